This is an optimization exercise on Yosys and OpenROAD, whose aim is small area, a short achievable clock period and few clock cycles per item, not a production implementation.
Where RTL was checked, it was by simulation tests only, not by an equivalence proof against the original.
Runs are listed by start time; runs that overlapped did not see each other's results, and the first one shown may already differ from the original design.
Not every run is shown, and edits may drop behaviour that the tests do not exercise.
For runs 3 to 8, 15 to 20 and 23, only the layout was checked, not whether the RTL still works.

[design/flow/run.sh]
#!/bin/bash
# synth_recipe.tcl (not shown) runs the flow's synth.tcl, then flattens the netlist and writes it again
# the make line also repeats each setting of config.mk as NAME=value (left out here)
make -C /OpenROAD-flow-scripts/flow DESIGN_CONFIG=/design/flow/config.mk WORK_HOME=/design/flow/orfs CLKGATE_MAP_FILE= SYNTH_SCRIPT=/design/flow/synth_recipe.tcl finish
[design/flow/design.v]
module swar_scan (
    input  wire        clk,
    input  wire        rst,
    input  wire        cmd_valid,
    output wire        cmd_ready,
    input  wire [31:0] cmd,
    input  wire [63:0] a,
    input  wire [63:0] b,
    input  wire [7:0]  c,
    output reg         done,
    output reg         err,
    output reg  [63:0] res,
    output wire        mem_req_valid,
    input  wire        mem_req_ready,
    output wire [63:0] mem_req_addr,
    input  wire        mem_rsp_valid,
    input  wire [63:0] mem_rsp_data
);
    localparam [7:0] OP_MEMCHR = 8'h05, OP_MEMRCHR = 8'h06, OP_STRLEN = 8'h08;
    localparam [1:0] S_IDLE = 2'd0, S_REQ = 2'd1, S_WAIT = 2'd2;
    localparam [63:0] NOT_FOUND = 64'h0000_0000_FFFF_FFFF;
    reg [1:0] state;
    assign cmd_ready = (state == S_IDLE);
    wire fire = cmd_valid && cmd_ready;
    wire [7:0] in_opc = cmd[7:0];
    wire in_legal = ((in_opc == OP_MEMCHR || in_opc == OP_MEMRCHR) &&
                     cmd[31:12] == 20'd0 && cmd[10:8] == 3'd0)
                 || (in_opc == OP_STRLEN && cmd[31:8] == 24'd0);
    reg [7:0]  opc_q;
    reg [7:0]  tgt_q;       
    reg [31:0] len_q;
    reg [63:0] addr_q;      
    reg [63:0] off_q;       
    wire rev    = (opc_q == OP_MEMRCHR);
    wire strlen = (opc_q == OP_STRLEN);
    assign mem_req_valid = (state == S_REQ);
    assign mem_req_addr  = addr_q;
    wire [63:0] remain = {32'd0, len_q} - off_q;
    wire [3:0]  nvalid = strlen ? 4'd8 : ((remain >= 64'd8) ? 4'd8 : remain[3:0]);
    reg [7:0] mlane;
    reg [2:0] first_pos, last_pos;
    integer   i, j, m;
    always @* begin
        for (i = 0; i < 8; i = i + 1)
            mlane[i] = (mem_rsp_data[8*i +: 8] == tgt_q) && (i < nvalid);
    end
    always @* begin
        first_pos = 3'd0;
        for (j = 7; j >= 0; j = j - 1)
            if (mlane[j]) first_pos = j[2:0];
    end
    always @* begin
        last_pos = 3'd0;
        for (m = 0; m < 8; m = m + 1)
            if (mlane[m]) last_pos = m[2:0];
    end
    wire [31:0] in_len  = b[31:0];
    wire [31:0] in_top  = (in_len - 32'd1) & ~32'd7;
    always @(posedge clk) begin
        done <= 1'b0;
        if (rst) begin
            state <= S_IDLE;
            err   <= 1'b0;
        end else begin
            case (state)
                S_IDLE:
                    if (fire) begin
                        opc_q <= in_opc;
                        tgt_q <= (in_opc == OP_STRLEN) ? 8'h00 : c;
                        len_q <= in_len;
                        if (!in_legal) begin
                            err  <= 1'b1;
                            done <= 1'b1;
                        end else if (in_opc != OP_STRLEN && in_len == 32'd0) begin
                            err  <= 1'b0;
                            res  <= NOT_FOUND;
                            done <= 1'b1;
                        end else begin
                            if (in_opc == OP_MEMRCHR) begin
                                off_q  <= {32'd0, in_top};
                                addr_q <= a + {32'd0, in_top};
                            end else begin
                                off_q  <= 64'd0;
                                addr_q <= a;
                            end
                            state <= S_REQ;
                        end
                    end
                S_REQ:
                    if (mem_req_ready) state <= S_WAIT;
                S_WAIT:
                    if (mem_rsp_valid) begin
                        if (mlane != 8'd0) begin
                            res   <= off_q + {61'd0, rev ? last_pos : first_pos};
                            err   <= 1'b0;
                            done  <= 1'b1;
                            state <= S_IDLE;
                        end else if (rev ? (off_q == 64'd0)
                                         : (!strlen && remain <= 64'd8)) begin
                            res   <= NOT_FOUND;
                            err   <= 1'b0;
                            done  <= 1'b1;
                            state <= S_IDLE;
                        end else begin
                            addr_q <= rev ? addr_q - 64'd8 : addr_q + 64'd8;
                            off_q  <= rev ? off_q - 64'd8 : off_q + 64'd8;
                            state  <= S_REQ;
                        end
                    end
                default: state <= S_IDLE;
            endcase
        end
    end
endmodule
[design/flow/constraint.sdc]
create_clock -name core_clock -period 6.5 [get_ports {clk}]
set_input_delay 1.3000 -clock core_clock [delete_from_list [all_inputs] [get_ports {clk}]]
set_output_delay 1.3000 -clock core_clock [all_outputs]
set_load 0.01 [all_outputs]
[design/flow/config.mk]
export PLATFORM = sky130hd
export DESIGN_NAME = swar_scan
export DESIGN_NICKNAME = swar_scan
export VERILOG_FILES = /design/flow/design.v
export SDC_FILE = /design/flow/constraint.sdc
export NUM_CORES = 4
export LEC_CHECK = 0
export CAP_MARGIN = 20
export CORE_MARGIN = 2
export CORE_UTILIZATION = 40
export SLEW_MARGIN = 20
==> summary.txt, run 1 <==
STA
  • Setup Skew: ~0.03 ns
  • Fin crit period: around 6.3 ns
  • Tightest Pin Transition: approximately 1.0 ns
  • Relative slew slack: 0.309
  • Setup violators final: 0
  • Setup TNS: 0 ns
  • Fin crit share: 0.974
  • Final hold violations: 0
  • Slew Limit Fails: 0
  • Max Freq: ~160 MHz

Setup path
  • Most used cell, CP: nand2b_4
  • Slowest CP cell: or4_4
  • Crit-path max cell delay: between 0.5 and 0.6 ns
  • Top delay family on crit path: simple AND/OR/NAND/NOR gates
  • Critical Path AT: between 6 and 7 ns
  • CP bufs+invs: 4
  • Startpoint types: input pin
  • Max FO, Critical Path: 7
  • CP required: 6.81 ns
  • Setup CP Type: input pin to flop
  • CP Capture Type: flop

Yosys
  • Yosys top cell by area: edfxtp_1
  • Compound-Gate Fraction of Synth Area: 0.221
  • Post-synthesis xor/xnor area fraction: 0.106
  • EDFF count, synth: 237
  • Count leader, synth: edfxtp_1
  • Post-Syn Instances: between 2,000 and 3,000
  • Main synth FF type: edfxtp_1
  • Mean Syn Cell Area: 8.77 µm²
  • Adder-cell area share of the yosys netlist: 0.103
  • Post-synth cell types: between 90 and 100
  • Synth Register Bits: approximately 240
  • Largest family of logic cells by synthesized area: compound AO/OA/AOI/OAI gates
  • Synth top area share: 0.324
  • Simple-gate portion of the synthesized area: 0.210
  • Warnings from Yosys: 1
  • Multiplexer share of the synthesized area: 0.00381
  • Mapped Area: ~0.022 mm²
  • Commonest cells in the netlist: edfxtp_1 (237), a21oi_1 (209), nand2_1 (205)
  • Ys async rst share: 0
  • Ranking of synthesized cells by area: edfxtp_1 (32%), ha_1 (10%), xnor2_1 (5.4%)
  • Syn_nets: 2,924
  • Sequential share of the synthesized area: 0.327

Detailed routing
  • Via count: about 21,000
  • Vias per cell: approximately 5.8
  • DR iter-0 viols: ~1,700
  • # DRC: 0
  • Max layer used: met5
  • Met2 WL: 36,300 µm
  • M1 WL: about 36,000 µm
  • Wire per inst: 21.0 µm
  • Routed Wire Length: 77,900 µm
  • Antenna Nets Post-Route: 0
  • DRT Pass-1 Iters: 7
  • DR WL met3: around 4100 µm

Clock network
  • CTS H-Tree Depth: 1
  • CTS Buf Count: 31
  • Root buf cell: clkbuf_16
  • CTS sink count: ~240
  • Worst skew pair latency: around 0.61 ns
  • CTS tree: done
  • Clock-pin slew on the worst setup and hold paths: around 0.06 ns
  • Post-CTS Hold Buffers: 0
  • Clk buf depth: 3

Final layout
  • Post-Route Utilization: 0.528
  • # nets final: roughly 3,400
  • Register Area: 0.00720 mm²
  • Design Area, Final: 0.0286 mm²
  • Fill cell count: 5,065
  • Final cell count without fillers: 3,703
  • Area Overhead vs Synth: 29.9%
  • Fraction of layout cells with a size suffix above 1: 0.100
  • Multi-input gate area: around 0.014 mm²

Floorplanning
  • Initial core utilization: 0.406
  • FP Rows: 85
  • Core region area: 0.0541 mm²
  • Die width: approximately 240 µm
  • Die height: about 240 µm
  • Die ar.: roughly 0.057 mm²
  • Ports: 369

Status
  • Status: complete, no violations

Placement
  • Detailed placement HPWL: 61,500 µm
  • Post-DP Area: 0.0274 mm²
  • RePlAce Congestion: between 0.9 and 1
  • Dpl cells: approximately 3,600
  • Number of port buffers: 336

Worst hold path
  • Min-delay worst type: flop to flop

Job
  • Max-cap violations: 0

Global routing
  • First-pass GRT wire length: around 120,000 µm
  • Antenna violations before repair: 3
  • Largest net degree at the start of global routing: 90
  • Total congestion overflow: 0
  • Vias in the first global route: about 21,000
  • Tot GR Track Use: 0.266
[cell usage in the layout, fill, tap and decap left out, drive strengths merged, types with 54 or more instances in the layout]
| cell type | count |
|---|---|
| edfxtp | 237 |
| inv | 90 |
| and2 | 54 |
| buf | 187 |
| clkdlybuf4s50 | 336 |
| ha | 176 |
| nor2 | 181 |
| a21o | 116 |
| a21oi | 210 |
| o21ai | 182 |
| xor2 | 130 |
| nand3 | 90 |
| nand2 | 205 |
| xnor2 | 135 |
[layer usage]
layer / vias up / GRT usage
li1: 10400 / -
met4: 2 / 0.0544
met5: - / 0
met3: 86 / 0.0273
met2: 624 / 0.445
met1: 10300 / 0.372
[what timing repair did]
action                     CTS  global route
cloned                       0             0
resized for setup            5            26
setup buffers                0            11
setup endpoints to repair   14            32
pin swaps                    0            11
[worst reg2reg max path, cell delays in order (launching register included)]
cell and delay [ns]:
edfxtp_1 0.34, or2_2 0.31, or4_1 0.41, or3_1 0.46, clkinvlp_4 0.29, buf_4 0.37, buf_6 0.32, ha_1 0.39
a21o_1 0.20, a21o_1 0.18, a221oi_1 0.36, o21ai_0 0.18, a21o_1 0.20, a21oi_1 0.41, o31a_1 0.25, a221oi_1 0.16
nand4_1 0.15, nand4_1 0.18, a221oi_1 0.40, xnor2_1 0.10, nand2_1 0.07, o21ai_0 0.09
[cells by family (layout without fill, tap and decap cells)]
kind of cell	after synthesis	in the layout
and+or+nand+nor	887	887
AOI/OAI and AO/OA	756	756
xor gates and xnor gates	265	265
DFF	241	241
adders and majority gates	179	179
buffers and inverters	172	669
muxes	8	8
other	0	2
[through the flow]
stage               setup slack, ns  hold WS, ns
finish                        0.167        0.548
floorplan                    0.0708        0.523
global placement             -0.687        0.536
global route                -0.0240        0.636
detailed placement           -0.805        0.545
CTS                         0.00912        0.553
[sequential cells by signal, summed over array words and instances, names as in the netlist]
signal  cells
addr_q     64
opc_q       8
tgt_q       8
done        1
res        64
err         1
len_q      32
state       2
off_q      61
[cell type report]
cell class                 instances  area share
inverter                          89      0.0118
tap                              696      0.0305
clock inverter                    17     0.00469
sequential                       241       0.252
timing repair buffer             523       0.171
antenna                            2    0.000175
multi-input combinational       2095       0.502
clock buffer                      40      0.0283
[path summary, 6_finish.rpt]
kind	startpoint	to	slack (ns)	depth (start not counted)
setup / recovery	b[2]	addr_q[47]	0.17	27
hold reg to reg	err	err	0.55	2
hold / removal	err	err	0.55	2
setup reg to reg	opc_q[5]	addr_q[62]	0.38	21
Testbench counts, summed over its fixed seeds: cycles 29,016, commands 1,600.
Power of run 1 is not shown: the default activity estimate is doubtful for this run.
==> inputs of run 2 (changes only) <==
==> design/flow/design.v (replaced) <==
module swar_scan (
    input  wire        clk,
    input  wire        rst,
    input  wire        cmd_valid,
    output wire        cmd_ready,
    input  wire [31:0] cmd,
    input  wire [63:0] a,
    input  wire [63:0] b,
    input  wire [7:0]  c,
    output reg         done,
    output reg         err,
    output wire [63:0] res,
    output wire        mem_req_valid,
    input  wire        mem_req_ready,
    output wire [63:0] mem_req_addr,
    input  wire        mem_rsp_valid,
    input  wire [63:0] mem_rsp_data
);
    reg        busy;        
    reg        s1, s2;      
    reg        more;        
    reg        first;       
    reg        rev, str;    
    reg [7:0]  tgt;         
    reg [2:0]  lenlo;       
    reg [28:0] remhi;       
    reg [63:0] addr;        
    reg [60:0] idx;         
    reg [1:0]  out;         
    reg [1:0]  drop;        
    reg [2:0]  pos;
    reg        nf;
    assign cmd_ready = !busy;
    wire fire = cmd_valid && !busy;
    wire [1:0] cur  = out - drop;
    assign mem_req_valid = busy && more && !s1 && !s2 &&
                           (str ? (cur == 2'd0) : (out != 2'd3));
    assign mem_req_addr  = addr;
    wire req_fire = mem_req_valid && mem_req_ready;
    wire rsp  = mem_rsp_valid && (drop == 2'd0);
    wire last = !more && (cur == 2'd1);
    wire mask_en = (rev ? first : last) && (lenlo != 3'd0);
    reg  [7:0] hit;
    integer i;
    always @* begin
        for (i = 0; i < 8; i = i + 1)
            hit[i] = (mem_rsp_data[8*i +: 8] == tgt) && !(mask_en && (i >= lenlo));
    end
    wire any = |hit;
    reg [2:0] fpos, lpos;
    integer j, k;
    always @* begin
        fpos = 3'd0;
        for (j = 7; j >= 0; j = j - 1)
            if (hit[j]) fpos = j[2:0];
        lpos = 3'd0;
        for (k = 0; k < 8; k = k + 1)
            if (hit[k]) lpos = k[2:0];
    end
    wire decide = rsp && (any || (!str && last));
    wire [1:0] out_n = out + {1'b0, req_fire} - {1'b0, mem_rsp_valid};
    wire in_legal = ((cmd[7:0] == 8'h05 || cmd[7:0] == 8'h06) &&
                     cmd[31:12] == 20'd0 && cmd[10:8] == 3'd0)
                 || (cmd[31:0] == 32'h08);
    wire in_rev = cmd[1];
    wire in_str = cmd[3];
    wire in_run = in_legal && (in_str || b[31:0] != 32'd0);
    wire [60:0] step = s1 ? {32'd0, idx[28:0]} : ((rev || s2) ? {61{1'b1}} : 61'd1);
    wire final_req = (remhi == {28'd0, lenlo == 3'd0});
    always @(posedge clk) begin
        done <= 1'b0;
        if (rsp) begin
            idx   <= rev ? idx - 61'd1 : idx + 61'd1;
            first <= 1'b0;
            pos   <= rev ? lpos : fpos;
            nf    <= !any;
        end
        if (s1) begin
            idx <= idx + {60'd0, lenlo != 3'd0};
            s1  <= 1'b0;
        end else if (s2)
            s2  <= 1'b0;
        if (s1 || s2 || req_fire)
            addr <= {addr[63:3] + step, addr[2:0]};
        if (req_fire) begin
            remhi <= remhi - 29'd1;
            if (!str && final_req) more <= 1'b0;
        end
        out <= out_n;
        if (mem_rsp_valid && drop != 2'd0) drop <= drop - 2'd1;
        if (decide) begin
            busy <= 1'b0;
            more <= 1'b0;
            done <= 1'b1;
            drop <= out_n;
        end
        if (fire) begin
            err   <= !in_legal;
            tgt   <= in_str ? 8'h00 : c;
            addr  <= a;
            idx   <= in_rev ? {32'd0, b[31:3]} : {61{1'b1}};
            remhi <= b[31:3];
            lenlo <= b[2:0];
            rev   <= in_rev;
            str   <= in_str;
            first <= 1'b1;
            more  <= 1'b1;
            s1    <= in_rev;
            s2    <= in_rev && (b[2:0] == 3'd0);
            if (in_run)
                busy <= 1'b1;
            else begin
                done <= 1'b1;
                nf   <= 1'b1;
            end
        end
        if (rst) begin
            busy <= 1'b0;
            done <= 1'b0;
            out  <= 2'd0;
            drop <= 2'd0;
        end
    end
    assign res = nf ? 64'h0000_0000_FFFF_FFFF : {idx, pos};
endmodule
==> run 2 against run 1 <==
Worst hold slack got worse by 0.090 ns. Die area shrank 22%. Fmax rose by 22%. Register-to-register slack better by 0.93 ns. Flip-flop and latch count is 59 lower. Final cell count is 22% lower. Via count decreased by 20%. Synthesized area is 22% lower. Utilization shrank 2.1 points. Critical path type is now flop to flop.
==> summary.txt, run 2 <==
Yosys
  • Ranking of synthesized cells by area: edfxtp_1 (30%), xnor2_1 (7.1%), nand2_1 (6.1%)
  • Main synth FF type: edfxtp_1
  • Sequential share of the synthesized area: 0.313
  • Mapped Area: around 0.017 mm²
  • Synth top area share: 0.302
  • Synth Register Bits: approximately 180
  • Post-Syn Instances: 2,115
  • Ys async rst share: 0
  • Yosys top cell by area: edfxtp_1
  • Mean Syn Cell Area: slightly above 8 µm²
  • Syn_nets: ~2,400
  • Commonest cells in the netlist: nand2_1 (278), a21oi_1 (184), edfxtp_1 (172)
  • Count leader, synth: nand2_1
  • Warnings from Yosys: 1
  • Post-synth cell types: 96
  • EDFF count, synth: approximately 170

Detailed routing
  • # DRC: 0
  • Via count: roughly 17,000
  • DR iter-0 viols: 1,256
  • Routed Wire Length: around 62,000 µm
  • Max layer used: met5
  • Met2 WL: about 29,000 µm
  • DRT Pass-1 Iters: 7
  • Wire per inst: ~22 µm
  • Vias per cell: around 5.9
  • DR WL met3: roughly 4600 µm
  • Antenna Nets Post-Route: 0
  • M1 WL: roughly 27,000 µm

Placement
  • RePlAce Congestion: slightly above 0.9
  • Number of port buffers: about 340
  • Detailed placement HPWL: about 48,000 µm

Floorplanning
  • Die width: around 210 µm
  • FP Rows: 75
  • Initial core utilization: 0.406
  • Core region area: 0.0421 mm²
  • Die ar.: 0.0445 mm²
  • Ports: 369
  • Die height: around 210 µm

Job
  • Max-cap violations: 0

Clock network
  • Post-CTS Hold Buffers: 0
  • CTS Buf Count: 17
  • Root buf cell: clkbuf_16
  • CTS sink count: around 180
  • Clock-pin slew on the worst setup and hold paths: approximately 0.07 ns
  • Worst skew pair latency: between 0.4 and 0.5 ns
  • Post-CTS sizing: 0
  • CTS tree: done
  • Clk buf depth: 2
  • CTS H-Tree Depth: 4
  • Post-CTS Setup Bufs: 0

Final layout
  • Register Area: approximately 0.0054 mm²
  • Fraction of layout cells with a size suffix above 1: 0.0579
  • Largest regs: addr (64), idx (61), remhi (29)
  • Multi-input gate area: approximately 0.011 mm²
  • # nets final: between 2,000 and 3,000
  • Commonest non-fill, non-tap cell in the layout: clkdlybuf4s50_1
  • Biggest register: addr
  • Fill cell count: 4,099
  • Area Overhead vs Synth: 24.7%
  • Max FFs per register: 64
  • Most frequent cells in the layout: clkdlybuf4s50_1 (336), nand2_1 (276), a21oi_1 (184)

STA
  • Setup TNS: 0 ns
  • Setup violators final: 0
  • Fin crit period: around 5.2 ns
  • Slew Limit Fails: 0
  • Fin crit share: 0.798
  • Setup Skew: between 0.01 and 0.015 ns
  • Max Freq: ~190 MHz
  • Relative slew slack: 0.260
  • RSZ-0062 raised after global routing: no
  • Tightest Pin Transition: about 1.1 ns
  • Final hold violations: 0

Setup path
  • Critical Path AT: between 5 and 6 ns
  • CP required: approximately 6.7 ns
  • CP Capture Type: flop
  • Startpoint types: flop
  • Setup CP Type: flop to flop
  • Max FO, Critical Path: 23

Worst hold path
  • Min-delay worst type: flop to flop

Global routing
  • Largest net degree at the start of global routing: 140
  • Vias in the first global route: roughly 16,000
  • Antenna violations before repair: 6
  • Tot GR Track Use: 0.274
  • Total congestion overflow: 0
  • First-pass GRT wire length: around 94,000 µm

Status
  • Status: complete, no violations
[run 2: layout make-up]
class | count | share of cell area
Sequential cell | 182 | 0.251
Multi-Input combinational cell | 1736 | 0.515
Antenna cell | 2 | 0.000234
Inverter | 43 | 0.00768
Clock buffer | 18 | 0.0201
Tap cell | 539 | 0.0316
Clock inverter | 14 | 0.00744
Timing Repair Buffer | 357 | 0.167
[run 2: cells by family (layout without fill, tap and decap cells)]
kind of cell	count (synthesis)	count (layout)	share of synthesized area
and+or+nand+nor	891	891	0.264
AOI/OAI and AO/OA	540	540	0.204
muxes	13	13	0.00767
adders and majority gates	71	71	0.0523
other	0	2	0
buffers and inverters	197	432	0.0452
DFF	182	182	0.313
xor gates and xnor gates	221	221	0.114
[run 2: worst paths after layout]
kind / start / to / slack [ns] / depth (start not counted)
worst max-delay path: rev / addr[49] / 1.31 / 12
worst min-delay path: first / first / 0.46 / 2
worst max register to register: rev / addr[49] / 1.31 / 12
worst min register to register: first / first / 0.46 / 2
[run 2: routing by layer]
metal,up-vias,GRT usage
li1,8165,-
met1,8121,0.351
met2,684,0.460
met3,108,0.0525
met4,8,0.100
met5,-,0
[run 2: critical path: stages, from the launching register on]
cell      delay (ns)
edfxtp_1        0.62
o21bai_2        0.78
nand2_1         0.22
fa_1            0.49
a21o_1          0.20
a41o_1          0.26
nor4_1          0.52
nor4b_2         0.17
o211ai_1        0.47
nand3_1         0.34
a31oi_1         0.46
nor4b_1         0.30
nor3_1          0.10
[run 2: per-stage QoR]
stage | setup slack (ns) | hold slack, ns | cells | instance area, µm² | utilization
floorplan | 2.29 | 0.423 | 2115 | 17100 | -
global placement | 1.59 | 0.433 | 2857 | 20800 | 0.493
detailed placement | 1.45 | 0.451 | 2857 | 20800 | 0.493
CTS | 1.44 | 0.463 | 2889 | 21300 | 0.507
global route | 0.946 | 0.502 | 2889 | 21300 | 0.507
finish | 1.31 | 0.458 | 2891 | 21400 | 0.507
Testbench counts for the RTL of run 2, summed over its fixed seeds: cycles 19,806, commands 1,600.
Power of run 2 is not shown: the default activity estimate is doubtful for this run.
==> inputs of run 3 (changes only) <==
==> design/flow/design.v (replaced) <==
module swar_scan (
    input  wire        clk,
    input  wire        rst,
    input  wire        cmd_valid,
    output wire        cmd_ready,
    input  wire [31:0] cmd,
    input  wire [63:0] a,
    input  wire [63:0] b,
    input  wire [7:0]  c,
    output reg         done,
    output reg         err,
    output wire [63:0] res,
    output wire        mem_req_valid,
    input  wire        mem_req_ready,
    output wire [63:0] mem_req_addr,
    input  wire        mem_rsp_valid,
    input  wire [63:0] mem_rsp_data
);
    reg        idle;        
    reg        go;          
    reg        thr;         
    reg        s1, s2;      
    reg        first;       
    reg        rev, str;    
    reg [7:0]  tgt;         
    reg [2:0]  lenlo;       
    reg [63:0] addr;        
    reg [28:0] idx;         
    reg [31:0] u;           
    reg [1:0]  out;         
    reg [1:0]  drop;        
    reg [2:0]  pos;
    reg        nf;          
    reg        hi;          
    assign cmd_ready     = idle;
    assign mem_req_valid = go && thr;
    assign mem_req_addr  = addr;
    wire req_fire = go && thr && mem_req_ready;
    wire fire = cmd_valid && idle;
    wire [1:0] cur  = out - drop;
    wire rsp  = mem_rsp_valid && (drop == 2'd0);
    wire last = !go && (cur == 2'd1);
    wire mask_en = (rev ? first : last) && (lenlo != 3'd0);
    reg  [7:0] hit;
    integer i;
    always @* begin
        for (i = 0; i < 8; i = i + 1)
            hit[i] = (mem_rsp_data[8*i +: 8] == tgt) && !(mask_en && (i >= lenlo));
    end
    wire any = |hit;
    reg [2:0] fpos, lpos;
    integer j, k;
    always @* begin
        fpos = 3'd0;
        for (j = 7; j >= 0; j = j - 1)
            if (hit[j]) fpos = j[2:0];
        lpos = 3'd0;
        for (k = 0; k < 8; k = k + 1)
            if (hit[k]) lpos = k[2:0];
    end
    wire decide = rsp && (any || (!str && last));
    wire in_legal = ((cmd[7:0] == 8'h05 || cmd[7:0] == 8'h06) &&
                     cmd[31:12] == 20'd0 && cmd[10:8] == 3'd0)
                 || (cmd[31:0] == 32'h08);
    wire in_rev = cmd[1];
    wire in_str = cmd[3];
    wire in_run = in_legal && (in_str || b[31:0] != 32'd0);
    wire final_req = !str && (u == {31'd0, lenlo == 3'd0});
    wire [1:0] out_n = out + {1'b0, req_fire} - {1'b0, mem_rsp_valid};
    reg  [1:0] drop_n;
    reg        go_n, str_n;
    always @* begin
        drop_n = drop;
        if (mem_rsp_valid && drop != 2'd0) drop_n = drop - 2'd1;
        if (decide) drop_n = out_n;
        go_n = go;
        if (s1) go_n = !s2;
        else if (s2) go_n = 1'b1;
        if (req_fire && final_req) go_n = 1'b0;
        if (decide) go_n = 1'b0;
        str_n = str;
        if (fire) begin
            go_n  = in_run && !in_rev;
            str_n = in_str;
        end
        if (rst) begin
            drop_n = 2'd0;
            go_n   = 1'b0;
        end
    end
    wire [1:0] rst_out_n = rst ? 2'd0 : out_n;
    wire [60:0] step = s1 ? {32'd0, idx} : ((rev || s2) ? {61{1'b1}} : 61'd1);
    always @(posedge clk) begin
        done <= 1'b0;
        out  <= rst_out_n;
        drop <= drop_n;
        go   <= go_n;
        str  <= str_n;
        thr  <= str_n ? (rst_out_n == drop_n) : (rst_out_n != 2'd3);
        if (rsp) begin
            idx   <= rev ? idx - 29'd1 : idx + 29'd1;
            first <= 1'b0;
            pos   <= rev ? lpos : fpos;
            nf    <= !any;
            hi    <= str && !(!any);
            if (str && idx == {29{1'b1}}) u <= u + 32'd1;
        end
        if (s1) begin
            idx <= idx + {28'd0, lenlo != 3'd0};
            s1  <= 1'b0;
        end else if (s2)
            s2  <= 1'b0;
        if (s1 || s2 || req_fire)
            addr <= {addr[63:3] + step, addr[2:0]};
        if (req_fire && !str)
            u <= u - 32'd1;
        if (decide) begin
            idle <= 1'b1;
            done <= 1'b1;
        end
        if (fire) begin
            err   <= !in_legal;
            tgt   <= in_str ? 8'h00 : c;
            addr  <= a;
            idx   <= in_rev ? b[31:3] : {29{1'b1}};
            u     <= in_str ? {32{1'b1}} : {3'd0, b[31:3]};
            lenlo <= b[2:0];
            rev   <= in_rev;
            first <= 1'b1;
            s1    <= in_run && in_rev;
            s2    <= in_run && in_rev && (b[2:0] == 3'd0);
            if (in_run)
                idle <= 1'b0;
            else begin
                done <= 1'b1;
                nf   <= 1'b1;
                hi   <= 1'b0;
            end
        end
        if (rst) begin
            idle <= 1'b1;
            done <= 1'b0;
            s1   <= 1'b0;
            s2   <= 1'b0;
        end
    end
    assign res = {u & {32{hi}}, {idx, pos} | {32{nf}}};
endmodule
==> run 3 against run 2 <==
Register-to-register slack improved by 0.18 ns. Non-clock buffer count fell by 7. Still clean on timing, DRC and antenna. Largest cell class unchanged. Via count fell by 19%. Setup slack improved by 0.075 ns. Global-route usage fell by 3.1 points. Die area fell by 16%. Utilization rose by 2.0 points.
==> summary.txt, run 3 <==
Status
  • Status: complete, no violations

Final layout
  • Multi-input gate area: around 0.0094 mm²
  • Fraction of layout cells with a size suffix above 1: 0.0549
  • Antenna Cells: 0
  • Max FFs per register: 64
  • # nets final: 2,336
  • Commonest non-fill, non-tap cell in the layout: clkdlybuf4s50_1
  • Design Area, Final: around 0.019 mm²
  • Area Overhead vs Synth: 30.1%
  • Largest regs: addr (64), u (32), idx (29)
  • Fill cell count: ~3,400
  • Register Area: ~0.0045 mm²
  • Biggest register: addr
  • Most frequent cells in the layout: clkdlybuf4s50_1 (335), a21oi_1 (186), nand2_1 (157)

STA
  • Fin crit share: 0.786
  • Tightest Pin Transition: around 0.98 ns
  • RSZ-0062 raised after global routing: no
  • Final hold violations: 0
  • Fin crit period: 5.11 ns
  • Setup Skew: roughly 0.014 ns
  • Worst setup margin: roughly 1.4 ns
  • Slew Limit Fails: 0
  • Setup TNS: 0 ns
  • Relative slew slack: 0.345
  • Max Freq: approximately 200 MHz
  • Setup violators final: 0

Placement
  • Post-DP Area: around 0.018 mm²
  • Number of port buffers: ~340
  • Setup WS pre-CTS: between 1 and 1.5 ns
  • Detailed placement HPWL: approximately 36,000 µm
  • RePlAce Congestion: roughly 0.90

Clock network
  • CTS H-Tree Depth: 4
  • Post-CTS sizing: 0
  • Root buf cell: clkbuf_16
  • Post-CTS Setup Bufs: 0
  • CTS Buf Count: 17
  • Clk buf depth: 2
  • CTS sink count: between 150 and 200
  • Worst skew pair latency: between 0.4 and 0.5 ns
  • Clock-pin slew on the worst setup and hold paths: 0.07 ns
  • CTS tree: done
  • Post-CTS Hold Buffers: 0

Setup path
  • Top delay family on crit path: compound AO/OA/AOI/OAI gates
  • Critical path, cell by cell: clkdlybuf4s50_1 > nand2_1 > nor2_2 > buf_4 > buf_4 > ha_1 > a21o_1 > a21oi_1 > nand3b_1 > o21ai_0 > a31oi_1 > a41o_1 > a221oi_1 > mux2i_1 > nand4_1
  • Most used cell, CP: buf_4
  • CP bufs+invs: 3
  • Critical Path AT: 5.31 ns
  • Slowest CP cell: nor2_2
  • Setup CP Type: input pin to flop
  • Startpoint types: input pin
  • CP Capture Type: flop
  • CP required: between 6 and 7 ns
  • Setup slack, reg-to-reg: about 1.5 ns
  • Max FO, Critical Path: 17
  • Crit-path max cell delay: 0.46 ns

Yosys
  • Warnings from Yosys: 1
  • Yosys top cell by area: edfxtp_1
  • Ys async rst share: 0
  • Count leader, synth: a21oi_1
  • Commonest cells in the netlist: a21oi_1 (186), nand2_1 (159), edfxtp_1 (141)
  • Ranking of synthesized cells by area: edfxtp_1 (30%), ha_1 (11%), a21oi_1 (6.5%)
  • Post-Syn Instances: approximately 1,700
  • Synth top area share: 0.295
  • Post-synth cell types: about 80
  • Main synth FF type: edfxtp_1
  • Synth Register Bits: ~160
  • Syn_nets: 2,038
  • Mean Syn Cell Area: ~8.6 µm²
  • Mapped Area: 0.0143 mm²
  • EDFF count, synth: between 100 and 150
  • Sequential share of the synthesized area: 0.315

Floorplanning
  • Core region area: 0.0354 mm²
  • FP Rows: 69
  • Initial core utilization: 0.405
  • Die width: about 190 µm
  • Die ar.: approximately 0.037 mm²
  • Die height: 193 µm
  • Ports: ~370

Worst hold path
  • Min-delay worst type: flop to flop

Job
  • Max-cap violations: 0

Global routing
  • Largest net degree at the start of global routing: 79
  • Tot GR Track Use: 0.243
  • Antenna violations before repair: 0
  • Total congestion overflow: 0
  • Vias in the first global route: roughly 13,000
  • First-pass GRT wire length: approximately 73,000 µm

Detailed routing
  • Antenna Nets Post-Route: 0
  • Vias per cell: ~5.6
  • Via count: 13,800
  • Routed Wire Length: 46,400 µm
  • Wire per inst: roughly 19 µm
  • DRT Pass-1 Iters: 5
  • # DRC: 0
  • DR iter-0 viols: between 900 and 1,000
## run 3: cell types whose count changed in the layout (fill, tap and decap cells not counted), moves of 31 or more
cell and delta:
nor2_1 -42, nand2_1 -119, ha_1 +52, edfxtp_1 -31, nand3_1 -38, xnor2_1 -58
## run 3: layout make-up
| cell class | count | share of cell area |
|---|---|---|
| flip-flops and latches | 155 | 0.242 |
| multi-input cells | 1405 | 0.502 |
| inverters | 45 | 0.00912 |
| clock inverters | 13 | 0.00577 |
| repair buffers | 350 | 0.186 |
| clock buffers | 19 | 0.0243 |
| well taps | 461 | 0.0309 |
## run 3: cell families after synthesis
group / count (synthesis) / share of synthesized area
multiplexers: 3 / 0.00218
buffers and inverters: 116 / 0.0330
AND/OR/NAND/NOR: 607 / 0.216
XOR/XNOR: 167 / 0.103
adder cells (fa/ha/maj): 125 / 0.111
flip-flops: 155 / 0.315
AO/OA/AOI/OAI: 503 / 0.220
## run 3: routing by layer
| layer | track usage | part of all wire | wire, µm |
|---|---|---|---|
| met1 | 0.356 | 0.49 | 22500 |
| met2 | 0.374 | 0.44 | 20300 |
| met3 | 0.0432 | 0.060 | 2770 |
| met4 | 0.0509 | 0.017 | 771 |
| met5 | 0 | 0 | 0 |
## run 3: per-stage QoR
step           instances   util  hold WS (ns)
2_1_floorplan       1676      -         0.415
3_3_place_gp        2416  0.511         0.425
3_5_place_dp        2416  0.511         0.431
4_1_cts             2448  0.527         0.440
5_1_grt             2448  0.527         0.446
6_report            2448  0.527         0.439
## run 3: final timing paths
check / end / cells after the start / startpoint
worst max-delay path: u[29] / 15 / mem_req_ready
worst min-delay path: first / 2 / first
worst max register to register: addr[60] / 14 / rev
worst min register to register: first / 2 / first
## run 3: worst min-delay path, stage by stage, from the launching register on
cell and delay (ns):
dfxtp_1 0.31, nand2_1 0.05, nand2_1 0.04
Power of run 3 is not shown: the default activity estimate is doubtful for this run.
==> inputs of run 4 (changes only) <==
==> design/flow/flow/run.sh (new file) <==
#!/bin/bash
# Standard ORFS layout, with plain buf_1 cells as the port buffers.
set -euo pipefail
export BUFFER_PORTS_ARGS="-buffer_cell sky130_fd_sc_hd__buf_1"
bash standard.sh synth > synth.log 2>&1
bash standard.sh > layout.log 2>&1
==> design/flow/standard.sh (new file) <==
#!/bin/bash
# synth_recipe.tcl (not shown) runs the flow's synth.tcl, then flattens the netlist and writes it again
# the make line also repeats each setting of config.mk as NAME=value (left out here)
make -C /OpenROAD-flow-scripts/flow DESIGN_CONFIG=/design/flow/config.mk WORK_HOME=/design/flow/orfs CLKGATE_MAP_FILE= SYNTH_SCRIPT=/design/flow/synth_recipe.tcl "${@:-finish}"
--- a/design/flow/config.mk
+++ b/design/flow/config.mk
@@ -5,7 +5,9 @@
 export SDC_FILE = /design/flow/constraint.sdc
 export NUM_CORES = 4
 export LEC_CHECK = 0
+export ABC_CLOCK_PERIOD_IN_PS = 3000
 export CAP_MARGIN = 20
 export CORE_MARGIN = 2
 export CORE_UTILIZATION = 40
+export SETUP_SLACK_MARGIN = 3.0
 export SLEW_MARGIN = 20
removed: design/flow/run.sh
==> run 4 against run 3 <==
Largest cell class unchanged. Global-route usage rose by 2.3 points. Final area rose by 8.6%. Final cell count rose by 6.8%. Flip-flop and latch count did not move. Via count rose by 8.7%. Critical endpoint is now u[26].
==> summary.txt, run 4 <==
Yosys
  • Warnings from Yosys: 1
  • Commonest cells in the netlist: a21oi_1 (186), nand2_1 (159), edfxtp_1 (141)
  • Post-Syn Instances: 1,676
  • Syn_nets: between 2,000 and 2,500
  • Yosys top cell by area: edfxtp_1
  • Main synth FF type: edfxtp_1
  • Sequential share of the synthesized area: 0.315
  • EDFF count, synth: roughly 140
  • Synth top area share: 0.295
  • Ranking of synthesized cells by area: edfxtp_1 (30%), ha_1 (11%), a21oi_1 (6.5%)
  • Synth Register Bits: 155
  • Post-synth cell types: between 80 and 90
  • Ys async rst share: 0
  • Mapped Area: between 0.01 and 0.015 mm²
  • Mean Syn Cell Area: roughly 8.6 µm²
  • Count leader, synth: a21oi_1

Detailed routing
  • Antenna Nets Post-Route: 0
  • DRT Pass-1 Iters: 5
  • DR iter-0 viols: ~1,000
  • Routed Wire Length: 52,500 µm
  • # DRC: 0
  • Vias per cell: ~5.7
  • Via count: around 15,000
  • Wire per inst: 20.1 µm

Floorplanning
  • Die width: between 150 and 200 µm
  • Core region area: about 0.035 mm²
  • Ports: ~370
  • FP Rows: 69
  • Die height: around 190 µm
  • Initial core utilization: 0.405
  • Die ar.: 0.0374 mm²

STA
  • Tightest Pin Transition: between 0.8 and 0.9 ns
  • Relative slew slack: 0.403
  • Slew Limit Fails: 0
  • Max Freq: between 200 and 250 MHz
  • Setup Skew: ~0.013 ns
  • Fin crit period: 4.01 ns
  • RSZ-0062 raised after global routing: yes
  • Setup violators final: 0
  • Setup TNS: 0 ns
  • Fin crit share: 0.617
  • Final hold violations: 0

Final layout
  • Antenna Cells: 0
  • Largest regs: addr (64), u (32), idx (29)
  • Max FFs per register: between 60 and 70
  • # nets final: between 2,000 and 3,000
  • Fill cell count: roughly 3,200
  • Commonest non-fill, non-tap cell in the layout: buf_1
  • Area Overhead vs Synth: 41.3%
  • Most frequent cells in the layout: buf_1 (334), edfxtp_1 (141), a21oi_1 (134)
  • Fraction of layout cells with a size suffix above 1: 0.247
  • Biggest register: addr

Clock network
  • Clk buf depth: 2
  • Clock-pin slew on the worst setup and hold paths: 0.07 ns
  • CTS tree: done
  • Worst skew pair latency: 0.45 ns
  • CTS Buf Count: 17
  • CTS sink count: approximately 160
  • CTS H-Tree Depth: 4
  • Root buf cell: clkbuf_16

Setup path
  • Max FO, Critical Path: 5
  • Critical Path AT: 4.19 ns
  • Crit path from: mem_req_ready
  • R2R Path Start: rev
  • CP Capture Type: flop
  • Critical Path Sink: u[26]
  • R2R Path End: addr[60]
  • Cell count of the worst reg-to-reg path: 18
  • Setup slack, reg-to-reg: between 2 and 3 ns
  • Startpoint types: input pin
  • CP required: ~6.7 ns
  • Setup CP Type: input pin to flop

Global routing
  • Total congestion overflow: 0
  • Tot GR Track Use: 0.266
  • Largest net degree at the start of global routing: 77
  • First-pass GRT wire length: roughly 80,000 µm
  • Vias in the first global route: 14,600
  • Antenna violations before repair: 2

Placement
  • Number of port buffers: between 300 and 400
  • RePlAce Congestion: roughly 0.91
  • Detailed placement HPWL: roughly 36,000 µm

Worst hold path
  • Min-delay worst type: flop to flop

Job
  • Max-cap violations: 0

Status
  • Status: complete, no violations
run 4: metrics by stage:
stage / hold slack (ns) / cells / setup slack [ns] / area, µm² / utilization
global placement: 0.425 / 2416 / 1.61 / 16400 / 0.463
floorplan: 0.415 / 1676 / 2.11 / 14800 / -
detailed placement: 0.435 / 2416 / 1.55 / 16400 / 0.463
global route: 0.467 / 2614 / 2.36 / 20300 / 0.573
CTS: 0.446 / 2557 / 2.56 / 19100 / 0.539
finish: 0.445 / 2614 / 2.49 / 20300 / 0.573
run 4: logic make-up (layout without fill, tap and decap cells):
logic type,after synthesis,count (layout),share of synthesized area
simple gates,607,608,0.216
compound gates,503,503,0.220
xor+xnor,167,167,0.103
flops,155,155,0.315
fa+ha+maj,125,125,0.111
buf+inv,116,592,0.0330
mux,3,3,0.00218
run 4: critical path, cell delays in order:
cell	delay, ns
buf_8	0.08
nand2_8	0.05
nor2_4	0.22
buf_6	0.14
inv_4	0.03
fa_2	0.36
nor2b_4	0.14
o2111ai_2	0.13
a311oi_2	0.39
o221ai_2	0.17
o31ai_2	0.28
a311o_1	0.35
o31ai_4	0.11
buf_4	0.15
nand3b_1	0.08
xnor2_1	0.12
a21oi_1	0.08
run 4: final cells by class:
cell class	count	area (µm²)	share of cell area
timing repair buffer	515	2990	0.148
inverter	45	181	0.00895
sequential	155	4520	0.223
clock inverter	14	170	0.00840
clock buffer	18	429	0.0212
tap	461	577	0.0285
multi-input combinational	1406	11400	0.563
run 4: how the worst min path moves through the flow:
stage | startpoint | to | slack (ns) | cells after the start
3_5_place_dp | first | first | 0.44 | 2
6_report | first | first | 0.45 | 2
3_3_place_gp | first | first | 0.43 | 2
4_1_cts | first | first | 0.45 | 2
5_1_grt | first | first | 0.47 | 2
2_1_floorplan | first | first | 0.42 | 2
run 4: timing repair:
action / CTS / global route
hold buffers: 0 / 0
setup endpoints to repair: 79 / 98
pin swaps: 108 / 142
gates resized for setup: 233 / 158
setup buffers: 104 / 57
cloned: 5 / 0
run 4: layer usage:
metal	GRT usage	wire (µm)	vias up	share of wire
met2	0.450	25800	496	0.49
met4	0.0794	1370	4	0.026
met1	0.354	22600	7221	0.43
met3	0.0335	2700	97	0.051
li1	-	-	7154	-
met5	0	33	-	0.00063
Power of run 4 is not shown: the default activity estimate is doubtful for this run.
==> inputs of run 5 (changes only) <==
--- a/design/flow/design.v
+++ b/design/flow/design.v
@@ -89,7 +89,40 @@
         end
     end
     wire [1:0] rst_out_n = rst ? 2'd0 : out_n;
-    wire [60:0] step = s1 ? {32'd0, idx} : ((rev || s2) ? {61{1'b1}} : 61'd1);
+    wire        dn = (rev || s2) && !s1;
+    wire [28:0] alo_op = s1 ? idx : {{28{dn}}, 1'b1};
+    wire [29:0] alo_sum = {1'b0, addr[31:3]} + {1'b0, alo_op};
+    wire        acy = alo_sum[29] ^ dn;           
+    wire [31:0] ahi_p = addr[63:32] ^ {32{dn}};
+    reg  [31:0] ahi_t;
+    integer m;
+    always @* begin
+        ahi_t[0] = 1'b1;
+        for (m = 1; m < 32; m = m + 1)
+            ahi_t[m] = ahi_t[m-1] & ahi_p[m-1];
+    end
+    wire [63:0] addr_n = {addr[63:32] ^ (ahi_t & {32{acy}}), alo_sum[28:0], addr[2:0]};
+    wire        idn = rev && !s1;
+    wire [28:0] idx_p = idx ^ {29{idn}};
+    reg  [29:0] idx_t;
+    integer n;
+    always @* begin
+        idx_t[0] = 1'b1;
+        for (n = 1; n < 30; n = n + 1)
+            idx_t[n] = idx_t[n-1] & idx_p[n-1];
+    end
+    wire [28:0] idx_n = idx ^ idx_t[28:0];
+    wire        idx_wrap = idx_t[29];             
+    wire [31:0] u_p = u ^ {32{!str}};
+    reg  [31:0] u_t;
+    integer q;
+    always @* begin
+        u_t[0] = 1'b1;
+        for (q = 1; q < 32; q = q + 1)
+            u_t[q] = u_t[q-1] & u_p[q-1];
+    end
+    wire [31:0] u_n = u ^ u_t;
+    wire        u_en = str ? (rsp && idx_wrap) : req_fire;
     always @(posedge clk) begin
         done <= 1'b0;
         out  <= rst_out_n;
@@ -98,22 +131,21 @@
         str  <= str_n;
         thr  <= str_n ? (rst_out_n == drop_n) : (rst_out_n != 2'd3);
         if (rsp) begin
-            idx   <= rev ? idx - 29'd1 : idx + 29'd1;
             first <= 1'b0;
             pos   <= rev ? lpos : fpos;
             nf    <= !any;
-            hi    <= str && !(!any);
-            if (str && idx == {29{1'b1}}) u <= u + 32'd1;
+            hi    <= str && any;
         end
-        if (s1) begin
-            idx <= idx + {28'd0, lenlo != 3'd0};
+        if (rsp || (s1 && lenlo != 3'd0))
+            idx <= idx_n;
+        if (s1)
             s1  <= 1'b0;
-        end else if (s2)
+        else if (s2)
             s2  <= 1'b0;
         if (s1 || s2 || req_fire)
-            addr <= {addr[63:3] + step, addr[2:0]};
-        if (req_fire && !str)
-            u <= u - 32'd1;
+            addr <= addr_n;
+        if (u_en)
+            u <= u_n;
         if (decide) begin
             idle <= 1'b1;
             done <= 1'b1;
--- a/design/flow/config.mk
+++ b/design/flow/config.mk
@@ -5,7 +5,6 @@
 export SDC_FILE = /design/flow/constraint.sdc
 export NUM_CORES = 4
 export LEC_CHECK = 0
-export ABC_CLOCK_PERIOD_IN_PS = 3000
 export CAP_MARGIN = 20
 export CORE_MARGIN = 2
 export CORE_UTILIZATION = 40
==> run 5 against run 4 <==
Still clean on timing, DRC and antenna. Global-route usage shrank 2.4 points. Setup slack better by 0.20 ns. Count of clock-buffer cells in the layout shrank 1. Register-to-register slack improved by 0.18 ns. Die area decreased by 13%. Fmax is 5.3% higher. Wire length down 22%.
==> summary.txt, run 5 <==
Status
  • Status: complete, no violations

Setup path
  • Max FO, Critical Path: 8
  • Critical Path AT: about 4.0 ns
  • Slowest CP cell: a221o_1
  • Setup CP Type: flop to flop
  • CP Capture Type: flop
  • Crit-path max cell delay: about 0.45 ns
  • Startpoint types: flop
  • CP required: 6.69 ns
  • Critical path, cell by cell: o21bai_4 > buf_6 > nand2_2 > ha_4 > a211o_1 > a21oi_2 > o211ai_1 > a221o_1 > o21a_4 > buf_4 > buf_6 > nor2_4 > mux2i_4 > nor4_1 > a211o_1

Yosys
  • Main synth FF type: edfxtp_1
  • Count leader, synth: nand2_1
  • Mapped Area: ~0.012 mm²
  • Syn_nets: between 1,500 and 2,000
  • Sequential share of the synthesized area: 0.362
  • Commonest cells in the netlist: nand2_1 (151), a21oi_1 (142), edfxtp_1 (141)
  • Synth top area share: 0.340
  • Synth Register Bits: approximately 160
  • Mean Syn Cell Area: between 8 and 9 µm²
  • Ranking of synthesized cells by area: edfxtp_1 (34%), xnor2_1 (8.1%), xor2_1 (6.3%)
  • Yosys top cell by area: edfxtp_1
  • Warnings from Yosys: 1
  • Post-Syn Instances: ~1,400
  • Post-synth cell types: 90
  • Ys async rst share: 0
  • EDFF count, synth: ~140

Floorplanning
  • Core region area: 0.0307 mm²
  • FP Rows: 64
  • Die ar.: about 0.033 mm²
  • Ports: roughly 370
  • Die height: ~180 µm
  • Die width: approximately 180 µm
  • Initial core utilization: 0.406

Job
  • Max-cap violations: 0

Detailed routing
  • Routed Wire Length: approximately 40,000 µm
  • Wire per inst: 18.9 µm
  • Vias per cell: between 5 and 6
  • Antenna Nets Post-Route: 0
  • Via count: approximately 12,000
  • DR iter-0 viols: 740
  • # DRC: 0
  • DRT Pass-1 Iters: 5

Clock network
  • CTS tree: done
  • Post-CTS Hold Buffers: 0
  • CTS Buf Count: 17
  • Clk buf depth: 2
  • Clock-pin slew on the worst setup and hold paths: approximately 0.070 ns
  • Worst skew pair latency: between 0.4 and 0.5 ns
  • CTS H-Tree Depth: 4
  • CTS sink count: between 150 and 200
  • Root buf cell: clkbuf_16

STA
  • Fin crit period: between 3 and 4 ns
  • Relative slew slack: 0.288
  • Slew Limit Fails: 0
  • Setup violators final: 0
  • Setup Skew: 0.0143 ns
  • Final hold violations: 0
  • Tightest Pin Transition: 1.07 ns
  • Fin crit share: 0.586
  • Setup TNS: 0 ns
  • Max Freq: approximately 260 MHz
  • RSZ-0062 raised after global routing: yes

Final layout
  • Commonest non-fill, non-tap cell in the layout: buf_1
  • Most frequent cells in the layout: buf_1 (335), edfxtp_1 (141), nand2_1 (137)
  • # nets final: 2,017
  • Fraction of layout cells with a size suffix above 1: 0.140
  • Max FFs per register: 64
  • Largest regs: addr (64), u (32), idx (29)
  • Biggest register: addr
  • Fill cell count: between 2,000 and 3,000
  • Final cell count without fillers: ~2,200
  • Post-Route Utilization: 0.510
  • Area Overhead vs Synth: 25.6%

Global routing
  • Total congestion overflow: 0
  • Antenna violations before repair: 3
  • Largest net degree at the start of global routing: 82
  • Tot GR Track Use: 0.242
  • Vias in the first global route: approximately 11,000
  • First-pass GRT wire length: roughly 63,000 µm

Placement
  • Number of port buffers: ~340
  • Detailed placement HPWL: 29,300 µm
  • RePlAce Congestion: a little under 0.9
  • Dpl cells: approximately 2,100

Worst hold path
  • Min-delay worst type: flop to flop
-- run 5: cell count changes in the layout (fill, tap and decap cells not counted), sizes merged, moves of 35 or more --
cell	previous run	this run
ha	122	33
o21ai	94	56
a21oi	186	142
a21o	65	18
buf	513	395
xnor2	80	115
nor2	119	84
-- run 5: final timing paths --
check / from / end / slack (ns) / cells after the start
max: rev / addr[57] / 2.69 / 15
min reg2reg: first / first / 0.45 / 2
max reg2reg: rev / addr[57] / 2.69 / 15
min: first / first / 0.45 / 2
-- run 5: timing repair --
action / 4_1_cts / 5_1_grt
setup buffers: 39 / 9
gates resized for setup: 54 / 53
endpoints found under the setup margin: 118 / 104
pin swaps: 33 / 37
cloned: 2 / 0
-- run 5: final cells by class --
| type | count | area, µm² | share of cell area |
|---|---|---|---|
| antenna | 1 | 2.50 | 0.000160 |
| clock buffer | 17 | 425 | 0.0272 |
| clock inverter | 15 | 156 | 0.0100 |
| inverter | 19 | 76.3 | 0.00488 |
| multi-input combinational | 1156 | 8100 | 0.518 |
| sequential | 155 | 4520 | 0.289 |
| tap | 396 | 495 | 0.0317 |
| timing repair buffer | 397 | 1870 | 0.119 |
-- run 5: cells by family (layout without fill, tap and decap cells) --
group	count (synthesis)	count (layout)	synth area share
AO/OA/AOI/OAI	308	309	0.154
AND/OR/NAND/NOR	589	589	0.250
flip-flops	155	155	0.362
multiplexers	19	19	0.0160
adder cells (fa/ha/maj)	34	34	0.0347
XOR/XNOR	205	205	0.145
other	0	1	0
buffers and inverters	106	448	0.0385
-- run 5: worst max-delay path, delay by kind of cell (launching register included) --
kind	cells	cell delay (ns)
fa+ha+maj	1	0.18
simple gates	3	0.29
buf+inv	3	0.43
mux	1	0.37
flops	1	0.43
compound gates	7	1.86
-- run 5: per-stage QoR --
step,hold WS [ns],worst slack [ns],area (µm²)
floorplan,0.415,2.63,12700
global route,0.465,2.56,15600
detailed placement,0.435,1.81,14100
CTS,0.447,2.74,15300
finish,0.446,2.69,15600
global placement,0.427,1.87,14100
-- run 5: metal layers --
metal	vias to the layer above	track usage	routed length [µm]
met5	-	0	27
met4	4	0.0894	1230
met3	71	0.0505	2510
met2	448	0.413	19900
met1	5684	0.301	17000
li1	5808	-	-
Power of run 5 is not shown: the default activity estimate is doubtful for this run.
==> inputs of run 6 (changes only) <==
--- a/design/flow/config.mk
+++ b/design/flow/config.mk
@@ -8,5 +8,5 @@
 export CAP_MARGIN = 20
 export CORE_MARGIN = 2
 export CORE_UTILIZATION = 40
-export SETUP_SLACK_MARGIN = 3.0
+export SETUP_SLACK_MARGIN = 3.5
 export SLEW_MARGIN = 20
==> run 6 against run 5 <==
Via count up 2.8%. Worst hold slack worse by 0.0043 ns. Synthesized area unchanged. Wire length up 4.6%. Clock skew down 0.0049 ns. Final area up 5.9%. Count of clock-buffer cells in the layout unchanged. Flip-flop and latch count unchanged. Critical path depth down 1. Highest routed layer unchanged.
==> summary.txt, run 6 <==
Yosys
  • Compound-Gate Fraction of Synth Area: 0.154
  • Synth Register Bits: between 150 and 200
  • Ranking of synthesized cells by area: edfxtp_1 (34%), xnor2_1 (8.1%), xor2_1 (6.3%)
  • Synth top area share: 0.340
  • Largest family of logic cells by synthesized area: simple AND/OR/NAND/NOR gates
  • Syn_nets: roughly 1,700
  • Warnings from Yosys: 1
  • Sequential share of the synthesized area: 0.362
  • Post-synth cell types: 90
  • Simple-gate portion of the synthesized area: 0.250
  • Multiplexer share of the synthesized area: 0.0160
  • Ys async rst share: 0
  • Commonest cells in the netlist: nand2_1 (151), a21oi_1 (142), edfxtp_1 (141)
  • Mean Syn Cell Area: approximately 8.8 µm²
  • Main synth FF type: edfxtp_1
  • Mapped Area: roughly 0.012 mm²
  • EDFF count, synth: around 140
  • Adder-cell area share of the yosys netlist: 0.0347
  • Post-synthesis xor/xnor area fraction: 0.145
  • Count leader, synth: nand2_1
  • Yosys top cell by area: edfxtp_1
  • Post-Syn Instances: about 1,400

Setup path
  • Critical Path AT: ~3.9 ns
  • Crit-path max cell delay: around 0.42 ns
  • Max FO, Critical Path: 6
  • Startpoint types: flop
  • Setup slack, reg-to-reg: between 2 and 3 ns
  • CP Capture Type: flop
  • Most used cell, CP: a211o_1
  • Slowest CP cell: edfxtp_1
  • Critical path, cell by cell: buf_6 > o21bai_4 > buf_12 > nand2_4 > ha_4 > a211o_1 > a21oi_2 > o211ai_1 > a221o_1 > o21a_4 > nor2_2 > mux2i_4 > nor4_1 > a211o_1
  • Setup CP Type: flop to flop
  • CP required: roughly 6.7 ns

Detailed routing
  • Vias per cell: ~5.6
  • DR iter-0 viols: roughly 800
  • Routed Wire Length: 42,600 µm
  • Via count: about 12,000
  • Antenna Nets Post-Route: 0
  • Wire per inst: 19.3 µm
  • DRT Pass-1 Iters: 7
  • # DRC: 0

Placement
  • Dpl cells: between 2,000 and 2,500
  • Detailed placement HPWL: around 29,000 µm
  • RePlAce Congestion: 0.868
  • Post-DP Area: approximately 0.014 mm²
  • Number of port buffers: between 300 and 400

Final layout
  • Fraction of layout cells with a size suffix above 1: 0.193
  • Multi-input gate area: between 0.008 and 0.009 mm²
  • Fill cell count: 2,860
  • Largest regs: addr (64), u (32), idx (29)
  • Area Overhead vs Synth: 33.0%
  • # nets final: around 2,100
  • Max FFs per register: 64
  • Final cell count without fillers: ~2,200
  • Biggest register: addr
  • Most frequent cells in the layout: buf_1 (334), edfxtp_1 (141), nand2_1 (135)
  • Commonest non-fill, non-tap cell in the layout: buf_1
  • Design Area, Final: about 0.017 mm²
  • Register Area: between 0.004 and 0.005 mm²

STA
  • Fin crit period: between 3 and 4 ns
  • Setup Skew: between 0.009 and 0.01 ns
  • Setup TNS: 0 ns
  • Fin crit share: 0.576
  • Final hold violations: 0
  • RSZ-0062 raised after global routing: yes
  • Tightest Pin Transition: a little under 0.8 ns
  • Slew Limit Fails: 0
  • Setup violators final: 0
  • Hold WS: between 0.4 and 0.5 ns
  • Relative slew slack: 0.478
  • Max Freq: 267 MHz

Global routing
  • Total congestion overflow: 0
  • Tot GR Track Use: 0.243
  • First-pass GRT wire length: 62,700 µm
  • Largest net degree at the start of global routing: 100
  • Vias in the first global route: between 10,000 and 15,000
  • Antenna violations before repair: 3

Floorplanning
  • Die ar.: 0.0326 mm²
  • Ports: between 300 and 400
  • Die height: around 180 µm
  • Initial core utilization: 0.406
  • FP Rows: 64
  • Core region area: ~0.031 mm²
  • Die width: ~180 µm

Clock network
  • Clock-pin slew on the worst setup and hold paths: around 0.070 ns
  • CTS H-Tree Depth: 4
  • CTS tree: done
  • Clk buf depth: 2
  • Root buf cell: clkbuf_16
  • CTS sink count: around 160
  • Worst skew pair latency: around 0.44 ns
  • CTS Buf Count: 17

Status
  • Status: complete, no violations

Worst hold path
  • Min-delay worst type: flop to flop

Job
  • Max-cap violations: 0
[run 6: cell counts after synthesis]
No cell type changed its count.
[run 6: cell type report]
type                       count  area share
multi-input combinational   1161       0.514
sequential                   155       0.273
timing repair buffer         441       0.142
tap                          396      0.0299
clock buffer                  17      0.0257
clock inverter                15     0.00981
inverter                      19     0.00438
antenna                        2    0.000302
[run 6: per-stage QoR]
| step | utilization | setup WS [ns] |
|---|---|---|
| finish | 0.540 | 2.76 |
| global route | 0.540 | 2.66 |
| CTS | 0.508 | 2.76 |
| global placement | 0.461 | 1.63 |
| floorplan | - | 2.63 |
| detailed placement | 0.462 | 1.57 |
[run 6: path summary, 6_finish.rpt]
path / from / end / cells past startpoint
max reg2reg: rev / addr[57] / 14
max: rev / addr[57] / 14
min: first / first / 2
min reg2reg: first / first / 2
[run 6: metal layers]
| metal | wire (µm) | vias to the layer above | track usage |
|---|---|---|---|
| li1 | - | 5897 | - |
| met1 | 17900 | 5902 | 0.311 |
| met2 | 20600 | 488 | 0.416 |
| met3 | 3030 | 62 | 0.0515 |
| met4 | 1060 | 2 | 0.0623 |
| met5 | 16 | - | 0 |
[run 6: cells by family (layout without fill, tap and decap cells)]
group | Yosys count | in the layout
simple gates | 589 | 591
compound gates | 308 | 311
xor+xnor | 205 | 205
flops | 155 | 155
buf+inv | 106 | 492
fa+ha+maj | 34 | 34
mux | 19 | 20
other cells | 0 | 2
[run 6: timing repair]
| item | 4_1_cts | 5_1_grt |
|---|---|---|
| pin swaps | 35 | 74 |
| resized for setup | 73 | 110 |
| hold buffers | 0 | 0 |
| setup endpoints to repair | 209 | 189 |
| setup buffers | 43 | 45 |
| gates cloned | 8 | 4 |
[run 6: critical path: cells and delay by family (launching register included)]
kind            cells  cell delay [ns]
mux                 1             0.39
simple gates        3             0.46
compound gates      7             1.68
buf+inv             2             0.31
fa+ha+maj           1             0.24
flops               1             0.42
Power of run 6 is not shown: the default activity estimate is doubtful for this run.
==> inputs of run 7 (changes only) <==
--- a/design/flow/design.v
+++ b/design/flow/design.v
@@ -19,7 +19,7 @@
     reg        idle;        
     reg        go;          
     reg        thr;         
-    reg        s1, s2;      
+    reg        s1;          
     reg        first;       
     reg        rev, str;    
     reg [7:0]  tgt;         
@@ -65,7 +65,16 @@
     wire in_rev = cmd[1];
     wire in_str = cmd[3];
     wire in_run = in_legal && (in_str || b[31:0] != 32'd0);
-    wire final_req = !str && (u == {31'd0, lenlo == 3'd0});
+    wire final_req = !str && (u == 32'd0);
+    wire [28:0] in_hi = b[31:3];
+    reg  [28:0] in_bt;
+    integer r;
+    always @* begin
+        in_bt[0] = (b[2:0] == 3'd0);
+        for (r = 1; r < 29; r = r + 1)
+            in_bt[r] = in_bt[r-1] & !in_hi[r-1];
+    end
+    wire [28:0] in_top = in_hi ^ in_bt;
     wire [1:0] out_n = out + {1'b0, req_fire} - {1'b0, mem_rsp_valid};
     reg  [1:0] drop_n;
     reg        go_n, str_n;
@@ -74,8 +83,7 @@
         if (mem_rsp_valid && drop != 2'd0) drop_n = drop - 2'd1;
         if (decide) drop_n = out_n;
         go_n = go;
-        if (s1) go_n = !s2;
-        else if (s2) go_n = 1'b1;
+        if (s1) go_n = 1'b1;
         if (req_fire && final_req) go_n = 1'b0;
         if (decide) go_n = 1'b0;
         str_n = str;
@@ -89,10 +97,19 @@
         end
     end
     wire [1:0] rst_out_n = rst ? 2'd0 : out_n;
-    wire        dn = (rev || s2) && !s1;
-    wire [28:0] alo_op = s1 ? idx : {{28{dn}}, 1'b1};
-    wire [29:0] alo_sum = {1'b0, addr[31:3]} + {1'b0, alo_op};
-    wire        acy = alo_sum[29] ^ dn;           
+    wire        dn = rev && !s1;
+    wire [28:0] alo = addr[31:3];
+    wire [28:0] alo_p = alo ^ {29{dn}};
+    reg  [29:0] alo_t;
+    integer l;
+    always @* begin
+        alo_t[0] = 1'b1;
+        for (l = 1; l < 30; l = l + 1)
+            alo_t[l] = alo_t[l-1] & alo_p[l-1];
+    end
+    wire [29:0] alo_add = {1'b0, alo} + {1'b0, idx};
+    wire [28:0] alo_n = s1 ? alo_add[28:0] : (alo ^ alo_t[28:0]);
+    wire        acy = s1 ? alo_add[29] : alo_t[29];
     wire [31:0] ahi_p = addr[63:32] ^ {32{dn}};
     reg  [31:0] ahi_t;
     integer m;
@@ -101,7 +118,7 @@
         for (m = 1; m < 32; m = m + 1)
             ahi_t[m] = ahi_t[m-1] & ahi_p[m-1];
     end
-    wire [63:0] addr_n = {addr[63:32] ^ (ahi_t & {32{acy}}), alo_sum[28:0], addr[2:0]};
+    wire [63:0] addr_n = {addr[63:32] ^ (ahi_t & {32{acy}}), alo_n, addr[2:0]};
     wire        idn = rev && !s1;
     wire [28:0] idx_p = idx ^ {29{idn}};
     reg  [29:0] idx_t;
@@ -136,13 +153,10 @@
             nf    <= !any;
             hi    <= str && any;
         end
-        if (rsp || (s1 && lenlo != 3'd0))
+        if (rsp || s1)
             idx <= idx_n;
-        if (s1)
-            s1  <= 1'b0;
-        else if (s2)
-            s2  <= 1'b0;
-        if (s1 || s2 || req_fire)
+        s1 <= 1'b0;
+        if (s1 || req_fire)
             addr <= addr_n;
         if (u_en)
             u <= u_n;
@@ -154,13 +168,12 @@
             err   <= !in_legal;
             tgt   <= in_str ? 8'h00 : c;
             addr  <= a;
-            idx   <= in_rev ? b[31:3] : {29{1'b1}};
-            u     <= in_str ? {32{1'b1}} : {3'd0, b[31:3]};
+            idx   <= in_rev ? in_top : {29{1'b1}};
+            u     <= in_str ? {32{1'b1}} : {3'd0, in_top};
             lenlo <= b[2:0];
             rev   <= in_rev;
             first <= 1'b1;
             s1    <= in_run && in_rev;
-            s2    <= in_run && in_rev && (b[2:0] == 3'd0);
             if (in_run)
                 idle <= 1'b0;
             else begin
@@ -173,7 +186,6 @@
             idle <= 1'b1;
             done <= 1'b0;
             s1   <= 1'b0;
-            s2   <= 1'b0;
         end
     end
     assign res = {u & {32{hi}}, {idx, pos} | {32{nf}}};
--- a/design/flow/config.mk
+++ b/design/flow/config.mk
@@ -8,5 +8,5 @@
 export CAP_MARGIN = 20
 export CORE_MARGIN = 2
 export CORE_UTILIZATION = 40
-export SETUP_SLACK_MARGIN = 3.5
+export SETUP_SLACK_MARGIN = 2.5
 export SLEW_MARGIN = 20
==> run 7 against run 6 <==
Clock skew rose by 0.0086 ns. Register-to-register slack got worse by 0.14 ns. Sequential share of layout area fell by 0.59 points. Count of clock-buffer cells in the layout rose by 6. First-iteration DRC count rose by 34%. Global-route usage rose by 0.81 points. Synthesized cell count rose by 13%. Wire length rose by 8.4%. Critical path depth rose by 18. Final cell count rose by 7.7%. Largest cell class unchanged.
==> summary.txt, run 7 <==
Status
  • Status: complete, no violations

STA
  • Fin crit period: 5.94 ns
  • Setup violators final: 0
  • Relative slew slack: 0.332
  • Fin crit share: 0.913
  • Worst setup margin: between 0.5 and 0.6 ns
  • Setup Skew: 0.0180 ns
  • Max Freq: between 150 and 200 MHz
  • Slew Limit Fails: 0
  • Tightest Pin Transition: around 1 ns
  • RSZ-0062 raised after global routing: yes
  • Final hold violations: 0

Clock network
  • Worst skew pair latency: about 0.45 ns
  • CTS tree: done
  • Clk buf depth: 2
  • CTS H-Tree Depth: 4
  • CTS sink count: roughly 150
  • Clock-pin slew on the worst setup and hold paths: ~0.070 ns
  • Root buf cell: clkbuf_16
  • CTS Buf Count: 17
  • Post-CTS Hold Buffers: 0

Final layout
  • Commonest non-fill, non-tap cell in the layout: buf_1
  • Most frequent cells in the layout: buf_1 (331), xnor2_1 (143), edfxtp_1 (141)
  • Biggest register: addr
  • Max FFs per register: 64
  • Post-Route Utilization: 0.489
  • Fraction of layout cells with a size suffix above 1: 0.105
  • # nets final: 2,205
  • Largest regs: addr (64), u (32), idx (29)
  • Area Overhead vs Synth: 21.2%

Setup path
  • Startpoint types: input pin
  • Most used cell, CP: ha_4
  • Cell count of the worst reg-to-reg path: 9
  • Slowest CP cell: ha_4
  • Crit-path max cell delay: approximately 0.26 ns
  • CP Capture Type: flop
  • CP required: ~6.7 ns
  • Setup CP Type: input pin to flop
  • R2R Path End: addr[59]
  • Setup slack, reg-to-reg: about 2.6 ns
  • Critical Path AT: around 6.1 ns
  • R2R Path Start: idx[3]
  • Max FO, Critical Path: 2

Floorplanning
  • FP Rows: 68
  • Initial core utilization: 0.404
  • Die width: around 190 µm
  • Ports: approximately 370
  • Die ar.: between 0.03 and 0.04 mm²
  • Die height: ~190 µm
  • Core region area: about 0.034 mm²

Global routing
  • Met3 GRT Util: 0.0298
  • Tot GR Track Use: 0.251
  • Top Usage Layer GRT: met2
  • Largest net degree at the start of global routing: 81
  • Met2 usage: 0.395
  • First-pass GRT wire length: about 70,000 µm
  • Vias in the first global route: between 10,000 and 15,000
  • Antenna violations before repair: 2
  • Met1 Resource Use GR: 0.360
  • Total congestion overflow: 0

Yosys
  • Ranking of synthesized cells by area: edfxtp_1 (31%), xnor2_1 (9.1%), xor2_1 (6.1%)
  • Count leader, synth: xnor2_1
  • Post-Syn Instances: 1,606
  • Syn_nets: between 1,500 and 2,000
  • Commonest cells in the netlist: xnor2_1 (144), edfxtp_1 (141), nor2_1 (131)
  • Mean Syn Cell Area: ~8.6 µm²
  • EDFF count, synth: ~140
  • Main synth FF type: edfxtp_1
  • Post-synth cell types: 86
  • Sequential share of the synthesized area: 0.324
  • Warnings from Yosys: 1
  • Yosys top cell by area: edfxtp_1
  • Mapped Area: 0.0139 mm²
  • Synth top area share: 0.305
  • Ys async rst share: 0
  • Synth Register Bits: approximately 150

Placement
  • Number of port buffers: ~340
  • RePlAce Congestion: ~0.88
  • Detailed placement HPWL: 34,100 µm
  • Setup WS pre-CTS: -0.0348 ns

Worst hold path
  • Hold Path End: first
  • Hold Path Origin: first
  • Hold Path Depth: 2
  • Min-delay worst type: flop to flop

Detailed routing
  • DRT Pass-1 Iters: 5
  • Via count: about 14,000
  • DR iter-0 viols: roughly 1,100
  • Vias per cell: approximately 5.7
  • Wire per inst: approximately 20 µm
  • Antenna Nets Post-Route: 0
  • Routed Wire Length: between 40,000 and 50,000 µm
  • # DRC: 0

Job
  • Max-cap violations: 0
[run 7: repair_timing]
item	in CTS	in global routing
cloned	0	0
gates resized for setup	18	16
setup buffers	4	13
pin swaps	3	4
setup endpoints to repair	67	72
[run 7: worst max-delay path by stage]
stage | start | end | cells past startpoint
after detailed placement | b[0] | u[27] | 32
final | b[1] | u[27] | 32
after floorplan | b[0] | u[27] | 31
after CTS | b[1] | u[27] | 32
after global routing | b[2] | u[27] | 32
after global placement | b[0] | u[27] | 32
[run 7: cell families after synthesis]
kind of cell / after synthesis / share of synthesized area
adders and majority gates: 62 / 0.0565
DFF: 154 / 0.324
muxes: 22 / 0.0172
xor gates and xnor gates: 241 / 0.153
AOI/OAI and AO/OA: 351 / 0.164
and+or+nand+nor: 635 / 0.244
buffers and inverters: 141 / 0.0403
[run 7: routing by layer]
metal | part of all wire | routed length (µm)
met5 | 0 | 0
met4 | 0.024 | 1100
met3 | 0.067 | 3110
met2 | 0.45 | 20900
met1 | 0.46 | 21100
[run 7: through the flow]
step | cell area (µm²) | TNS [ns] | hold WS, ns | instances
2_1_floorplan | 14300 | 0 | 0.423 | 1606
3_3_place_gp | 15900 | 0 | 0.434 | 2325
3_5_place_dp | 15900 | -0.0348 | 0.451 | 2325
4_1_cts | 16600 | 0 | 0.460 | 2361
5_1_grt | 16800 | 0 | 0.503 | 2375
6_report | 16800 | 0 | 0.463 | 2376
[run 7: area by class of cell]
class | instances | area, µm²
fill | 3437 | 17600
multi-input combinational | 1311 | 9380
clock buffer | 23 | 510
inverter | 48 | 183
sequential | 154 | 4500
timing repair buffer | 374 | 1600
antenna | 2 | 5.00
clock inverter | 9 | 71.3
tap | 455 | 569
[run 7: critical path: cells and delay by family]
kind | cells | cell delay [ns]
adders and majority gates | 28 | 4.39
AOI/OAI and AO/OA | 1 | 0.06
buffers and inverters | 1 | 0.08
and+or+nand+nor | 2 | 0.22
Power of run 7 is not shown: the default activity estimate is doubtful for this run.
==> inputs of run 8 (changes only) <==
--- a/design/flow/config.mk
+++ b/design/flow/config.mk
@@ -8,5 +8,5 @@
 export CAP_MARGIN = 20
 export CORE_MARGIN = 2
 export CORE_UTILIZATION = 40
-export SETUP_SLACK_MARGIN = 2.5
+export SETUP_SLACK_MARGIN = 3.0
 export SLEW_MARGIN = 20
==> run 8 against run 7 <==
Non-clock buffer count increased by 48. Die area unchanged. Global-route usage increased by 1.0 points. Clock skew decreased by 0.0034 ns. Register-to-register slack improved by 0.39 ns. Flip-flop and latch count unchanged. Critical path type unchanged. Largest cell class unchanged.
==> summary.txt, run 8 <==
Setup path
  • CP Capture Type: flop
  • Crit-path max cell delay: approximately 0.26 ns
  • Max FO, Critical Path: 2
  • R2R Path Start: idx[0]
  • Startpoint types: input pin
  • Most used cell, CP: ha_4
  • Critical Path AT: just over 6 ns
  • Slowest CP cell: ha_4
  • Setup CP Type: input pin to flop
  • Crit path from: b[2]
  • CP required: between 6 and 7 ns

Placement
  • Number of port buffers: between 300 and 400
  • RePlAce Congestion: roughly 0.9
  • Detailed placement HPWL: roughly 34,000 µm

Global routing
  • Tot GR Track Use: 0.261
  • Vias in the first global route: 12,800
  • Total congestion overflow: 0
  • Antenna violations before repair: 1
  • First-pass GRT wire length: about 73,000 µm
  • Largest net degree at the start of global routing: 74

STA
  • Fin crit period: ~6 ns
  • Slew Limit Fails: 0
  • Relative slew slack: 0.250
  • Setup Skew: 0.0146 ns
  • Max Freq: 170 MHz
  • Tightest Pin Transition: between 1 and 1.5 ns
  • Final hold violations: 0
  • RSZ-0062 raised after global routing: yes
  • Fin crit share: 0.906
  • Setup violators final: 0

Final layout
  • Fraction of layout cells with a size suffix above 1: 0.148
  • Max FFs per register: 64
  • # nets final: 2,254
  • Area Overhead vs Synth: 26.8%
  • Commonest non-fill, non-tap cell in the layout: buf_1
  • Fill cell count: around 3,300
  • Biggest register: addr
  • Most frequent cells in the layout: buf_1 (332), xnor2_1 (143), edfxtp_1 (141)
  • Post-Route Utilization: 0.512
  • Largest regs: addr (64), u (32), idx (29)

Floorplanning
  • Die width: between 150 and 200 µm
  • Initial core utilization: 0.404
  • Core region area: between 0.03 and 0.04 mm²
  • FP Rows: 68
  • Die ar.: 0.0362 mm²
  • Die height: roughly 190 µm
  • Ports: 369

Detailed routing
  • M1 WL: approximately 21,000 µm
  • Max layer used: met4
  • Routed Wire Length: roughly 48,000 µm
  • DR WL met3: ~2800 µm
  • DRT Pass-1 Iters: 6
  • Vias per cell: between 5 and 6
  • DR iter-0 viols: 950
  • Wire per inst: about 20 µm
  • Via count: 13,700
  • Met2 WL: about 23,000 µm
  • # DRC: 0
  • Antenna Nets Post-Route: 0

Yosys
  • Syn_nets: roughly 1,900
  • EDFF count, synth: around 140
  • Post-synth cell types: 86
  • Synth Register Bits: roughly 150
  • Commonest cells in the netlist: xnor2_1 (144), edfxtp_1 (141), nor2_1 (131)
  • Mean Syn Cell Area: between 8 and 9 µm²
  • Mapped Area: ~0.014 mm²
  • Ys async rst share: 0
  • Count leader, synth: xnor2_1
  • Yosys top cell by area: edfxtp_1
  • Post-Syn Instances: 1,606
  • Ranking of synthesized cells by area: edfxtp_1 (31%), xnor2_1 (9.1%), xor2_1 (6.1%)
  • Main synth FF type: edfxtp_1
  • Warnings from Yosys: 1
  • Sequential share of the synthesized area: 0.324
  • Synth top area share: 0.305

Worst hold path
  • Min-delay worst type: flop to flop
  • Hold Path Origin: first

Clock network
  • CTS Buf Count: 17
  • CTS H-Tree Depth: 4
  • Clk buf depth: 2
  • CTS sink count: between 150 and 200
  • Root buf cell: clkbuf_16
  • CTS tree: done
  • Worst skew pair latency: between 0.4 and 0.5 ns
  • Clock-pin slew on the worst setup and hold paths: about 0.070 ns

Status
  • Status: complete, no violations

Job
  • Max-cap violations: 0
run 8: cell types whose count changed in the layout (fill, tap and decap cells not counted), sizes merged:
cell	previous run	this run
buf	372	420
bufbuf	0	1
clkbuf	25	20
clkinv	3	6
clkinvlp	0	1
diode	2	1
nand2b	14	15
run 8: layout make-up:
cell class / count / area, µm² / area share
multi-input cells: 1312 / 9750 / 0.554
flip-flops and latches: 154 / 4500 / 0.256
repair buffers: 422 / 2010 / 0.114
well taps: 455 / 569 / 0.0324
clock buffers: 19 / 464 / 0.0264
inverters: 48 / 188 / 0.0107
clock inverters: 13 / 105 / 0.00597
diodes: 1 / 2.50 / 0.000142
run 8: per-layer routing:
metal | vias to the layer above | GRT usage
li1 | 6576 | -
met5 | - | 0
met3 | 71 | 0.0300
met4 | 0 | 0.0909
met1 | 6590 | 0.357
met2 | 509 | 0.428
run 8: kinds of logic after synthesis:
logic type / synth area share
XOR/XNOR: 0.153
adder cells (fa/ha/maj): 0.0565
buffers and inverters: 0.0403
flip-flops: 0.324
multiplexers: 0.0172
AO/OA/AOI/OAI: 0.164
AND/OR/NAND/NOR: 0.244
run 8: path summary, 6_finish.rpt:
path | slack, ns | depth (start not counted) | end
setup / recovery | 0.61 | 32 | idx[27]
hold / removal | 0.45 | 2 | first
setup reg to reg | 3.01 | 14 | addr[29]
hold reg to reg | 0.45 | 2 | first
run 8: metrics by stage:
stage	instance area (µm²)	setup WS, ns	hold WS [ns]	setup TNS, ns	cells
3_3_place_gp	15900	0.0498	0.431	0	2318
6_report	17600	0.611	0.448	0	2424
4_1_cts	17300	0.632	0.448	0	2415
5_1_grt	17600	0.505	0.469	0	2424
2_1_floorplan	14400	0.382	0.423	0	1606
3_5_place_dp	15900	-0.0219	0.437	-0.0269	2318
run 8: critical path: cells and delay by family:
family / cells / cell delay, ns
adder cells (fa/ha/maj): 28 / 4.38
AND/OR/NAND/NOR: 2 / 0.22
buffers and inverters: 1 / 0.08
AO/OA/AOI/OAI: 1 / 0.03
run 8: what timing repair did:
item,in CTS,in global routing
hold buffers,0,0
pin swaps,21,10
cloned,1,0
endpoints found under the setup margin,148,121
setup buffers,64,8
gates resized for setup,57,33
Power of run 8 is not shown: the default activity estimate is doubtful for this run.
==> inputs of run 9 (changes only) <==
--- a/design/flow/design.v
+++ b/design/flow/design.v
@@ -19,7 +19,7 @@
     reg        idle;        
     reg        go;          
     reg        thr;         
-    reg        s1;          
+    reg        s1, s2;      
     reg        first;       
     reg        rev, str;    
     reg [7:0]  tgt;         
@@ -65,16 +65,7 @@
     wire in_rev = cmd[1];
     wire in_str = cmd[3];
     wire in_run = in_legal && (in_str || b[31:0] != 32'd0);
-    wire final_req = !str && (u == 32'd0);
-    wire [28:0] in_hi = b[31:3];
-    reg  [28:0] in_bt;
-    integer r;
-    always @* begin
-        in_bt[0] = (b[2:0] == 3'd0);
-        for (r = 1; r < 29; r = r + 1)
-            in_bt[r] = in_bt[r-1] & !in_hi[r-1];
-    end
-    wire [28:0] in_top = in_hi ^ in_bt;
+    wire final_req = !str && (u == {31'd0, lenlo == 3'd0});
     wire [1:0] out_n = out + {1'b0, req_fire} - {1'b0, mem_rsp_valid};
     reg  [1:0] drop_n;
     reg        go_n, str_n;
@@ -83,7 +74,8 @@
         if (mem_rsp_valid && drop != 2'd0) drop_n = drop - 2'd1;
         if (decide) drop_n = out_n;
         go_n = go;
-        if (s1) go_n = 1'b1;
+        if (s1) go_n = !s2;
+        else if (s2) go_n = 1'b1;
         if (req_fire && final_req) go_n = 1'b0;
         if (decide) go_n = 1'b0;
         str_n = str;
@@ -97,48 +89,63 @@
         end
     end
     wire [1:0] rst_out_n = rst ? 2'd0 : out_n;
-    wire        dn = rev && !s1;
+    integer lv, ii;
+    wire        dn = (rev || s2) && !s1;
     wire [28:0] alo = addr[31:3];
-    wire [28:0] alo_p = alo ^ {29{dn}};
-    reg  [29:0] alo_t;
-    integer l;
-    always @* begin
-        alo_t[0] = 1'b1;
-        for (l = 1; l < 30; l = l + 1)
-            alo_t[l] = alo_t[l-1] & alo_p[l-1];
-    end
-    wire [29:0] alo_add = {1'b0, alo} + {1'b0, idx};
-    wire [28:0] alo_n = s1 ? alo_add[28:0] : (alo ^ alo_t[28:0]);
-    wire        acy = s1 ? alo_add[29] : alo_t[29];
-    wire [31:0] ahi_p = addr[63:32] ^ {32{dn}};
-    reg  [31:0] ahi_t;
-    integer m;
-    always @* begin
-        ahi_t[0] = 1'b1;
-        for (m = 1; m < 32; m = m + 1)
-            ahi_t[m] = ahi_t[m-1] & ahi_p[m-1];
-    end
-    wire [63:0] addr_n = {addr[63:32] ^ (ahi_t & {32{acy}}), alo_n, addr[2:0]};
+    reg  [28:0] alo_pp;                   
+    always @* begin
+        alo_pp = alo ^ {29{dn}};
+        for (lv = 0; lv < 5; lv = lv + 1)
+            for (ii = 0; ii < 29; ii = ii + 1)
+                if ((ii >> lv) & 1)
+                    alo_pp[ii] = alo_pp[ii] & alo_pp[((ii >> lv) << lv) - 1];
+    end
+    wire [28:0] alo_cnt = alo ^ {alo_pp[27:0], 1'b1};
+    reg  [28:0] ag, ap;
+    always @* begin
+        ag = alo & idx;
+        ap = alo ^ idx;
+        for (lv = 0; lv < 5; lv = lv + 1)
+            for (ii = 0; ii < 29; ii = ii + 1)
+                if ((ii >> lv) & 1) begin
+                    ag[ii] = ag[ii] | (ap[ii] & ag[((ii >> lv) << lv) - 1]);
+                    ap[ii] = ap[ii] & ap[((ii >> lv) << lv) - 1];
+                end
+    end
+    wire [28:0] alo_add = alo ^ idx ^ {ag[27:0], 1'b0};
+    wire [28:0] alo_n = s1 ? alo_add : alo_cnt;
+    wire        acy = s1 ? ag[28] : alo_pp[28];
+    wire [31:0] ahi = addr[63:32];
+    reg  [31:0] ahi_pp;
+    always @* begin
+        ahi_pp = ahi ^ {32{dn}};
+        for (lv = 0; lv < 5; lv = lv + 1)
+            for (ii = 0; ii < 32; ii = ii + 1)
+                if ((ii >> lv) & 1)
+                    ahi_pp[ii] = ahi_pp[ii] & ahi_pp[((ii >> lv) << lv) - 1];
+    end
+    wire [31:0] ahi_n = ahi ^ ({ahi_pp[30:0], 1'b1} & {32{acy}});
+    wire [63:0] addr_n = {ahi_n, alo_n, addr[2:0]};
     wire        idn = rev && !s1;
-    wire [28:0] idx_p = idx ^ {29{idn}};
-    reg  [29:0] idx_t;
-    integer n;
-    always @* begin
-        idx_t[0] = 1'b1;
-        for (n = 1; n < 30; n = n + 1)
-            idx_t[n] = idx_t[n-1] & idx_p[n-1];
-    end
-    wire [28:0] idx_n = idx ^ idx_t[28:0];
-    wire        idx_wrap = idx_t[29];             
-    wire [31:0] u_p = u ^ {32{!str}};
-    reg  [31:0] u_t;
-    integer q;
-    always @* begin
-        u_t[0] = 1'b1;
-        for (q = 1; q < 32; q = q + 1)
-            u_t[q] = u_t[q-1] & u_p[q-1];
-    end
-    wire [31:0] u_n = u ^ u_t;
+    reg  [28:0] idx_pp;
+    always @* begin
+        idx_pp = idx ^ {29{idn}};
+        for (lv = 0; lv < 5; lv = lv + 1)
+            for (ii = 0; ii < 29; ii = ii + 1)
+                if ((ii >> lv) & 1)
+                    idx_pp[ii] = idx_pp[ii] & idx_pp[((ii >> lv) << lv) - 1];
+    end
+    wire [28:0] idx_n = idx ^ {idx_pp[27:0], 1'b1};
+    wire        idx_wrap = idx_pp[28];        
+    reg  [31:0] u_pp;
+    always @* begin
+        u_pp = ~u;
+        for (lv = 0; lv < 5; lv = lv + 1)
+            for (ii = 0; ii < 32; ii = ii + 1)
+                if ((ii >> lv) & 1)
+                    u_pp[ii] = u_pp[ii] & u_pp[((ii >> lv) << lv) - 1];
+    end
+    wire [31:0] u_n = u ^ {u_pp[30:0], 1'b1};
     wire        u_en = str ? (rsp && idx_wrap) : req_fire;
     always @(posedge clk) begin
         done <= 1'b0;
@@ -153,10 +160,13 @@
             nf    <= !any;
             hi    <= str && any;
         end
-        if (rsp || s1)
+        if (rsp || (s1 && lenlo != 3'd0))
             idx <= idx_n;
-        s1 <= 1'b0;
-        if (s1 || req_fire)
+        if (s1)
+            s1  <= 1'b0;
+        else if (s2)
+            s2  <= 1'b0;
+        if (s1 || s2 || req_fire)
             addr <= addr_n;
         if (u_en)
             u <= u_n;
@@ -168,12 +178,13 @@
             err   <= !in_legal;
             tgt   <= in_str ? 8'h00 : c;
             addr  <= a;
-            idx   <= in_rev ? in_top : {29{1'b1}};
-            u     <= in_str ? {32{1'b1}} : {3'd0, in_top};
+            idx   <= in_rev ? b[31:3] : {29{1'b1}};
+            u     <= in_str ? 32'd0 : {3'd0, b[31:3]};
             lenlo <= b[2:0];
             rev   <= in_rev;
             first <= 1'b1;
             s1    <= in_run && in_rev;
+            s2    <= in_run && in_rev && (b[2:0] == 3'd0);
             if (in_run)
                 idle <= 1'b0;
             else begin
@@ -186,7 +197,8 @@
             idle <= 1'b1;
             done <= 1'b0;
             s1   <= 1'b0;
-        end
-    end
-    assign res = {u & {32{hi}}, {idx, pos} | {32{nf}}};
+            s2   <= 1'b0;
+        end
+    end
+    assign res = {~u & {32{hi}}, {idx, pos} | {32{nf}}};
 endmodule
--- a/design/flow/config.mk
+++ b/design/flow/config.mk
@@ -8,5 +8,5 @@
 export CAP_MARGIN = 20
 export CORE_MARGIN = 2
 export CORE_UTILIZATION = 40
-export SETUP_SLACK_MARGIN = 3.0
+export SETUP_SLACK_MARGIN = 2.5
 export SLEW_MARGIN = 20
==> run 9 against run 8 <==
Still clean on timing, DRC and antenna. Count of clock-buffer cells in the layout stayed put. Non-clock buffer count is 67 lower. Final area decreased by 15%. Via count shrank 12%. Clock skew down 0.0011 ns. Utilization down 3.6 points. Highest routed layer unchanged.
==> summary.txt, run 9 <==
Final layout
  • Most frequent cells in the layout: buf_1 (336), edfxtp_1 (141), nor2_1 (121)
  • # nets final: slightly above 2,000
  • Fraction of layout cells with a size suffix above 1: 0.0643
  • Max FFs per register: 64
  • Area Overhead vs Synth: 17.2%
  • Multi-input gate area: between 0.007 and 0.008 mm²
  • Biggest register: addr
  • Register Area: around 0.0045 mm²
  • Largest regs: addr (64), u (32), idx (29)
  • Fill cell count: 3,160
  • Commonest non-fill, non-tap cell in the layout: buf_1

Global routing
  • Largest net degree at the start of global routing: a little under 100
  • Total congestion overflow: 0
  • Tot GR Track Use: 0.230
  • Vias in the first global route: 11,200
  • First-pass GRT wire length: 60,800 µm
  • Antenna violations before repair: 1

Yosys
  • Synth top area share: 0.332
  • Main synth FF type: edfxtp_1
  • Ys async rst share: 0
  • Mean Syn Cell Area: ~8.6 µm²
  • Post-synth cell types: 74
  • Synth Register Bits: 155
  • Mapped Area: around 0.013 mm²
  • Ranking of synthesized cells by area: edfxtp_1 (33%), xnor2_1 (8.2%), xor2_1 (5.3%)
  • Commonest cells in the netlist: edfxtp_1 (141), nor2_1 (121), xnor2_1 (120)
  • Yosys top cell by area: edfxtp_1
  • Warnings from Yosys: 1
  • EDFF count, synth: 141
  • Sequential share of the synthesized area: 0.353
  • Post-Syn Instances: approximately 1,500
  • Syn_nets: ~1,800
  • Count leader, synth: edfxtp_1

Detailed routing
  • DR iter-0 viols: 892
  • DRT Pass-1 Iters: 7
  • # DRC: 0
  • Met2 WL: between 15,000 and 20,000 µm
  • Vias per cell: around 5.6
  • Via count: about 12,000
  • M1 WL: ~18,000 µm
  • Antenna Nets Post-Route: 0
  • Wire per inst: between 15 and 20 µm
  • Routed Wire Length: between 30,000 and 40,000 µm
  • Max layer used: met4
  • DR WL met3: around 2000 µm

Clock network
  • CTS Buf Count: 17
  • Clock-pin slew on the worst setup and hold paths: 0.08 ns
  • Root buf cell: clkbuf_16
  • Clk buf depth: 2
  • CTS tree: done
  • CTS H-Tree Depth: 4
  • Worst skew pair latency: between 0.4 and 0.5 ns
  • CTS sink count: ~160

Status
  • Status: complete, no violations

Placement
  • RePlAce Congestion: ~0.86
  • Number of port buffers: 336
  • Detailed placement HPWL: approximately 29,000 µm

Floorplanning
  • Ports: about 370
  • Die width: between 150 and 200 µm
  • Initial core utilization: 0.406
  • Die height: 183 µm
  • FP Rows: 65
  • Core region area: 0.0315 mm²
  • Die ar.: between 0.03 and 0.04 mm²

Setup path
  • Cell count of the worst reg-to-reg path: 10
  • Setup slack, reg-to-reg: 2.68 ns
  • Startpoint types: flop
  • Most used cell, CP: a31oi_1
  • Crit-path max cell delay: between 0.5 and 0.6 ns
  • Top delay family on crit path: compound AO/OA/AOI/OAI gates
  • Critical Path AT: between 4 and 5 ns
  • Critical Path Sink: addr[62]
  • CP required: a little under 7 ns
  • R2R Path End: addr[62]
  • Levels on crit path: 10
  • Critical path, cell by cell: buf_8 > o21bai_4 > buf_4 > mux2i_4 > o221ai_2 > nor4b_4 > a31oi_1 > o31a_4 > or4_1 > a31oi_1
  • Max FO, Critical Path: 63
  • Setup CP Type: flop to flop
  • Crit path from: s1
  • CP bufs+invs: 2
  • CP Capture Type: flop
  • R2R Path Start: s1
  • Slowest CP cell: or4_1

STA
  • RSZ-0062 raised after global routing: no
  • Setup TNS: 0 ns
  • Tightest Pin Transition: just over 1 ns
  • Setup Skew: 0.0135 ns
  • Slew Limit Fails: 0
  • Max Freq: ~260 MHz
  • Fin crit period: about 3.8 ns
  • Setup violators final: 0
  • Final hold violations: 0
  • Relative slew slack: 0.324
  • Fin crit share: 0.587

Worst hold path
  • Min-delay worst type: flop to flop

Job
  • Max-cap violations: 0
[run 9: cells by family after synthesis]
| logic type | Yosys count | share of synthesized area |
|---|---|---|
| XOR/XNOR | 199 | 0.138 |
| buffers and inverters | 126 | 0.0391 |
| AO/OA/AOI/OAI | 333 | 0.159 |
| adder cells (fa/ha/maj) | 42 | 0.0441 |
| AND/OR/NAND/NOR | 611 | 0.256 |
| multiplexers | 12 | 0.0106 |
| flip-flops | 155 | 0.353 |
[run 9: routing by layer]
layer / up-vias / GRT usage
met1: 5777 / 0.311
met3: 30 / 0.0369
met5: - / 0
li1: 5973 / -
met2: 351 / 0.379
met4: 0 / 0.0658
[run 9: cell type report]
class,instances,area share
Antenna cell,1,0.000167
Clock buffer,19,0.0318
Clock inverter,13,0.00936
Inverter,33,0.00828
Multi-Input combinational cell,1197,0.521
Sequential cell,155,0.302
Tap cell,402,0.0336
Timing Repair Buffer,355,0.0943
[run 9: what timing repair did]
action / in CTS / in global routing
gates cloned: 0 / 0
setup endpoints to repair: 46 / 58
setup buffers: 0 / 5
hold buffers: 0 / 0
resized for setup: 3 / 3
[run 9: tightest hold or removal path, cell delays in order, from the launching register on]
cell and delay, ns:
dfxtp_1 0.31, nand2_1 0.05, nand2_1 0.04
[run 9: metrics by stage]
step	util	hold WS [ns]	area (µm²)	cells	setup WS [ns]
floorplan	-	0.423	12800	1478	2.71
global placement	0.454	0.433	14300	2137	2.27
detailed placement	0.454	0.433	14300	2137	2.23
CTS	0.474	0.445	14900	2169	2.49
global route	0.475	0.481	15000	2175	2.52
finish	0.475	0.445	15000	2175	2.68
[run 9: how the worst min path moves through the flow]
stage          cells past startpoint    end  start
3_3_place_gp                       2  first  first
5_1_grt                            2  first  first
2_1_floorplan                      2  first  first
6_report                           2  first  first
3_5_place_dp                       2  first  first
4_1_cts                            2  first  first
Testbench counts for the RTL of run 9, summed over its fixed seeds: cycles 19,806, commands 1,600.
Power of run 9 is not shown: the default activity estimate is doubtful for this run.
==> inputs of run 10 (changes only) <==
--- a/design/flow/config.mk
+++ b/design/flow/config.mk
@@ -8,5 +8,5 @@
 export CAP_MARGIN = 20
 export CORE_MARGIN = 2
 export CORE_UTILIZATION = 40
-export SETUP_SLACK_MARGIN = 2.5
+export SETUP_SLACK_MARGIN = 3.5
 export SLEW_MARGIN = 20
==> run 10 against run 9 <==
Highest routed layer unchanged. Still clean on timing, DRC and antenna. Utilization is 4.9 points higher. Synthesized cell count stayed put. Non-clock buffer count is 95 higher. Die area stayed put. Via count is 8.0% higher. Worst hold slack better by 0.0052 ns.
==> summary.txt, run 10 <==
Yosys
  • Simple-gate portion of the synthesized area: 0.256
  • Ranking of synthesized cells by area: edfxtp_1 (33%), xnor2_1 (8.2%), xor2_1 (5.3%)
  • Warnings from Yosys: 1
  • Ys async rst share: 0
  • Count leader, synth: edfxtp_1
  • Yosys top cell by area: edfxtp_1
  • Synth top area share: 0.332
  • Compound-Gate Fraction of Synth Area: 0.159
  • Post-synth cell types: 74
  • Multiplexer share of the synthesized area: 0.0106
  • EDFF count, synth: ~140
  • Post-Syn Instances: 1,478
  • Main synth FF type: edfxtp_1
  • Commonest cells in the netlist: edfxtp_1 (141), nor2_1 (121), xnor2_1 (120)
  • Mapped Area: approximately 0.013 mm²
  • Adder-cell area share of the yosys netlist: 0.0441
  • Largest family of logic cells by synthesized area: simple AND/OR/NAND/NOR gates
  • Syn_nets: 1,757
  • Sequential share of the synthesized area: 0.353
  • Mean Syn Cell Area: 8.64 µm²
  • Post-synthesis xor/xnor area fraction: 0.138
  • Synth Register Bits: 155

Setup path
  • Setup CP Type: flop to flop
  • Top delay family on crit path: compound AO/OA/AOI/OAI gates
  • CP required: 6.79 ns
  • CP Capture Type: flop
  • Critical Path AT: around 3.5 ns
  • Critical path, cell by cell: ha_2 > fa_2 > a211oi_2 > o211ai_1 > nand3_1 > o311a_4 > a21o_4 > buf_12 > o31a_4 > or3_1 > a31oi_1
  • Startpoint types: flop
  • Max FO, Critical Path: 9
  • Slowest CP cell: edfxtp_1
  • CP bufs+invs: 1
  • Crit-path max cell delay: 0.48 ns

Final layout
  • Max FFs per register: between 60 and 70
  • Biggest register: addr
  • Most frequent cells in the layout: buf_1 (336), edfxtp_1 (141), xnor2_1 (119)
  • Area Overhead vs Synth: 29.3%
  • Post-Route Utilization: 0.525
  • Largest regs: addr (64), u (32), idx (29)
  • # nets final: between 2,000 and 2,500
  • Commonest non-fill, non-tap cell in the layout: buf_1
  • Fraction of layout cells with a size suffix above 1: 0.150

Detailed routing
  • Via count: 13,100
  • Wire per inst: approximately 19 µm
  • Vias per cell: between 5 and 6
  • DR iter-0 viols: approximately 1,100
  • Antenna Nets Post-Route: 0
  • # DRC: 0
  • Routed Wire Length: 43,900 µm
  • DRT Pass-1 Iters: 5

Clock network
  • CTS tree: done
  • CTS sink count: about 160
  • CTS H-Tree Depth: 4
  • Clk buf depth: 2
  • Clock-pin slew on the worst setup and hold paths: around 0.07 ns
  • Root buf cell: clkbuf_16
  • Worst skew pair latency: between 0.4 and 0.5 ns
  • CTS Buf Count: 17

STA
  • Max Freq: roughly 310 MHz
  • Fin crit share: 0.493
  • Relative slew slack: 0.384
  • Slew Limit Fails: 0
  • Tightest Pin Transition: approximately 0.9 ns
  • RSZ-0062 raised after global routing: yes
  • Final hold violations: 0
  • Setup violators final: 0
  • Setup Skew: 0.0131 ns
  • Fin crit period: 3.21 ns
  • Setup TNS: 0 ns

Floorplanning
  • Initial core utilization: 0.406
  • FP Rows: 65
  • Core region area: between 0.03 and 0.04 mm²
  • Die height: 183 µm
  • Ports: 369
  • Die width: 183 µm
  • Die ar.: between 0.03 and 0.04 mm²

Global routing
  • Vias in the first global route: approximately 12,000
  • Met3 GRT Util: 0.0369
  • Met1 Resource Use GR: 0.341
  • First-pass GRT wire length: 65,400 µm
  • Largest net degree at the start of global routing: around 110
  • Top Usage Layer GRT: met2
  • Antenna violations before repair: 1
  • Tot GR Track Use: 0.249
  • Total congestion overflow: 0
  • Met2 usage: 0.403

Placement
  • RePlAce Congestion: about 0.85
  • Number of port buffers: about 340
  • Detailed placement HPWL: ~29,000 µm

Status
  • Status: complete, no violations

Job
  • Max-cap violations: 0

Worst hold path
  • Min-delay worst type: flop to flop
-- run 10: cell counts after synthesis --
Identical to the previous run, type by type.
-- run 10: final timing paths --
check                             from  cells after the start  slack [ns]       end
worst min-delay path             first                      2        0.45     first
worst max-delay path            idx[0]                     11        3.29  addr[40]
worst max register to register  idx[0]                     11        3.29  addr[40]
worst min register to register   first                      2        0.45     first
-- run 10: what timing repair did --
item | CTS | global route
hold buffers | 0 | 0
endpoints found under the setup margin | 180 | 98
gates resized for setup | 60 | 72
pin swaps | 83 | 69
gates cloned | 10 | 2
setup buffers | 42 | 58
-- run 10: logic make-up after synthesis --
logic type | Yosys count
AOI/OAI and AO/OA | 333
xor gates and xnor gates | 199
adders and majority gates | 42
buffers and inverters | 126
DFF | 155
muxes | 12
and+or+nand+nor | 611
-- run 10: layer usage --
metal / share of wire / up-vias
met2: 0.47 / 541
li1: - / 6218
met3: 0.071 / 67
met4: 0.023 / 0
met1: 0.44 / 6276
met5: 0 / -
-- run 10: worst reg2reg max path: cells and delay by family, from the launching register on --
family	cells	cell delay, ns
fa+ha+maj	2	0.49
flops	1	0.48
buf+inv	1	0.15
simple gates	2	0.49
compound gates	6	1.45
-- run 10: final cells by class --
type                            count  area [µm²]
Tap cell                          402         503
Fill cell                        2987       15000
Antenna cell                        1        2.50
Clock buffer                       17         425
Clock inverter                     15         208
Multi-Input combinational cell   1207        8430
Sequential cell                   155        4520
Inverter                           33         128
Timing Repair Buffer              450        2290
-- run 10: per-stage QoR --
stage          instances  instance area, µm²  hold slack [ns]  worst slack [ns]
5_1_grt             2280               16500            0.482              3.18
3_5_place_dp        2135               14300            0.442              2.21
4_1_cts             2219               15700            0.454              3.29
2_1_floorplan       1478               12900            0.423              3.49
3_3_place_gp        2135               14300            0.434              2.27
6_report            2280               16500            0.450              3.29
Power of run 10 is not shown: the default activity estimate is doubtful for this run.
==> inputs of run 11 (changes only) <==
--- a/design/flow/config.mk
+++ b/design/flow/config.mk
@@ -8,5 +8,5 @@
 export CAP_MARGIN = 20
 export CORE_MARGIN = 2
 export CORE_UTILIZATION = 40
-export SETUP_SLACK_MARGIN = 3.5
+export SETUP_SLACK_MARGIN = 4.0
 export SLEW_MARGIN = 20
==> run 11 against run 10 <==
Synthesized area stayed put. Register-to-register slack got worse by 0.07 ns. First-iteration DRC count is 1.6% higher. Highest routed layer unchanged.
==> summary.txt, run 11 <==
Status
  • Status: complete, no violations

Setup path
  • Critical Path AT: about 3.6 ns
  • Crit-path max cell delay: around 0.46 ns
  • Cell count of the worst reg-to-reg path: 11
  • Setup CP Type: flop to flop
  • R2R Path End: addr[51]
  • Slowest CP cell: edfxtp_1
  • Critical path, cell by cell: ha_2 > fa_2 > a211oi_2 > o211ai_1 > nand3_1 > o311a_4 > a21o_4 > o31a_4 > buf_12 > or3_1 > a31oi_1
  • CP required: about 6.8 ns
  • Max FO, Critical Path: 6
  • Setup slack, reg-to-reg: approximately 3.2 ns
  • CP bufs+invs: 1
  • CP Capture Type: flop
  • R2R Path Start: idx[0]
  • Startpoint types: flop
  • Top delay family on crit path: compound AO/OA/AOI/OAI gates

Floorplanning
  • Core region area: roughly 0.031 mm²
  • Die height: roughly 180 µm
  • FP Rows: 65
  • Die width: ~180 µm
  • Initial core utilization: 0.406
  • Die ar.: 0.0334 mm²
  • Ports: around 370

Global routing
  • Largest net degree at the start of global routing: 85
  • Met1 Resource Use GR: 0.360
  • Vias in the first global route: roughly 12,000
  • Antenna violations before repair: 0
  • Tot GR Track Use: 0.274
  • Top Usage Layer GRT: met2
  • Met2 usage: 0.450
  • First-pass GRT wire length: about 71,000 µm
  • Total congestion overflow: 0
  • Met3 GRT Util: 0.0553

Worst hold path
  • Min-delay worst type: flop to flop
  • Hold Path End: first
  • Hold Path Depth: 2
  • Hold Path Origin: first

Yosys
  • Mean Syn Cell Area: around 8.6 µm²
  • Post-synth cell types: 74
  • Yosys top cell by area: edfxtp_1
  • Ranking of synthesized cells by area: edfxtp_1 (33%), xnor2_1 (8.2%), xor2_1 (5.3%)
  • Post-Syn Instances: around 1,500
  • Synth top area share: 0.332
  • Count leader, synth: edfxtp_1
  • Mapped Area: about 0.013 mm²
  • Commonest cells in the netlist: edfxtp_1 (141), nor2_1 (121), xnor2_1 (120)
  • Ys async rst share: 0
  • EDFF count, synth: approximately 140
  • Main synth FF type: edfxtp_1
  • Sequential share of the synthesized area: 0.353
  • Syn_nets: around 1,800
  • Warnings from Yosys: 1
  • Synth Register Bits: approximately 160

Clock network
  • Clk buf depth: 2
  • CTS Buf Count: 17
  • Post-CTS Hold Buffers: 0
  • Worst skew pair latency: around 0.45 ns
  • CTS tree: done
  • Root buf cell: clkbuf_16
  • Clock-pin slew on the worst setup and hold paths: roughly 0.08 ns
  • CTS sink count: 155
  • CTS H-Tree Depth: 4

Final layout
  • Most frequent cells in the layout: buf_1 (262), edfxtp_1 (141), xnor2_1 (114)
  • # nets final: ~2,200
  • Antenna Cells: 0
  • Area Overhead vs Synth: 44.2%
  • Max FFs per register: 64
  • Biggest register: addr
  • Largest regs: addr (64), u (32), idx (29)
  • Commonest non-fill, non-tap cell in the layout: buf_1
  • Fill cell count: 2,746
  • Fraction of layout cells with a size suffix above 1: 0.264

STA
  • Setup Skew: around 0.022 ns
  • Fin crit share: 0.504
  • Setup TNS: 0 ns
  • Fin crit period: around 3.3 ns
  • Setup violators final: 0
  • Slew Limit Fails: 0
  • Hold WS: between 0.4 and 0.5 ns
  • Relative slew slack: 0.550
  • RSZ-0062 raised after global routing: yes
  • Tightest Pin Transition: roughly 0.67 ns
  • Final hold violations: 0
  • Max Freq: 305 MHz

Placement
  • Number of port buffers: roughly 340
  • Detailed placement HPWL: approximately 29,000 µm
  • RePlAce Congestion: approximately 0.89

Detailed routing
  • Routed Wire Length: 48,700 µm
  • Vias per cell: between 5 and 6
  • DR iter-0 viols: roughly 1,100
  • Wire per inst: approximately 21 µm
  • # DRC: 0
  • Antenna Nets Post-Route: 0
  • DRT Pass-1 Iters: 6
  • Via count: between 10,000 and 15,000

Job
  • Max-cap violations: 0
-- run 11: cell counts after synthesis --
Identical to the previous run, type by type.
-- run 11: how the worst max path moves through the flow --
| stage | from | endpoint | slack, ns | cells after the start |
|---|---|---|---|---|
| 2_1_floorplan | cmd_valid | idx[0] | 3.49 | 5 |
| 3_3_place_gp | rev | addr[37] | 2.66 | 10 |
| 3_5_place_dp | rev | addr[38] | 2.58 | 10 |
| 4_1_cts | addr[6] | addr[37] | 3.27 | 9 |
| 5_1_grt | idx[12] | addr[59] | 3.18 | 9 |
| 6_report | idx[0] | addr[51] | 3.23 | 11 |
-- run 11: routing by layer --
| layer | vias to the layer above | part of all wire |
|---|---|---|
| met5 | - | 0 |
| met4 | 0 | 0.028 |
| met3 | 79 | 0.083 |
| met2 | 584 | 0.48 |
| met1 | 6545 | 0.41 |
| li1 | 6364 | - |
-- run 11: stage by stage --
| step | area, µm² | util | std cells | setup slack (ns) |
|---|---|---|---|---|
| final | 18400 | 0.585 | 2342 | 3.23 |
| after detailed placement | 14500 | 0.461 | 2133 | 2.58 |
| after CTS | 17100 | 0.543 | 2285 | 3.27 |
| after global routing | 18400 | 0.585 | 2342 | 3.18 |
| after floorplan | 13100 | - | 1478 | 3.49 |
| after global placement | 14500 | 0.461 | 2133 | 2.66 |
-- run 11: area by class of cell --
class                   instances  area [µm²]  share of cell area
well taps                     402         503              0.0273
inverters                      33         144             0.00781
multi-input cells            1210        9100               0.494
repair buffers                509        3530               0.192
clock buffers                  20         489              0.0266
flip-flops and latches        155        4530               0.246
repair inverters                1        8.76            0.000476
clock inverters                12         111             0.00605
-- run 11: cell families (layout without fill, tap and decap cells) --
kind of cell / count (synthesis) / in the layout / synth area share
AO/OA/AOI/OAI: 333 / 341 / 0.159
flip-flops: 155 / 155 / 0.353
AND/OR/NAND/NOR: 611 / 616 / 0.256
adder cells (fa/ha/maj): 42 / 42 / 0.0441
buffers and inverters: 126 / 575 / 0.0391
XOR/XNOR: 199 / 199 / 0.138
multiplexers: 12 / 12 / 0.0106
-- run 11: worst register-to-register path: cells and delay by family (launching register included) --
family,cells,cell delay [ns]
AOI/OAI and AO/OA,6,1.53
adders and majority gates,2,0.47
buffers and inverters,1,0.16
DFF,1,0.46
and+or+nand+nor,2,0.48
-- run 11: repair_timing --
item | in CTS | in global routing
resized for setup | 263 | 187
endpoints found under the setup margin | 338 | 242
gates cloned | 18 | 4
pin swaps | 81 | 113
setup buffers | 102 | 53
Power of run 11 is not shown: the default activity estimate is doubtful for this run.
==> inputs of run 12 (changes only) <==
--- a/design/flow/config.mk
+++ b/design/flow/config.mk
@@ -8,5 +8,5 @@
 export CAP_MARGIN = 20
 export CORE_MARGIN = 2
 export CORE_UTILIZATION = 40
-export SETUP_SLACK_MARGIN = 4.0
+export SETUP_SLACK_MARGIN = 3.0
 export SLEW_MARGIN = 20
==> run 12 against run 11 <==
Utilization fell by 9.4 points. Critical path depth decreased by 1. Clock skew decreased by 0.0077 ns. Final cell count is 5.3% lower. Register-to-register slack got worse by 0.13 ns. Worst hold slack got worse by 0.026 ns. Final area shrank 16%. Sequential share of layout area rose by 4.6 points. Global-route usage shrank 3.4 points. Synthesized area did not move. Fmax down 3.9%. First-iteration DRC count shrank 22%.
==> summary.txt, run 12 <==
Clock network
  • Post-CTS Hold Buffers: 0
  • CTS tree: done
  • Root buf cell: clkbuf_16
  • Clock-pin slew on the worst setup and hold paths: about 0.070 ns
  • CTS H-Tree Depth: 4
  • Clk buf depth: 2
  • CTS Buf Count: 17
  • Worst skew pair latency: between 0.4 and 0.5 ns
  • CTS sink count: 155

Yosys
  • Post-Syn Instances: around 1,500
  • Mean Syn Cell Area: between 8 and 9 µm²
  • Synth top area share: 0.332
  • Main synth FF type: edfxtp_1
  • Syn_nets: between 1,500 and 2,000
  • Mapped Area: about 0.013 mm²
  • Yosys top cell by area: edfxtp_1
  • Warnings from Yosys: 1
  • EDFF count, synth: 141
  • Post-synth cell types: 74
  • Ys async rst share: 0
  • Ranking of synthesized cells by area: edfxtp_1 (33%), xnor2_1 (8.2%), xor2_1 (5.3%)
  • Synth Register Bits: roughly 160
  • Commonest cells in the netlist: edfxtp_1 (141), nor2_1 (121), xnor2_1 (120)
  • Sequential share of the synthesized area: 0.353
  • Count leader, synth: edfxtp_1

Setup path
  • Startpoint types: flop
  • Max FO, Critical Path: 11
  • CP Capture Type: flop
  • Critical Path AT: between 3 and 4 ns
  • CP required: between 6 and 7 ns
  • Setup CP Type: flop to flop

STA
  • Setup TNS: 0 ns
  • Final hold violations: 0
  • Max Freq: 293 MHz
  • Slew Limit Fails: 0
  • Worst setup margin: approximately 3 ns
  • Tightest Pin Transition: between 1 and 1.5 ns
  • RSZ-0062 raised after global routing: yes
  • Setup Skew: roughly 0.014 ns
  • Fin crit share: 0.524
  • Fin crit period: 3.41 ns
  • Relative slew slack: 0.288
  • Setup violators final: 0

Detailed routing
  • # DRC: 0
  • Via count: around 13,000
  • Vias per cell: around 5.7
  • Routed Wire Length: just over 40,000 µm
  • Wire per inst: between 15 and 20 µm
  • Antenna Nets Post-Route: 0
  • DRT Pass-1 Iters: 7
  • DR iter-0 viols: 842

Final layout
  • Max FFs per register: 64
  • Fraction of layout cells with a size suffix above 1: 0.0926
  • Commonest non-fill, non-tap cell in the layout: buf_1
  • Final cell count without fillers: 2,218
  • # nets final: approximately 2,100
  • Area Overhead vs Synth: 21.1%
  • Largest regs: addr (64), u (32), idx (29)
  • Most frequent cells in the layout: buf_1 (336), edfxtp_1 (141), nor2_1 (120), xnor2_1 (120), a21oi_1 (102)
  • Biggest register: addr

Global routing
  • First-pass GRT wire length: between 60,000 and 70,000 µm
  • Tot GR Track Use: 0.240
  • Total congestion overflow: 0
  • Largest net degree at the start of global routing: slightly above 100
  • Antenna violations before repair: 1
  • Vias in the first global route: around 12,000

Floorplanning
  • Die ar.: roughly 0.033 mm²
  • FP Rows: 65
  • Die height: about 180 µm
  • Die width: between 150 and 200 µm
  • Ports: roughly 370
  • Core region area: around 0.031 mm²
  • Initial core utilization: 0.406

Job
  • Max-cap violations: 0

Placement
  • Detailed placement HPWL: 29,000 µm
  • Dpl cells: approximately 2,100
  • Number of port buffers: around 340
  • RePlAce Congestion: approximately 0.89
  • Setup WS pre-CTS: ~2.3 ns

Status
  • Status: complete, no violations

Worst hold path
  • Min-delay worst type: flop to flop
==> run 12: worst paths after layout <==
kind                              from       end  slack (ns)  cells past startpoint
worst max-delay path            idx[0]  addr[61]        3.09                     10
worst min-delay path             first     first        0.45                      2
worst max register to register  idx[0]  addr[61]        3.09                     10
worst min register to register   first     first        0.45                      2
==> run 12: layout make-up <==
cell class | instances | area, µm²
Antenna cell | 1 | 2.50
Clock buffer | 18 | 429
Clock inverter | 14 | 160
Fill cell | 3042 | 16000
Inverter | 33 | 124
Multi-Input combinational cell | 1200 | 7950
Sequential cell | 155 | 4520
Tap cell | 402 | 503
Timing Repair Buffer | 395 | 1780
==> run 12: timing repair <==
item                                    CTS  global route
setup buffers                             8            37
gates resized for setup                  16            18
endpoints found under the setup margin   81           101
gates cloned                              4             0
pin swaps                                 5             7
==> run 12: per-stage QoR <==
stage	area (µm²)	hold WS, ns	util
detailed placement	14300	0.435	0.454
global placement	14300	0.429	0.454
floorplan	12800	0.423	-
CTS	15100	0.446	0.479
global route	15500	0.484	0.491
finish	15500	0.447	0.491
==> run 12: kinds of logic (layout without fill, tap and decap cells) <==
kind of cell	count (synthesis)	in the layout	share of synthesized area
AO/OA/AOI/OAI	333	336	0.159
XOR/XNOR	199	199	0.138
adder cells (fa/ha/maj)	42	42	0.0441
buffers and inverters	126	460	0.0391
flip-flops	155	155	0.353
multiplexers	12	12	0.0106
other	0	1	0
AND/OR/NAND/NOR	611	611	0.256
==> run 12: metal layers <==
layer / GRT usage / vias to the layer above / wire length (µm)
li1: - / 6084 / -
met5: 0 / - / 0
met2: 0.393 / 401 / 19700
met4: 0.0635 / 0 / 778
met1: 0.326 / 6045 / 18800
met3: 0.0441 / 53 / 2280
==> run 12: critical path, cell delays in order (launching register included) <==
cell	delay (ns)
edfxtp_1	0.52
ha_1	0.22
fa_1	0.25
a211oi_1	0.11
o211ai_1	0.37
nand3_1	0.14
o311a_1	0.20
a21o_4	0.30
o31a_4	0.42
or4_1	0.51
a31oi_1	0.19
Power of run 12 is not shown: the default activity estimate is doubtful for this run.
==> inputs of run 13 (changes only) <==
--- a/design/flow/design.v
+++ b/design/flow/design.v
@@ -20,6 +20,7 @@
     reg        go;          
     reg        thr;         
     reg        s1, s2;      
+    reg        sc;          
     reg        first;       
     reg        rev, str;    
     reg [7:0]  tgt;         
@@ -66,6 +67,63 @@
     wire in_str = cmd[3];
     wire in_run = in_legal && (in_str || b[31:0] != 32'd0);
     wire final_req = !str && (u == {31'd0, lenlo == 3'd0});
+    integer lv, ii;
+    wire        dn = (rev || s2) && !s1 && !sc;
+    wire [28:0] alo = addr[31:3];
+    reg  [28:0] alo_pp;                   
+    always @* begin
+        alo_pp = alo ^ {29{dn}};
+        for (lv = 0; lv < 5; lv = lv + 1)
+            for (ii = 0; ii < 29; ii = ii + 1)
+                if ((ii >> lv) & 1)
+                    alo_pp[ii] = alo_pp[ii] & alo_pp[((ii >> lv) << lv) - 1];
+    end
+    wire [28:0] alo_cnt = alo ^ {alo_pp[27:0], 1'b1};
+    reg  [28:0] ag, ap;
+    always @* begin
+        ag = alo & idx;
+        ap = alo ^ idx;
+        for (lv = 0; lv < 5; lv = lv + 1)
+            for (ii = 0; ii < 29; ii = ii + 1)
+                if ((ii >> lv) & 1) begin
+                    ag[ii] = ag[ii] | (ap[ii] & ag[((ii >> lv) << lv) - 1]);
+                    ap[ii] = ap[ii] & ap[((ii >> lv) << lv) - 1];
+                end
+    end
+    wire [28:0] alo_add = alo ^ idx ^ {ag[27:0], 1'b0};
+    wire [28:0] alo_n = s1 ? alo_add : alo_cnt;
+    wire        acy = sc || alo_pp[28];
+    wire [31:0] ahi = addr[63:32];
+    reg  [31:0] ahi_pp;
+    always @* begin
+        ahi_pp = ahi ^ {32{dn}};
+        for (lv = 0; lv < 5; lv = lv + 1)
+            for (ii = 0; ii < 32; ii = ii + 1)
+                if ((ii >> lv) & 1)
+                    ahi_pp[ii] = ahi_pp[ii] & ahi_pp[((ii >> lv) << lv) - 1];
+    end
+    wire [31:0] ahi_n = ahi ^ ({ahi_pp[30:0], 1'b1} & {32{acy}});
+    wire        idn = rev && !s1;
+    reg  [28:0] idx_pp;
+    always @* begin
+        idx_pp = idx ^ {29{idn}};
+        for (lv = 0; lv < 5; lv = lv + 1)
+            for (ii = 0; ii < 29; ii = ii + 1)
+                if ((ii >> lv) & 1)
+                    idx_pp[ii] = idx_pp[ii] & idx_pp[((ii >> lv) << lv) - 1];
+    end
+    wire [28:0] idx_n = idx ^ {idx_pp[27:0], 1'b1};
+    wire        idx_wrap = idx_pp[28];        
+    reg  [31:0] u_pp;
+    always @* begin
+        u_pp = ~u;
+        for (lv = 0; lv < 5; lv = lv + 1)
+            for (ii = 0; ii < 32; ii = ii + 1)
+                if ((ii >> lv) & 1)
+                    u_pp[ii] = u_pp[ii] & u_pp[((ii >> lv) << lv) - 1];
+    end
+    wire [31:0] u_n = u ^ {u_pp[30:0], 1'b1};
+    wire        u_en = str ? (rsp && idx_wrap) : req_fire;
     wire [1:0] out_n = out + {1'b0, req_fire} - {1'b0, mem_rsp_valid};
     reg  [1:0] drop_n;
     reg        go_n, str_n;
@@ -74,7 +132,8 @@
         if (mem_rsp_valid && drop != 2'd0) drop_n = drop - 2'd1;
         if (decide) drop_n = out_n;
         go_n = go;
-        if (s1) go_n = !s2;
+        if (s1) go_n = !s2 && !ag[28];
+        else if (sc) go_n = !s2;
         else if (s2) go_n = 1'b1;
         if (req_fire && final_req) go_n = 1'b0;
         if (decide) go_n = 1'b0;
@@ -89,64 +148,6 @@
         end
     end
     wire [1:0] rst_out_n = rst ? 2'd0 : out_n;
-    integer lv, ii;
-    wire        dn = (rev || s2) && !s1;
-    wire [28:0] alo = addr[31:3];
-    reg  [28:0] alo_pp;                   
-    always @* begin
-        alo_pp = alo ^ {29{dn}};
-        for (lv = 0; lv < 5; lv = lv + 1)
-            for (ii = 0; ii < 29; ii = ii + 1)
-                if ((ii >> lv) & 1)
-                    alo_pp[ii] = alo_pp[ii] & alo_pp[((ii >> lv) << lv) - 1];
-    end
-    wire [28:0] alo_cnt = alo ^ {alo_pp[27:0], 1'b1};
-    reg  [28:0] ag, ap;
-    always @* begin
-        ag = alo & idx;
-        ap = alo ^ idx;
-        for (lv = 0; lv < 5; lv = lv + 1)
-            for (ii = 0; ii < 29; ii = ii + 1)
-                if ((ii >> lv) & 1) begin
-                    ag[ii] = ag[ii] | (ap[ii] & ag[((ii >> lv) << lv) - 1]);
-                    ap[ii] = ap[ii] & ap[((ii >> lv) << lv) - 1];
-                end
-    end
-    wire [28:0] alo_add = alo ^ idx ^ {ag[27:0], 1'b0};
-    wire [28:0] alo_n = s1 ? alo_add : alo_cnt;
-    wire        acy = s1 ? ag[28] : alo_pp[28];
-    wire [31:0] ahi = addr[63:32];
-    reg  [31:0] ahi_pp;
-    always @* begin
-        ahi_pp = ahi ^ {32{dn}};
-        for (lv = 0; lv < 5; lv = lv + 1)
-            for (ii = 0; ii < 32; ii = ii + 1)
-                if ((ii >> lv) & 1)
-                    ahi_pp[ii] = ahi_pp[ii] & ahi_pp[((ii >> lv) << lv) - 1];
-    end
-    wire [31:0] ahi_n = ahi ^ ({ahi_pp[30:0], 1'b1} & {32{acy}});
-    wire [63:0] addr_n = {ahi_n, alo_n, addr[2:0]};
-    wire        idn = rev && !s1;
-    reg  [28:0] idx_pp;
-    always @* begin
-        idx_pp = idx ^ {29{idn}};
-        for (lv = 0; lv < 5; lv = lv + 1)
-            for (ii = 0; ii < 29; ii = ii + 1)
-                if ((ii >> lv) & 1)
-                    idx_pp[ii] = idx_pp[ii] & idx_pp[((ii >> lv) << lv) - 1];
-    end
-    wire [28:0] idx_n = idx ^ {idx_pp[27:0], 1'b1};
-    wire        idx_wrap = idx_pp[28];        
-    reg  [31:0] u_pp;
-    always @* begin
-        u_pp = ~u;
-        for (lv = 0; lv < 5; lv = lv + 1)
-            for (ii = 0; ii < 32; ii = ii + 1)
-                if ((ii >> lv) & 1)
-                    u_pp[ii] = u_pp[ii] & u_pp[((ii >> lv) << lv) - 1];
-    end
-    wire [31:0] u_n = u ^ {u_pp[30:0], 1'b1};
-    wire        u_en = str ? (rsp && idx_wrap) : req_fire;
     always @(posedge clk) begin
         done <= 1'b0;
         out  <= rst_out_n;
@@ -162,12 +163,14 @@
         end
         if (rsp || (s1 && lenlo != 3'd0))
             idx <= idx_n;
-        if (s1)
-            s1  <= 1'b0;
-        else if (s2)
-            s2  <= 1'b0;
-        if (s1 || s2 || req_fire)
-            addr <= addr_n;
+        sc <= s1 && ag[28];
+        s1 <= 1'b0;
+        if (s2 && !s1 && !sc)
+            s2 <= 1'b0;
+        if (s1 || (s2 && !sc) || req_fire)
+            addr[31:3] <= alo_n;
+        if (sc || (s2 && !s1) || req_fire)
+            addr[63:32] <= ahi_n;
         if (u_en)
             u <= u_n;
         if (decide) begin
@@ -198,6 +201,7 @@
             done <= 1'b0;
             s1   <= 1'b0;
             s2   <= 1'b0;
+            sc   <= 1'b0;
         end
     end
     assign res = {~u & {32{hi}}, {idx, pos} | {32{nf}}};
==> run 13 against run 12 <==
Largest cell class unchanged. Count of clock-buffer cells in the layout is 3 higher. Sequential share of layout area is 1.1 points higher. Highest routed layer is now met5. Via count is 4.3% lower. Worst hold slack better by 0.013 ns.
==> summary.txt, run 13 <==
Status
  • Status: complete, no violations

Global routing
  • Vias in the first global route: 11,400
  • First-pass GRT wire length: between 60,000 and 70,000 µm
  • Largest net degree at the start of global routing: 88
  • Total congestion overflow: 0
  • Antenna violations before repair: 1
  • Tot GR Track Use: 0.244

Floorplanning
  • FP Rows: between 60 and 70
  • Initial core utilization: 0.409
  • Ports: 369
  • Die width: between 150 and 200 µm
  • Die ar.: roughly 0.033 mm²
  • Die height: between 150 and 200 µm
  • Core region area: 0.0307 mm²

Setup path
  • Max FO, Critical Path: 5
  • CP required: around 6.7 ns
  • Setup CP Type: flop to flop
  • Startpoint types: flop
  • Critical Path AT: between 3 and 4 ns
  • CP Capture Type: flop
  • Setup slack, reg-to-reg: 3.10 ns

Final layout
  • Max FFs per register: 64
  • Antenna Cells: 0
  • Largest regs: addr (64), u (32), idx (29)
  • Biggest register: addr
  • Commonest non-fill, non-tap cell in the layout: buf_1
  • # nets final: a little over 2,000
  • Post-Route Utilization: 0.486
  • Design Area, Final: between 0.01 and 0.015 mm²
  • Fraction of layout cells with a size suffix above 1: 0.0736
  • Fill cell count: between 3,000 and 4,000
  • Area Overhead vs Synth: 18.9%
  • Most frequent cells in the layout: buf_1 (336), edfxtp_1 (141), a21oi_1 (136)

STA
  • Fin crit share: 0.522
  • Relative slew slack: 0.372
  • Max Freq: between 200 and 300 MHz
  • Fin crit period: around 3.4 ns
  • Setup TNS: 0 ns
  • Final hold violations: 0
  • Tightest Pin Transition: around 0.94 ns
  • RSZ-0062 raised after global routing: no
  • Slew Limit Fails: 0
  • Setup Skew: between 0.015 and 0.02 ns
  • Setup violators final: 0

Clock network
  • Clk buf depth: 2
  • CTS sink count: between 150 and 200
  • CTS Buf Count: 17
  • Root buf cell: clkbuf_16
  • Clock-pin slew on the worst setup and hold paths: around 0.07 ns
  • CTS tree: done
  • Worst skew pair latency: around 0.45 ns
  • CTS H-Tree Depth: 4

Yosys
  • Mean Syn Cell Area: between 8 and 9 µm²
  • Main synth FF type: edfxtp_1
  • Syn_nets: 1,724
  • Synth Register Bits: between 150 and 200
  • Ys async rst share: 0
  • Count leader, synth: edfxtp_1
  • Post-Syn Instances: 1,445
  • Synth top area share: 0.337
  • Commonest cells in the netlist: edfxtp_1 (141), a21oi_1 (136), xnor2_1 (125)
  • EDFF count, synth: between 100 and 150
  • Ranking of synthesized cells by area: edfxtp_1 (34%), xnor2_1 (8.7%), xor2_1 (6.6%)
  • Mapped Area: between 0.01 and 0.015 mm²
  • Yosys top cell by area: edfxtp_1
  • Sequential share of the synthesized area: 0.361
  • Warnings from Yosys: 1
  • Post-synth cell types: between 70 and 80

Detailed routing
  • Antenna Nets Post-Route: 0
  • Routed Wire Length: between 40,000 and 50,000 µm
  • # DRC: 0
  • Wire per inst: between 15 and 20 µm
  • Vias per cell: between 5 and 6
  • Via count: 12,000
  • DRT Pass-1 Iters: 5
  • DR iter-0 viols: between 800 and 900

Placement
  • Post-DP Area: ~0.014 mm²
  • Number of port buffers: around 340
  • Detailed placement HPWL: between 20,000 and 30,000 µm
  • RePlAce Congestion: between 0.9 and 1

Worst hold path
  • Min-delay worst type: flop to flop

Job
  • Max-cap violations: 0
==> run 13: worst paths after layout <==
check | start | to | depth (start not counted)
worst max-delay path | idx[0] | addr[20] | 13
worst min-delay path | first | first | 2
worst max register to register | idx[0] | addr[20] | 13
worst min register to register | first | first | 2
==> run 13: layer usage <==
metal	vias up	track usage	share of wire
met1	5714	0.322	0.44
li1	5832	-	-
met5	-	0	0.00032
met4	2	0.0816	0.024
met3	65	0.0361	0.055
met2	423	0.409	0.48
==> run 13: what timing repair did <==
action                     CTS  global route
resized for setup            5            12
gates cloned                 1             1
setup buffers                7             7
pin swaps                    2             6
hold buffers                 0             0
setup endpoints to repair   77            64
==> run 13: cell families (layout without fill, tap and decap cells) <==
kind of cell | after synthesis | count (layout) | synth area share
AO/OA/AOI/OAI | 308 | 309 | 0.146
XOR/XNOR | 221 | 221 | 0.155
adder cells (fa/ha/maj) | 42 | 42 | 0.0448
buffers and inverters | 115 | 436 | 0.0363
flip-flops | 156 | 156 | 0.361
multiplexers | 12 | 12 | 0.00966
AND/OR/NAND/NOR | 591 | 591 | 0.248
==> run 13: final cells by class <==
cell class | count | area [µm²] | share of cell area
Multi-Input combinational cell | 1175 | 7680 | 0.514
Inverter | 40 | 159 | 0.0106
Timing Repair inverter | 1 | 5.00 | 0.000335
Clock inverter | 11 | 90.1 | 0.00603
Timing Repair Buffer | 363 | 1480 | 0.0987
Clock buffer | 21 | 503 | 0.0337
Tap cell | 396 | 495 | 0.0332
Sequential cell | 156 | 4540 | 0.304
==> run 13: stage by stage <==
| step | instances | worst slack, ns | hold slack (ns) |
|---|---|---|---|
| after global routing | 2163 | 3.01 | 0.502 |
| final | 2163 | 3.10 | 0.460 |
| after detailed placement | 2115 | 2.07 | 0.455 |
| after CTS | 2155 | 3.03 | 0.465 |
| after floorplan | 1445 | 3.00 | 0.415 |
| after global placement | 2115 | 2.12 | 0.428 |
==> run 13: critical path, cell delays in order, from the launching register on <==
cell and delay, ns:
edfxtp_1 0.48, ha_1 0.24, fa_1 0.40, nand3_1 0.12
a21oi_1 0.12, o2111a_2 0.32, o211ai_1 0.25, and2_1 0.21
o21ai_0 0.15, fa_2 0.40, xnor2_2 0.15, a21oi_1 0.09
o21ai_0 0.14, nand2_1 0.08
Testbench counts for the RTL of run 13, summed over its fixed seeds: cycles 19,806, commands 1,600.
Power of run 13 is not shown: the default activity estimate is doubtful for this run.
==> inputs of run 14 (changes only) <==
--- a/design/flow/config.mk
+++ b/design/flow/config.mk
@@ -8,5 +8,5 @@
 export CAP_MARGIN = 20
 export CORE_MARGIN = 2
 export CORE_UTILIZATION = 40
-export SETUP_SLACK_MARGIN = 3.0
+export SETUP_SLACK_MARGIN = 3.5
 export SLEW_MARGIN = 20
==> run 14 against run 13 <==
Final area up 7.7%. Flip-flop and latch count did not move. First-iteration DRC count up 24%. Non-clock buffer count increased by 63. Critical path type unchanged.
==> summary.txt, run 14 <==
Status
  • Status: complete, no violations

Yosys
  • Warnings from Yosys: 1
  • Synth top area share: 0.337
  • Synth Register Bits: 156
  • Main synth FF type: edfxtp_1
  • Sequential share of the synthesized area: 0.361
  • Ranking of synthesized cells by area: edfxtp_1 (34%), xnor2_1 (8.7%), xor2_1 (6.6%)
  • Post-synth cell types: between 70 and 80
  • Count leader, synth: edfxtp_1
  • Commonest cells in the netlist: edfxtp_1 (141), a21oi_1 (136), xnor2_1 (125)
  • EDFF count, synth: between 100 and 150
  • Syn_nets: between 1,500 and 2,000
  • Ys async rst share: 0
  • Mean Syn Cell Area: between 8 and 9 µm²
  • Post-Syn Instances: 1,445
  • Mapped Area: 0.0126 mm²
  • Yosys top cell by area: edfxtp_1

Final layout
  • Most frequent cells in the layout: buf_1 (335), edfxtp_1 (141), a21oi_1 (127)
  • # nets final: around 2,100
  • Fraction of layout cells with a size suffix above 1: 0.139
  • Largest regs: addr (64), u (32), idx (29)
  • Biggest register: addr
  • Max FFs per register: 64
  • Final cell count without fillers: between 2,000 and 2,500
  • Area Overhead vs Synth: 28.1%
  • Antenna Cells: 0
  • Commonest non-fill, non-tap cell in the layout: buf_1

Global routing
  • Met3 GRT Util: 0.0506
  • Largest net degree at the start of global routing: about 110
  • Top Usage Layer GRT: met2
  • Vias in the first global route: around 12,000
  • Tot GR Track Use: 0.259
  • Met2 usage: 0.433
  • Antenna violations before repair: 1
  • Met1 Resource Use GR: 0.335
  • First-pass GRT wire length: between 60,000 and 70,000 µm
  • Total congestion overflow: 0

Floorplanning
  • Die width: 181 µm
  • Initial core utilization: 0.409
  • Ports: 369
  • Die ar.: 0.0328 mm²
  • Die height: 181 µm
  • FP Rows: 64
  • Core region area: roughly 0.031 mm²

STA
  • Slew Limit Fails: 0
  • Hold WS: 0.438 ns
  • Setup violators final: 0
  • Setup TNS: 0 ns
  • Tightest Pin Transition: about 0.92 ns
  • Relative slew slack: 0.385
  • Worst setup margin: roughly 3.4 ns
  • Max Freq: 321 MHz
  • Setup Skew: around 0.017 ns
  • Final hold violations: 0
  • Fin crit period: roughly 3.1 ns
  • Fin crit share: 0.479
  • RSZ-0062 raised after global routing: yes

Detailed routing
  • Wire per inst: 19.8 µm
  • Via count: around 13,000
  • # DRC: 0
  • DR iter-0 viols: roughly 1,100
  • DRT Pass-1 Iters: 5
  • Vias per cell: roughly 5.6
  • Antenna Nets Post-Route: 0
  • Routed Wire Length: 44,200 µm

Setup path
  • Max FO, Critical Path: 8
  • Critical path, cell by cell: buf_6 > buf_6 > or4b_4 > or3_4 > a22oi_2 > nand4_1 > a21oi_4 > nand2_2 > o31ai_4 > buf_6 > buf_12 > buf_12
  • Setup slack, reg-to-reg: approximately 3.4 ns
  • Most used cell, CP: buf_6
  • CP bufs+invs: 5
  • CP required: between 6 and 7 ns
  • Top delay family on crit path: simple AND/OR/NAND/NOR gates
  • Setup CP Type: flop to flop
  • Crit-path max cell delay: between 0.4 and 0.5 ns
  • Startpoint types: flop
  • CP Capture Type: flop
  • Slowest CP cell: or4b_4
  • Critical Path AT: 3.28 ns

Clock network
  • CTS H-Tree Depth: 4
  • Worst skew pair latency: roughly 0.45 ns
  • Post-CTS Hold Buffers: 0
  • CTS tree: done
  • CTS sink count: around 160
  • CTS Buf Count: 17
  • Root buf cell: clkbuf_16
  • Clock-pin slew on the worst setup and hold paths: approximately 0.07 ns
  • Clk buf depth: 2

Placement
  • Dpl cells: around 2,100
  • Detailed placement HPWL: 30,200 µm
  • Setup WS pre-CTS: 2.46 ns
  • RePlAce Congestion: between 0.8 and 0.9
  • Number of port buffers: 336

Job
  • Max-cap violations: 0

Worst hold path
  • Min-delay worst type: flop to flop
==> run 14: cell counts after synthesis <==
Identical to the previous run, type by type.
==> run 14: worst paths after layout <==
path | startpoint | end | cells after the start
setup / recovery | rev | u[23] | 12
hold / removal | first | first | 2
setup reg to reg | rev | u[23] | 12
hold reg to reg | first | first | 2
==> run 14: worst min-delay path: stages, from the launching register on <==
cell	delay [ns]
dfxtp_1	0.30
nand2_1	0.05
nand2_1	0.04
==> run 14: kinds of logic after synthesis <==
kind of cell | after synthesis | share of synthesized area
DFF | 156 | 0.361
muxes | 12 | 0.00966
buffers and inverters | 115 | 0.0363
and+or+nand+nor | 591 | 0.248
AOI/OAI and AO/OA | 308 | 0.146
xor gates and xnor gates | 221 | 0.155
adders and majority gates | 42 | 0.0448
==> run 14: repair_timing <==
| item | 4_1_cts | 5_1_grt |
|---|---|---|
| gates resized for setup | 52 | 68 |
| setup buffers | 38 | 35 |
| pin swaps | 17 | 13 |
| setup endpoints to repair | 190 | 113 |
| gates cloned | 7 | 1 |
==> run 14: metal layers <==
layer,vias to the layer above,routed length (µm)
met5,-,11
met4,2,1290
met3,93,2650
met2,474,21200
met1,6013,19000
li1,5949,-
==> run 14: through the flow <==
stage          instance area (µm²)   util
6_report                     16100  0.524
4_1_cts                      15400  0.502
2_1_floorplan                12700      -
3_3_place_gp                 14200  0.461
3_5_place_dp                 14200  0.461
5_1_grt                      16100  0.524
==> run 14: layout make-up <==
| cell class | count | area (µm²) |
|---|---|---|
| multi-input cells | 1176 | 8180 |
| inverters | 40 | 161 |
| fillers | 2963 | 14600 |
| well taps | 396 | 495 |
| clock buffers | 18 | 429 |
| repair inverters | 1 | 5.00 |
| clock inverters | 14 | 111 |
| repair buffers | 426 | 2180 |
| flip-flops and latches | 156 | 4540 |
Power of run 14 is not shown: the default activity estimate is doubtful for this run.
==> inputs of run 15 (changes only) <==
--- a/design/flow/design.v
+++ b/design/flow/design.v
@@ -33,6 +33,7 @@
     reg [2:0]  pos;
     reg        nf;          
     reg        hi;          
+    reg        iw;          
     assign cmd_ready     = idle;
     assign mem_req_valid = go && thr;
     assign mem_req_addr  = addr;
@@ -113,7 +114,6 @@
                     idx_pp[ii] = idx_pp[ii] & idx_pp[((ii >> lv) << lv) - 1];
     end
     wire [28:0] idx_n = idx ^ {idx_pp[27:0], 1'b1};
-    wire        idx_wrap = idx_pp[28];        
     reg  [31:0] u_pp;
     always @* begin
         u_pp = ~u;
@@ -123,7 +123,7 @@
                     u_pp[ii] = u_pp[ii] & u_pp[((ii >> lv) << lv) - 1];
     end
     wire [31:0] u_n = u ^ {u_pp[30:0], 1'b1};
-    wire        u_en = str ? (rsp && idx_wrap) : req_fire;
+    wire        u_en = str ? (rsp && iw) : req_fire;
     wire [1:0] out_n = out + {1'b0, req_fire} - {1'b0, mem_rsp_valid};
     reg  [1:0] drop_n;
     reg        go_n, str_n;
@@ -161,8 +161,10 @@
             nf    <= !any;
             hi    <= str && any;
         end
-        if (rsp || (s1 && lenlo != 3'd0))
+        if (rsp || (s1 && lenlo != 3'd0)) begin
             idx <= idx_n;
+            iw  <= (idx == {{28{1'b1}}, 1'b0});
+        end
         sc <= s1 && ag[28];
         s1 <= 1'b0;
         if (s2 && !s1 && !sc)
@@ -182,6 +184,7 @@
             tgt   <= in_str ? 8'h00 : c;
             addr  <= a;
             idx   <= in_rev ? b[31:3] : {29{1'b1}};
+            iw    <= 1'b1;
             u     <= in_str ? 32'd0 : {3'd0, b[31:3]};
             lenlo <= b[2:0];
             rev   <= in_rev;
--- a/design/flow/config.mk
+++ b/design/flow/config.mk
@@ -8,5 +8,5 @@
 export CAP_MARGIN = 20
 export CORE_MARGIN = 2
 export CORE_UTILIZATION = 40
-export SETUP_SLACK_MARGIN = 3.5
+export SETUP_SLACK_MARGIN = 3.0
 export SLEW_MARGIN = 20
==> run 15 against run 14 <==
Highest routed layer is now met4. Still clean on timing, DRC and antenna. Critical path depth down 1. Register-to-register slack worse by 0.27 ns. Setup slack worse by 0.27 ns.
==> summary.txt, run 15 <==
Clock network
  • CTS Buf Count: 17
  • Clock-pin slew on the worst setup and hold paths: 0.07 ns
  • CTS tree: done
  • Root buf cell: clkbuf_16
  • CTS H-Tree Depth: 4
  • Post-CTS Hold Buffers: 0
  • Worst skew pair latency: around 0.46 ns
  • CTS sink count: around 160
  • Clk buf depth: 2

Final layout
  • Fraction of layout cells with a size suffix above 1: 0.0761
  • Register Area: approximately 0.0046 mm²
  • Biggest register: addr
  • # nets final: 2,052
  • Fill cell count: 3,171
  • Multi-input gate area: 0.00783 mm²
  • Max FFs per register: 64
  • Area Overhead vs Synth: 18.9%
  • Commonest non-fill, non-tap cell in the layout: buf_1
  • Most frequent cells in the layout: buf_1 (336), a21oi_1 (155), edfxtp_1 (141)
  • Largest regs: addr (64), u (32), idx (29)

Setup path
  • Setup slack, reg-to-reg: a little over 3 ns
  • Max FO, Critical Path: 22
  • Cell count of the worst reg-to-reg path: 11
  • Critical path, cell by cell: buf_4 > nor2_2 > buf_4 > or4_1 > a222oi_1 > buf_4 > and3_4 > a31oi_4 > or4_4 > or3_1 > a31oi_1
  • Slowest CP cell: or4_4
  • Setup CP Type: flop to flop
  • R2R Path Start: rev
  • Startpoint types: flop
  • R2R Path End: addr[61]
  • CP Capture Type: flop
  • CP required: between 6 and 7 ns
  • Crit-path max cell delay: approximately 0.56 ns
  • Critical Path AT: ~3.7 ns
  • Most used cell, CP: buf_4

Yosys
  • Warnings from Yosys: 1
  • Multiplexer share of the synthesized area: 0.0122
  • EDFF count, synth: 141
  • Yosys top cell by area: edfxtp_1
  • Ranking of synthesized cells by area: edfxtp_1 (33%), xnor2_1 (8.1%), xor2_1 (6.1%)
  • Mapped Area: about 0.013 mm²
  • Simple-gate portion of the synthesized area: 0.241
  • Largest family of logic cells by synthesized area: simple AND/OR/NAND/NOR gates
  • Synth top area share: 0.333
  • Mean Syn Cell Area: slightly below 9 µm²
  • Ys async rst share: 0
  • Commonest cells in the netlist: a21oi_1 (155), edfxtp_1 (141), xnor2_1 (118)
  • Post-Syn Instances: roughly 1,500
  • Synth Register Bits: 157
  • Sequential share of the synthesized area: 0.358
  • Post-synth cell types: 73
  • Count leader, synth: a21oi_1
  • Post-synthesis xor/xnor area fraction: 0.144
  • Main synth FF type: edfxtp_1
  • Syn_nets: ~1,700
  • Adder-cell area share of the yosys netlist: 0.0443
  • Compound-Gate Fraction of Synth Area: 0.164

STA
  • Slew Limit Fails: 0
  • Tightest Pin Transition: slightly above 0.9 ns
  • Fin crit share: 0.521
  • Relative slew slack: 0.382
  • Max Freq: between 200 and 300 MHz
  • RSZ-0062 raised after global routing: yes
  • Final hold violations: 0
  • Fin crit period: approximately 3.4 ns
  • Setup TNS: 0 ns
  • Setup Skew: 0.0211 ns
  • Setup violators final: 0

Floorplanning
  • FP Rows: 65
  • Die ar.: between 0.03 and 0.04 mm²
  • Ports: roughly 370
  • Initial core utilization: 0.404
  • Die width: between 150 and 200 µm
  • Core region area: about 0.031 mm²
  • Die height: 182 µm

Worst hold path
  • Hold Path Origin: first
  • Hold Path End: first
  • Hold Path Depth: 2
  • Min-delay worst type: flop to flop

Detailed routing
  • Routed Wire Length: slightly above 40,000 µm
  • DR iter-0 viols: 848
  • Vias per cell: about 5.6
  • Max layer used: met4
  • Antenna Nets Post-Route: 0
  • DR WL met3: between 2000 and 2500 µm
  • # DRC: 0
  • Wire per inst: 18.5 µm
  • M1 WL: 18,500 µm
  • Met2 WL: approximately 19,000 µm
  • Via count: between 10,000 and 15,000
  • DRT Pass-1 Iters: 5

Status
  • Status: complete, no violations

Placement
  • Detailed placement HPWL: a little under 30,000 µm
  • Number of port buffers: between 300 and 400
  • RePlAce Congestion: 0.859

Global routing
  • Tot GR Track Use: 0.237
  • Largest net degree at the start of global routing: ~120
  • Antenna violations before repair: 2
  • Total congestion overflow: 0
  • Vias in the first global route: 11,400
  • First-pass GRT wire length: about 62,000 µm

Job
  • Max-cap violations: 0
-- run 15: cell count changes in the layout (fill, tap and decap cells not counted), moves of 8 or more --
cell | before | now
buf_4 | 68 | 29
a21oi_1 | 127 | 155
nor2_1 | 117 | 101
or3_1 | 18 | 34
o211ai_1 | 2 | 14
nand2_1 | 121 | 112
nor4_1 | 36 | 45
a21oi_2 | 8 | 0
a31oi_1 | 10 | 18
-- run 15: what timing repair did --
item,in CTS,in global routing
resized for setup,13,13
pin swaps,3,4
setup endpoints to repair,41,19
hold endpoints to repair,0,0
setup buffers,9,5
-- run 15: worst max-delay path by stage --
stage / start / endpoint / slack [ns] / cells past startpoint
floorplan: mem_rsp_data[21] / go / 3.08 / 8
global placement: rev / addr[63] / 2.37 / 8
detailed placement: rev / addr[61] / 2.32 / 8
CTS: rev / addr[63] / 3.01 / 9
global route: drop[0] / go / 2.89 / 9
finish: rev / addr[61] / 3.11 / 11
-- run 15: layout make-up --
cell class / count / share of cell area
antenna: 1 / 0.000165
clock buffer: 18 / 0.0284
clock inverter: 14 / 0.00951
inverter: 39 / 0.00976
multi-input combinational: 1191 / 0.518
sequential: 157 / 0.302
tap: 402 / 0.0333
timing repair buffer: 367 / 0.0993
-- run 15: per-stage QoR --
step / utilization / instances / worst slack [ns] / hold slack, ns / instance area (µm²)
floorplan: - / 1469 / 3.08 / 0.423 / 12700
detailed placement: 0.455 / 2142 / 2.32 / 0.437 / 14300
finish: 0.481 / 2189 / 3.11 / 0.445 / 15100
CTS: 0.477 / 2183 / 3.01 / 0.447 / 15000
global placement: 0.455 / 2142 / 2.37 / 0.434 / 14300
global route: 0.481 / 2189 / 2.89 / 0.482 / 15100
-- run 15: kinds of logic (layout without fill, tap and decap cells) --
logic type / after synthesis / count (layout)
compound gates: 346 / 346
xor+xnor: 208 / 208
fa+ha+maj: 42 / 42
buf+inv: 121 / 438
flops: 157 / 157
mux: 15 / 15
other cells: 0 / 1
simple gates: 580 / 580
-- run 15: routing by layer --
layer	track usage	up-vias
met5	0	-
met4	0.0784	0
met3	0.0391	64
met2	0.380	419
met1	0.326	5810
li1	-	5946
-- run 15: critical path, delay by kind of cell, from the launching register on --
family / cells / cell delay (ns)
flip-flops: 1 / 0.35
AND/OR/NAND/NOR: 5 / 1.65
AO/OA/AOI/OAI: 3 / 0.62
buffers and inverters: 3 / 0.59
Power of run 15 is not shown: the default activity estimate is doubtful for this run.
==> inputs of run 16 (changes only) <==
--- a/design/flow/design.v
+++ b/design/flow/design.v
@@ -20,6 +20,8 @@
     reg        go;          
     reg        thr;         
     reg        s1, s2;      
+    reg        sb;          
+    reg        cb;          
     reg        sc;          
     reg        first;       
     reg        rev, str;    
@@ -69,7 +71,7 @@
     wire in_run = in_legal && (in_str || b[31:0] != 32'd0);
     wire final_req = !str && (u == {31'd0, lenlo == 3'd0});
     integer lv, ii;
-    wire        dn = (rev || s2) && !s1 && !sc;
+    wire        dn = (rev || s2) && !s1 && !sb && !sc;
     wire [28:0] alo = addr[31:3];
     reg  [28:0] alo_pp;                   
     always @* begin
@@ -80,19 +82,10 @@
                     alo_pp[ii] = alo_pp[ii] & alo_pp[((ii >> lv) << lv) - 1];
     end
     wire [28:0] alo_cnt = alo ^ {alo_pp[27:0], 1'b1};
-    reg  [28:0] ag, ap;
-    always @* begin
-        ag = alo & idx;
-        ap = alo ^ idx;
-        for (lv = 0; lv < 5; lv = lv + 1)
-            for (ii = 0; ii < 29; ii = ii + 1)
-                if ((ii >> lv) & 1) begin
-                    ag[ii] = ag[ii] | (ap[ii] & ag[((ii >> lv) << lv) - 1]);
-                    ap[ii] = ap[ii] & ap[((ii >> lv) << lv) - 1];
-                end
-    end
-    wire [28:0] alo_add = alo ^ idx ^ {ag[27:0], 1'b0};
-    wire [28:0] alo_n = s1 ? alo_add : alo_cnt;
+    wire [15:0] add1 = {1'b0, alo[14:0]} + {1'b0, idx[14:0]};
+    wire [14:0] add2 = {1'b0, alo[28:15]} + {1'b0, idx[28:15]} + {14'd0, cb};
+    wire [28:0] alo_n = s1 ? {alo[28:15], add1[14:0]} :
+                        sb ? {add2[13:0], alo[14:0]} : alo_cnt;
     wire        acy = sc || alo_pp[28];
     wire [31:0] ahi = addr[63:32];
     reg  [31:0] ahi_pp;
@@ -104,7 +97,7 @@
                     ahi_pp[ii] = ahi_pp[ii] & ahi_pp[((ii >> lv) << lv) - 1];
     end
     wire [31:0] ahi_n = ahi ^ ({ahi_pp[30:0], 1'b1} & {32{acy}});
-    wire        idn = rev && !s1;
+    wire        idn = rev && !sb;
     reg  [28:0] idx_pp;
     always @* begin
         idx_pp = idx ^ {29{idn}};
@@ -132,7 +125,8 @@
         if (mem_rsp_valid && drop != 2'd0) drop_n = drop - 2'd1;
         if (decide) drop_n = out_n;
         go_n = go;
-        if (s1) go_n = !s2 && !ag[28];
+        if (s1) go_n = 1'b0;
+        else if (sb) go_n = !s2 && !add2[14];
         else if (sc) go_n = !s2;
         else if (s2) go_n = 1'b1;
         if (req_fire && final_req) go_n = 1'b0;
@@ -161,17 +155,19 @@
             nf    <= !any;
             hi    <= str && any;
         end
-        if (rsp || (s1 && lenlo != 3'd0)) begin
+        if (rsp || (sb && lenlo != 3'd0)) begin
             idx <= idx_n;
             iw  <= (idx == {{28{1'b1}}, 1'b0});
         end
-        sc <= s1 && ag[28];
+        cb <= add1[15];
+        sb <= s1;
+        sc <= sb && add2[14];
         s1 <= 1'b0;
-        if (s2 && !s1 && !sc)
+        if (s2 && !s1 && !sb && !sc)
             s2 <= 1'b0;
-        if (s1 || (s2 && !sc) || req_fire)
+        if (s1 || sb || (s2 && !sc) || req_fire)
             addr[31:3] <= alo_n;
-        if (sc || (s2 && !s1) || req_fire)
+        if (sc || (s2 && !s1 && !sb) || req_fire)
             addr[63:32] <= ahi_n;
         if (u_en)
             u <= u_n;
@@ -203,6 +199,7 @@
             idle <= 1'b1;
             done <= 1'b0;
             s1   <= 1'b0;
+            sb   <= 1'b0;
             s2   <= 1'b0;
             sc   <= 1'b0;
         end
==> run 16 against run 15 <==
Final cell count rose by 0.59%. Via count rose by 1.8%. Fmax fell by 1.2%. Final area rose by 0.83%. Sequential share of layout area barely moved. Flip-flop and latch count rose by 2. Synthesized area rose by 1.1%. Count of clock-buffer cells in the layout did not move.
==> summary.txt, run 16 <==
Status
  • Status: complete, no violations

Clock network
  • CTS H-Tree Depth: 4
  • Post-CTS Hold Buffers: 0
  • CTS Buf Count: 17
  • Worst skew pair latency: between 0.4 and 0.5 ns
  • CTS sink count: 159
  • Root buf cell: clkbuf_16
  • CTS tree: done
  • Clk buf depth: 2
  • Clock-pin slew on the worst setup and hold paths: roughly 0.07 ns

Floorplanning
  • Initial core utilization: 0.406
  • Die width: between 150 and 200 µm
  • Die ar.: roughly 0.034 mm²
  • Ports: ~370
  • Core region area: between 0.03 and 0.04 mm²
  • FP Rows: 65
  • Die height: 183 µm

Final layout
  • Design Area, Final: approximately 0.015 mm²
  • Commonest non-fill, non-tap cell in the layout: buf_1
  • Largest regs: addr (64), u (32), idx (29)
  • Biggest register: addr
  • Area Overhead vs Synth: 18.6%
  • Most frequent cells in the layout: buf_1 (335), xnor2_1 (147), nor2_1 (143)
  • Max FFs per register: 64
  • Antenna Cells: 0
  • Post-Route Utilization: 0.482
  • Fill cell count: between 3,000 and 4,000
  • Fraction of layout cells with a size suffix above 1: 0.0783
  • # nets final: 2,064

Detailed routing
  • Wire per inst: about 19 µm
  • DR iter-0 viols: around 1,000
  • Vias per cell: around 5.7
  • Via count: between 10,000 and 15,000
  • Antenna Nets Post-Route: 0
  • DRT Pass-1 Iters: 5
  • Routed Wire Length: ~42,000 µm
  • # DRC: 0

Setup path
  • Cell count of the worst reg-to-reg path: 11
  • Slowest CP cell: nor2_1
  • Critical path, cell by cell: buf_1 > nand2_4 > inv_4 > nor2_1 > o21ai_2
  • Setup slack, reg-to-reg: 3.10 ns
  • R2R Path End: addr[63]
  • Critical Path AT: approximately 3.5 ns
  • Top delay family on crit path: simple AND/OR/NAND/NOR gates
  • Critical Path Sink: addr[10]
  • Max FO, Critical Path: 49
  • CP bufs+invs: 2
  • Startpoint types: input pin
  • Levels on crit path: 5
  • CP required: 6.56 ns
  • Crit-path max cell delay: slightly below 0.8 ns
  • R2R Path Start: s1
  • Crit path from: cmd_valid
  • CP Capture Type: flop
  • Setup CP Type: input pin to flop

Global routing
  • Antenna violations before repair: 1
  • Vias in the first global route: around 11,000
  • Largest net degree at the start of global routing: 96
  • Total congestion overflow: 0
  • First-pass GRT wire length: around 63,000 µm
  • Tot GR Track Use: 0.242

STA
  • Setup Skew: approximately 0.015 ns
  • RSZ-0062 raised after global routing: no
  • Tightest Pin Transition: roughly 1.1 ns
  • Fin crit period: around 3.4 ns
  • Setup TNS: 0 ns
  • Relative slew slack: 0.288
  • Final hold violations: 0
  • Setup violators final: 0
  • Hold WS: approximately 0.44 ns
  • Slew Limit Fails: 0
  • Fin crit share: 0.527
  • Max Freq: about 300 MHz

Worst hold path
  • Min-delay worst type: flop to flop

Yosys
  • Commonest cells in the netlist: xnor2_1 (147), nor2_1 (145), edfxtp_1 (141)
  • Count leader, synth: xnor2_1
  • Ranking of synthesized cells by area: edfxtp_1 (33%), xnor2_1 (10%), xor2_1 (4.4%)
  • Mean Syn Cell Area: about 8.7 µm²
  • Syn_nets: about 1,800
  • Post-synth cell types: just under 70
  • Sequential share of the synthesized area: 0.357
  • Warnings from Yosys: 1
  • Synth top area share: 0.329
  • Main synth FF type: edfxtp_1
  • Synth Register Bits: between 150 and 200
  • Post-Syn Instances: about 1,500
  • Yosys top cell by area: edfxtp_1
  • Mapped Area: between 0.01 and 0.015 mm²
  • EDFF count, synth: approximately 140
  • Ys async rst share: 0

Placement
  • Post-DP Area: ~0.014 mm²
  • Number of port buffers: ~340
  • Detailed placement HPWL: roughly 31,000 µm
  • RePlAce Congestion: about 0.84

Job
  • Max-cap violations: 0
-- run 16: how the worst min path moves through the flow --
| stage | from | end | slack [ns] | cells past startpoint |
|---|---|---|---|---|
| floorplan | first | first | 0.42 | 2 |
| global placement | first | first | 0.43 | 2 |
| detailed placement | first | first | 0.43 | 2 |
| CTS | first | first | 0.44 | 2 |
| global route | first | first | 0.48 | 2 |
| finish | first | first | 0.44 | 2 |
-- run 16: worst min-delay path: cells and delay by family, from the launching register on --
kind	cells	cell delay [ns]
AND/OR/NAND/NOR	2	0.09
flip-flops	1	0.31
-- run 16: timing repair --
item / CTS / global route
pin swaps: 1 / 3
resized for setup: 16 / 11
setup buffers: 6 / 9
setup endpoints to repair: 71 / 32
gates cloned: 0 / 0
-- run 16: kinds of logic (layout without fill, tap and decap cells) --
logic type | count (synthesis) | in the layout | share of synthesized area
AOI/OAI and AO/OA | 318 | 318 | 0.158
adders and majority gates | 40 | 40 | 0.0407
buffers and inverters | 103 | 423 | 0.0313
DFF | 159 | 159 | 0.357
xor gates and xnor gates | 213 | 213 | 0.146
and+or+nand+nor | 643 | 643 | 0.263
muxes | 4 | 4 | 0.00321
-- run 16: routing by layer --
layer / routed length, µm / track usage
met5: 11 / 0
met4: 953 / 0.0742
met3: 2920 / 0.0473
met2: 19300 / 0.383
met1: 18700 / 0.335
-- run 16: metrics by stage --
step | instances | worst slack [ns]
2_1_floorplan | 1480 | 3.01
3_3_place_gp | 2155 | 2.47
6_report | 2202 | 3.07
3_5_place_dp | 2155 | 2.41
4_1_cts | 2193 | 3.00
5_1_grt | 2202 | 3.00
-- run 16: cell type report --
cell class              count  area (µm²)  area share
flip-flops and latches    159        4600       0.302
multi-input cells        1218        7990       0.524
repair buffers            366        1510      0.0988
well taps                 402         503      0.0330
clock buffers              18         429      0.0281
clock inverters            14         131     0.00862
inverters                  25        96.3     0.00632
Power of run 16 is not shown: the default activity estimate is doubtful for this run.
==> inputs of run 17 (changes only) <==
--- a/design/flow/design.v
+++ b/design/flow/design.v
@@ -20,8 +20,6 @@
     reg        go;          
     reg        thr;         
     reg        s1, s2;      
-    reg        sb;          
-    reg        cb;          
     reg        sc;          
     reg        first;       
     reg        rev, str;    
@@ -36,11 +34,14 @@
     reg        nf;          
     reg        hi;          
     reg        iw;          
-    assign cmd_ready     = idle;
+    reg        ini;         
+    reg        pd, pe;      
+    wire lp = !idle && !str && !go && !pd && (out == 2'd1) && (drop == 2'd0);
+    assign cmd_ready     = idle || (lp && mem_rsp_valid);
     assign mem_req_valid = go && thr;
     assign mem_req_addr  = addr;
     wire req_fire = go && thr && mem_req_ready;
-    wire fire = cmd_valid && idle;
+    wire fire = cmd_valid && cmd_ready;
     wire [1:0] cur  = out - drop;
     wire rsp  = mem_rsp_valid && (drop == 2'd0);
     wire last = !go && (cur == 2'd1);
@@ -71,7 +72,7 @@
     wire in_run = in_legal && (in_str || b[31:0] != 32'd0);
     wire final_req = !str && (u == {31'd0, lenlo == 3'd0});
     integer lv, ii;
-    wire        dn = (rev || s2) && !s1 && !sb && !sc;
+    wire        dn = (rev || s2) && !s1 && !sc;
     wire [28:0] alo = addr[31:3];
     reg  [28:0] alo_pp;                   
     always @* begin
@@ -82,10 +83,19 @@
                     alo_pp[ii] = alo_pp[ii] & alo_pp[((ii >> lv) << lv) - 1];
     end
     wire [28:0] alo_cnt = alo ^ {alo_pp[27:0], 1'b1};
-    wire [15:0] add1 = {1'b0, alo[14:0]} + {1'b0, idx[14:0]};
-    wire [14:0] add2 = {1'b0, alo[28:15]} + {1'b0, idx[28:15]} + {14'd0, cb};
-    wire [28:0] alo_n = s1 ? {alo[28:15], add1[14:0]} :
-                        sb ? {add2[13:0], alo[14:0]} : alo_cnt;
+    reg  [28:0] ag, ap;
+    always @* begin
+        ag = alo & u[28:0];
+        ap = alo ^ u[28:0];
+        for (lv = 0; lv < 5; lv = lv + 1)
+            for (ii = 0; ii < 29; ii = ii + 1)
+                if ((ii >> lv) & 1) begin
+                    ag[ii] = ag[ii] | (ap[ii] & ag[((ii >> lv) << lv) - 1]);
+                    ap[ii] = ap[ii] & ap[((ii >> lv) << lv) - 1];
+                end
+    end
+    wire [28:0] alo_add = alo ^ u[28:0] ^ {ag[27:0], 1'b0};
+    wire [28:0] alo_n = s1 ? alo_add : alo_cnt;
     wire        acy = sc || alo_pp[28];
     wire [31:0] ahi = addr[63:32];
     reg  [31:0] ahi_pp;
@@ -97,7 +107,7 @@
                     ahi_pp[ii] = ahi_pp[ii] & ahi_pp[((ii >> lv) << lv) - 1];
     end
     wire [31:0] ahi_n = ahi ^ ({ahi_pp[30:0], 1'b1} & {32{acy}});
-    wire        idn = rev && !sb;
+    wire        idn = rev;
     reg  [28:0] idx_pp;
     always @* begin
         idx_pp = idx ^ {29{idn}};
@@ -125,8 +135,7 @@
         if (mem_rsp_valid && drop != 2'd0) drop_n = drop - 2'd1;
         if (decide) drop_n = out_n;
         go_n = go;
-        if (s1) go_n = 1'b0;
-        else if (sb) go_n = !s2 && !add2[14];
+        if (s1) go_n = !s2 && !ag[28];
         else if (sc) go_n = !s2;
         else if (s2) go_n = 1'b1;
         if (req_fire && final_req) go_n = 1'b0;
@@ -155,53 +164,58 @@
             nf    <= !any;
             hi    <= str && any;
         end
-        if (rsp || (sb && lenlo != 3'd0)) begin
+        ini <= 1'b0;
+        if (ini) begin
+            idx <= rev ? u[28:0] : {29{1'b1}};
+            iw  <= 1'b1;
+        end else if (rsp && !(rev && first && lenlo != 3'd0)) begin
             idx <= idx_n;
             iw  <= (idx == {{28{1'b1}}, 1'b0});
         end
-        cb <= add1[15];
-        sb <= s1;
-        sc <= sb && add2[14];
+        sc <= s1 && ag[28];
         s1 <= 1'b0;
-        if (s2 && !s1 && !sb && !sc)
+        if (s2 && !s1 && !sc)
             s2 <= 1'b0;
-        if (s1 || sb || (s2 && !sc) || req_fire)
+        if (s1 || (s2 && !sc) || req_fire)
             addr[31:3] <= alo_n;
-        if (sc || (s2 && !s1 && !sb) || req_fire)
+        if (sc || (s2 && !s1) || req_fire)
             addr[63:32] <= ahi_n;
         if (u_en)
             u <= u_n;
         if (decide) begin
             idle <= 1'b1;
             done <= 1'b1;
+            err  <= 1'b0;
+        end
+        pd <= 1'b0;
+        if (pd) begin
+            idle <= 1'b1;
+            done <= 1'b1;
+            err  <= pe;
+            nf   <= 1'b1;
+            hi   <= 1'b0;
         end
         if (fire) begin
-            err   <= !in_legal;
+            pe    <= !in_legal;
             tgt   <= in_str ? 8'h00 : c;
             addr  <= a;
-            idx   <= in_rev ? b[31:3] : {29{1'b1}};
-            iw    <= 1'b1;
             u     <= in_str ? 32'd0 : {3'd0, b[31:3]};
             lenlo <= b[2:0];
             rev   <= in_rev;
             first <= 1'b1;
             s1    <= in_run && in_rev;
             s2    <= in_run && in_rev && (b[2:0] == 3'd0);
-            if (in_run)
-                idle <= 1'b0;
-            else begin
-                done <= 1'b1;
-                nf   <= 1'b1;
-                hi   <= 1'b0;
-            end
+            idle  <= 1'b0;
+            ini   <= in_run;
+            pd    <= !in_run;
         end
         if (rst) begin
             idle <= 1'b1;
             done <= 1'b0;
             s1   <= 1'b0;
-            sb   <= 1'b0;
             s2   <= 1'b0;
             sc   <= 1'b0;
+            pd   <= 1'b0;
         end
     end
     assign res = {~u & {32{hi}}, {idx, pos} | {32{nf}}};
==> run 17 against run 16 <==
Global-route usage is essentially flat. Synthesized cell count shrank 1.7%. Largest cell class unchanged. Setup slack gained 0.039 ns. Highest routed layer unchanged. Final cell count is 0.23% lower. Via count is 1.5% lower. Clock skew rose by 0.0014 ns. Non-clock buffer count grew 16. Critical path depth rose by 5. Register-to-register slack about the same. Final area is 0.37% higher.
==> summary.txt, run 17 <==
Status
  • Status: complete, no violations

STA
  • Relative slew slack: 0.377
  • Setup Skew: between 0.015 and 0.02 ns
  • Fin crit share: 0.521
  • Tightest Pin Transition: ~0.93 ns
  • Slew Limit Fails: 0
  • Setup TNS: 0 ns
  • Fin crit period: 3.39 ns
  • RSZ-0062 raised after global routing: yes
  • Max Freq: about 300 MHz
  • Final hold violations: 0
  • Setup violators final: 0

Final layout
  • Area Overhead vs Synth: 20.7%
  • Final cell count without fillers: 2,197
  • Biggest register: addr
  • Largest regs: addr (64), u (32), idx (29)
  • Max FFs per register: between 60 and 70
  • # nets final: ~2,000
  • Commonest non-fill, non-tap cell in the layout: buf_1
  • Antenna Cells: 0
  • Fraction of layout cells with a size suffix above 1: 0.0858
  • Most frequent cells in the layout: buf_1 (336), edfxtp_1 (142), nor2_1 (137)

Clock network
  • Post-CTS Hold Buffers: 0
  • Root buf cell: clkbuf_16
  • Clk buf depth: 2
  • CTS tree: done
  • CTS Buf Count: 17
  • Clock-pin slew on the worst setup and hold paths: 0.07 ns
  • CTS sink count: 160
  • Worst skew pair latency: 0.45 ns
  • CTS H-Tree Depth: 4

Yosys
  • Ranking of synthesized cells by area: edfxtp_1 (34%), xnor2_1 (8.6%), xor2_1 (5.9%)
  • Warnings from Yosys: 1
  • Mean Syn Cell Area: 8.71 µm²
  • Sequential share of the synthesized area: 0.365
  • Simple-gate portion of the synthesized area: 0.253
  • Ys async rst share: 0
  • EDFF count, synth: approximately 140
  • Syn_nets: between 1,500 and 2,000
  • Largest family of logic cells by synthesized area: simple AND/OR/NAND/NOR gates
  • Synth top area share: 0.336
  • Synth Register Bits: 160
  • Post-synthesis xor/xnor area fraction: 0.147
  • Adder-cell area share of the yosys netlist: 0.0444
  • Commonest cells in the netlist: edfxtp_1 (142), nor2_1 (140), xnor2_1 (124)
  • Compound-Gate Fraction of Synth Area: 0.145
  • Post-synth cell types: 71
  • Count leader, synth: edfxtp_1
  • Main synth FF type: edfxtp_1
  • Post-Syn Instances: roughly 1,500
  • Yosys top cell by area: edfxtp_1
  • Mapped Area: 0.0127 mm²
  • Multiplexer share of the synthesized area: 0.0123

Setup path
  • Crit-path max cell delay: around 0.57 ns
  • Startpoint types: flop
  • R2R Path Start: rev
  • Setup slack, reg-to-reg: a little over 3 ns
  • CP required: 6.81 ns
  • CP Capture Type: flop
  • Most used cell, CP: or4_4
  • Setup CP Type: flop to flop
  • Cell count of the worst reg-to-reg path: 10
  • Critical path, cell by cell: buf_12 > nor2_1 > buf_6 > buf_4 > nor2_2 > a21boi_0 > or4_4 > or4_4 > or4_1 > nand3_1
  • R2R Path End: addr[55]
  • Slowest CP cell: or4_4
  • CP bufs+invs: 3
  • Max FO, Critical Path: 10
  • Critical Path AT: 3.70 ns
  • Top delay family on crit path: simple AND/OR/NAND/NOR gates

Placement
  • RePlAce Congestion: approximately 0.91
  • Dpl cells: between 2,000 and 2,500
  • Number of port buffers: 336
  • Detailed placement HPWL: between 20,000 and 30,000 µm

Detailed routing
  • Via count: 12,300
  • Wire per inst: between 15 and 20 µm
  • Routed Wire Length: approximately 41,000 µm
  • Antenna Nets Post-Route: 0
  • DR iter-0 viols: approximately 830
  • DRT Pass-1 Iters: 7
  • Vias per cell: 5.58
  • # DRC: 0

Floorplanning
  • Ports: approximately 370
  • Die height: 182 µm
  • FP Rows: 65
  • Core region area: between 0.03 and 0.04 mm²
  • Die width: 182 µm
  • Initial core utilization: 0.404
  • Die ar.: ~0.033 mm²

Global routing
  • First-pass GRT wire length: roughly 63,000 µm
  • Vias in the first global route: between 10,000 and 15,000
  • Largest net degree at the start of global routing: 77
  • Tot GR Track Use: 0.242
  • Total congestion overflow: 0
  • Antenna violations before repair: 1

Worst hold path
  • Hold Path End: first
  • Hold Path Depth: 2
  • Hold Path Origin: first
  • Min-delay worst type: flop to flop

Job
  • Max-cap violations: 0
==> run 17: changes by cell type after synthesis, sizes merged, moves of 16 or more <==
cell | before | now
a21oi | 104 | 82
a31oi | 12 | 28
nand3 | 63 | 40
nand3b | 3 | 32
nor3b | 34 | 4
o21ai | 75 | 91
xnor2 | 147 | 124
xor2 | 65 | 86
==> run 17: cells by family after synthesis <==
group                      count (synthesis)
AOI/OAI and AO/OA                        302
and+or+nand+nor                          612
xor gates and xnor gates                 211
DFF                                      160
buffers and inverters                    113
adders and majority gates                 42
muxes                                     15
==> run 17: worst max-delay path by stage <==
stage             startpoint  cells after the start        to  slack, ns
2_1_floorplan  mem_rsp_valid                      8      u[0]       3.04
3_3_place_gp              s1                     10  addr[61]       2.36
3_5_place_dp              s1                     10  addr[61]       2.26
4_1_cts                   sc                     10  addr[42]       3.00
5_1_grt                  rev                     10   idx[25]       2.90
6_report                 rev                     10  addr[55]       3.11
==> run 17: final cells by class <==
class,count,area [µm²]
Timing Repair Buffer,382,1710
Clock buffer,19,443
Multi-Input combinational cell,1183,7760
Fill cell,3095,16100
Sequential cell,160,4630
Clock inverter,13,124
Inverter,38,145
Tap cell,402,503
==> run 17: tightest hold or removal path, stage by stage, from the launching register on <==
cell and delay (ns):
dfxtp_1 0.31, nand2_1 0.05, nand2_1 0.04
==> run 17: through the flow <==
stage,setup WS [ns],area (µm²),util,hold slack (ns)
CTS,3.00,15100,0.482,0.448
floorplan,3.04,12700,-,0.423
global route,2.90,15300,0.488,0.464
finish,3.11,15300,0.488,0.446
detailed placement,2.26,14300,0.456,0.435
global placement,2.36,14300,0.456,0.430
==> run 17: repair_timing <==
action | 4_1_cts | 5_1_grt
cloned | 3 | 1
endpoints found under the setup margin | 28 | 39
gates resized for setup | 19 | 19
setup buffers | 13 | 12
pin swaps | 5 | 9
==> run 17: layer usage <==
metal	track usage	up-vias	share of wire
met1	0.321	5782	0.44
met2	0.391	479	0.46
met3	0.0556	56	0.079
li1	-	5947	-
met4	0.0755	2	0.023
met5	0	-	0.00032
Power of run 17 is not shown: the default activity estimate is doubtful for this run.
==> inputs of run 18 (changes only) <==
--- a/design/flow/config.mk
+++ b/design/flow/config.mk
@@ -8,5 +8,5 @@
 export CAP_MARGIN = 20
 export CORE_MARGIN = 2
 export CORE_UTILIZATION = 40
-export SETUP_SLACK_MARGIN = 3.0
+export SETUP_SLACK_MARGIN = 3.5
 export SLEW_MARGIN = 20
==> run 18 against run 17 <==
Still clean on timing, DRC and antenna. Clock skew up 0.0022 ns. Wire length up 6.0%. Flip-flop and latch count unchanged. Sequential share of layout area down 2.7 points. Count of clock-buffer cells in the layout down 2. Critical path depth up 2. Non-clock buffer count up 70. Final area up 10%. Utilization up 4.9 points. Critical path type unchanged. Largest cell class unchanged. Highest routed layer is now met4.
==> summary.txt, run 18 <==
Setup path
  • Critical Path AT: 3.55 ns
  • Setup CP Type: flop to flop
  • CP Capture Type: flop
  • CP required: between 6 and 7 ns
  • Startpoint types: flop
  • Max FO, Critical Path: 6

Global routing
  • Total congestion overflow: 0
  • First-pass GRT wire length: 65,100 µm
  • Met3 GRT Util: 0.0535
  • Met1 Resource Use GR: 0.340
  • Top Usage Layer GRT: met2
  • Met2 usage: 0.404
  • Vias in the first global route: around 12,000
  • Antenna violations before repair: 0
  • Tot GR Track Use: 0.250
  • Largest net degree at the start of global routing: between 70 and 80

STA
  • Setup TNS: 0 ns
  • Fin crit period: roughly 3.3 ns
  • Fin crit share: 0.503
  • Tightest Pin Transition: ~1.1 ns
  • RSZ-0062 raised after global routing: yes
  • Final hold violations: 0
  • Setup Skew: ~0.019 ns
  • Max Freq: about 300 MHz
  • Relative slew slack: 0.285
  • Setup violators final: 0
  • Slew Limit Fails: 0

Placement
  • RePlAce Congestion: just under 0.9
  • Number of port buffers: 336
  • Detailed placement HPWL: approximately 29,000 µm

Floorplanning
  • Core region area: 0.0314 mm²
  • Die ar.: around 0.033 mm²
  • Initial core utilization: 0.404
  • FP Rows: 65
  • Die height: about 180 µm
  • Ports: about 370
  • Die width: roughly 180 µm

Clock network
  • CTS Buf Count: 17
  • Worst skew pair latency: roughly 0.45 ns
  • Clock-pin slew on the worst setup and hold paths: roughly 0.070 ns
  • CTS H-Tree Depth: 4
  • CTS tree: done
  • Clk buf depth: 2
  • CTS sink count: 160
  • Post-CTS Hold Buffers: 0
  • Root buf cell: clkbuf_16

Final layout
  • Fraction of layout cells with a size suffix above 1: 0.169
  • Max FFs per register: 64
  • Area Overhead vs Synth: 32.9%
  • Commonest non-fill, non-tap cell in the layout: buf_1
  • Multi-input gate area: 0.00856 mm²
  • # nets final: around 2,100
  • Most frequent cells in the layout: buf_1 (334), edfxtp_1 (142), nor2_1 (130)
  • Biggest register: addr
  • Antenna Cells: 0
  • Fill cell count: between 2,000 and 3,000
  • Largest regs: addr (64), u (32), idx (29)
  • Register Area: 0.00464 mm²

Yosys
  • Sequential share of the synthesized area: 0.365
  • Syn_nets: 1,734
  • Post-synth cell types: slightly above 70
  • Commonest cells in the netlist: edfxtp_1 (142), nor2_1 (140), xnor2_1 (124)
  • Ys async rst share: 0
  • Synth top area share: 0.336
  • EDFF count, synth: 142
  • Ranking of synthesized cells by area: edfxtp_1 (34%), xnor2_1 (8.6%), xor2_1 (5.9%)
  • Post-Syn Instances: between 1,000 and 1,500
  • Warnings from Yosys: 1
  • Mean Syn Cell Area: between 8 and 9 µm²
  • Main synth FF type: edfxtp_1
  • Mapped Area: 0.0127 mm²
  • Synth Register Bits: 160
  • Count leader, synth: edfxtp_1
  • Yosys top cell by area: edfxtp_1

Detailed routing
  • Wire per inst: around 19 µm
  • DR iter-0 viols: ~960
  • Routed Wire Length: 43,200 µm
  • DRT Pass-1 Iters: 5
  • Vias per cell: 5.59
  • # DRC: 0
  • Antenna Nets Post-Route: 0
  • Via count: ~13,000

Worst hold path
  • Min-delay worst type: flop to flop

Job
  • Max-cap violations: 0

Status
  • Status: complete, no violations
==> run 18: area by class of cell <==
| type | instances | share of cell area |
|---|---|---|
| Timing Repair Buffer | 452 | 0.144 |
| Sequential cell | 160 | 0.275 |
| Clock buffer | 17 | 0.0252 |
| Multi-Input combinational cell | 1184 | 0.508 |
| Inverter | 38 | 0.00876 |
| Tap cell | 402 | 0.0299 |
| Clock inverter | 15 | 0.00899 |
==> run 18: worst paths after layout <==
path         slack, ns        to  depth (start not counted)  start
max               3.23  addr[61]                         12     s1
min               0.44     first                          2  first
max reg2reg       3.23  addr[61]                         12     s1
min reg2reg       0.44     first                          2  first
==> run 18: repair_timing <==
action	4_1_cts	5_1_grt
resized for setup	87	125
setup endpoints to repair	251	69
cloned	6	2
pin swaps	21	70
setup buffers	51	44
==> run 18: worst max-delay path, cell delays in order (launching register included) <==
cell and delay (ns):
dfxtp_4 0.36, buf_12 0.13, or2_4 0.28, or4_4 0.50, a222oi_1 0.30, buf_4 0.18
and3_4 0.21, buf_6 0.10, a21o_4 0.11, nand4_1 0.14, buf_6 0.20, or4_4 0.43
a31oi_4 0.18
==> run 18: metrics by stage <==
stage / instance area (µm²) / instances / utilization / worst slack [ns] / hold WS (ns)
detailed placement: 14400 / 2133 / 0.459 / 1.91 / 0.435
CTS: 15900 / 2222 / 0.505 / 3.21 / 0.447
finish: 16800 / 2268 / 0.537 / 3.23 / 0.442
global placement: 14400 / 2133 / 0.459 / 1.97 / 0.431
global route: 16800 / 2268 / 0.537 / 3.10 / 0.473
floorplan: 12800 / 1455 / - / 3.13 / 0.423
==> run 18: metal layers <==
metal	up-vias	part of all wire
met5	-	0
met4	0	0.019
met3	49	0.079
met2	500	0.47
met1	6035	0.43
li1	6101	-
==> run 18: cells by family (layout without fill, tap and decap cells) <==
group	Yosys count	count (layout)	share of synthesized area
buf+inv	113	522	0.0335
fa+ha+maj	42	42	0.0444
compound gates	302	302	0.145
flops	160	160	0.365
xor+xnor	211	211	0.147
simple gates	612	614	0.253
mux	15	15	0.0123
Power of run 18 is not shown: the default activity estimate is doubtful for this run.
==> inputs of run 19 (changes only) <==
--- a/design/flow/design.v
+++ b/design/flow/design.v
@@ -38,9 +38,12 @@
     reg        pd, pe;      
     wire lp = !idle && !str && !go && !pd && (out == 2'd1) && (drop == 2'd0);
     assign cmd_ready     = idle || (lp && mem_rsp_valid);
-    assign mem_req_valid = go && thr;
+    wire sw = str && go && (out == 2'd1) && (drop == 2'd0);
+    wire nz = &{|mem_rsp_data[63:56], |mem_rsp_data[55:48], |mem_rsp_data[47:40], |mem_rsp_data[39:32],
+                |mem_rsp_data[31:24], |mem_rsp_data[23:16], |mem_rsp_data[15:8],  |mem_rsp_data[7:0]};
+    assign mem_req_valid = (go && thr) || (sw && mem_rsp_valid && nz);
     assign mem_req_addr  = addr;
-    wire req_fire = go && thr && mem_req_ready;
+    wire req_fire = mem_req_valid && mem_req_ready;
     wire fire = cmd_valid && cmd_ready;
     wire [1:0] cur  = out - drop;
     wire rsp  = mem_rsp_valid && (drop == 2'd0);
--- a/design/flow/config.mk
+++ b/design/flow/config.mk
@@ -8,5 +8,5 @@
 export CAP_MARGIN = 20
 export CORE_MARGIN = 2
 export CORE_UTILIZATION = 40
-export SETUP_SLACK_MARGIN = 3.5
+export SETUP_SLACK_MARGIN = 3.0
 export SLEW_MARGIN = 20
==> run 19 against run 18 <==
Still clean on timing, DRC and antenna. Die area up 1.1%. Utilization fell by 4.4 points. Global-route usage fell by 1.4 points. Fmax is 10% lower. Synthesized area rose by 1.1%. Count of clock-buffer cells in the layout grew 2. Synthesized cell count is 0.48% lower. Worst hold slack gained 0.0038 ns. Via count fell by 5.5%. Wire length is 7.6% lower. Non-clock buffer count shrank 88. First-iteration DRC count down 16%.
==> summary.txt, run 19 <==
Status
  • Status: complete, no violations

Floorplanning
  • Ports: 369
  • Die ar.: ~0.034 mm²
  • Core region area: roughly 0.032 mm²
  • Die height: about 180 µm
  • Initial core utilization: 0.406
  • Die width: between 150 and 200 µm
  • FP Rows: between 60 and 70

Detailed routing
  • Wire per inst: ~18 µm
  • DRT Pass-1 Iters: 7
  • Antenna Nets Post-Route: 0
  • # DRC: 0
  • DR iter-0 viols: about 800
  • Via count: around 12,000
  • Routed Wire Length: approximately 40,000 µm
  • Vias per cell: about 5.5

Yosys
  • Synth Register Bits: 160
  • Ys async rst share: 0
  • EDFF count, synth: about 140
  • Mapped Area: around 0.013 mm²
  • Post-synth cell types: between 80 and 90
  • Ranking of synthesized cells by area: edfxtp_1 (33%), xnor2_1 (10%), xor2_1 (4.9%)
  • Warnings from Yosys: 1
  • Post-Syn Instances: between 1,000 and 1,500
  • Mean Syn Cell Area: between 8 and 9 µm²
  • Commonest cells in the netlist: xnor2_1 (150), edfxtp_1 (142), nor2_1 (140)
  • Yosys top cell by area: edfxtp_1
  • Count leader, synth: xnor2_1
  • Synth top area share: 0.333
  • Syn_nets: between 1,500 and 2,000
  • Main synth FF type: edfxtp_1
  • Sequential share of the synthesized area: 0.361

STA
  • Slew Limit Fails: 0
  • Fin crit period: 3.63 ns
  • Relative slew slack: 0.355
  • Tightest Pin Transition: approximately 0.97 ns
  • RSZ-0062 raised after global routing: yes
  • Hold WS: ~0.45 ns
  • Setup TNS: 0 ns
  • Setup violators final: 0
  • Final hold violations: 0
  • Setup Skew: 0.0123 ns
  • Max Freq: ~280 MHz
  • Fin crit share: 0.559

Setup path
  • CP Capture Type: primary output
  • Setup CP Type: input pin to primary output
  • R2R Path Start: out[1]
  • Critical Path AT: 2.33 ns
  • Max FO, Critical Path: 3
  • Startpoint types: input pin
  • Cell count of the worst reg-to-reg path: 9
  • CP required: between 5 and 6 ns
  • Crit path from: mem_rsp_data[15]

Final layout
  • Fill cell count: 3,058
  • Biggest register: addr
  • Max FFs per register: 64
  • Multi-input gate area: between 0.008 and 0.009 mm²
  • # nets final: 2,036
  • Register Area: around 0.0046 mm²
  • Largest regs: addr (64), u (32), idx (29)
  • Commonest non-fill, non-tap cell in the layout: buf_1
  • Most frequent cells in the layout: buf_1 (315), xnor2_1 (148), edfxtp_1 (142)
  • Fraction of layout cells with a size suffix above 1: 0.112
  • Area Overhead vs Synth: 21.2%

Placement
  • Detailed placement HPWL: approximately 30,000 µm
  • Number of port buffers: 336
  • RePlAce Congestion: 0.882

Clock network
  • Post-CTS Hold Buffers: 0
  • Clock-pin slew on the worst setup and hold paths: 0.07 ns
  • CTS Buf Count: 17
  • Clk buf depth: 2
  • CTS sink count: 160
  • Worst skew pair latency: ~0.43 ns
  • CTS tree: done
  • Root buf cell: clkbuf_16
  • CTS H-Tree Depth: 4

Global routing
  • Largest net degree at the start of global routing: around 80
  • Tot GR Track Use: 0.236
  • Total congestion overflow: 0
  • Vias in the first global route: 11,500
  • Antenna violations before repair: 4
  • First-pass GRT wire length: 62,300 µm

Worst hold path
  • Hold Path Depth: 2
  • Min-delay worst type: flop to flop
  • Hold Path Origin: first

Job
  • Max-cap violations: 0
[run 19: final timing paths]
path	slack, ns	to
max	2.87	mem_req_valid
min	0.45	first
max reg2reg	3.04	go
min reg2reg	0.45	first
[run 19: per-layer routing]
layer | global-route usage | part of all wire
met5 | 0 | 0.0010
met2 | 0.387 | 0.47
met3 | 0.0423 | 0.062
met4 | 0.0739 | 0.023
met1 | 0.318 | 0.45
[run 19: logic make-up (layout without fill, tap and decap cells)]
| kind of cell | after synthesis | in the layout | synth area share |
|---|---|---|---|
| buf+inv | 113 | 435 | 0.0397 |
| compound gates | 313 | 313 | 0.154 |
| flops | 160 | 160 | 0.361 |
| mux | 16 | 16 | 0.0128 |
| simple gates | 581 | 581 | 0.235 |
| fa+ha+maj | 42 | 42 | 0.0439 |
| xor+xnor | 223 | 223 | 0.154 |
| other cells | 0 | 3 | 0 |
[run 19: worst max-delay path, cell delays in order]
cell and delay, ns:
buf_8 0.10, nor4_4 0.27, nand2_1 0.08, nand4_1 0.15, nor3_2 0.07, o21a_1 0.23
buf_6 0.14
[run 19: cell type report]
cell class	instances	area share
Antenna cell	3	0.000483
Sequential cell	160	0.298
Timing Repair Buffer	364	0.105
Clock inverter	13	0.00741
Multi-Input combinational cell	1175	0.519
Clock buffer	19	0.0279
Tap cell	402	0.0324
Inverter	39	0.00991
[run 19: repair_timing]
action	4_1_cts	5_1_grt
setup buffers	8	7
gates cloned	0	1
endpoints found under the setup margin	116	94
resized for setup	76	27
pin swaps	22	13
[run 19: metrics by stage]
| stage | instance area, µm² | util | cells | setup WS, ns |
|---|---|---|---|---|
| floorplan | 12900 | - | 1448 | 2.95 |
| global placement | 14400 | 0.457 | 2124 | 2.26 |
| detailed placement | 14400 | 0.457 | 2124 | 2.13 |
| CTS | 15300 | 0.486 | 2164 | 2.88 |
| global route | 15500 | 0.492 | 2173 | 2.67 |
| finish | 15500 | 0.492 | 2175 | 2.87 |
Power of run 19 is not shown: the default activity estimate is doubtful for this run.
==> inputs of run 20 (changes only) <==
--- a/design/flow/config.mk
+++ b/design/flow/config.mk
@@ -8,5 +8,5 @@
 export CAP_MARGIN = 20
 export CORE_MARGIN = 2
 export CORE_UTILIZATION = 40
-export SETUP_SLACK_MARGIN = 3.0
+export SETUP_SLACK_MARGIN = 2.5
 export SLEW_MARGIN = 20
==> run 20 against run 19 <==
Wire length is 0.43% higher. Sequential share of layout area grew 1.0 points. Fmax is 5.6% lower. Critical path depth is the same. Clock skew rose by 0.0035 ns. Setup slack got worse by 0.22 ns. Final cell count down 0.87%. Critical path type unchanged.
==> summary.txt, run 20 <==
STA
  • Slew Limit Fails: 0
  • RSZ-0062 raised after global routing: yes
  • Max Freq: 260 MHz
  • Fin crit share: 0.592
  • Setup violators final: 0
  • Fin crit period: 3.85 ns
  • Setup Skew: between 0.015 and 0.02 ns
  • Tightest Pin Transition: around 0.96 ns
  • Relative slew slack: 0.357
  • Setup TNS: 0 ns
  • Final hold violations: 0

Floorplanning
  • Initial core utilization: 0.406
  • Core region area: between 0.03 and 0.04 mm²
  • Die width: 183 µm
  • Die ar.: between 0.03 and 0.04 mm²
  • Die height: about 180 µm
  • FP Rows: 65
  • Ports: around 370

Setup path
  • Critical Path AT: around 2.6 ns
  • Cell count of the worst reg-to-reg path: 11
  • CP bufs+invs: 2
  • CP Capture Type: primary output
  • R2R Path End: addr[50]
  • Slowest CP cell: nor3_2
  • Startpoint types: input pin
  • Crit-path max cell delay: about 0.23 ns
  • Critical path, cell by cell: buf_1 > nand2_1 > nor3_2 > nand3_1 > nor3_1 > o21a_1 > buf_1
  • Most used cell, CP: buf_1
  • R2R Path Start: s1
  • Max FO, Critical Path: 7
  • CP required: 5.20 ns
  • Setup slack, reg-to-reg: between 2 and 3 ns
  • Top delay family on crit path: simple AND/OR/NAND/NOR gates
  • Setup CP Type: input pin to primary output

Yosys
  • Warnings from Yosys: 1
  • Post-synth cell types: 88
  • EDFF count, synth: 142
  • Count leader, synth: xnor2_1
  • Mapped Area: 0.0128 mm²
  • Synth Register Bits: 160
  • Mean Syn Cell Area: between 8 and 9 µm²
  • Ys async rst share: 0
  • Syn_nets: roughly 1,700
  • Post-Syn Instances: between 1,000 and 1,500
  • Main synth FF type: edfxtp_1
  • Commonest cells in the netlist: xnor2_1 (150), edfxtp_1 (142), nor2_1 (140)
  • Sequential share of the synthesized area: 0.361
  • Yosys top cell by area: edfxtp_1
  • Synth top area share: 0.333
  • Ranking of synthesized cells by area: edfxtp_1 (33%), xnor2_1 (10%), xor2_1 (4.9%)

Worst hold path
  • Min-delay worst type: flop to flop
  • Hold Path Depth: 2
  • Hold Path End: first
  • Hold Path Origin: first

Global routing
  • Tot GR Track Use: 0.238
  • Total congestion overflow: 0
  • Antenna violations before repair: 0
  • Vias in the first global route: around 11,000
  • Largest net degree at the start of global routing: slightly below 90
  • First-pass GRT wire length: around 62,000 µm

Final layout
  • Fraction of layout cells with a size suffix above 1: 0.0684
  • Largest regs: addr (64), u (32), idx (29)
  • Most frequent cells in the layout: buf_1 (336), xnor2_1 (149), edfxtp_1 (142)
  • Commonest non-fill, non-tap cell in the layout: buf_1
  • Antenna Cells: 0
  • Biggest register: addr
  • Fill cell count: roughly 3,100
  • Area Overhead vs Synth: 17.1%
  • # nets final: between 2,000 and 2,500
  • Max FFs per register: 64

Detailed routing
  • M1 WL: approximately 18,000 µm
  • Antenna Nets Post-Route: 0
  • Via count: roughly 12,000
  • Vias per cell: about 5.5
  • Routed Wire Length: around 40,000 µm
  • DR iter-0 viols: 937
  • Max layer used: met4
  • Met2 WL: ~18,000 µm
  • DR WL met3: between 3000 and 4000 µm
  • DRT Pass-1 Iters: 8
  • Wire per inst: between 15 and 20 µm
  • # DRC: 0

Clock network
  • Post-CTS Setup Bufs: 0
  • CTS Buf Count: 17
  • Root buf cell: clkbuf_16
  • Worst skew pair latency: about 0.44 ns
  • CTS tree: done
  • Clock-pin slew on the worst setup and hold paths: about 0.070 ns
  • CTS H-Tree Depth: 4
  • CTS sink count: 160
  • Clk buf depth: 2

Job
  • Max-cap violations: 0

Placement
  • RePlAce Congestion: 0.891
  • Number of port buffers: around 340
  • Detailed placement HPWL: 30,400 µm

Status
  • Status: complete, no violations
## run 20: worst max-delay path by stage
| stage | startpoint | to | slack [ns] | cells past startpoint |
|---|---|---|---|---|
| 2_1_floorplan | mem_rsp_valid | addr[10] | 2.68 | 8 |
| 3_3_place_gp | mem_rsp_valid | thr | 2.16 | 15 |
| 3_5_place_dp | mem_rsp_valid | thr | 2.07 | 15 |
| 4_1_cts | s1 | addr[50] | 2.55 | 11 |
| 5_1_grt | mem_rsp_valid | thr | 2.45 | 15 |
| 6_report | mem_rsp_valid | mem_req_valid | 2.65 | 7 |
## run 20: area by class of cell
class,count,area [µm²],share of cell area
clock buffers,18,429,0.0286
well taps,402,503,0.0335
clock inverters,14,183,0.0122
inverters,39,149,0.00992
repair buffers,348,1380,0.0916
flip-flops and latches,160,4630,0.308
multi-input cells,1175,7740,0.516
## run 20: cell families (layout without fill, tap and decap cells)
logic type	Yosys count	after routing	synth area share
xor gates and xnor gates	223	223	0.154
DFF	160	160	0.361
adders and majority gates	42	42	0.0439
and+or+nand+nor	581	581	0.235
muxes	16	16	0.0128
AOI/OAI and AO/OA	313	313	0.154
buffers and inverters	113	419	0.0397
## run 20: timing repair
action	CTS	global route
setup endpoints to repair	15	17
pin swaps	0	0
resized for setup	1	6
hold buffers	0	0
## run 20: per-stage QoR
step	hold slack (ns)	area (µm²)	utilization	std cells	worst slack [ns]
2_1_floorplan	0.423	12800	-	1448	2.68
3_3_place_gp	0.432	14300	0.454	2123	2.16
3_5_place_dp	0.437	14400	0.455	2124	2.07
4_1_cts	0.447	15000	0.475	2156	2.55
5_1_grt	0.479	15000	0.476	2156	2.45
6_report	0.445	15000	0.476	2156	2.65
## run 20: worst register-to-register path, stage by stage (launching register included)
cell and delay [ns]:
dfxtp_2 0.34, buf_4 0.30, nor2_2 0.44, nand2_2 0.30, buf_4 0.31, or3_1 0.33
a21boi_0 0.36, nand2_1 0.23, or3_1 0.55, nor2_2 0.17, xnor2_1 0.12, o21ai_1 0.07
## run 20: metal layers
| layer | GRT usage | vias to the layer above |
|---|---|---|
| li1 | - | 5835 |
| met1 | 0.310 | 5585 |
| met2 | 0.388 | 403 |
| met3 | 0.0598 | 61 |
| met4 | 0.0774 | 0 |
| met5 | 0 | - |
Power of run 20 is not shown: the default activity estimate is doubtful for this run.
==> inputs of run 21 (changes only) <==
--- a/design/flow/design.v
+++ b/design/flow/design.v
@@ -18,7 +18,6 @@
 );
     reg        idle;        
     reg        go;          
-    reg        thr;         
     reg        s1, s2;      
     reg        sc;          
     reg        first;       
@@ -41,6 +40,7 @@
     wire sw = str && go && (out == 2'd1) && (drop == 2'd0);
     wire nz = &{|mem_rsp_data[63:56], |mem_rsp_data[55:48], |mem_rsp_data[47:40], |mem_rsp_data[39:32],
                 |mem_rsp_data[31:24], |mem_rsp_data[23:16], |mem_rsp_data[15:8],  |mem_rsp_data[7:0]};
+    wire thr = str ? (out == drop) : (out != 2'd3);
     assign mem_req_valid = (go && thr) || (sw && mem_rsp_valid && nz);
     assign mem_req_addr  = addr;
     wire req_fire = mem_req_valid && mem_req_ready;
@@ -160,7 +160,6 @@
         drop <= drop_n;
         go   <= go_n;
         str  <= str_n;
-        thr  <= str_n ? (rst_out_n == drop_n) : (rst_out_n != 2'd3);
         if (rsp) begin
             first <= 1'b0;
             pos   <= rev ? lpos : fpos;
--- a/design/flow/config.mk
+++ b/design/flow/config.mk
@@ -8,5 +8,5 @@
 export CAP_MARGIN = 20
 export CORE_MARGIN = 2
 export CORE_UTILIZATION = 40
-export SETUP_SLACK_MARGIN = 2.5
+export SETUP_SLACK_MARGIN = 3.0
 export SLEW_MARGIN = 20
==> run 21 against run 20 <==
Still clean. Register-to-register slack better by 0.45 ns. Wire length up 2.4%. Utilization up 0.49 points. Final area up 0.78%. Non-clock buffer count up 10. Synthesized cell count up 0.48%. Fmax up 8.0%. Count of clock-buffer cells in the layout up 1. Largest cell class unchanged.
==> summary.txt, run 21 <==
Status
  • Status: complete, no violations

Setup path
  • R2R Path End: err
  • Setup slack, reg-to-reg: between 3 and 4 ns
  • Startpoint types: input pin
  • Levels on crit path: 6
  • R2R Path Start: out[0]
  • Critical Path Sink: mem_req_valid
  • Top delay family on crit path: simple AND/OR/NAND/NOR gates
  • CP bufs+invs: 2
  • Critical path, cell by cell: buf_12 > nand2_8 > nor3_4 > nand4_1 > o31ai_2 > buf_2
  • Slowest CP cell: o31ai_2
  • Crit-path max cell delay: 0.28 ns
  • Critical Path AT: about 2.3 ns
  • Crit path from: mem_rsp_valid
  • Setup CP Type: input pin to primary output
  • CP required: 5.20 ns
  • CP Capture Type: primary output
  • Max FO, Critical Path: 3
  • Cell count of the worst reg-to-reg path: 9

Floorplanning
  • Die width: approximately 180 µm
  • Die ar.: roughly 0.033 mm²
  • Core region area: 0.0315 mm²
  • Initial core utilization: 0.404
  • Ports: approximately 370
  • FP Rows: 65
  • Die height: 182 µm

Yosys
  • Commonest cells in the netlist: edfxtp_1 (143), nor2_1 (135), xnor2_1 (126)
  • Syn_nets: 1,734
  • Mapped Area: approximately 0.013 mm²
  • Ys async rst share: 0
  • EDFF count, synth: roughly 140
  • Main synth FF type: edfxtp_1
  • Synth Register Bits: 159
  • Mean Syn Cell Area: between 8 and 9 µm²
  • Warnings from Yosys: 1
  • Post-synth cell types: between 80 and 90
  • Ranking of synthesized cells by area: edfxtp_1 (34%), xnor2_1 (8.7%), xor2_1 (6.5%)
  • Sequential share of the synthesized area: 0.363
  • Count leader, synth: edfxtp_1
  • Post-Syn Instances: between 1,000 and 1,500
  • Yosys top cell by area: edfxtp_1
  • Synth top area share: 0.338

Global routing
  • Total congestion overflow: 0
  • First-pass GRT wire length: roughly 64,000 µm
  • Largest net degree at the start of global routing: 77
  • Tot GR Track Use: 0.244
  • Antenna violations before repair: 1
  • Vias in the first global route: about 12,000

Final layout
  • Post-Route Utilization: 0.481
  • Area Overhead vs Synth: 18.9%
  • Fraction of layout cells with a size suffix above 1: 0.0762
  • Biggest register: addr
  • Max FFs per register: 64
  • # nets final: ~2,000
  • Design Area, Final: 0.0151 mm²
  • Most frequent cells in the layout: buf_1 (328), edfxtp_1 (143), nor2_1 (134)
  • Antenna Cells: 0
  • Largest regs: addr (64), u (32), idx (29)
  • Commonest non-fill, non-tap cell in the layout: buf_1
  • Final cell count without fillers: 2,173

STA
  • Setup violators final: 0
  • Final hold violations: 0
  • Max Freq: 281 MHz
  • Relative slew slack: 0.290
  • Fin crit period: 3.56 ns
  • Tightest Pin Transition: about 1.1 ns
  • Setup TNS: 0 ns
  • Slew Limit Fails: 0
  • Fin crit share: 0.548
  • Setup Skew: between 0.015 and 0.02 ns
  • RSZ-0062 raised after global routing: yes

Job
  • Max-cap violations: 0

Worst hold path
  • Min-delay worst type: flop to flop

Detailed routing
  • Wire per inst: between 15 and 20 µm
  • Routed Wire Length: 41,000 µm
  • DRT Pass-1 Iters: 5
  • Via count: 12,200
  • # DRC: 0
  • DR iter-0 viols: around 1,000
  • Antenna Nets Post-Route: 0
  • Vias per cell: about 5.6

Placement
  • Dpl cells: around 2,100
  • Post-DP Area: between 0.01 and 0.015 mm²
  • RePlAce Congestion: approximately 0.89
  • Detailed placement HPWL: between 30,000 and 40,000 µm
  • Number of port buffers: about 340

Clock network
  • Post-CTS Hold Buffers: 0
  • CTS H-Tree Depth: 4
  • Clk buf depth: 2
  • Clock-pin slew on the worst setup and hold paths: 0.07 ns
  • Root buf cell: clkbuf_16
  • Worst skew pair latency: between 0.4 and 0.5 ns
  • CTS Buf Count: 17
  • CTS sink count: ~160
  • CTS tree: done
## run 21: worst min path at each step
stage,startpoint,to,slack (ns),cells past startpoint
after global routing,first,first,0.48,2
after CTS,first,first,0.45,2
after detailed placement,first,first,0.45,2
after floorplan,first,first,0.42,2
after global placement,first,first,0.43,2
final,first,first,0.46,2
## run 21: what timing repair did
item / in CTS / in global routing
resized for setup: 6 / 26
setup buffers: 0 / 9
pin swaps: 0 / 6
setup endpoints to repair: 121 / 69
## run 21: cells by family (layout without fill, tap and decap cells)
| family | Yosys count | in the layout | synth area share |
|---|---|---|---|
| simple gates | 589 | 589 | 0.239 |
| compound gates | 310 | 310 | 0.147 |
| xor+xnor | 221 | 221 | 0.153 |
| flops | 159 | 159 | 0.363 |
| buf+inv | 111 | 427 | 0.0340 |
| fa+ha+maj | 42 | 42 | 0.0443 |
| mux | 23 | 23 | 0.0191 |
## run 21: final cells by class
class	instances	area [µm²]
inverter	37	146
timing repair buffer	358	1460
fill	3127	16300
tap	402	503
sequential	159	4610
clock inverter	13	189
clock buffer	19	443
multi-input combinational	1185	7770
## run 21: metal layers
layer | track usage | vias to the layer above | part of all wire
li1 | - | 5886 | -
met1 | 0.330 | 5760 | 0.45
met2 | 0.387 | 455 | 0.45
met3 | 0.0579 | 72 | 0.078
met4 | 0.0806 | 2 | 0.027
met5 | 0 | - | 0.00022
## run 21: tightest hold or removal path, cell delays in order, from the launching register on
cell	delay [ns]
dfxtp_1	0.32
nand2_1	0.05
nand2_1	0.04
## run 21: through the flow
step / hold slack [ns] / setup WS [ns]
after floorplan: 0.423 / 2.92
after global placement: 0.433 / 2.20
after detailed placement: 0.445 / 2.17
after CTS: 0.455 / 2.90
after global routing: 0.482 / 2.85
final: 0.455 / 2.94
Testbench counts for the RTL of run 21, summed over its fixed seeds: cycles 16,495, commands 1,600.
Power of run 21 is not shown: the default activity estimate is doubtful for this run.
==> inputs of run 22 (changes only) <==
--- a/design/flow/config.mk
+++ b/design/flow/config.mk
@@ -8,5 +8,5 @@
 export CAP_MARGIN = 20
 export CORE_MARGIN = 2
 export CORE_UTILIZATION = 40
-export SETUP_SLACK_MARGIN = 3.0
+export SETUP_SLACK_MARGIN = 3.5
 export SLEW_MARGIN = 20
==> run 22 against run 21 <==
Die area did not move. Count of clock-buffer cells in the layout increased by 1. Setup slack better by 0.037 ns. Via count increased by 4.0%. Wire length is 7.2% higher. Clock skew is 0.0044 ns lower. Still clean. Register-to-register slack better by 0.20 ns. Utilization rose by 4.9 points. Final cell count up 3.5%. Synthesized cell count stayed put. Worst hold slack worse by 0.010 ns.
==> summary.txt, run 22 <==
Yosys
  • Synth top area share: 0.338
  • Ys async rst share: 0
  • Count leader, synth: edfxtp_1
  • Sequential share of the synthesized area: 0.363
  • Yosys top cell by area: edfxtp_1
  • Commonest cells in the netlist: edfxtp_1 (143), nor2_1 (135), xnor2_1 (126)
  • Main synth FF type: edfxtp_1
  • Synth Register Bits: 159
  • Mean Syn Cell Area: between 8 and 9 µm²
  • Post-synth cell types: 82
  • Ranking of synthesized cells by area: edfxtp_1 (34%), xnor2_1 (8.7%), xor2_1 (6.5%)
  • Syn_nets: between 1,500 and 2,000
  • Mapped Area: approximately 0.013 mm²
  • EDFF count, synth: between 100 and 150
  • Post-Syn Instances: 1,455
  • Warnings from Yosys: 1

STA
  • Setup violators final: 0
  • Final hold violations: 0
  • Setup TNS: 0 ns
  • Tightest Pin Transition: between 0.9 and 1 ns
  • Relative slew slack: 0.380
  • Fin crit period: roughly 3.5 ns
  • Setup Skew: roughly 0.013 ns
  • Fin crit share: 0.543
  • Max Freq: about 280 MHz
  • Slew Limit Fails: 0
  • RSZ-0062 raised after global routing: yes

Detailed routing
  • Antenna Nets Post-Route: 0
  • DR iter-0 viols: approximately 1,100
  • Vias per cell: between 5 and 6
  • Routed Wire Length: 44,000 µm
  • DRT Pass-1 Iters: 5
  • Wire per inst: ~20 µm
  • Via count: roughly 13,000
  • # DRC: 0

Setup path
  • CP Capture Type: primary output
  • CP required: about 5.2 ns
  • Startpoint types: input pin
  • Setup slack, reg-to-reg: about 3.4 ns
  • Critical Path AT: around 2.2 ns
  • Max FO, Critical Path: 2
  • Setup CP Type: input pin to primary output

Clock network
  • CTS tree: done
  • Clk buf depth: 2
  • Worst skew pair latency: between 0.4 and 0.5 ns
  • CTS sink count: around 160
  • CTS Buf Count: 17
  • Clock-pin slew on the worst setup and hold paths: roughly 0.07 ns
  • CTS H-Tree Depth: 4
  • Root buf cell: clkbuf_16
  • Post-CTS Hold Buffers: 0

Final layout
  • Register Area: ~0.0046 mm²
  • Multi-input gate area: roughly 0.0085 mm²
  • Commonest non-fill, non-tap cell in the layout: buf_1
  • Design Area, Final: approximately 0.017 mm²
  • Max FFs per register: 64
  • Most frequent cells in the layout: buf_1 (300), edfxtp_1 (143), nor2_1 (124)
  • Area Overhead vs Synth: 30.9%
  • Fraction of layout cells with a size suffix above 1: 0.183
  • Fill cell count: 2,978
  • Biggest register: addr
  • Post-Route Utilization: 0.529
  • # nets final: ~2,100
  • Antenna Cells: 0
  • Largest regs: addr (64), u (32), idx (29)

Floorplanning
  • Initial core utilization: 0.404
  • Die height: ~180 µm
  • Core region area: around 0.031 mm²
  • FP Rows: 65
  • Ports: around 370
  • Die width: 182 µm
  • Die ar.: approximately 0.033 mm²

Global routing
  • First-pass GRT wire length: ~67,000 µm
  • Largest net degree at the start of global routing: between 100 and 150
  • Vias in the first global route: roughly 12,000
  • Tot GR Track Use: 0.258
  • Total congestion overflow: 0
  • Antenna violations before repair: 0

Job
  • Max-cap violations: 0

Placement
  • Post-DP Area: around 0.014 mm²
  • Detailed placement HPWL: 30,900 µm
  • RePlAce Congestion: just under 0.9
  • Number of port buffers: between 300 and 400

Status
  • Status: complete, no violations

Worst hold path
  • Min-delay worst type: flop to flop
[run 22: cell counts after synthesis]
No cell type changed its count.
[run 22: kinds of logic (layout without fill, tap and decap cells)]
kind of cell / count (synthesis) / after routing / synth area share
AND/OR/NAND/NOR: 589 / 590 / 0.239
AO/OA/AOI/OAI: 310 / 311 / 0.147
XOR/XNOR: 221 / 221 / 0.153
flip-flops: 159 / 159 / 0.363
buffers and inverters: 111 / 502 / 0.0340
adder cells (fa/ha/maj): 42 / 42 / 0.0443
multiplexers: 23 / 23 / 0.0191
[run 22: final timing paths]
kind / startpoint / end / cells past startpoint
setup reg to reg: s1 / addr[62] / 11
setup / recovery: mem_rsp_data[57] / mem_req_valid / 6
hold reg to reg: first / first / 2
hold / removal: first / first / 2
[run 22: timing repair]
item / CTS / global route
setup endpoints to repair: 274 / 76
resized for setup: 130 / 104
gates cloned: 6 / 0
pin swaps: 47 / 62
setup buffers: 48 / 32
[run 22: worst max-delay path, stage by stage]
cell,delay (ns)
buf_2,0.13
nor4_4,0.25
nand2_1,0.08
nand4_1,0.22
o31ai_4,0.08
buf_2,0.16
[run 22: metrics by stage]
step / std cells / hold WS, ns / setup slack, ns
detailed placement: 2132 / 0.433 / 2.25
floorplan: 1455 / 0.423 / 3.15
finish: 2250 / 0.445 / 2.97
CTS: 2218 / 0.445 / 2.97
global route: 2250 / 0.485 / 2.92
global placement: 2132 / 0.432 / 2.31
[run 22: cell type report]
class | count | area share
repair buffers | 433 | 0.141
clock buffers | 20 | 0.0280
inverters | 37 | 0.00864
well taps | 402 | 0.0302
multi-input cells | 1187 | 0.508
clock inverters | 12 | 0.00578
flip-flops and latches | 159 | 0.278
[run 22: routing by layer]
layer / track usage / vias up / wire length [µm]
met2: 0.424 / 538 / 20400
met3: 0.0539 / 67 / 3670
met5: 0 / - / 0
met1: 0.341 / 5999 / 18700
met4: 0.0784 / 0 / 1150
li1: - / 6054 / -
Power of run 22 is not shown: the default activity estimate is doubtful for this run.
==> inputs of run 23 (changes only) <==
--- a/design/flow/design.v
+++ b/design/flow/design.v
@@ -18,7 +18,7 @@
 );
     reg        idle;        
     reg        go;          
-    reg        s1, s2;      
+    reg        s2;          
     reg        sc;          
     reg        first;       
     reg        rev, str;    
@@ -75,7 +75,7 @@
     wire in_run = in_legal && (in_str || b[31:0] != 32'd0);
     wire final_req = !str && (u == {31'd0, lenlo == 3'd0});
     integer lv, ii;
-    wire        dn = (rev || s2) && !s1 && !sc;
+    wire        dn = (rev || s2) && !sc;
     wire [28:0] alo = addr[31:3];
     reg  [28:0] alo_pp;                   
     always @* begin
@@ -88,8 +88,8 @@
     wire [28:0] alo_cnt = alo ^ {alo_pp[27:0], 1'b1};
     reg  [28:0] ag, ap;
     always @* begin
-        ag = alo & u[28:0];
-        ap = alo ^ u[28:0];
+        ag = a[31:3] & b[31:3];
+        ap = a[31:3] ^ b[31:3];
         for (lv = 0; lv < 5; lv = lv + 1)
             for (ii = 0; ii < 29; ii = ii + 1)
                 if ((ii >> lv) & 1) begin
@@ -97,8 +97,7 @@
                     ap[ii] = ap[ii] & ap[((ii >> lv) << lv) - 1];
                 end
     end
-    wire [28:0] alo_add = alo ^ u[28:0] ^ {ag[27:0], 1'b0};
-    wire [28:0] alo_n = s1 ? alo_add : alo_cnt;
+    wire [28:0] in_top = a[31:3] ^ b[31:3] ^ {ag[27:0], 1'b0};
     wire        acy = sc || alo_pp[28];
     wire [31:0] ahi = addr[63:32];
     reg  [31:0] ahi_pp;
@@ -138,14 +137,13 @@
         if (mem_rsp_valid && drop != 2'd0) drop_n = drop - 2'd1;
         if (decide) drop_n = out_n;
         go_n = go;
-        if (s1) go_n = !s2 && !ag[28];
-        else if (sc) go_n = !s2;
+        if (sc) go_n = !s2;
         else if (s2) go_n = 1'b1;
         if (req_fire && final_req) go_n = 1'b0;
         if (decide) go_n = 1'b0;
         str_n = str;
         if (fire) begin
-            go_n  = in_run && !in_rev;
+            go_n  = in_run && !(in_rev && (b[2:0] == 3'd0 || ag[28]));
             str_n = in_str;
         end
         if (rst) begin
@@ -174,13 +172,12 @@
             idx <= idx_n;
             iw  <= (idx == {{28{1'b1}}, 1'b0});
         end
-        sc <= s1 && ag[28];
-        s1 <= 1'b0;
-        if (s2 && !s1 && !sc)
+        sc <= 1'b0;
+        if (s2 && !sc)
             s2 <= 1'b0;
-        if (s1 || (s2 && !sc) || req_fire)
-            addr[31:3] <= alo_n;
-        if (sc || (s2 && !s1) || req_fire)
+        if ((s2 && !sc) || req_fire)
+            addr[31:3] <= alo_cnt;
+        if (sc || s2 || req_fire)
             addr[63:32] <= ahi_n;
         if (u_en)
             u <= u_n;
@@ -200,12 +197,12 @@
         if (fire) begin
             pe    <= !in_legal;
             tgt   <= in_str ? 8'h00 : c;
-            addr  <= a;
+            addr  <= {a[63:32], in_rev ? in_top : a[31:3], a[2:0]};
             u     <= in_str ? 32'd0 : {3'd0, b[31:3]};
             lenlo <= b[2:0];
             rev   <= in_rev;
             first <= 1'b1;
-            s1    <= in_run && in_rev;
+            sc    <= in_run && in_rev && ag[28];
             s2    <= in_run && in_rev && (b[2:0] == 3'd0);
             idle  <= 1'b0;
             ini   <= in_run;
@@ -214,7 +211,6 @@
         if (rst) begin
             idle <= 1'b1;
             done <= 1'b0;
-            s1   <= 1'b0;
             s2   <= 1'b0;
             sc   <= 1'b0;
             pd   <= 1'b0;
--- a/design/flow/config.mk
+++ b/design/flow/config.mk
@@ -8,5 +8,5 @@
 export CAP_MARGIN = 20
 export CORE_MARGIN = 2
 export CORE_UTILIZATION = 40
-export SETUP_SLACK_MARGIN = 3.5
+export SETUP_SLACK_MARGIN = 3.0
 export SLEW_MARGIN = 20
==> run 23 against run 22 <==
Still clean. Final area decreased by 3.1%. Synthesized cell count decreased by 0.48%. Critical path depth increased by 2. Setup slack got worse by 0.31 ns. Flip-flop and latch count decreased by 1. Global-route usage decreased by 1.5 points. Count of clock-buffer cells in the layout decreased by 2. Sequential share of layout area increased by 0.66 points. Final cell count decreased by 2.3%. Worst hold slack improved by 0.0061 ns. Die area decreased by 0.10%.
==> summary.txt, run 23 <==
Clock network
  • Clk buf depth: 2
  • Root buf cell: clkbuf_16
  • CTS tree: done
  • Post-CTS Hold Buffers: 0
  • Clock-pin slew on the worst setup and hold paths: about 0.060 ns
  • CTS sink count: ~160
  • CTS H-Tree Depth: 4
  • CTS Buf Count: 17
  • Worst skew pair latency: around 0.44 ns

Yosys
  • Post-synth cell types: between 70 and 80
  • Main synth FF type: edfxtp_1
  • Ranking of synthesized cells by area: edfxtp_1 (34%), xnor2_1 (11%), xor2_1 (5.0%)
  • Mean Syn Cell Area: a little under 9 µm²
  • Mapped Area: approximately 0.013 mm²
  • Synth Register Bits: 158
  • Sequential share of the synthesized area: 0.362
  • Syn_nets: roughly 1,700
  • Commonest cells in the netlist: xnor2_1 (153), edfxtp_1 (143), nor2_1 (124)
  • Count leader, synth: xnor2_1
  • Compound-Gate Fraction of Synth Area: 0.142
  • Yosys top cell by area: edfxtp_1
  • Adder-cell area share of the yosys netlist: 0.0443
  • Post-synthesis xor/xnor area fraction: 0.158
  • Post-Syn Instances: around 1,400
  • Warnings from Yosys: 1
  • Multiplexer share of the synthesized area: 0.0185
  • Largest family of logic cells by synthesized area: simple AND/OR/NAND/NOR gates
  • EDFF count, synth: between 100 and 150
  • Simple-gate portion of the synthesized area: 0.242
  • Ys async rst share: 0
  • Synth top area share: 0.338

Final layout
  • Max FFs per register: 64
  • Fraction of layout cells with a size suffix above 1: 0.129
  • Biggest register: addr
  • Commonest non-fill, non-tap cell in the layout: buf_1
  • Most frequent cells in the layout: buf_1 (296), xnor2_1 (152), edfxtp_1 (143)
  • Largest regs: addr (64), u (32), idx (29)
  • Final cell count without fillers: around 2,200
  • Area Overhead vs Synth: 27.0%
  • # nets final: approximately 2,000

Detailed routing
  • DR iter-0 viols: 990
  • Routed Wire Length: about 43,000 µm
  • Vias per cell: roughly 5.7
  • Via count: 12,400
  • Antenna Nets Post-Route: 0
  • # DRC: 0
  • Wire per inst: between 15 and 20 µm
  • DRT Pass-1 Iters: 5

STA
  • Final hold violations: 0
  • Relative slew slack: 0.376
  • Hold WS: between 0.4 and 0.5 ns
  • Max Freq: roughly 260 MHz
  • RSZ-0062 raised after global routing: yes
  • Fin crit share: 0.590
  • Setup TNS: 0 ns
  • Setup Skew: ~0.012 ns
  • Setup violators final: 0
  • Slew Limit Fails: 0
  • Fin crit period: about 3.8 ns
  • Tightest Pin Transition: ~0.94 ns

Placement
  • Number of port buffers: 336
  • Dpl cells: roughly 2,100
  • RePlAce Congestion: roughly 0.87
  • Detailed placement HPWL: 29,600 µm

Setup path
  • Top delay family on crit path: simple AND/OR/NAND/NOR gates
  • CP required: 5.20 ns
  • Slowest CP cell: a31oi_4
  • CP bufs+invs: 2
  • CP Capture Type: primary output
  • Critical path, cell by cell: buf_6 > nor4_4 > nand2_1 > nand4_1 > a2111oi_4 > nand4_1 > a31oi_4 > buf_6
  • Critical Path AT: about 2.5 ns
  • Max FO, Critical Path: 2
  • Crit-path max cell delay: about 0.25 ns
  • Startpoint types: input pin
  • Setup CP Type: input pin to primary output

Floorplanning
  • FP Rows: 65
  • Ports: 369
  • Die height: approximately 180 µm
  • Initial core utilization: 0.405
  • Die ar.: roughly 0.033 mm²
  • Die width: ~180 µm
  • Core region area: around 0.031 mm²

Global routing
  • Antenna violations before repair: 2
  • Total congestion overflow: 0
  • First-pass GRT wire length: approximately 63,000 µm
  • Largest net degree at the start of global routing: roughly 100
  • Vias in the first global route: around 11,000
  • Tot GR Track Use: 0.243

Job
  • Max-cap violations: 0

Worst hold path
  • Min-delay worst type: flop to flop

Status
  • Status: complete, no violations
## run 23: cell types whose count changed in the layout (fill, tap and decap cells not counted), sizes merged, moves of 15 or more
cell / delta
xor2: -21
nor3: +15
buf: -48
xnor2: +27
o21ai: -17
## run 23: worst paths after layout
kind | from | endpoint | slack, ns | cells past startpoint
hold / removal | first | first | 0.45 | 2
hold reg to reg | first | first | 0.45 | 2
setup reg to reg | drop[0] | drop[1] | 3.09 | 16
setup / recovery | mem_rsp_data[14] | mem_req_valid | 2.67 | 8
## run 23: area by class of cell
class / instances / area [µm²]
diodes: 2 / 5.00
clock buffers: 18 / 429
clock inverters: 14 / 181
fillers: 2972 / 15300
inverters: 34 / 138
multi-input cells: 1185 / 8160
flip-flops and latches: 158 / 4600
well taps: 402 / 503
repair buffers: 386 / 2120
## run 23: repair_timing
action,CTS,global route
setup buffers,22,16
pin swaps,18,33
endpoints found under the setup margin,148,52
gates resized for setup,86,109
gates cloned,3,1
## run 23: logic make-up after synthesis
| logic type | Yosys count |
|---|---|
| flops | 158 |
| compound gates | 299 |
| simple gates | 593 |
| buf+inv | 107 |
| fa+ha+maj | 42 |
| mux | 22 |
| xor+xnor | 227 |
## run 23: worst reg2reg max path, stage by stage (launching register included)
cell,delay [ns]
dfxtp_1,0.37
inv_1,0.10
ha_1,0.39
nand2_8,0.14
a2111oi_4,0.29
nand4_1,0.21
a31oi_4,0.25
buf_4,0.14
buf_6,0.10
nand2_1,0.05
ha_1,0.28
inv_1,0.04
ha_2,0.18
xnor2_2,0.13
xnor2_1,0.14
a31o_2,0.23
a2111oi_4,0.28
## run 23: stage by stage
| step | utilization | setup slack (ns) | instance area, µm² |
|---|---|---|---|
| 2_1_floorplan | - | 2.83 | 12800 |
| 3_3_place_gp | 0.458 | 2.00 | 14400 |
| 3_5_place_dp | 0.458 | 1.89 | 14400 |
| 4_1_cts | 0.494 | 2.62 | 15500 |
| 5_1_grt | 0.514 | 2.61 | 16100 |
| 6_report | 0.514 | 2.67 | 16100 |
## run 23: metal layers
metal / up-vias / GRT usage / part of all wire
met2: 472 / 0.377 / 0.46
met4: 0 / 0.0723 / 0.022
met5: - / 0 / 0
met3: 64 / 0.0351 / 0.065
li1: 5954 / - / -
met1: 5958 / 0.350 / 0.46
Power of run 23 is not shown: the default activity estimate is doubtful for this run.
==> inputs of run 24 (changes only) <==
==> design/flow/design.v: back to that of run 21 <==
--- a/design/flow/config.mk
+++ b/design/flow/config.mk
@@ -7,6 +7,7 @@
 export LEC_CHECK = 0
 export CAP_MARGIN = 20
 export CORE_MARGIN = 2
-export CORE_UTILIZATION = 40
+export CORE_UTILIZATION = 65
+export CTS_BUF_LIST = sky130_fd_sc_hd__clkbuf_8
 export SETUP_SLACK_MARGIN = 3.0
 export SLEW_MARGIN = 20
==> run 24 against run 23 <==
Synthesized cell count grew 0.48%. Critical endpoint unchanged. First-iteration DRC count up 25%. Register-to-register slack better by 0.05 ns. Non-clock buffer count down 34. Synthesized area is 0.11% higher. Via count up 1.8%. Fmax rose by 9.4%. Flip-flop and latch count up 1. Wire length is 5.2% lower.
==> summary.txt, run 24 <==
Yosys
  • Syn_nets: ~1,700
  • Synth Register Bits: between 150 and 200
  • Post-Syn Instances: roughly 1,500
  • Main synth FF type: edfxtp_1
  • Mean Syn Cell Area: between 8 and 9 µm²
  • Yosys top cell by area: edfxtp_1
  • Sequential share of the synthesized area: 0.363
  • Commonest cells in the netlist: edfxtp_1 (143), nor2_1 (135), xnor2_1 (126)
  • Warnings from Yosys: 1
  • Ranking of synthesized cells by area: edfxtp_1 (34%), xnor2_1 (8.7%), xor2_1 (6.5%)
  • Synth top area share: 0.338
  • Count leader, synth: edfxtp_1
  • Ys async rst share: 0
  • Mapped Area: 0.0127 mm²
  • Post-synth cell types: 82
  • EDFF count, synth: 143

Setup path
  • Crit-path max cell delay: around 0.29 ns
  • R2R Path Start: rev
  • CP Capture Type: primary output
  • Critical Path Sink: mem_req_valid
  • R2R Path End: addr[61]
  • Max FO, Critical Path: 2
  • Critical path, cell by cell: clkbuf_2 > nor4_2 > nand2_1 > nand4_1 > o31ai_2 > buf_2
  • CP bufs+invs: 2
  • Startpoint types: input pin
  • Setup slack, reg-to-reg: about 3.1 ns
  • Cell count of the worst reg-to-reg path: 9
  • Setup CP Type: input pin to primary output
  • CP required: around 5.2 ns
  • Top delay family on crit path: simple AND/OR/NAND/NOR gates
  • Levels on crit path: 6
  • Slowest CP cell: nor4_2
  • Critical Path AT: approximately 2.2 ns
  • Crit path from: mem_rsp_data[60]

Final layout
  • Fraction of layout cells with a size suffix above 1: 0.0946
  • Area Overhead vs Synth: 16.5%
  • Biggest register: addr
  • Max FFs per register: 64
  • Antenna Cells: 0
  • # nets final: between 2,000 and 2,500
  • Most frequent cells in the layout: buf_1 (303), edfxtp_1 (143), nor2_1 (134)
  • Commonest non-fill, non-tap cell in the layout: buf_1
  • Largest regs: addr (64), u (32), idx (29)

Detailed routing
  • # DRC: 0
  • Antenna Nets Post-Route: 0
  • Wire per inst: between 15 and 20 µm
  • DR iter-0 viols: roughly 1,200
  • Via count: between 10,000 and 15,000
  • Routed Wire Length: 40,500 µm
  • Vias per cell: about 6.2
  • DRT Pass-1 Iters: 6

Clock network
  • CTS sink count: roughly 160
  • CTS H-Tree Depth: 4
  • CTS Buf Count: 17
  • Worst skew pair latency: 0.48 ns
  • Clock-pin slew on the worst setup and hold paths: 0.08 ns
  • Clk buf depth: 2
  • CTS tree: done
  • Root buf cell: clkbuf_8

Global routing
  • Vias in the first global route: roughly 12,000
  • Total congestion overflow: 0
  • First-pass GRT wire length: around 61,000 µm
  • Largest net degree at the start of global routing: between 90 and 100
  • Antenna violations before repair: 0
  • Tot GR Track Use: 0.381

Placement
  • Detailed placement HPWL: about 29,000 µm
  • Number of port buffers: between 300 and 400
  • RePlAce Congestion: 0.944

STA
  • Fin crit share: 0.539
  • Tightest Pin Transition: around 1.1 ns
  • Setup TNS: 0 ns
  • RSZ-0062 raised after global routing: yes
  • Fin crit period: 3.51 ns
  • Slew Limit Fails: 0
  • Setup Skew: ~0.022 ns
  • Relative slew slack: 0.270
  • Setup violators final: 0
  • Max Freq: roughly 290 MHz
  • Final hold violations: 0

Floorplanning
  • Die ar.: approximately 0.021 mm²
  • Die height: ~140 µm
  • Die width: between 100 and 150 µm
  • FP Rows: between 50 and 60
  • Initial core utilization: 0.658
  • Core region area: between 0.015 and 0.02 mm²
  • Ports: between 300 and 400

Worst hold path
  • Min-delay worst type: flop to flop

Job
  • Max-cap violations: 0

Status
  • Status: complete, no violations
[run 24: cell types whose count changed in the layout (fill, tap and decap cells not counted), moves of 11 or more]
cell       delta
xnor2_1      -26
clkbuf_2     +24
buf_8        -23
xor2_1       +22
buf_6        -20
o21ai_0      +20
buf_4        -19
clkbuf_8     +19
clkbuf_16    -18
nor3_1       -17
nor2_1       +11
[run 24: cells by family after synthesis]
| logic type | Yosys count | synth area share |
|---|---|---|
| xor+xnor | 221 | 0.153 |
| fa+ha+maj | 42 | 0.0443 |
| mux | 23 | 0.0191 |
| flops | 159 | 0.363 |
| compound gates | 310 | 0.147 |
| simple gates | 589 | 0.239 |
| buf+inv | 111 | 0.0340 |
[run 24: worst min-delay path by stage]
stage / cells past startpoint / from / end / slack [ns]
5_1_grt: 2 / first / first / 0.48
3_3_place_gp: 2 / first / first / 0.43
3_5_place_dp: 2 / first / first / 0.44
2_1_floorplan: 2 / first / first / 0.42
4_1_cts: 2 / first / first / 0.45
6_report: 2 / first / first / 0.48
[run 24: repair_timing]
action | 4_1_cts | 5_1_grt
setup endpoints to repair | 162 | 83
hold buffers | 0 | 0
setup buffers | 4 | 3
pin swaps | 4 | 14
gates resized for setup | 17 | 70
[run 24: cell type report]
cell class	count	area [µm²]
flip-flops and latches	159	4610
clock buffers	19	262
fillers	1477	4520
multi-input cells	1185	7890
clock inverters	13	100
well taps	265	332
inverters	37	141
repair buffers	352	1470
[run 24: worst reg2reg max path, delay by kind of cell, from the launching register on]
family | cells | cell delay [ns]
AOI/OAI and AO/OA | 2 | 0.53
xor gates and xnor gates | 1 | 0.15
buffers and inverters | 1 | 0.36
DFF | 1 | 0.49
and+or+nand+nor | 5 | 1.58
[run 24: layer usage]
metal / wire [µm] / share of wire / GRT usage / vias up
met5: 0 / 0 / 0 / -
met4: 1570 / 0.039 / 0.184 / 0
met3: 4240 / 0.10 / 0.0606 / 113
met2: 19200 / 0.47 / 0.621 / 745
met1: 15500 / 0.38 / 0.495 / 5943
li1: - / - / - / 5872
[run 24: metrics by stage]
stage | setup slack, ns | util | cell area, µm² | hold WS, ns | cells
2_1_floorplan | 2.92 | - | 12700 | 0.423 | 1455
3_3_place_gp | 1.98 | 0.730 | 14100 | 0.433 | 1991
3_5_place_dp | 1.87 | 0.730 | 14100 | 0.441 | 1991
4_1_cts | 2.97 | 0.753 | 14600 | 0.453 | 2027
5_1_grt | 2.93 | 0.766 | 14800 | 0.484 | 2030
6_report | 2.99 | 0.766 | 14800 | 0.481 | 2030
Testbench counts for the RTL of run 24, summed over its fixed seeds: cycles 16,495, commands 1,600.
Power of run 24 is not shown: the default activity estimate is doubtful for this run.
==> inputs of run 25 (changes only) <==
--- a/design/flow/config.mk
+++ b/design/flow/config.mk
@@ -7,7 +7,7 @@
 export LEC_CHECK = 0
 export CAP_MARGIN = 20
 export CORE_MARGIN = 2
-export CORE_UTILIZATION = 65
+export CORE_UTILIZATION = 75
 export CTS_BUF_LIST = sky130_fd_sc_hd__clkbuf_8
 export SETUP_SLACK_MARGIN = 3.0
 export SLEW_MARGIN = 20
==> run 25 against run 24 <==
Still clean on timing, DRC and antenna. Synthesized area unchanged. Flip-flop and latch count unchanged. Utilization grew 12 points. Final cell count decreased by 2.0%. Largest cell class unchanged.
==> summary.txt, run 25 <==
Yosys
  • Post-synth cell types: between 80 and 90
  • Count leader, synth: edfxtp_1
  • Warnings from Yosys: 1
  • Commonest cells in the netlist: edfxtp_1 (143), nor2_1 (135), xnor2_1 (126)
  • Post-Syn Instances: roughly 1,500
  • Sequential share of the synthesized area: 0.363
  • EDFF count, synth: about 140
  • Synth top area share: 0.338
  • Synth Register Bits: between 150 and 200
  • Mapped Area: around 0.013 mm²
  • Main synth FF type: edfxtp_1
  • Syn_nets: roughly 1,700
  • Ranking of synthesized cells by area: edfxtp_1 (34%), xnor2_1 (8.7%), xor2_1 (6.5%)
  • Yosys top cell by area: edfxtp_1
  • Mean Syn Cell Area: a little under 9 µm²
  • Ys async rst share: 0

Floorplanning
  • FP Rows: 47
  • Die height: 134 µm
  • Ports: ~370
  • Core region area: approximately 0.017 mm²
  • Initial core utilization: 0.767
  • Die width: 134 µm
  • Die ar.: approximately 0.018 mm²

Status
  • Status: complete, no violations

Final layout
  • Biggest register: addr
  • Final cell count without fillers: between 1,500 and 2,000
  • Fill cell count: a little under 900
  • Fraction of layout cells with a size suffix above 1: 0.0956
  • Most frequent cells in the layout: buf_1 (305), edfxtp_1 (143), nor2_1 (132)
  • Area Overhead vs Synth: 16.0%
  • Max FFs per register: 64
  • Commonest non-fill, non-tap cell in the layout: buf_1
  • Post-Route Utilization: 0.890
  • Largest regs: addr (64), u (32), idx (29)
  • # nets final: 2,035

Detailed routing
  • Via count: 13,300
  • Vias per cell: 6.69
  • DRT Pass-1 Iters: 7
  • Wire per inst: 20.3 µm
  • DR iter-0 viols: 1,576
  • # DRC: 0
  • Routed Wire Length: just over 40,000 µm
  • Antenna Nets Post-Route: 0

Setup path
  • CP Capture Type: flop
  • CP required: ~6.7 ns
  • Critical Path AT: about 3.9 ns
  • Setup CP Type: flop to flop
  • Cell count of the worst reg-to-reg path: 10
  • Startpoint types: flop
  • Max FO, Critical Path: 47

STA
  • Fin crit period: ~3.7 ns
  • Max Freq: 273 MHz
  • Setup violators final: 0
  • Fin crit share: 0.564
  • Relative slew slack: 0.300
  • RSZ-0062 raised after global routing: yes
  • Final hold violations: 0
  • Setup Skew: around 0.015 ns
  • Slew Limit Fails: 0
  • Setup TNS: 0 ns
  • Tightest Pin Transition: about 1.0 ns

Global routing
  • First-pass GRT wire length: 60,000 µm
  • Total congestion overflow: 0
  • Largest net degree at the start of global routing: 78
  • Antenna violations before repair: 1
  • Vias in the first global route: 12,200
  • Tot GR Track Use: 0.417

Clock network
  • Post-CTS Hold Buffers: 0
  • CTS tree: done
  • Root buf cell: clkbuf_8
  • CTS Buf Count: 17
  • CTS sink count: 159
  • Worst skew pair latency: 0.47 ns
  • Clock-pin slew on the worst setup and hold paths: about 0.080 ns
  • Clk buf depth: 2
  • CTS H-Tree Depth: 4

Placement
  • RePlAce Congestion: ~0.96
  • Number of port buffers: around 340
  • Dpl cells: roughly 1,900
  • Detailed placement HPWL: between 20,000 and 30,000 µm

Worst hold path
  • Min-delay worst type: flop to flop
  • Hold Path Depth: 2

Job
  • Max-cap violations: 0
-- run 25: cell counts after synthesis --
Identical to the previous run, type by type.
-- run 25: area by class of cell --
class / instances / area [µm²] / share of cell area
inverters: 37 / 141 / 0.00958
clock buffers: 19 / 262 / 0.0177
diodes: 2 / 5.00 / 0.000339
multi-input cells: 1185 / 7900 / 0.535
repair buffers: 356 / 1480 / 0.100
flip-flops and latches: 159 / 4610 / 0.313
clock inverters: 12 / 86.3 / 0.00585
well taps: 220 / 275 / 0.0187
-- run 25: kinds of logic (layout without fill, tap and decap cells) --
group,Yosys count,after routing,synth area share
DFF,159,159,0.363
AOI/OAI and AO/OA,310,310,0.147
and+or+nand+nor,589,589,0.239
other,0,2,0
muxes,23,23,0.0191
buffers and inverters,111,424,0.0340
adders and majority gates,42,42,0.0443
xor gates and xnor gates,221,221,0.153
-- run 25: per-stage QoR --
| stage | hold WS, ns | area, µm² | setup WS, ns |
|---|---|---|---|
| 2_1_floorplan | 0.423 | 12700 | 2.92 |
| 3_3_place_gp | 0.435 | 14100 | 2.57 |
| 3_5_place_dp | 0.469 | 14100 | 2.41 |
| 4_1_cts | 0.479 | 14500 | 2.94 |
| 5_1_grt | 0.504 | 14800 | 2.69 |
| 6_report | 0.484 | 14800 | 2.83 |
-- run 25: critical path, stage by stage (launching register included) --
cell	delay (ns)
dfxtp_1	0.31
buf_4	0.27
or2_4	0.39
or4_4	0.53
a222oi_1	0.47
buf_4	0.27
a41o_4	0.30
nand4b_4	0.20
nor3_1	0.35
xnor2_1	0.17
a21oi_1	0.09
-- run 25: final timing paths --
path                            startpoint  endpoint  slack [ns]
worst max-delay path                    s1  addr[62]        2.83
worst min-delay path                 first     first        0.48
worst max register to register          s1  addr[62]        2.83
worst min register to register       first     first        0.48
-- run 25: what timing repair did --
item                                    in CTS  in global routing
gates resized for setup                     14                 69
pin swaps                                    2                 13
setup buffers                                1                  9
endpoints found under the setup margin     103                 65
-- run 25: layer usage --
| layer | vias up | share of wire | track usage | routed length, µm |
|---|---|---|---|---|
| met4 | 0 | 0.054 | 0.215 | 2170 |
| met3 | 259 | 0.13 | 0.101 | 5410 |
| met1 | 6057 | 0.35 | 0.534 | 14300 |
| li1 | 5876 | - | - | - |
| met2 | 1130 | 0.46 | 0.663 | 18500 |
| met5 | - | 0 | 0 | 0 |
Power of run 25 is not shown: the default activity estimate is doubtful for this run.
==> inputs of run 26 (changes only) <==
--- a/design/flow/config.mk
+++ b/design/flow/config.mk
@@ -7,7 +7,7 @@
 export LEC_CHECK = 0
 export CAP_MARGIN = 20
 export CORE_MARGIN = 2
-export CORE_UTILIZATION = 75
+export CORE_UTILIZATION = 65
 export CTS_BUF_LIST = sky130_fd_sc_hd__clkbuf_8
-export SETUP_SLACK_MARGIN = 3.0
+export SETUP_SLACK_MARGIN = 3.2
 export SLEW_MARGIN = 20
==> run 26 against run 25 <==
Still clean. Synthesized area unchanged. Final area grew 3.1%. Utilization fell by 10 points. First-iteration DRC count decreased by 35%. Via count is 5.5% lower. Sequential share of layout area shrank 0.93 points. Worst hold slack lost 0.017 ns. Critical path type is now input pin to primary output. Highest routed layer unchanged.
==> summary.txt, run 26 <==
Final layout
  • # nets final: about 2,100
  • Fraction of layout cells with a size suffix above 1: 0.118
  • Commonest non-fill, non-tap cell in the layout: buf_1
  • Antenna Cells: 0
  • Multi-input gate area: between 0.008 and 0.009 mm²
  • Area Overhead vs Synth: 19.6%
  • Biggest register: addr
  • Most frequent cells in the layout: buf_1 (300), edfxtp_1 (143), nor2_1 (133)
  • Max FFs per register: 64
  • Largest regs: addr (64), u (32), idx (29)
  • Fill cell count: 1,435
  • Register Area: 0.00462 mm²

Global routing
  • Tot GR Track Use: 0.351
  • First-pass GRT wire length: approximately 57,000 µm
  • Vias in the first global route: ~11,000
  • Largest net degree at the start of global routing: 81
  • Antenna violations before repair: 0
  • Total congestion overflow: 0

Yosys
  • Synth Register Bits: around 160
  • Post-synth cell types: approximately 80
  • Syn_nets: 1,734
  • Mean Syn Cell Area: approximately 9 µm²
  • Warnings from Yosys: 1
  • Main synth FF type: edfxtp_1
  • EDFF count, synth: around 140
  • Post-Syn Instances: roughly 1,500
  • Commonest cells in the netlist: edfxtp_1 (143), nor2_1 (135), xnor2_1 (126)
  • Ys async rst share: 0
  • Count leader, synth: edfxtp_1
  • Synth top area share: 0.338
  • Sequential share of the synthesized area: 0.363
  • Mapped Area: 0.0127 mm²
  • Yosys top cell by area: edfxtp_1
  • Ranking of synthesized cells by area: edfxtp_1 (34%), xnor2_1 (8.7%), xor2_1 (6.5%)

Clock network
  • CTS Buf Count: 17
  • Worst skew pair latency: 0.49 ns
  • Post-CTS Hold Buffers: 0
  • CTS tree: done
  • Clock-pin slew on the worst setup and hold paths: around 0.080 ns
  • CTS H-Tree Depth: 4
  • Clk buf depth: 2
  • Root buf cell: clkbuf_8
  • CTS sink count: roughly 160

Job
  • Max-cap violations: 0

Floorplanning
  • Die ar.: a little over 0.02 mm²
  • Ports: 369
  • Initial core utilization: 0.658
  • Core region area: 0.0193 mm²
  • FP Rows: between 50 and 60
  • Die width: 144 µm
  • Die height: around 140 µm

Detailed routing
  • DRT Pass-1 Iters: 5
  • # DRC: 0
  • Wire per inst: ~19 µm
  • Vias per cell: 6.13
  • Routed Wire Length: between 30,000 and 40,000 µm
  • DR iter-0 viols: about 1,000
  • Antenna Nets Post-Route: 0
  • Via count: approximately 13,000

Setup path
  • Cell count of the worst reg-to-reg path: 11
  • Critical path, cell by cell: clkbuf_2 > nor4_4 > nand2_1 > nand4_1 > o31ai_4 > buf_2
  • Top delay family on crit path: simple AND/OR/NAND/NOR gates
  • Setup CP Type: input pin to primary output
  • Levels on crit path: 6
  • Crit-path max cell delay: approximately 0.42 ns
  • Max FO, Critical Path: 2
  • CP bufs+invs: 2
  • Slowest CP cell: nor4_4
  • CP required: approximately 5.2 ns
  • Startpoint types: input pin
  • CP Capture Type: primary output
  • Setup slack, reg-to-reg: 3.27 ns
  • Critical Path AT: 2.53 ns

STA
  • Fin crit share: 0.589
  • Relative slew slack: 0.313
  • Max Freq: ~260 MHz
  • RSZ-0062 raised after global routing: yes
  • Tightest Pin Transition: roughly 1.0 ns
  • Slew Limit Fails: 0
  • Setup Skew: approximately 0.021 ns
  • Setup violators final: 0
  • Fin crit period: ~3.8 ns
  • Final hold violations: 0
  • Setup TNS: 0 ns

Placement
  • RePlAce Congestion: 0.971
  • Number of port buffers: ~340
  • Detailed placement HPWL: about 27,000 µm

Status
  • Status: complete, no violations

Worst hold path
  • Hold Path Depth: 2
  • Min-delay worst type: flop to flop
run 26: worst register-to-register path: cells and delay by family, from the launching register on:
kind / cells / cell delay [ns]
flip-flops: 1 / 0.32
buffers and inverters: 3 / 0.64
XOR/XNOR: 1 / 0.12
AO/OA/AOI/OAI: 3 / 0.75
AND/OR/NAND/NOR: 4 / 1.15
run 26: per-layer routing:
| metal | part of all wire | global-route usage | vias up |
|---|---|---|---|
| met1 | 0.40 | 0.480 | 5799 |
| li1 | - | - | 5923 |
| met3 | 0.11 | 0.0676 | 135 |
| met5 | 0 | 0 | - |
| met4 | 0.037 | 0.137 | 0 |
| met2 | 0.46 | 0.553 | 734 |
run 26: kinds of logic after synthesis:
family / Yosys count / synth area share
and+or+nand+nor: 589 / 0.239
muxes: 23 / 0.0191
buffers and inverters: 111 / 0.0340
xor gates and xnor gates: 221 / 0.153
adders and majority gates: 42 / 0.0443
DFF: 159 / 0.363
AOI/OAI and AO/OA: 310 / 0.147
run 26: what timing repair did:
| item | CTS | global route |
|---|---|---|
| pin swaps | 16 | 17 |
| endpoints found under the setup margin | 159 | 64 |
| resized for setup | 65 | 43 |
| cloned | 0 | 0 |
| setup buffers | 10 | 21 |
run 26: layout make-up:
cell class / count / area share
inverters: 37 / 0.00946
clock buffers: 19 / 0.0172
flip-flops and latches: 159 / 0.303
well taps: 265 / 0.0218
multi-input cells: 1185 / 0.529
repair buffers: 377 / 0.113
clock inverters: 13 / 0.00633
run 26: per-stage QoR:
| step | utilization | setup slack (ns) | hold slack (ns) | std cells | area, µm² |
|---|---|---|---|---|---|
| 2_1_floorplan | - | 3.15 | 0.423 | 1455 | 12800 |
| 3_3_place_gp | 0.735 | 2.44 | 0.436 | 1992 | 14200 |
| 3_5_place_dp | 0.735 | 2.37 | 0.443 | 1992 | 14200 |
| 4_1_cts | 0.769 | 3.01 | 0.456 | 2034 | 14900 |
| 5_1_grt | 0.787 | 2.67 | 0.514 | 2055 | 15200 |
| 6_report | 0.787 | 2.67 | 0.467 | 2055 | 15200 |
run 26: final timing paths:
path,from,endpoint
worst max register to register,s1,addr[60]
worst min register to register,first,first
worst min-delay path,first,first
worst max-delay path,mem_rsp_data[61],mem_req_valid
Power of run 26 is not shown: the default activity estimate is doubtful for this run.
==> inputs of run 27 (changes only) <==
--- a/design/flow/config.mk
+++ b/design/flow/config.mk
@@ -9,5 +9,7 @@
 export CORE_MARGIN = 2
 export CORE_UTILIZATION = 65
 export CTS_BUF_LIST = sky130_fd_sc_hd__clkbuf_8
-export SETUP_SLACK_MARGIN = 3.2
+export CTS_CLUSTER_DIAMETER = 100
+export CTS_CLUSTER_SIZE = 40
+export SETUP_SLACK_MARGIN = 3.0
 export SLEW_MARGIN = 20
==> run 27 against run 26 <==
Flip-flop and latch count unchanged. Final cell count decreased by 1.2%. Fmax grew 9.1%. Synthesized area unchanged. Setup slack improved by 0.32 ns. Worst hold slack improved by 0.014 ns. Register-to-register slack got worse by 0.13 ns. Synthesized cell count did not move. Critical path depth is the same. Sequential share of layout area is 0.81 points higher.
==> summary.txt, run 27 <==
STA
  • RSZ-0062 raised after global routing: yes
  • Setup Skew: 0.0221 ns
  • Setup violators final: 0
  • Fin crit period: roughly 3.5 ns
  • Slew Limit Fails: 0
  • Max Freq: around 290 MHz
  • Setup TNS: 0 ns
  • Tightest Pin Transition: 1.09 ns
  • Worst setup margin: roughly 3 ns
  • Fin crit share: 0.539
  • Relative slew slack: 0.270
  • Final hold violations: 0

Worst hold path
  • Min-delay worst type: flop to flop

Global routing
  • Total congestion overflow: 0
  • Largest net degree at the start of global routing: between 90 and 100
  • Vias in the first global route: around 12,000
  • Antenna violations before repair: 0
  • First-pass GRT wire length: between 60,000 and 70,000 µm
  • Tot GR Track Use: 0.381

Final layout
  • Largest regs: addr (64), u (32), idx (29)
  • Post-Route Utilization: 0.766
  • Fill cell count: 1,477
  • Max FFs per register: between 60 and 70
  • Antenna Cells: 0
  • Register Area: 0.00461 mm²
  • Area Overhead vs Synth: 16.5%
  • Commonest non-fill, non-tap cell in the layout: buf_1
  • Design Area, Final: about 0.015 mm²
  • Fraction of layout cells with a size suffix above 1: 0.0946
  • Multi-input gate area: approximately 0.0079 mm²
  • Most frequent cells in the layout: buf_1 (303), edfxtp_1 (143), nor2_1 (134)
  • Biggest register: addr
  • # nets final: a little over 2,000

Yosys
  • Mean Syn Cell Area: 8.74 µm²
  • Synth Register Bits: 159
  • Main synth FF type: edfxtp_1
  • Commonest cells in the netlist: edfxtp_1 (143), nor2_1 (135), xnor2_1 (126)
  • Post-synth cell types: a little over 80
  • EDFF count, synth: approximately 140
  • Synth top area share: 0.338
  • Yosys top cell by area: edfxtp_1
  • Count leader, synth: edfxtp_1
  • Mapped Area: about 0.013 mm²
  • Ys async rst share: 0
  • Ranking of synthesized cells by area: edfxtp_1 (34%), xnor2_1 (8.7%), xor2_1 (6.5%)
  • Post-Syn Instances: between 1,000 and 1,500
  • Syn_nets: 1,734
  • Sequential share of the synthesized area: 0.363
  • Warnings from Yosys: 1

Clock network
  • CTS sink count: ~160
  • CTS Buf Count: 17
  • Post-CTS Hold Buffers: 0
  • CTS H-Tree Depth: 4
  • Root buf cell: clkbuf_8
  • CTS tree: done
  • Clk buf depth: 2
  • Clock-pin slew on the worst setup and hold paths: about 0.08 ns
  • Worst skew pair latency: 0.48 ns

Detailed routing
  • Antenna Nets Post-Route: 0
  • DR iter-0 viols: between 1,000 and 1,500
  • DRT Pass-1 Iters: 6
  • Routed Wire Length: roughly 41,000 µm
  • Via count: about 13,000
  • # DRC: 0
  • Vias per cell: between 6 and 7
  • Wire per inst: approximately 20 µm

Floorplanning
  • Die width: about 140 µm
  • Die height: between 100 and 150 µm
  • FP Rows: a little over 50
  • Ports: approximately 370
  • Core region area: between 0.015 and 0.02 mm²
  • Initial core utilization: 0.658
  • Die ar.: 0.0207 mm²

Setup path
  • Max FO, Critical Path: 2
  • Critical Path AT: between 2 and 2.5 ns
  • Setup CP Type: input pin to primary output
  • Startpoint types: input pin
  • CP Capture Type: primary output
  • CP required: between 5 and 6 ns

Placement
  • Setup WS pre-CTS: around 1.9 ns
  • Detailed placement HPWL: roughly 29,000 µm
  • Number of port buffers: about 340
  • RePlAce Congestion: between 0.9 and 1
  • Post-DP Area: ~0.014 mm²

Job
  • Max-cap violations: 0

Status
  • Status: complete, no violations
## run 27: cell families after synthesis
family	count (synthesis)	share of synthesized area
and+or+nand+nor	589	0.239
AOI/OAI and AO/OA	310	0.147
xor gates and xnor gates	221	0.153
DFF	159	0.363
buffers and inverters	111	0.0340
adders and majority gates	42	0.0443
muxes	23	0.0191
## run 27: repair_timing
| action | in CTS | in global routing |
|---|---|---|
| gates resized for setup | 17 | 70 |
| pin swaps | 4 | 14 |
| gates cloned | 0 | 0 |
| setup buffers | 4 | 3 |
| setup endpoints to repair | 162 | 83 |
## run 27: through the flow
stage	instances	hold slack [ns]
3_5_place_dp	1991	0.441
2_1_floorplan	1455	0.423
4_1_cts	2027	0.453
3_3_place_gp	1991	0.433
6_report	2030	0.481
5_1_grt	2030	0.484
## run 27: final cells by class
| type | count | area share |
|---|---|---|
| sequential | 159 | 0.311 |
| tap | 265 | 0.0224 |
| timing repair buffer | 352 | 0.0994 |
| clock inverter | 13 | 0.00676 |
| multi-input combinational | 1185 | 0.533 |
| clock buffer | 19 | 0.0177 |
| inverter | 37 | 0.00954 |
## run 27: routing by layer
| metal | track usage | part of all wire | wire length (µm) |
|---|---|---|---|
| met1 | 0.495 | 0.38 | 15500 |
| met2 | 0.621 | 0.47 | 19200 |
| met3 | 0.0606 | 0.10 | 4240 |
| met4 | 0.184 | 0.039 | 1570 |
| met5 | 0 | 0 | 0 |
## run 27: final timing paths
kind | start | to | slack (ns) | depth (start not counted)
worst max-delay path | mem_rsp_data[60] | mem_req_valid | 2.99 | 6
worst max register to register | rev | addr[61] | 3.14 | 9
worst min-delay path | first | first | 0.48 | 2
worst min register to register | first | first | 0.48 | 2
## run 27: critical path: stages
cell      delay (ns)
clkbuf_2        0.12
nor4_2          0.29
nand2_1         0.11
nand4_1         0.13
o31ai_2         0.09
buf_2           0.16
Power of run 27 is not shown: the default activity estimate is doubtful for this run.
==> inputs of run 28 (changes only) <==
--- a/design/flow/config.mk
+++ b/design/flow/config.mk
@@ -7,9 +7,7 @@
 export LEC_CHECK = 0
 export CAP_MARGIN = 20
 export CORE_MARGIN = 2
-export CORE_UTILIZATION = 65
+export CORE_UTILIZATION = 60
 export CTS_BUF_LIST = sky130_fd_sc_hd__clkbuf_8
-export CTS_CLUSTER_DIAMETER = 100
-export CTS_CLUSTER_SIZE = 40
 export SETUP_SLACK_MARGIN = 3.0
 export SLEW_MARGIN = 20
==> run 28 against run 27 <==
Clock skew decreased by 0.0039 ns. Non-clock buffer count increased by 9. Setup slack improved by 0.0020 ns. Flip-flop and latch count unchanged. Critical path type unchanged. Largest cell class unchanged. Register-to-register slack got worse by 0.05 ns. First-iteration DRC count decreased by 9.5%. Highest routed layer unchanged. Worst hold slack got worse by 0.026 ns. Sequential share of layout area decreased by 0.35 points. Final area increased by 1.1%. Wire length decreased by 4.1%.
==> summary.txt, run 28 <==
Yosys
  • Count leader, synth: edfxtp_1
  • Syn_nets: approximately 1,700
  • Synth Register Bits: ~160
  • Yosys top cell by area: edfxtp_1
  • Warnings from Yosys: 1
  • Post-Syn Instances: around 1,500
  • Mapped Area: roughly 0.013 mm²
  • Ys async rst share: 0
  • Mean Syn Cell Area: between 8 and 9 µm²
  • Sequential share of the synthesized area: 0.363
  • Main synth FF type: edfxtp_1
  • Synth top area share: 0.338
  • Commonest cells in the netlist: edfxtp_1 (143), nor2_1 (135), xnor2_1 (126)
  • Ranking of synthesized cells by area: edfxtp_1 (34%), xnor2_1 (8.7%), xor2_1 (6.5%)
  • Post-synth cell types: 82
  • EDFF count, synth: around 140

STA
  • Setup TNS: 0 ns
  • Final hold violations: 0
  • Relative slew slack: 0.272
  • Slew Limit Fails: 0
  • RSZ-0062 raised after global routing: yes
  • Fin crit share: 0.539
  • Setup Skew: roughly 0.018 ns
  • Setup violators final: 0
  • Tightest Pin Transition: 1.09 ns
  • Fin crit period: approximately 3.5 ns
  • Max Freq: between 200 and 300 MHz

Global routing
  • Tot GR Track Use: 0.341
  • Antenna violations before repair: 0
  • Total congestion overflow: 0
  • Met2 usage: 0.548
  • Top Usage Layer GRT: met2
  • First-pass GRT wire length: between 50,000 and 60,000 µm
  • Met1 Resource Use GR: 0.480
  • Met3 GRT Util: 0.0424
  • Largest net degree at the start of global routing: 93
  • Vias in the first global route: between 10,000 and 15,000

Setup path
  • Critical Path AT: about 2.2 ns
  • Setup CP Type: input pin to primary output
  • Max FO, Critical Path: 2
  • CP Capture Type: primary output
  • CP required: around 5.2 ns
  • Startpoint types: input pin

Clock network
  • Post-CTS Hold Buffers: 0
  • Root buf cell: clkbuf_8
  • Clk buf depth: 2
  • CTS tree: done
  • CTS H-Tree Depth: 4
  • Worst skew pair latency: ~0.47 ns
  • Clock-pin slew on the worst setup and hold paths: ~0.090 ns
  • CTS sink count: approximately 160
  • CTS Buf Count: 17

Floorplanning
  • Ports: approximately 370
  • FP Rows: between 50 and 60
  • Die width: around 150 µm
  • Core region area: around 0.021 mm²
  • Die height: approximately 150 µm
  • Die ar.: about 0.022 mm²
  • Initial core utilization: 0.609

Final layout
  • Area Overhead vs Synth: 17.8%
  • Final cell count without fillers: a little over 2,000
  • Register Area: 0.00461 mm²
  • Post-Route Utilization: 0.717
  • Antenna Cells: 0
  • Fraction of layout cells with a size suffix above 1: 0.108
  • Max FFs per register: 64
  • Commonest non-fill, non-tap cell in the layout: buf_1
  • Most frequent cells in the layout: buf_1 (300), edfxtp_1 (143), nor2_1 (130)
  • Biggest register: addr
  • Multi-input gate area: just under 0.008 mm²
  • Fill cell count: between 1,500 and 2,000
  • # nets final: around 2,000
  • Largest regs: addr (64), u (32), idx (29)

Placement
  • RePlAce Congestion: a little over 0.9
  • Dpl cells: approximately 2,000
  • Detailed placement HPWL: 28,700 µm
  • Number of port buffers: 336

Status
  • Status: complete, no violations

Detailed routing
  • Wire per inst: approximately 19 µm
  • Routed Wire Length: 38,900 µm
  • DRT Pass-1 Iters: 5
  • # DRC: 0
  • Via count: between 10,000 and 15,000
  • Antenna Nets Post-Route: 0
  • DR iter-0 viols: between 1,000 and 1,500
  • Vias per cell: ~6

Worst hold path
  • Min-delay worst type: flop to flop

Job
  • Max-cap violations: 0
==> run 28: cell types whose count changed in the layout (fill, tap and decap cells not counted), sizes merged <==
cell    change
buf        +12
clkbuf      -5
clkinv      +3
inv         -1
==> run 28: kinds of logic after synthesis <==
family                   Yosys count  synth area share
flip-flops                       159             0.363
AO/OA/AOI/OAI                    310             0.147
adder cells (fa/ha/maj)           42            0.0443
buffers and inverters            111            0.0340
AND/OR/NAND/NOR                  589             0.239
multiplexers                      23            0.0191
XOR/XNOR                         221             0.153
==> run 28: area by class of cell <==
class,instances,share of cell area
clock buffers,17,0.0156
clock inverters,15,0.0103
inverters,37,0.00944
multi-input cells,1185,0.529
flip-flops and latches,159,0.308
well taps,275,0.0230
repair buffers,361,0.105
==> run 28: critical path, stage by stage <==
cell	delay [ns]
buf_1	0.14
nor4_2	0.06
nand2_1	0.08
nand4_1	0.14
o31ai_2	0.29
buf_2	0.20
==> run 28: routing by layer <==
metal	wire (µm)	share of wire	up-vias
li1	-	-	5886
met1	16300	0.42	5804
met2	18100	0.46	591
met3	3400	0.088	80
met4	1110	0.028	0
met5	0	0	-
==> run 28: path summary, 6_finish.rpt <==
kind,startpoint,to,slack [ns],depth (start not counted)
max,mem_rsp_data[19],mem_req_valid,3.00,6
max reg2reg,s1,addr[61],3.09,11
min,first,first,0.46,2
min reg2reg,first,first,0.46,2
==> run 28: per-stage QoR <==
step / worst slack, ns / hold WS (ns) / area [µm²]
2_1_floorplan: 2.92 / 0.423 / 12700
3_3_place_gp: 2.41 / 0.433 / 14100
3_5_place_dp: 2.37 / 0.442 / 14100
4_1_cts: 2.95 / 0.454 / 14600
5_1_grt: 2.93 / 0.497 / 15000
6_report: 3.00 / 0.455 / 15000
==> run 28: repair_timing <==
item,4_1_cts,5_1_grt
pin swaps,1,26
setup endpoints to repair,108,61
setup buffers,1,12
gates resized for setup,13,98
Power of run 28 is not shown: the default activity estimate is doubtful for this run.
==> inputs of run 29 (changes only) <==
--- a/design/flow/config.mk
+++ b/design/flow/config.mk
@@ -5,9 +5,10 @@
 export SDC_FILE = /design/flow/constraint.sdc
 export NUM_CORES = 4
 export LEC_CHECK = 0
+export ABC_AREA = 1
 export CAP_MARGIN = 20
 export CORE_MARGIN = 2
-export CORE_UTILIZATION = 60
+export CORE_UTILIZATION = 65
 export CTS_BUF_LIST = sky130_fd_sc_hd__clkbuf_8
 export SETUP_SLACK_MARGIN = 3.0
 export SLEW_MARGIN = 20
==> run 29 against run 28 <==
Still clean on timing, DRC and antenna. Register-to-register slack gained 0.12 ns. Sequential share of layout area shrank 1.8 points. First-iteration DRC count grew 15%. Global-route usage grew 1.9 points. Wire length grew 8.7%. Clock skew grew 0.0057 ns. Setup slack gained 0.017 ns. Die area shrank 0.25%. Critical path type unchanged. Largest cell class unchanged.
==> summary.txt, run 29 <==
Placement
  • Setup WS pre-CTS: 2.12 ns
  • Detailed placement HPWL: about 30,000 µm
  • Number of port buffers: about 340
  • RePlAce Congestion: 0.961

Clock network
  • Post-CTS Hold Buffers: 0
  • Worst skew pair latency: 0.49 ns
  • Clk buf depth: 2
  • Clock-pin slew on the worst setup and hold paths: about 0.10 ns
  • Root buf cell: clkbuf_8
  • CTS tree: done
  • CTS sink count: around 160
  • CTS Buf Count: 17
  • CTS H-Tree Depth: 4

Final layout
  • # nets final: ~2,600
  • Fraction of layout cells with a size suffix above 1: 0.0507
  • Largest regs: addr (64), u (32), idx (29)
  • Max FFs per register: 64
  • Antenna Cells: 0
  • Commonest non-fill, non-tap cell in the layout: nand2_1
  • Most frequent cells in the layout: nand2_1 (585), buf_1 (334), nor2_1 (256)
  • Biggest register: addr
  • Register Area: ~0.0046 mm²
  • Area Overhead vs Synth: 15.6%
  • Post-Route Utilization: 0.761
  • Multi-input gate area: ~0.0080 mm²
  • Fill cell count: 1,686

Setup path
  • R2R Path Start: rev
  • Critical path, cell by cell: buf_8 > nand2_4 > buf_4 > o31ai_4 > buf_1
  • Critical Path AT: between 2 and 2.5 ns
  • CP bufs+invs: 3
  • Slowest CP cell: o31ai_4
  • CP required: between 5 and 6 ns
  • Max FO, Critical Path: 5
  • Setup CP Type: input pin to primary output
  • Setup slack, reg-to-reg: 3.21 ns
  • R2R Path End: addr[54]
  • CP Capture Type: primary output
  • Top delay family on crit path: buffers and inverters
  • Startpoint types: input pin
  • Cell count of the worst reg-to-reg path: 18
  • Crit-path max cell delay: around 0.37 ns

Yosys
  • Sequential share of the synthesized area: 0.336
  • Ys async rst share: 0
  • Count leader, synth: nand2_1
  • Post-synth cell types: slightly below 60
  • EDFF count, synth: about 140
  • Mapped Area: roughly 0.014 mm²
  • Yosys top cell by area: edfxtp_1
  • Synth Register Bits: about 160
  • Mean Syn Cell Area: about 6.9 µm²
  • Main synth FF type: edfxtp_1
  • Synth top area share: 0.312
  • Warnings from Yosys: 1
  • Post-Syn Instances: approximately 2,000
  • Commonest cells in the netlist: nand2_1 (588), nor2_1 (258), inv_1 (244)
  • Syn_nets: approximately 2,300
  • Ranking of synthesized cells by area: edfxtp_1 (31%), nand2_1 (16%), nor2_1 (7.0%)

Floorplanning
  • Initial core utilization: 0.658
  • Die height: 149 µm
  • FP Rows: 53
  • Die width: 149 µm
  • Die ar.: 0.0223 mm²
  • Ports: 369
  • Core region area: 0.0209 mm²

STA
  • RSZ-0062 raised after global routing: yes
  • Relative slew slack: 0.265
  • Fin crit share: 0.537
  • Worst setup margin: 3.01 ns
  • Setup violators final: 0
  • Max Freq: approximately 290 MHz
  • Fin crit period: ~3.5 ns
  • Tightest Pin Transition: 1.10 ns
  • Setup TNS: 0 ns
  • Final hold violations: 0
  • Setup Skew: 0.0239 ns
  • Slew Limit Fails: 0

Detailed routing
  • Routed Wire Length: about 42,000 µm
  • Vias per cell: ~5.6
  • DR iter-0 viols: 1,285
  • Via count: 14,800
  • # DRC: 0
  • Antenna Nets Post-Route: 0
  • Wire per inst: 16.1 µm
  • DRT Pass-1 Iters: 6

Status
  • Status: complete, no violations

Global routing
  • Tot GR Track Use: 0.360
  • Vias in the first global route: roughly 13,000
  • Total congestion overflow: 0
  • Antenna violations before repair: 0
  • Largest net degree at the start of global routing: 80
  • First-pass GRT wire length: about 64,000 µm

Worst hold path
  • Hold Path Origin: first
  • Hold Path Depth: 2
  • Min-delay worst type: flop to flop
  • Hold Path End: first

Job
  • Max-cap violations: 0
[run 29: cell count changes after synthesis, sizes merged, moves of 17 or more]
cell,change
nor4,-41
nand4,+30
xnor2,-54
xor2,-46
clkbuf,-23
nand3,+91
nor3,-17
nor2,+129
nor2b,-43
nand2,+471
inv,+211
or2,-22
o21ai,-17
[run 29: through the flow]
step / hold slack, ns / cells / instance area (µm²)
floorplan: 0.428 / 2006 / 13800
global placement: 0.442 / 2561 / 15100
detailed placement: 0.444 / 2561 / 15100
CTS: 0.460 / 2604 / 15600
global route: 0.476 / 2622 / 15900
finish: 0.462 / 2622 / 15900
[run 29: routing by layer]
metal  global-route usage  vias up  wire length (µm)
met3               0.0616      109              4290
li1                     -     7236                 -
met5                    0        -                 0
met4                0.150        0              1370
met1                0.476     6658             16900
met2                0.587      788             19700
[run 29: how the worst max path moves through the flow]
| stage | start | endpoint | slack, ns | depth (start not counted) |
|---|---|---|---|---|
| global route | mem_rsp_valid | mem_req_valid | 2.96 | 10 |
| floorplan | mem_rsp_valid | addr[10] | 2.94 | 10 |
| finish | mem_rsp_valid | cmd_ready | 3.01 | 5 |
| CTS | mem_rsp_valid | mem_req_valid | 2.94 | 10 |
| global placement | mem_rsp_valid | u[27] | 2.15 | 8 |
| detailed placement | mem_rsp_valid | u[19] | 2.12 | 8 |
[run 29: cell type report]
| cell class | instances | area share |
|---|---|---|
| inverter | 249 | 0.0594 |
| timing repair buffer | 368 | 0.0988 |
| multi-input combinational | 1539 | 0.504 |
| clock inverter | 15 | 0.0109 |
| sequential | 159 | 0.290 |
| tap | 275 | 0.0217 |
| clock buffer | 17 | 0.0147 |
[run 29: timing repair]
item / in CTS / in global routing
setup buffers: 11 / 13
gates resized for setup: 21 / 18
cloned: 0 / 4
pin swaps: 7 / 8
endpoints found under the setup margin: 129 / 110
[run 29: cell families after synthesis]
kind of cell	synth area share
multiplexers	0.000728
flip-flops	0.336
buffers and inverters	0.0939
XOR/XNOR	0.0765
AO/OA/AOI/OAI	0.0990
AND/OR/NAND/NOR	0.353
adder cells (fa/ha/maj)	0.0410
[run 29: worst register-to-register path: cells and delay by family (launching register included)]
kind	cells	cell delay [ns]
AOI/OAI and AO/OA	1	0.25
DFF	1	0.40
and+or+nand+nor	13	1.78
buffers and inverters	4	0.64
Power of run 29 is not shown: the default activity estimate is doubtful for this run.
==> inputs of run 30 (changes only) <==
--- a/design/flow/config.mk
+++ b/design/flow/config.mk
@@ -6,9 +6,9 @@
 export NUM_CORES = 4
 export LEC_CHECK = 0
 export ABC_AREA = 1
-export CAP_MARGIN = 20
+export CAP_MARGIN = 0
 export CORE_MARGIN = 2
 export CORE_UTILIZATION = 65
 export CTS_BUF_LIST = sky130_fd_sc_hd__clkbuf_8
 export SETUP_SLACK_MARGIN = 3.0
-export SLEW_MARGIN = 20
+export SLEW_MARGIN = 0
==> run 30 against run 29 <==
Count of clock-buffer cells in the layout unchanged. Fmax down 0.11%. Flip-flop and latch count unchanged. Non-clock buffer count unchanged. Register-to-register slack worse by 0.02 ns. Largest cell class unchanged. Setup slack worse by 0.0040 ns. Worst hold slack better by 0.0094 ns. Final area about the same.
==> summary.txt, run 30 <==
Status
  • Status: complete, no violations

Yosys
  • Adder-cell area share of the yosys netlist: 0.0410
  • Mean Syn Cell Area: 6.85 µm²
  • Compound-Gate Fraction of Synth Area: 0.0990
  • Ys async rst share: 0
  • Sequential share of the synthesized area: 0.336
  • EDFF count, synth: about 140
  • Synth top area share: 0.312
  • Post-Syn Instances: between 2,000 and 2,500
  • Yosys top cell by area: edfxtp_1
  • Simple-gate portion of the synthesized area: 0.353
  • Post-synthesis xor/xnor area fraction: 0.0765
  • Ranking of synthesized cells by area: edfxtp_1 (31%), nand2_1 (16%), nor2_1 (7.0%)
  • Commonest cells in the netlist: nand2_1 (588), nor2_1 (258), inv_1 (244)
  • Warnings from Yosys: 1
  • Main synth FF type: edfxtp_1
  • Count leader, synth: nand2_1
  • Mapped Area: roughly 0.014 mm²
  • Multiplexer share of the synthesized area: 0.000728
  • Syn_nets: ~2,300
  • Post-synth cell types: 59
  • Largest family of logic cells by synthesized area: simple AND/OR/NAND/NOR gates
  • Synth Register Bits: ~160

Global routing
  • First-pass GRT wire length: 64,300 µm
  • Antenna violations before repair: 0
  • Vias in the first global route: roughly 13,000
  • Largest net degree at the start of global routing: 80
  • Tot GR Track Use: 0.360
  • Total congestion overflow: 0

Final layout
  • Fraction of layout cells with a size suffix above 1: 0.0511
  • Commonest non-fill, non-tap cell in the layout: nand2_1
  • Final cell count without fillers: 2,623
  • # nets final: 2,614
  • Area Overhead vs Synth: 15.6%
  • Most frequent cells in the layout: nand2_1 (585), buf_1 (334), nor2_1 (256)
  • Max FFs per register: between 60 and 70
  • Largest regs: addr (64), u (32), idx (29)
  • Antenna Cells: 0
  • Biggest register: addr

Detailed routing
  • Via count: between 10,000 and 15,000
  • DRT Pass-1 Iters: 6
  • Wire per inst: 16.2 µm
  • Routed Wire Length: around 42,000 µm
  • Antenna Nets Post-Route: 0
  • DR iter-0 viols: roughly 1,300
  • Vias per cell: roughly 5.7
  • # DRC: 0

Floorplanning
  • Ports: around 370
  • Die ar.: ~0.022 mm²
  • FP Rows: 53
  • Die height: around 150 µm
  • Initial core utilization: 0.658
  • Core region area: 0.0209 mm²
  • Die width: 149 µm

STA
  • Tightest Pin Transition: roughly 1.1 ns
  • Hold WS: ~0.47 ns
  • Fin crit share: 0.537
  • Final hold violations: 0
  • RSZ-0062 raised after global routing: yes
  • Max Freq: between 200 and 300 MHz
  • Fin crit period: ~3.5 ns
  • Slew Limit Fails: 0
  • Setup violators final: 0
  • Setup TNS: 0 ns
  • Relative slew slack: 0.277
  • Setup Skew: 0.0244 ns

Setup path
  • Setup slack, reg-to-reg: roughly 3.2 ns
  • Startpoint types: input pin
  • Max FO, Critical Path: 5
  • CP Capture Type: primary output
  • CP required: 5.20 ns
  • Critical Path AT: 2.19 ns
  • Setup CP Type: input pin to primary output

Clock network
  • CTS sink count: between 150 and 200
  • Worst skew pair latency: about 0.48 ns
  • Clk buf depth: 2
  • Post-CTS Hold Buffers: 0
  • CTS Buf Count: 17
  • CTS tree: done
  • Clock-pin slew on the worst setup and hold paths: about 0.1 ns
  • CTS H-Tree Depth: 4
  • Root buf cell: clkbuf_8

Worst hold path
  • Min-delay worst type: flop to flop

Placement
  • RePlAce Congestion: just under 1
  • Number of port buffers: 336
  • Dpl cells: approximately 2,600
  • Detailed placement HPWL: 30,300 µm

Job
  • Max-cap violations: 0
-- run 30: cell counts after synthesis --
No cell type changed its count.
-- run 30: worst max-delay path, stage by stage --
cell,delay [ns]
buf_8,0.08
nand2_4,0.05
buf_4,0.16
o31ai_4,0.37
buf_1,0.23
-- run 30: kinds of logic after synthesis --
kind of cell | after synthesis
and+or+nand+nor | 1135
muxes | 1
adders and majority gates | 42
DFF | 159
buffers and inverters | 312
xor gates and xnor gates | 120
AOI/OAI and AO/OA | 237
-- run 30: area by class of cell --
type	count	area [µm²]
multi-input combinational	1540	8030
inverter	249	945
tap	275	344
timing repair buffer	368	1550
clock inverter	15	174
fill	1695	5000
clock buffer	17	234
sequential	159	4610
-- run 30: timing repair --
action | in CTS | in global routing
pin swaps | 7 | 9
setup buffers | 11 | 14
endpoints found under the setup margin | 129 | 121
cloned | 0 | 5
resized for setup | 21 | 18
-- run 30: worst paths after layout --
path / startpoint / endpoint / cells after the start
worst max-delay path: mem_rsp_valid / cmd_ready / 5
worst min-delay path: first / first / 2
worst max register to register: rev / addr[55] / 16
worst min register to register: first / first / 2
-- run 30: through the flow --
stage | utilization | instance area, µm² | setup WS [ns]
6_report | 0.761 | 15900 | 3.01
5_1_grt | 0.761 | 15900 | 2.96
4_1_cts | 0.749 | 15600 | 2.94
3_5_place_dp | 0.722 | 15100 | 2.12
3_3_place_gp | 0.722 | 15100 | 2.15
2_1_floorplan | - | 13800 | 2.94
-- run 30: per-layer routing --
metal,up-vias,track usage,share of wire
li1,7242,-,-
met3,107,0.0616,0.11
met2,823,0.587,0.46
met4,0,0.150,0.034
met5,-,0,0
met1,6653,0.476,0.39
Power of run 30 is not shown: the default activity estimate is doubtful for this run.
==> inputs of run 31 (changes only) <==
==> design/flow/config.mk (replaced) <==
export PLATFORM = sky130hd
export DESIGN_NAME = swar_scan
export DESIGN_NICKNAME = swar_scan
export VERILOG_FILES = /design/flow/design.v
export SDC_FILE = /design/flow/constraint.sdc
export NUM_CORES = 4
export LEC_CHECK = 0
export CAP_MARGIN = 20
export CORE_MARGIN = 2
export CORE_UTILIZATION = 65
export CTS_BUF_LIST = sky130_fd_sc_hd__clkbuf_8
export SETUP_SLACK_MARGIN = 2.8
export SLEW_MARGIN = 20
==> run 31 against run 30 <==
Highest routed layer unchanged. Fmax is 4.2% lower. Setup slack got worse by 0.15 ns. Still clean. Register-to-register slack got worse by 0.30 ns.
==> summary.txt, run 31 <==
Status
  • Status: complete, no violations

STA
  • Slew Limit Fails: 0
  • Worst setup margin: between 2 and 3 ns
  • Fin crit share: 0.561
  • Relative slew slack: 0.321
  • Setup violators final: 0
  • Setup Skew: 0.0177 ns
  • Fin crit period: around 3.6 ns
  • RSZ-0062 raised after global routing: no
  • Final hold violations: 0
  • Setup TNS: 0 ns
  • Tightest Pin Transition: between 1 and 1.5 ns
  • Max Freq: 274 MHz

Yosys
  • Synth top area share: 0.338
  • Synth Register Bits: ~160
  • Post-Syn Instances: around 1,500
  • Warnings from Yosys: 1
  • Ranking of synthesized cells by area: edfxtp_1 (34%), xnor2_1 (8.7%), xor2_1 (6.5%)
  • EDFF count, synth: ~140
  • Yosys top cell by area: edfxtp_1
  • Post-synth cell types: 82
  • Commonest cells in the netlist: edfxtp_1 (143), nor2_1 (135), xnor2_1 (126)
  • Main synth FF type: edfxtp_1
  • Sequential share of the synthesized area: 0.363
  • Syn_nets: 1,734
  • Mapped Area: between 0.01 and 0.015 mm²
  • Mean Syn Cell Area: a little under 9 µm²
  • Ys async rst share: 0
  • Count leader, synth: edfxtp_1

Final layout
  • Biggest register: addr
  • Commonest non-fill, non-tap cell in the layout: buf_1
  • Area Overhead vs Synth: 14.7%
  • Fill cell count: 1,547
  • # nets final: a little over 2,000
  • Most frequent cells in the layout: buf_1 (334), edfxtp_1 (143), nor2_1 (133)
  • Max FFs per register: 64
  • Fraction of layout cells with a size suffix above 1: 0.0719
  • Largest regs: addr (64), u (32), idx (29)
  • Antenna Cells: 0

Floorplanning
  • Ports: between 300 and 400
  • Die height: 144 µm
  • FP Rows: 51
  • Die ar.: 0.0207 mm²
  • Initial core utilization: 0.658
  • Core region area: around 0.019 mm²
  • Die width: around 140 µm

Placement
  • Number of port buffers: about 340
  • Detailed placement HPWL: between 20,000 and 30,000 µm
  • Setup WS pre-CTS: 2.34 ns
  • RePlAce Congestion: between 0.9 and 1

Detailed routing
  • Routed Wire Length: approximately 40,000 µm
  • Vias per cell: ~6.2
  • Wire per inst: about 19 µm
  • DRT Pass-1 Iters: 5
  • Via count: about 13,000
  • # DRC: 0
  • Antenna Nets Post-Route: 0
  • DR iter-0 viols: 973

Setup path
  • CP required: between 5 and 6 ns
  • Max FO, Critical Path: 8
  • CP Capture Type: primary output
  • Startpoint types: input pin
  • Setup CP Type: input pin to primary output
  • Critical Path AT: 2.34 ns

Clock network
  • CTS sink count: 159
  • Root buf cell: clkbuf_8
  • CTS tree: done
  • Worst skew pair latency: between 0.4 and 0.5 ns
  • Clock-pin slew on the worst setup and hold paths: roughly 0.09 ns
  • Clk buf depth: 2
  • CTS Buf Count: 17
  • CTS H-Tree Depth: 4

Global routing
  • Tot GR Track Use: 0.367
  • Largest net degree at the start of global routing: about 110
  • Total congestion overflow: 0
  • Antenna violations before repair: 0
  • Vias in the first global route: ~11,000
  • First-pass GRT wire length: around 58,000 µm

Worst hold path
  • Min-delay worst type: flop to flop

Job
  • Max-cap violations: 0
-- run 31: critical path, stage by stage --
cell and delay (ns):
buf_4 0.14, nand2_4 0.09, nor3_4 0.23, nand4_1 0.13, o31ai_2 0.27, buf_2 0.19
-- run 31: what timing repair did --
| action | CTS | global route |
|---|---|---|
| endpoints found under the setup margin | 18 | 28 |
| setup buffers | 1 | 5 |
| hold buffers | 0 | 0 |
| hold endpoints to repair | 0 | 0 |
| pin swaps | 1 | 4 |
| gates resized for setup | 5 | 12 |
-- run 31: cells by family after synthesis --
kind of cell / count (synthesis) / synth area share
AOI/OAI and AO/OA: 310 / 0.147
and+or+nand+nor: 589 / 0.239
adders and majority gates: 42 / 0.0443
DFF: 159 / 0.363
buffers and inverters: 111 / 0.0340
xor gates and xnor gates: 221 / 0.153
muxes: 23 / 0.0191
-- run 31: final timing paths --
check	end	slack, ns	start	cells past startpoint
setup / recovery	mem_req_valid	2.86	mem_rsp_valid	6
hold / removal	first	0.45	first	2
setup reg to reg	addr[63]	2.89	s1	11
hold reg to reg	first	0.45	first	2
-- run 31: cell type report --
| cell class | instances | area [µm²] | area share |
|---|---|---|---|
| sequential | 159 | 4610 | 0.316 |
| clock inverter | 15 | 133 | 0.00909 |
| clock buffer | 17 | 234 | 0.0160 |
| tap | 265 | 332 | 0.0227 |
| timing repair buffer | 354 | 1400 | 0.0960 |
| multi-input combinational | 1185 | 7740 | 0.530 |
| inverter | 37 | 141 | 0.00969 |
-- run 31: per-layer routing --
metal  up-vias  track usage  part of all wire
li1       5892            -                 -
met1      5812        0.475              0.39
met2       690        0.598              0.46
met3       115       0.0680              0.10
met4         0        0.174             0.044
met5         -            0                 0
-- run 31: stage by stage --
step	std cells	instance area [µm²]	hold WS [ns]	utilization
finish	2032	14600	0.449	0.755
global placement	1994	14100	0.433	0.731
global route	2032	14600	0.500	0.755
CTS	2027	14500	0.452	0.751
floorplan	1455	12700	0.423	-
detailed placement	1994	14100	0.437	0.731
Power of run 31 is not shown: the default activity estimate is doubtful for this run.
==> inputs of run 32 (changes only) <==
--- a/design/flow/config.mk
+++ b/design/flow/config.mk
@@ -9,5 +9,5 @@
 export CORE_MARGIN = 2
 export CORE_UTILIZATION = 65
 export CTS_BUF_LIST = sky130_fd_sc_hd__clkbuf_8
-export SETUP_SLACK_MARGIN = 2.8
+export SETUP_SLACK_MARGIN = 3.3
 export SLEW_MARGIN = 20
==> run 32 against run 31 <==
Global-route usage is 1.2 points lower. Flip-flop and latch count did not move. Synthesized cell count stayed put. Fmax is 3.0% higher. Final cell count grew 2.6%. Wire length is 2.7% higher. Final area is 8.0% higher.
==> summary.txt, run 32 <==
Status
  • Status: complete, no violations

Clock network
  • Root buf cell: clkbuf_8
  • Clk buf depth: 2
  • CTS H-Tree Depth: 4
  • Worst skew pair latency: between 0.4 and 0.5 ns
  • CTS Buf Count: 17
  • Post-CTS Hold Buffers: 0
  • Clock-pin slew on the worst setup and hold paths: around 0.090 ns
  • CTS sink count: 159
  • CTS tree: done

Floorplanning
  • Ports: between 300 and 400
  • FP Rows: 51
  • Core region area: approximately 0.019 mm²
  • Die ar.: 0.0207 mm²
  • Die width: about 140 µm
  • Initial core utilization: 0.658
  • Die height: between 100 and 150 µm

Setup path
  • Slowest CP cell: nor4_2
  • R2R Path Start: s1
  • Crit path from: mem_rsp_data[31]
  • Crit-path max cell delay: about 0.31 ns
  • Setup slack, reg-to-reg: approximately 3.3 ns
  • CP required: about 5.2 ns
  • Critical Path AT: around 2.2 ns
  • Startpoint types: input pin
  • Setup CP Type: input pin to primary output
  • Critical path, cell by cell: clkbuf_2 > nor4_2 > nand2_1 > nand3_2 > o31ai_4 > buf_2
  • Max FO, Critical Path: 2
  • CP Capture Type: primary output

Final layout
  • Max FFs per register: 64
  • Fill cell count: about 1,300
  • Register Area: roughly 0.0046 mm²
  • Multi-input gate area: 0.00818 mm²
  • Fraction of layout cells with a size suffix above 1: 0.157
  • Commonest non-fill, non-tap cell in the layout: buf_1
  • Most frequent cells in the layout: buf_1 (285), edfxtp_1 (143), nor2_1 (125)
  • Biggest register: addr
  • # nets final: around 2,100
  • Largest regs: addr (64), u (32), idx (29)
  • Antenna Cells: 0
  • Area Overhead vs Synth: 23.9%

STA
  • RSZ-0062 raised after global routing: yes
  • Slew Limit Fails: 0
  • Setup TNS: 0 ns
  • Max Freq: between 200 and 300 MHz
  • Setup violators final: 0
  • Fin crit period: 3.54 ns
  • Final hold violations: 0
  • Relative slew slack: 0.308
  • Setup Skew: around 0.013 ns
  • Tightest Pin Transition: 1.03 ns
  • Fin crit share: 0.544

Yosys
  • Post-Syn Instances: between 1,000 and 1,500
  • Sequential share of the synthesized area: 0.363
  • Syn_nets: 1,734
  • Count leader, synth: edfxtp_1
  • Main synth FF type: edfxtp_1
  • Ranking of synthesized cells by area: edfxtp_1 (34%), xnor2_1 (8.7%), xor2_1 (6.5%)
  • EDFF count, synth: between 100 and 150
  • Mean Syn Cell Area: around 9 µm²
  • Warnings from Yosys: 1
  • Ys async rst share: 0
  • Post-synth cell types: 82
  • Commonest cells in the netlist: edfxtp_1 (143), nor2_1 (135), xnor2_1 (126)
  • Yosys top cell by area: edfxtp_1
  • Mapped Area: roughly 0.013 mm²
  • Synth Register Bits: roughly 160
  • Synth top area share: 0.338

Job
  • Max-cap violations: 0

Worst hold path
  • Min-delay worst type: flop to flop
  • Hold Path Origin: first

Detailed routing
  • Vias per cell: between 6 and 7
  • Routed Wire Length: between 40,000 and 50,000 µm
  • Antenna Nets Post-Route: 0
  • DR iter-0 viols: 1,164
  • # DRC: 0
  • DRT Pass-1 Iters: 7
  • Via count: 12,800
  • Wire per inst: approximately 19 µm

Global routing
  • First-pass GRT wire length: approximately 57,000 µm
  • Largest net degree at the start of global routing: 79
  • Vias in the first global route: approximately 11,000
  • Tot GR Track Use: 0.355
  • Antenna violations before repair: 0
  • Total congestion overflow: 0

Placement
  • RePlAce Congestion: between 0.9 and 1
  • Detailed placement HPWL: about 27,000 µm
  • Number of port buffers: around 340
-- run 32: cell counts after synthesis --
Identical to the previous run, type by type.
-- run 32: worst paths after layout --
| check | to | cells past startpoint |
|---|---|---|
| max | mem_req_valid | 6 |
| min | first | 2 |
| max reg2reg | addr[61] | 12 |
| min reg2reg | first | 2 |
-- run 32: final cells by class --
cell class / count / area share
clock buffer: 17 / 0.0148
clock inverter: 15 / 0.0117
inverter: 37 / 0.00929
multi-input combinational: 1186 / 0.519
sequential: 159 / 0.293
tap: 265 / 0.0210
timing repair buffer: 406 / 0.131
-- run 32: critical path, delay by kind of cell --
family | cells | cell delay, ns
AO/OA/AOI/OAI | 1 | 0.08
AND/OR/NAND/NOR | 3 | 0.59
buffers and inverters | 2 | 0.26
-- run 32: per-layer routing --
| metal | global-route usage | up-vias | routed length, µm |
|---|---|---|---|
| met4 | 0.128 | 0 | 1340 |
| li1 | - | 5983 | - |
| met1 | 0.480 | 5922 | 15500 |
| met2 | 0.559 | 813 | 18700 |
| met5 | 0 | - | 0 |
| met3 | 0.0820 | 129 | 4660 |
-- run 32: through the flow --
stage | setup slack [ns] | util | hold slack [ns] | cell area [µm²] | cells
CTS | 3.01 | 0.778 | 0.472 | 15000 | 2041
global route | 2.90 | 0.815 | 0.498 | 15800 | 2085
finish | 2.96 | 0.815 | 0.469 | 15800 | 2085
global placement | 2.42 | 0.735 | 0.431 | 14200 | 1993
floorplan | 3.17 | - | 0.423 | 12800 | 1455
detailed placement | 2.37 | 0.735 | 0.457 | 14200 | 1993
-- run 32: kinds of logic after synthesis --
family          share of synthesized area
simple gates                        0.239
mux                                0.0191
fa+ha+maj                          0.0443
xor+xnor                            0.153
buf+inv                            0.0340
compound gates                      0.147
flops                               0.363
-- run 32: timing repair --
| item | CTS | global route |
|---|---|---|
| hold endpoints to repair | 0 | 0 |
| resized for setup | 65 | 110 |
| cloned | 0 | 3 |
| pin swaps | 21 | 39 |
| setup buffers | 16 | 41 |
| endpoints found under the setup margin | 182 | 149 |
Power of run 32 is not shown: the default activity estimate is doubtful for this run.

==> separate check: timing with driven ports <==
No port has a modelled driver above. Below, the same layouts with a new extraction and two added sets of constraints.
Step 1 sets driving cells, clkbuf_16 on the clock port and buf_2 on the other inputs (assumed; they add their load-dependent delay and slew).
Step 2 times the ports against the registers' clock, not the clock port: input delays grow and output delays shrink by t, the midpoint of the rising clock arrivals with the driver on.
Slacks: ideal ports / drivers / drivers and shift; pairs: ideal ports / drivers.
run	shift t [ns]	slack for setup (ns)	hold slack, ns	worst setup path after step 2	worst register clock-pin slew, ns
run 1	0.650	0.167 / 0.206 / -0.444	0.548 / 0.548 / 0.548	input to register	0.06 / 0.06
run 2	0.522	1.314 / 1.314 / 1.314	0.458 / 0.458 / 0.458	register to register	0.08 / 0.08
run 3	0.510	1.389 / 1.396 / 0.886	0.439 / 0.439 / 0.439	input to register	0.08 / 0.08
run 4	0.496	2.493 / 2.459 / 1.963	0.445 / 0.445 / 0.445	input to register	0.08 / 0.08
run 5	0.486	2.693 / 2.693 / 2.693	0.446 / 0.446 / 0.446	register to register	0.07 / 0.07
run 6	0.481	2.756 / 2.756 / 2.756	0.442 / 0.442 / 0.442	register to register	0.07 / 0.07
run 7	0.495	0.565 / 0.547 / 0.051	0.463 / 0.463 / 0.463	input to register	0.08 / 0.08
run 8	0.498	0.611 / 0.606 / 0.108	0.448 / 0.448 / 0.448	input to register	0.08 / 0.08
run 9	0.481	2.682 / 2.682 / 2.365	0.445 / 0.445 / 0.445	input to register	0.08 / 0.08
run 10	0.492	3.293 / 3.293 / 3.138	0.450 / 0.450 / 0.450	input to register	0.07 / 0.07
run 11	0.487	3.226 / 3.226 / 3.213	0.474 / 0.474 / 0.474	input to register	0.08 / 0.08
run 12	0.495	3.092 / 3.092 / 2.713	0.447 / 0.447 / 0.447	input to register	0.07 / 0.07
run 13	0.490	3.105 / 3.105 / 2.725	0.460 / 0.460 / 0.460	input to register	0.07 / 0.07
run 14	0.498	3.387 / 3.387 / 3.082	0.438 / 0.438 / 0.438	input to register	0.08 / 0.08
run 15	0.494	3.113 / 3.113 / 2.696	0.445 / 0.445 / 0.445	input to register	0.08 / 0.08
run 16	0.489	3.074 / 3.088 / 2.599	0.441 / 0.441 / 0.441	input to register	0.07 / 0.07
run 17	0.487	3.113 / 3.113 / 2.880	0.446 / 0.446 / 0.446	input to register	0.08 / 0.08
run 18	0.484	3.228 / 3.228 / 3.061	0.442 / 0.442 / 0.442	input to register	0.08 / 0.08
run 19	0.472	2.865 / 2.822 / 2.477	0.446 / 0.446 / 0.446	input to register	0.07 / 0.07
run 20	0.485	2.650 / 2.605 / 2.184	0.445 / 0.445 / 0.445	input to register	0.08 / 0.08
run 21	0.488	2.935 / 2.854 / 2.629	0.455 / 0.455 / 0.455	input to register	0.08 / 0.08
run 22	0.483	2.972 / 2.942 / 2.906	0.445 / 0.445 / 0.445	input to register	0.07 / 0.07
run 23	0.481	2.665 / 2.594 / 2.359	0.451 / 0.451 / 0.451	input to register	0.08 / 0.08
run 24	0.512	2.993 / 2.931 / 2.579	0.481 / 0.481 / 0.481	input to register	0.10 / 0.10
run 25	0.504	2.834 / 2.811 / 2.510	0.484 / 0.484 / 0.484	input to register	0.09 / 0.09
run 26	0.524	2.673 / 2.641 / 2.520	0.467 / 0.467 / 0.467	input to register	0.10 / 0.10
run 27	0.512	2.993 / 2.931 / 2.579	0.481 / 0.481 / 0.481	input to register	0.10 / 0.10
run 28	0.508	2.995 / 2.952 / 2.600	0.455 / 0.455 / 0.455	input to register	0.10 / 0.10
run 29	0.520	3.013 / 2.922 / 2.659	0.462 / 0.462 / 0.462	input to register	0.11 / 0.11
run 30	0.518	3.009 / 2.918 / 2.591	0.471 / 0.471 / 0.471	input to register	0.11 / 0.11
run 31	0.519	2.856 / 2.811 / 2.497	0.449 / 0.449 / 0.449	input to register	0.10 / 0.10
run 32	0.518	2.961 / 2.938 / 2.840	0.469 / 0.469 / 0.469	input to register	0.10 / 0.10
Met with ideal ports but missed after step 2: setup timing in run 1. The setup slack of run 1, which loses most, moves by +0.039 ns with the drivers and by -0.611 ns with both steps.
